What follows belongs to an exercise in optimizing a design on an open flow for small area, a short achievable clock period and few clock cycles per item; a production flow would make more cautious choices. Where RTL was checked, it was by simulation tests only, not by an equivalence proof against the original. Order is by start time. A run may have started before the one above it ended, and the first run may already hold edits. The series may have gaps, and a smaller design here may also do less where the tests do not look. The RTL of runs 5, 6, 9 to 11 and 13 was laid out without a check of its function. Power figures rest on the tool's default switching activity, not on a simulated workload.

$ cat flow/config.mk
export PLATFORM = sky130hd
export DESIGN_NAME = vcpu_decoder
export DESIGN_NICKNAME = vcpu_decoder
export VERILOG_FILES = /design/flow/design.v
export SDC_FILE = /design/flow/constraint.sdc
export NUM_CORES = 4
export LEC_CHECK = 0
export CAP_MARGIN = 20
export CORE_MARGIN = 2
export CORE_UTILIZATION = 40
export SLEW_MARGIN = 20
$ cat flow/constraint.sdc
create_clock -name core_clock -period 5.0 [get_ports {clk}]
set_input_delay 1.0000 -clock core_clock [delete_from_list [all_inputs] [get_ports {clk}]]
set_output_delay 1.0000 -clock core_clock [all_outputs]
set_load 0.01 [all_outputs]
$ cat flow/design.v
module vcpu_decoder (
    input  wire        clk,
    input  wire        rst,         
    input  wire [63:0] in_data,
    input  wire [7:0]  in_oob,
    input  wire [3:0]  in_avail,
    output wire [3:0]  in_take,
    output reg         out_valid,
    output reg         out_ok,
    output reg  [2:0]  out_reason,
    output reg  [4:0]  out_len,
    output reg  [7:0]  out_op,
    output reg  [1:0]  out_size,
    output reg         out_dcr,
    output reg         out_scr,
    output reg  [3:0]  out_d_reg,
    output reg  [2:0]  out_d_mode,
    output reg  [7:0]  out_d_xb,
    output reg  [63:0] out_d_val,
    output reg  [3:0]  out_s_reg,
    output reg  [2:0]  out_s_mode,
    output reg  [7:0]  out_s_xb,
    output reg  [63:0] out_s_val
);
    localparam [2:0] R_NONE = 3'd0, R_UNKNOWN_OPCODE = 3'd1, R_UNKNOWN_EXT = 3'd2,
                     R_RESERVED_BITS = 3'd3, R_INVALID_ADDR = 3'd4, R_OOB = 3'd5;
    localparam [1:0] F_NONE = 2'd0, F_Z = 2'd1, F_U = 2'd2, F_B = 2'd3;
    localparam [2:0] RO_R = 3'd0, RO_W = 3'd1, RO_CNT = 3'd2, RO_OFF = 3'd3,
                     RO_OFF8 = 3'd4, RO_AW = 3'd5, RO_EA = 3'd6;
    localparam [2:0] M_IMM = 3'd1, M_ABS = 3'd2, M_REG = 3'd3, M_IND = 3'd4, M_RR = 3'd5;
    localparam [2:0] ST_OP = 3'd0, ST_B1 = 3'd1, ST_DD = 3'd2, ST_SD = 3'd3,
                     ST_DPAY = 3'd4, ST_SPAY = 3'd5;
    function [1:0] fmt_of(input [7:0] op);
        case (op)
            8'h00, 8'h01, 8'h02, 8'h03: fmt_of = F_Z;
            8'h04, 8'h08, 8'h30, 8'h31,
            8'h40, 8'h41, 8'h42, 8'h43, 8'h44, 8'h45: fmt_of = F_U;
            8'h10, 8'h11, 8'h12, 8'h13,
            8'h20, 8'h21, 8'h22, 8'h23, 8'h24, 8'h25, 8'h26: fmt_of = F_B;
            default: fmt_of = F_NONE;
        endcase
    endfunction
    function [2:0] role_d_of(input [7:0] op);
        case (op)
            8'h04, 8'h30, 8'h25: role_d_of = RO_R;      
            8'h08:               role_d_of = RO_OFF;    
            8'h40, 8'h41, 8'h42, 8'h43, 8'h44, 8'h45: role_d_of = RO_OFF8;
            8'h26:               role_d_of = RO_AW;     
            default:             role_d_of = RO_W;      
        endcase
    endfunction
    function [2:0] role_s_of(input [7:0] op);
        case (op)
            8'h10, 8'h11, 8'h12, 8'h13: role_s_of = RO_CNT;
            8'h26:                      role_s_of = RO_EA;
            default:                    role_s_of = RO_R;
        endcase
    endfunction
    function desc_ok(input [7:0] desc, input [2:0] role, input crflag);
        reg [3:0] mode;
        reg       hi_reg;
        reg       admitted;
        begin
            mode   = desc[3:0];
            hi_reg = desc[7];
            case (role)
                RO_R:    admitted = (mode >= 4'd1 && mode <= 4'd5);
                RO_W:    admitted = (mode >= 4'd2 && mode <= 4'd5);
                RO_CNT:  admitted = (mode == 4'd1 || mode == 4'd3);
                RO_OFF:  admitted = (mode == 4'd1);
                RO_OFF8: admitted = (mode == 4'd1);
                RO_AW:   admitted = (mode == 4'd3) && hi_reg;
                RO_EA:   admitted = (mode == 4'd1 || mode == 4'd2 || mode == 4'd4 || mode == 4'd5);
                default: admitted = 1'b0;
            endcase
            desc_ok = (mode >= 4'd1 && mode <= 4'd5)
                   && (!crflag || (mode == 4'd3 && hi_reg))
                   && admitted
                   && (mode != 4'd5 || hi_reg);
        end
    endfunction
    function [3:0] plen_of(input [2:0] mode, input [1:0] size);
        case (mode)
            M_IMM:   plen_of = 4'd1 << size;
            M_ABS:   plen_of = 4'd8;
            M_RR:    plen_of = 4'd1;
            default: plen_of = 4'd0;
        endcase
    endfunction
    reg [2:0]  state;
    reg [4:0]  len;         
    reg [7:0]  op;
    reg [7:0]  b1;
    reg [7:0]  dd;
    reg [7:0]  sd;
    reg [3:0]  cnt;         
    reg [7:0]  d_xb, s_xb;
    reg [63:0] d_val, s_val;
    wire [7:0] byte0   = in_data[7:0];
    wire       have    = (in_avail != 4'd0);
    wire       oob     = in_oob[0];
    wire [4:0] len1    = len + 5'd1;
    wire [1:0] fmt     = fmt_of(op);
    wire [1:0] size    = b1[1:0];
    wire [3:0] d_plen  = plen_of(dd[2:0], size);
    wire [3:0] s_plen  = plen_of(sd[2:0], size);
    assign in_take = have ? 4'd1 : 4'd0;
    task emit(input ok, input [2:0] reason, input [7:0] r_op, input [7:0] r_b1,
              input [7:0] r_dd, input [7:0] r_sd, input [7:0] r_dxb, input [63:0] r_dval,
              input [7:0] r_sxb, input [63:0] r_sval);
        begin
            out_valid  <= 1'b1;
            out_ok     <= ok;
            out_reason <= reason;
            out_len    <= len1;
            out_op     <= r_op;
            out_size   <= r_b1[1:0];
            out_dcr    <= r_b1[7];
            out_scr    <= r_b1[6];
            out_d_reg  <= r_dd[7:4];
            out_d_mode <= r_dd[2:0];
            out_d_xb   <= r_dxb;
            out_d_val  <= r_dval;
            out_s_reg  <= r_sd[7:4];
            out_s_mode <= r_sd[2:0];
            out_s_xb   <= r_sxb;
            out_s_val  <= r_sval;
            state      <= ST_OP;
            len        <= 5'd0;
        end
    endtask
    task fail(input [2:0] reason);
        emit(1'b0, reason, op, b1, dd, sd, d_xb, d_val, s_xb, s_val);
    endtask
    always @(posedge clk) begin
        if (rst) begin
            state     <= ST_OP;
            len       <= 5'd0;
            out_valid <= 1'b0;
        end else begin
            out_valid <= 1'b0;
            if (have) begin
                if (oob) begin
                    fail(R_OOB);
                end else begin
                    len <= len1;
                    case (state)
                    ST_OP: begin
                        op    <= byte0;
                        d_val <= 64'd0;
                        s_val <= 64'd0;
                        d_xb  <= 8'd0;
                        s_xb  <= 8'd0;
                        if (byte0[7:4] == 4'hf)
                            fail(R_UNKNOWN_EXT);        
                        else if (fmt_of(byte0) == F_NONE)
                            fail(R_UNKNOWN_OPCODE);
                        else
                            state <= ST_B1;
                    end
                    ST_B1: begin
                        b1 <= byte0;
                        if (byte0[5:2] != 4'd0)
                            fail(R_RESERVED_BITS);
                        else if ((byte0[7] || byte0[6]) && op != 8'h20)
                            fail(R_INVALID_ADDR);
                        else if (role_d_of(op) == RO_OFF8 && fmt == F_U && byte0[1:0] != 2'd0)
                            fail(R_INVALID_ADDR);
                        else if (fmt == F_Z)
                            emit(1'b1, R_NONE, op, byte0, 8'd0, 8'd0, 8'd0, 64'd0, 8'd0, 64'd0);
                        else
                            state <= ST_DD;
                    end
                    ST_DD: begin
                        dd <= byte0;
                        if (!desc_ok(byte0, role_d_of(op), b1[7]))
                            fail(R_INVALID_ADDR);
                        else if (fmt == F_B)
                            state <= ST_SD;
                        else if (plen_of(byte0[2:0], size) != 4'd0) begin
                            state <= ST_DPAY;
                            cnt   <= plen_of(byte0[2:0], size);
                        end else
                            emit(1'b1, R_NONE, op, b1, byte0, 8'd0, 8'd0, 64'd0, 8'd0, 64'd0);
                    end
                    ST_SD: begin
                        sd <= byte0;
                        if (!desc_ok(byte0, role_s_of(op), b1[6]))
                            fail(R_INVALID_ADDR);
                        else if (d_plen != 4'd0) begin
                            state <= ST_DPAY;
                            cnt   <= d_plen;
                        end else if (plen_of(byte0[2:0], size) != 4'd0) begin
                            state <= ST_SPAY;
                            cnt   <= plen_of(byte0[2:0], size);
                        end else
                            emit(1'b1, R_NONE, op, b1, dd, byte0, 8'd0, 64'd0, 8'd0, 64'd0);
                    end
                    ST_DPAY: begin
                        cnt <= cnt - 4'd1;
                        if (dd[2:0] == M_RR) begin
                            d_xb <= byte0;
                        end else begin
                            d_val <= {d_val[55:0], byte0};
                        end
                        if (dd[2:0] == M_RR && byte0[3] != 1'b0)
                            fail(R_INVALID_ADDR);
                        else if (cnt == 4'd1) begin
                            if (fmt == F_B && s_plen != 4'd0) begin
                                state <= ST_SPAY;
                                cnt   <= s_plen;
                            end else
                                emit(1'b1, R_NONE, op, b1, dd, sd,
                                     (dd[2:0] == M_RR) ? byte0 : d_xb,
                                     (dd[2:0] == M_RR) ? d_val : {d_val[55:0], byte0},
                                     s_xb, s_val);
                        end
                    end
                    ST_SPAY: begin
                        cnt <= cnt - 4'd1;
                        if (sd[2:0] == M_RR) begin
                            s_xb <= byte0;
                        end else begin
                            s_val <= {s_val[55:0], byte0};
                        end
                        if (sd[2:0] == M_RR && byte0[3] != 1'b0)
                            fail(R_INVALID_ADDR);
                        else if (cnt == 4'd1)
                            emit(1'b1, R_NONE, op, b1, dd, sd, d_xb, d_val,
                                 (sd[2:0] == M_RR) ? byte0 : s_xb,
                                 (sd[2:0] == M_RR) ? s_val : {s_val[55:0], byte0});
                    end
                    default: state <= ST_OP;
                    endcase
                end
            end
        end
    end
endmodule
$ cat flow/run.sh
#!/bin/bash
# synth_recipe.tcl (not shown) runs the flow's synth.tcl, then flattens the netlist and writes it again
# the make line also repeats each setting of config.mk as NAME=value (left out here)
make -C /OpenROAD-flow-scripts/flow DESIGN_CONFIG=/design/flow/config.mk WORK_HOME=/design/flow/orfs CLKGATE_MAP_FILE= SYNTH_SCRIPT=/design/flow/synth_recipe.tcl finish
==> results of run 1 <==
==> placed cells by master, fill, tap and decap left out, types with 4 or more instances in the layout <==
| cell type | netlist | final |
|---|---|---|
| edfxtp_1 | 353 | 353 |
| nand2_2 | 0 | 4 |
| clkbuf_1 | 93 | 18 |
| a22o_1 | 10 | 10 |
| buf_12 | 0 | 11 |
| buf_4 | 4 | 26 |
| a21boi_0 | 11 | 10 |
| nor4_1 | 6 | 4 |
| nand2b_1 | 11 | 11 |
| o21ai_0 | 34 | 34 |
| inv_1 | 91 | 91 |
| dfxtp_1 | 9 | 9 |
| a31oi_1 | 12 | 12 |
| nand3_1 | 9 | 9 |
| xor2_1 | 5 | 5 |
| nand2_1 | 381 | 377 |
| nand4_1 | 12 | 12 |
| nor3_1 | 77 | 75 |
| and3_1 | 5 | 5 |
| o21ai_2 | 60 | 60 |
| nor2_1 | 40 | 37 |
| nor2b_1 | 6 | 5 |
| o211ai_1 | 6 | 6 |
| or3_1 | 6 | 5 |
| nand4b_1 | 4 | 4 |
| clkbuf_16 | 0 | 43 |
| clkinv_1 | 0 | 7 |
| a21oi_1 | 294 | 291 |
| xnor2_1 | 5 | 5 |
| and2_1 | 7 | 6 |
| nor3b_1 | 4 | 4 |
| clkdlybuf4s50_1 | 0 | 195 |
==> kinds of logic (layout without fill, tap and decap cells) <==
kind of cell | Yosys count | count (layout) | synth area share, %
AOI/OAI and AO/OA | 464 | 464 | 16.4
xor gates and xnor gates | 10 | 10 | 0.509
adders and majority gates | 3 | 3 | 0.218
buffers and inverters | 211 | 400 | 5.09
DFF | 362 | 362 | 62.7
muxes | 5 | 5 | 0.313
other | 1 | 3 | 0.0218
and+or+nand+nor | 584 | 584 | 14.8
==> Yosys cell counts, drive strengths merged (9+ instances only) <==
| master | n | share of area (%) |
|---|---|---|
| a21boi | 11 | 0.48 |
| a31oi | 12 | 0.44 |
| a21oi | 294 | 8.6 |
| nand2 | 381 | 8.3 |
| a22o | 10 | 0.51 |
| nand2b | 11 | 0.40 |
| nor2 | 40 | 0.87 |
| nor3 | 78 | 2.3 |
| inv | 91 | 2.0 |
| buf | 26 | 1.0 |
| o21ai | 94 | 4.0 |
| clkbuf | 94 | 2.1 |
| edfxtp | 353 | 62 |
| nand4 | 12 | 0.44 |
| nand3 | 9 | 0.26 |
| dfxtp | 9 | 1.0 |
==> layer usage <==
metal	vias up	wire (um)	GRT usage, %
met1	6272	20400	29.1
met2	454	21200	31.3
met3	71	2740	2.95
li1	6178	-	-
met4	0	947	5.90
met5	-	0	0
==> power breakdown <==
part	internal, uW	switching [uW]
clock network	1740	1210
logic	211	259
registers	3460	65.2
==> worst register-to-register path: stages (launching register included) <==
cell and delay, ns:
dfxtp_1 0.83, nand4b_1 0.24, a21boi_0 0.41, or3_1 0.24, o311a_1 0.18, nand3_1 0.14
or2_1 0.38, a211oi_4 0.37, buf_12 0.24, buf_12 0.26
==> worst paths after layout <==
kind	end	slack [ns]	cells past startpoint
max reg2reg	out_s_val[50]$_DFFE_PP_	1.35	9
min	len[4]$_SDFFE_PP0N_	0.49	1
min reg2reg	len[4]$_SDFFE_PP0N_	0.49	1
max	out_s_val[50]$_DFFE_PP_	1.19	9
==> area by class of cell <==
| cell class | instances | share of cell area, % |
|---|---|---|
| clock inverter | 15 | 0.716 |
| sequential | 362 | 51.0 |
| tap | 539 | 3.19 |
| inverter | 91 | 1.62 |
| multi-input combinational | 1069 | 26.9 |
| clock buffer | 61 | 5.41 |
| timing repair buffer | 233 | 11.2 |
==> stage by stage <==
stage | hold slack (ns) | setup TNS, ns | total power (uW) | instances
finish | 0.486 | 0 | 6950 | 2370
detailed placement | 0.478 | 0 | 4070 | 2293
floorplan | 0.463 | -435.23 | 3800 | 1642
CTS | 0.492 | 0 | 7040 | 2369
global placement | 0.469 | 0 | 4060 | 2293
global route | 0.498 | 0 | 7180 | 2370
==> run_results.csv, run 1 <==
group,metric,value,unit
critical_path,path_buf_inv,3,
clock_network,clockRootBuffer,"clkbuf_16",
finish,final.fill_count,3809,
clock_network,ctsHoldBuffers,0,
logic_synthesis,synth-main-ff-cell,"edfxtp_1",
floorplanning,core,0.0422,mm2
critical_path,crit_slowest_cell,"clkdlybuf4s50_1",
placement,postPlaceCellArea,0.0198,mm2
critical_path,max_stage_delay,0.76,ns
route,drtIter0Drc,1097,
logic_synthesis,syn_inst,1640,
finish,final_nets,1880,
global_route,grt_max_degree,80,
route,first_pass_iters,6,
clock_network,clk-insertion-delay-late,0.56,ns
clock_network,cts_tree,"done",
placement,finalWeightedCongestion,0.851,
clock_network,cts.repair.resized,0,
critical_path,crit_type,"input pin to flip-flop",
floorplanning,initial_core_util,40.7,%
critical_path,cp-startpoint,"in_data[3]",
logic_synthesis,yosys_warnings,1,
global_route,grt_pass1_wl,70600,um
finish,area_growth,22.9,%
placement,hpwl,27600,um
logic_synthesis,ys_seq_elements,362,
logic_synthesis,ys_seq_area_share,62.7,%
floorplanning,die_w,211,um
critical_path,end_kind,"flip-flop",
route,drc,0,
critical_path,critPathLaunchType,"input pin",
job,cap_violations,0,
sta,rsz0062_at_grt,"false",
sta,fin_crit_sh,76.2,%
sta,setup_viol,0,
route,viasPerCell,5.47,
placement,pre_cts_ws,0.662,ns
critical_path,cp_cell_sequence,"clkdlybuf4s50_1 -> a21boi_0 -> or3_1 -> o311a_1 -> nand3_1 -> or2_1 -> a211oi_4 -> buf_12 -> buf_12",
sta,fin_ws,1.19,ns
floorplanning,io_pins,262,
finish,multi_input_area,0.00568,mm2
global_route,antenna_found_initial,1,
sta,period_minus_slack,3.81,ns
critical_path,worst_path_most_repeated_cell,"buf_12",
sta,slew_violations,0,
logic_synthesis,synth_edf_count,353,
placement,portBuffers,195,
power_and_ir_drop,vdd_drop_max,279,uV
finish,drive_above_1_share,9.94,%
clock_network,clk_pin_slew,0.06,ns
finish,final_util,50.1,%
route,drt-total-wl,45300,um
sta,hold_viol,0,
clock_network,numCtsBuffers,42,
sta,skew,0.0220,ns
sta,timing.fmax,262,MHz
floorplanning,dieArea,0.0447,mm2
outcome,status,"complete, no violations",
power_and_ir_drop,powerDensity,329,mW/mm2
logic_synthesis,avgSynthCellArea,10.5,um2
critical_path,worstReg2RegStart,"state[0]$_SDFFE_PP0P_",
route,wl_per_cell,19.1,um
hold_path,hp-class,"flip-flop to flip-flop",
clock_network,clockBufferDepth,3,
route,num_vias,13000,
global_route,grt.total_usage,20.1,%
global_route,grt_overflow,0,
sta,tightest_slew,1.07,ns
clock_network,cts.sinks,362,
logic_synthesis,syn_area,0.0172,mm2
clock_network,htree_levels,2,
floorplanning,fp-row-count,75,
critical_path,crit_arrival,4.04,ns
power_and_ir_drop,leakagePower,0.00741,uW
finish,regArea,0.0108,mm2
critical_path,cp_top_family,"buffers and inverters",
logic_synthesis,synth_cell_types,74,
hold_path,hp-start,"len[4]$_SDFFE_PP0N_",
critical_path,critPathRequiredTime,5.23,ns
logic_synthesis,ys_async_sr_fraction,0,%
sta,slew_headroom,28.6,%
route,antenna_left,0,
global_route,first_global_vias,12400,
finish,stdcell_area,0.0211,mm2
finish,n_antenna_cell,0,
clock_network,postCtsSetupBuffers,0,
floorplanning,die_h,211,um
critical_path,path_max_fanout,40,
Testbench counts, summed over its fixed seeds: cycles 90,770, insns 13,919.
==> inputs of run 2 (changes only) <==
==> flow/design.v (replaced) <==
module vcpu_decoder (
    input  wire        clk,
    input  wire        rst,         
    input  wire [63:0] in_data,
    input  wire [7:0]  in_oob,
    input  wire [3:0]  in_avail,
    output wire [3:0]  in_take,
    output reg         out_valid,
    output reg         out_ok,
    output reg  [2:0]  out_reason,
    output reg  [4:0]  out_len,
    output reg  [7:0]  out_op,
    output reg  [1:0]  out_size,
    output reg         out_dcr,
    output reg         out_scr,
    output reg  [3:0]  out_d_reg,
    output reg  [2:0]  out_d_mode,
    output wire [7:0]  out_d_xb,
    output reg  [63:0] out_d_val,
    output reg  [3:0]  out_s_reg,
    output reg  [2:0]  out_s_mode,
    output wire [7:0]  out_s_xb,
    output reg  [63:0] out_s_val
);
    localparam [2:0] R_UNKNOWN_OPCODE = 3'd1, R_UNKNOWN_EXT = 3'd2,
                     R_RESERVED_BITS = 3'd3, R_INVALID_ADDR = 3'd4, R_OOB = 3'd5;
    localparam [1:0] F_NONE = 2'd0, F_Z = 2'd1, F_U = 2'd2, F_B = 2'd3;
    localparam [2:0] RO_R = 3'd0, RO_W = 3'd1, RO_CNT = 3'd2, RO_OFF = 3'd3,
                     RO_OFF8 = 3'd4, RO_AW = 3'd5, RO_EA = 3'd6;
    localparam [2:0] ST_OP = 3'd0, ST_B1 = 3'd1, ST_DD = 3'd2, ST_SD = 3'd3,
                     ST_DPAY = 3'd4, ST_SPAY = 3'd5;
    function [1:0] fmt_of(input [7:0] op);
        case (op)
            8'h00, 8'h01, 8'h02, 8'h03: fmt_of = F_Z;
            8'h04, 8'h08, 8'h30, 8'h31,
            8'h40, 8'h41, 8'h42, 8'h43, 8'h44, 8'h45: fmt_of = F_U;
            8'h10, 8'h11, 8'h12, 8'h13,
            8'h20, 8'h21, 8'h22, 8'h23, 8'h24, 8'h25, 8'h26: fmt_of = F_B;
            default: fmt_of = F_NONE;
        endcase
    endfunction
    function [2:0] role_d_of(input [7:0] op);
        case (op)
            8'h04, 8'h30, 8'h25: role_d_of = RO_R;
            8'h08:               role_d_of = RO_OFF;
            8'h40, 8'h41, 8'h42, 8'h43, 8'h44, 8'h45: role_d_of = RO_OFF8;
            8'h26:               role_d_of = RO_AW;
            default:             role_d_of = RO_W;
        endcase
    endfunction
    function [2:0] role_s_of(input [7:0] op);
        case (op)
            8'h10, 8'h11, 8'h12, 8'h13: role_s_of = RO_CNT;
            8'h26:                      role_s_of = RO_EA;
            default:                    role_s_of = RO_R;
        endcase
    endfunction
    function desc_ok(input [7:0] desc, input [2:0] role, input crflag);
        reg [3:0] mode;
        reg       hi_reg;
        reg       admitted;
        begin
            mode   = desc[3:0];
            hi_reg = desc[7];
            case (role)
                RO_R:    admitted = (mode >= 4'd1 && mode <= 4'd5);
                RO_W:    admitted = (mode >= 4'd2 && mode <= 4'd5);
                RO_CNT:  admitted = (mode == 4'd1 || mode == 4'd3);
                RO_OFF:  admitted = (mode == 4'd1);
                RO_OFF8: admitted = (mode == 4'd1);
                RO_AW:   admitted = (mode == 4'd3) && hi_reg;
                RO_EA:   admitted = (mode == 4'd1 || mode == 4'd2 || mode == 4'd4 || mode == 4'd5);
                default: admitted = 1'b0;
            endcase
            desc_ok = (mode >= 4'd1 && mode <= 4'd5)
                   && (!crflag || (mode == 4'd3 && hi_reg))
                   && admitted
                   && (mode != 4'd5 || hi_reg);
        end
    endfunction
    function [3:0] plen_of(input [2:0] mode, input [1:0] size);
        case (mode)
            3'd1:    plen_of = 4'd1 << size;
            3'd2:    plen_of = 4'd8;
            3'd5:    plen_of = 4'd1;
            default: plen_of = 4'd0;
        endcase
    endfunction
    function [2:0] b1_fail(input [7:0] op, input [7:0] b1);
        if (b1[5:2] != 4'd0)
            b1_fail = R_RESERVED_BITS;
        else if ((b1[7] || b1[6]) && op != 8'h20)
            b1_fail = R_INVALID_ADDR;
        else if (op[7:4] == 4'h4 && b1[1:0] != 2'd0)    
            b1_fail = R_INVALID_ADDR;
        else
            b1_fail = 3'd0;
    endfunction
    reg [2:0] state;
    reg [3:0] cnt;           
    wire [7:0] w [0:7];
    genvar gi;
    generate
        for (gi = 0; gi < 8; gi = gi + 1) begin : g_w
            assign w[gi] = in_data[8*gi +: 8];
        end
    endgenerate
    wire [7:0] o = in_oob;
    wire [7:0] a_th;
    generate
        for (gi = 0; gi < 8; gi = gi + 1) begin : g_a
            assign a_th[gi] = (in_avail > gi);
        end
    endgenerate
    assign out_d_xb = out_d_val[7:0];
    assign out_s_xb = out_s_val[7:0];
    wire [1:0] h_fmt   = fmt_of(w[0]);
    wire       h_isZ   = (h_fmt == F_Z);
    wire       h_isU   = (h_fmt == F_U);
    wire       h_isB   = (h_fmt == F_B);
    wire       h_ext   = (w[0][7:4] == 4'hf);
    wire       h_bad0  = h_ext || (h_fmt == F_NONE);
    wire [2:0] h_b1r   = b1_fail(w[0], w[1]);
    wire       h_bad2  = !desc_ok(w[2], role_d_of(w[0]), w[1][7]);
    wire       h_bad3  = !desc_ok(w[3], role_s_of(w[0]), w[1][6]);
    wire [1:0] h_size  = w[1][1:0];
    wire [3:0] h_ld    = h_isZ ? 4'd0 : plen_of(w[2][2:0], h_size);
    wire [3:0] h_ls    = h_isB ? plen_of(w[3][2:0], h_size) : 4'd0;
    wire       h_drr   = (w[2][2:0] == 3'd5);
    wire       h_srr   = (w[3][2:0] == 3'd5);
    wire       h_dfit  = !h_ld[3];
    wire [3:0] h_lds   = h_ld + h_ls;
    wire       h_sfit  = h_dfit && (h_lds <= 4'd4);
    wire [3:0] h_hl    = h_isZ ? 4'd2 : h_isU ? 4'd3 : 4'd4;
    wire [3:0] h_end   = h_hl + (h_dfit ? h_ld : 4'd0) + (h_sfit ? h_ls : 4'd0);
    reg [7:0] h_fail;
    integer k;
    integer j;
    always @(*) begin
        h_fail[0] = h_bad0;
        h_fail[1] = (h_b1r != 3'd0);
        h_fail[2] = h_bad2;
        h_fail[3] = h_isB ? h_bad3 : (h_drr && w[3][3]);
        for (k = 4; k < 8; k = k + 1)
            h_fail[k] = (h_isB && h_drr && k == 4 && w[k][3])
                     || (h_isB && h_srr && (k == 4 + h_ld) && w[k][3]);
    end
    wire [1:0] r_fmt  = fmt_of(out_op);
    wire [3:0] r_ld   = plen_of(out_d_mode, out_size);
    wire [3:0] r_ls   = (r_fmt == F_B) ? plen_of(out_s_mode, out_size) : 4'd0;
    wire       r_drr  = (out_d_mode == 3'd5);
    wire       r_srr  = (out_s_mode == 3'd5);
    reg        wide;
    reg [3:0]  w_end;
    reg [7:0]  w_fail;
    always @(*) begin
        wide   = 1'b0;
        w_end  = 4'd0;
        w_fail = 8'd0;
        case (state)
            ST_OP: begin
                wide   = 1'b1;
                w_end  = h_end;
                w_fail = h_fail;
            end
            ST_DPAY: begin
                wide   = (cnt == 4'd8);
                w_end  = 4'd8;
            end
            ST_SPAY: begin
                wide   = (cnt == r_ls);
                w_end  = r_ls;
                w_fail = {7'd0, r_srr && w[0][3]};
            end
            default: ;
        endcase
    end
    wire [7:0] e_th;
    generate
        for (gi = 0; gi < 8; gi = gi + 1) begin : g_e
            assign e_th[gi] = (w_end > gi);
        end
    endgenerate
    wire [7:0] fv = (w_fail | o) & e_th;
    reg  [7:0] t_th;
    reg  [3:0] w_take;
    reg  [2:0] f_pos;
    reg        f_any;
    always @(*) begin
        t_th   = e_th;
        w_take = w_end;
        f_pos  = 3'd0;
        f_any  = 1'b0;
        for (k = 7; k >= 0; k = k - 1)
            if (fv[k]) begin
                t_th   = (8'd2 << k) - 8'd1;
                w_take = k + 1;
                f_pos  = k;
                f_any  = 1'b1;
            end
    end
    wire wide_go = wide && ((t_th & ~a_th) == 8'd0);
    wire ser_go  = !wide_go && a_th[0];
    assign in_take = wide_go ? w_take : {3'd0, ser_go};
    reg       s_bad;
    reg [2:0] s_rsn;
    always @(*) begin
        s_bad = 1'b0;
        s_rsn = R_INVALID_ADDR;
        case (state)
            ST_OP:   begin s_bad = h_bad0; s_rsn = h_ext ? R_UNKNOWN_EXT : R_UNKNOWN_OPCODE; end
            ST_B1:   begin s_bad = (b1_fail(out_op, w[0]) != 3'd0); s_rsn = b1_fail(out_op, w[0]); end
            ST_DD:   s_bad = !desc_ok(w[0], role_d_of(out_op), out_dcr);
            ST_SD:   s_bad = !desc_ok(w[0], role_s_of(out_op), out_scr);
            ST_DPAY: s_bad = r_drr && w[0][3];
            ST_SPAY: s_bad = r_srr && w[0][3];
            default: ;
        endcase
        if (o[0]) begin
            s_bad = 1'b1;
            s_rsn = R_OOB;
        end
    end
    wire [2:0] w_rsn = o[f_pos] ? R_OOB :
                       (state == ST_OP && f_pos == 3'd0) ? (h_ext ? R_UNKNOWN_EXT : R_UNKNOWN_OPCODE) :
                       (state == ST_OP && f_pos == 3'd1) ? h_b1r : R_INVALID_ADDR;
    reg [2:0] n_state;
    reg [3:0] n_cnt;
    reg       n_rec, n_ok;
    reg [2:0] n_rsn;
    always @(*) begin
        n_state = state;
        n_cnt   = cnt;
        n_rec   = 1'b0;
        n_ok    = 1'b1;
        n_rsn   = 3'd0;
        if (wide_go) begin
            if (f_any) begin
                n_rec = 1'b1; n_ok = 1'b0; n_rsn = w_rsn;
            end else case (state)
                ST_OP:
                    if (!h_dfit) begin
                        n_state = ST_DPAY; n_cnt = 4'd8;
                    end else if (h_ls != 4'd0 && !h_sfit) begin
                        n_state = ST_SPAY; n_cnt = h_ls;
                    end else
                        n_rec = 1'b1;
                ST_DPAY:
                    if (r_ls != 4'd0) begin
                        n_state = ST_SPAY; n_cnt = r_ls;
                    end else
                        n_rec = 1'b1;
                default: n_rec = 1'b1;
            endcase
        end else if (ser_go) begin
            if (s_bad) begin
                n_rec = 1'b1; n_ok = 1'b0; n_rsn = s_rsn;
            end else case (state)
                ST_OP: n_state = ST_B1;
                ST_B1:
                    if (r_fmt == F_Z) n_rec = 1'b1;
                    else n_state = ST_DD;
                ST_DD:
                    if (r_fmt == F_B) n_state = ST_SD;
                    else if (plen_of(w[0][2:0], out_size) != 4'd0) begin
                        n_state = ST_DPAY; n_cnt = plen_of(w[0][2:0], out_size);
                    end else n_rec = 1'b1;
                ST_SD:
                    if (r_ld != 4'd0) begin
                        n_state = ST_DPAY; n_cnt = r_ld;
                    end else if (plen_of(w[0][2:0], out_size) != 4'd0) begin
                        n_state = ST_SPAY; n_cnt = plen_of(w[0][2:0], out_size);
                    end else n_rec = 1'b1;
                ST_DPAY:
                    if (cnt != 4'd1) n_cnt = cnt - 4'd1;
                    else if (r_ls != 4'd0) begin
                        n_state = ST_SPAY; n_cnt = r_ls;
                    end else n_rec = 1'b1;
                default:
                    if (cnt != 4'd1) n_cnt = cnt - 4'd1;
                    else n_rec = 1'b1;
            endcase
        end
        if (n_rec) n_state = ST_OP;
    end
    wire       h_dn1  = h_drr || (h_size == 2'd0);
    wire       h_dn2  = !h_drr && (h_size == 2'd1);
    wire       h_dn4  = !h_drr && h_size[1];
    wire       h_sn1  = h_srr || (h_size == 2'd0);
    wire       h_sn2  = !h_srr && (h_size == 2'd1);
    wire       h_sn4  = !h_srr && h_size[1];
    wire       h_l0   = (h_ld == 4'd0);
    wire       h_l1   = (h_ld == 4'd1);
    wire       h_l2   = (h_ld == 4'd2);
    wire       h_se4  = h_l0 && h_sn1;
    wire       h_se5  = (h_l0 && h_sn2) || (h_l1 && h_sn1);
    wire       h_se6  = (h_l1 && h_sn2) || (h_l2 && h_sn1);
    wire       h_se7  = (h_l0 && h_sn4) || (h_l2 && h_sn2);
    wire st_op = (state == ST_OP);
    wire st_dp = (state == ST_DPAY);
    wire st_sp = (state == ST_SPAY);
    wire dp_w  = st_dp && wide_go;
    wire sp_w  = st_sp && wide_go;
    wire dp_s  = st_dp && !wide_go;
    wire sp_s  = st_sp && !wide_go;
    wire       r_sn1  = r_srr || (out_s_mode == 3'd1 && out_size == 2'd0);
    wire       r_sn2  = !r_srr && out_s_mode == 3'd1 && (out_size == 2'd1);
    wire       r_sn4  = !r_srr && out_s_mode == 3'd1 && (out_size == 2'd2);
    wire       r_sn8  = !r_srr && !r_sn1 && !r_sn2 && !r_sn4;
    wire du = st_op && h_isU;
    wire db = st_op && !h_isU;
    reg [7:0] d_b [0:7];
    reg [7:0] s_b [0:7];
    always @(*) begin
        d_b[0] = ({8{du && h_dn1}} & w[3]) | ({8{(du && h_dn2) || (db && h_dn1)}} & w[4])
               | ({8{db && h_dn2}} & w[5]) | ({8{du && h_dn4}} & w[6]) | ({8{db && h_dn4}} & w[7]);
        d_b[1] = ({8{du && h_dn2}} & w[3]) | ({8{db && h_dn2}} & w[4])
               | ({8{du && h_dn4}} & w[5]) | ({8{db && h_dn4}} & w[6]);
        d_b[2] = ({8{du && h_dn4}} & w[4]) | ({8{db && h_dn4}} & w[5]);
        d_b[3] = ({8{du && h_dn4}} & w[3]) | ({8{db && h_dn4}} & w[4]);
        d_b[4] = 8'd0; d_b[5] = 8'd0; d_b[6] = 8'd0; d_b[7] = 8'd0;
        s_b[0] = ({8{st_op && h_se4}} & w[4]) | ({8{st_op && h_se5}} & w[5])
               | ({8{st_op && h_se6}} & w[6]) | ({8{st_op && h_se7}} & w[7]);
        s_b[1] = ({8{st_op && h_l0 && h_sn2}} & w[4]) | ({8{st_op && h_l1 && h_sn2}} & w[5])
               | ({8{st_op && ((h_l2 && h_sn2) || (h_l0 && h_sn4))}} & w[6]);
        s_b[2] = ({8{st_op && h_l0 && h_sn4}} & w[5]);
        s_b[3] = ({8{st_op && h_l0 && h_sn4}} & w[4]);
        s_b[4] = 8'd0; s_b[5] = 8'd0; s_b[6] = 8'd0; s_b[7] = 8'd0;
        for (j = 0; j < 8; j = j + 1)
            d_b[j] = d_b[j] | ({8{dp_w}} & w[7 - j]);
        s_b[0] = s_b[0] | ({8{sp_w && r_sn1}} & w[0]) | ({8{sp_w && r_sn2}} & w[1])
               | ({8{sp_w && r_sn4}} & w[3]) | ({8{sp_w && r_sn8}} & w[7]);
        s_b[1] = s_b[1] | ({8{sp_w && r_sn2}} & w[0]) | ({8{sp_w && r_sn4}} & w[2])
               | ({8{sp_w && r_sn8}} & w[6]);
        s_b[2] = s_b[2] | ({8{sp_w && r_sn4}} & w[1]) | ({8{sp_w && r_sn8}} & w[5]);
        s_b[3] = s_b[3] | ({8{sp_w && r_sn4}} & w[0]) | ({8{sp_w && r_sn8}} & w[4]);
        for (j = 4; j < 8; j = j + 1)
            s_b[j] = s_b[j] | ({8{sp_w && r_sn8}} & w[7 - j]);
    end
    reg [63:0] n_dval, n_sval;
    always @(*) begin
        for (j = 0; j < 8; j = j + 1) begin
            if (dp_s && (cnt == j + 1))
                n_dval[8*j +: 8] = w[0];
            else if ((dp_s && cnt == r_ld) || st_op || dp_w)
                n_dval[8*j +: 8] = d_b[j];
            else
                n_dval[8*j +: 8] = out_d_val[8*j +: 8];
            if (sp_s && (cnt == j + 1))
                n_sval[8*j +: 8] = w[0];
            else if ((sp_s && cnt == r_ls) || st_op || sp_w)
                n_sval[8*j +: 8] = s_b[j];
            else
                n_sval[8*j +: 8] = out_s_val[8*j +: 8];
        end
    end
    always @(posedge clk) begin
        out_d_val <= n_dval;
        out_s_val <= n_sval;
        cnt       <= n_cnt;
        if (in_take != 4'd0)
            out_len <= ((state == ST_OP) ? 5'd0 : out_len) + {1'b0, in_take};
        out_ok     <= n_ok;
        out_reason <= n_rsn;
        case (state)
            ST_OP: begin
                out_op     <= w[0];
                out_size   <= w[1][1:0];
                out_dcr    <= w[1][7];
                out_scr    <= w[1][6];
                out_d_reg  <= w[2][7:4];
                out_d_mode <= w[2][2:0];
                out_s_reg  <= w[3][7:4];
                out_s_mode <= w[3][2:0];
            end
            ST_B1: if (ser_go) begin
                out_size   <= w[0][1:0];
                out_dcr    <= w[0][7];
                out_scr    <= w[0][6];
            end
            ST_DD: if (ser_go) begin
                out_d_reg  <= w[0][7:4];
                out_d_mode <= w[0][2:0];
            end
            ST_SD: if (ser_go) begin
                out_s_reg  <= w[0][7:4];
                out_s_mode <= w[0][2:0];
            end
            default: ;
        endcase
        if (rst) begin
            state     <= ST_OP;
            out_valid <= 1'b0;
        end else begin
            state     <= n_state;
            out_valid <= n_rec;
        end
    end
endmodule
==> run 2 against run 1 <==
Net effect:
- now fails the layout checks on setup timing
- design area is 8.1% lower
- final cell count is 7.8% lower
- sequential cell count down 191
- fmax down 56%
- clock power decreased by 55%
- global-route usage rose by 16 points
- sequential share of layout area decreased by 25 points
- first-iteration DRC count rose by 79%
- non-clock buffer count up 337
- critical endpoint is now in_take[0]
- highest routed layer unchanged
==> run_results.csv, run 2 <==
group,metric,value,unit
sta,setup_viol,296,
logic_synthesis,yosysMostFrequentCell,"edfxtp_1",
floorplanning,dieArea,0.0314,mm2
global_route,first_global_vias,13100,
sta,slew_violations,0,
placement,pre_cts_ws,-4.39,ns
clock_network,clk_pin_slew,0.08,ns
power_and_ir_drop,vdd_drop_max,192,uV
logic_synthesis,ys_top_cells_by_area,"edfxtp_1 (41%), nand2_1 (4.8%), a21oi_1 (4.5%), nand3_1 (3.0%), o21ai_0 (2.8%)",
sta,fin_crit_sh,171,%
logic_synthesis,yosys_warnings,3,
global_route,antenna_found_initial,0,
route,wl_per_cell,27.3,um
finish,layout_commonest_cell,"buf_4",
critical_path,path_max_fanout,13,
clock_network,clockBufferDepth,2,
floorplanning,core,0.0296,mm2
finish,area_growth,61.8,%
sta,slew_headroom,21.8,%
logic_synthesis,ys_seq_area_share,42.1,%
sta,timing.fmax,117,MHz
logic_synthesis,synth_cell_types,96,
finish,mostFrequentLayoutCells,"buf_4 (252), clkdlybuf4s50_1 (249), edfxtp_1 (163)",
outcome,violations,"setup timing",
outcome,status,"finished with violations",
critical_path,critPathRequiredTime,4.00,ns
finish,final_nets,1885,
hold_path,hp-class,"flip-flop to flip-flop",
critical_path,critPathLaunchType,"input pin",
sta,rsz0062_at_grt,"true",
critical_path,r2r_cells,19,
logic_synthesis,synth_top_area_cell,"edfxtp_1",
critical_path,end_kind,"primary output",
logic_synthesis,syn_area,0.0120,mm2
placement,dp_cells,2086,
global_route,grt_max_degree,49,
clock_network,clockRootBuffer,"clkbuf_16",
floorplanning,die_h,177,um
logic_synthesis,synthTopCellsByCount,"edfxtp_1 (163), nand2_1 (152), a21oi_1 (107)",
logic_synthesis,ys_seq_elements,171,
clock_network,cts_tree,"done",
route,drc,0,
route,antenna_left,0,
critical_path,rrSetupSlack,0.31,ns
floorplanning,io_pins,262,
floorplanning,fp-row-count,63,
clock_network,cts.sinks,171,
clock_network,htree_levels,4,
sta,skew,0.0118,ns
route,num_vias,14000,
logic_synthesis,ys_async_sr_fraction,0,%
logic_synthesis,avgSynthCellArea,9.17,um2
finish,final_cells,2186,
job,cap_violations,0,
finish,n_antenna_cell,0,
logic_synthesis,syn_inst,1309,
critical_path,regToRegEndpoint,"out_len[4]$_DFFE_PP_",
sta,hold_viol,0,
global_route,grt.total_usage,35.8,%
floorplanning,initial_core_util,40.5,%
global_route,grt_overflow,0,
placement,portBuffers,261,
placement,finalWeightedCongestion,0.974,
route,drt-total-wl,59600,um
route,first_pass_iters,10,
power_and_ir_drop,leakagePower,0.00764,uW
sta,fin_ws,-3.56,ns
finish,top_regs,"out_d_val (64), out_s_val (64), out_op (8)",
route,drtIter0Drc,1963,
critical_path,worstReg2RegStart,"out_s_mode[1]$_DFFE_PP_",
global_route,grt_pass1_wl,83000,um
sta,period_minus_slack,8.56,ns
critical_path,crit_type,"input pin to primary output",
sta,tightest_slew,1.16,ns
finish,drive_above_1_share,31.3,%
power_and_ir_drop,powerDensity,214,mW/mm2
route,viasPerCell,6.41,
logic_synthesis,synth_edf_count,163,
logic_synthesis,synth-main-ff-cell,"edfxtp_1",
critical_path,crit_arrival,7.56,ns
logic_synthesis,synth_top_area_share,40.8,%
clock_network,ctsHoldBuffers,0,
clock_network,numCtsBuffers,17,
placement,hpwl,42100,um
floorplanning,die_w,177,um
clock_network,clk-insertion-delay-late,0.45,ns
power_and_ir_drop,total_power,4150,uW
critical_path,crit_end,"in_take[0]",
finish,final.fill_count,2426,
critical_path,cp-startpoint,"in_data[5]",
[run 2: repair_timing]
| action | in CTS | in global routing |
|---|---|---|
| cloned | 3 | 14 |
| setup endpoints to repair | 296 | 296 |
| hold endpoints to repair | 0 | 0 |
| pin swaps | 31 | 63 |
| gates resized for setup | 89 | 178 |
| setup buffers | 21 | 36 |
[run 2: layout make-up]
cell class                      instances  area (um2)  area share [%]
Sequential cell                       171        5050            26.0
Timing Repair Buffer                  570        5520            28.4
Inverter                               45         171           0.882
Clock buffer                           18         429            2.21
Clock inverter                         14         148           0.760
Tap cell                              390         488            2.51
Multi-Input combinational cell        978        7630            39.2
[run 2: per-layer routing]
metal / vias to the layer above / routed length, um / GRT usage (%)
li1: 6064 / - / -
met1: 6658 / 22700 / 47.4
met2: 1069 / 27000 / 56.0
met3: 224 / 6420 / 5.97
met4: 0 / 3500 / 18.9
met5: - / 0 / 0
[run 2: critical path, cell delays in order]
cell and delay, ns:
buf_6 0.12, buf_4 0.32, inv_1 0.14, o211ai_1 0.21, nand2_1 0.20, ha_4 0.23
or4b_4 0.55, nor2_4 0.16, fa_1 0.44, o21ai_2 0.13, o211ai_2 0.10, or4_4 0.49
fa_1 0.50, inv_1 0.05, ha_2 0.18, fa_2 0.43, xnor2_4 0.16, and2_4 0.17
mux2_4 0.26, or4_4 0.51, a221o_1 0.38, a211oi_4 0.29, nor2_4 0.08, mux2_4 0.32
buf_6 0.12
[run 2: cells by family after synthesis]
| logic type | share of synthesized area (%) |
|---|---|
| buf+inv | 5.94 |
| simple gates | 20.3 |
| compound gates | 27.0 |
| mux | 0.917 |
| fa+ha+maj | 2.88 |
| flops | 42.1 |
| xor+xnor | 0.875 |
[run 2: through the flow]
step / utilization (%) / cell area [um2] / TNS [ns] / hold slack, ns
final: 65.6 / 19400 / -864.33 / 0.654
after global routing: 65.6 / 19400 / -919.52 / 0.703
after CTS: 60.9 / 18100 / -819.18 / 0.663
after detailed placement: 57.3 / 17000 / -1119.80 / 0.652
after global placement: 57.3 / 17000 / -1085.28 / 0.646
after floorplan: - / 12500 / -855.81 / 0.681
[run 2: how the worst min path moves through the flow]
stage                     startpoint                     to  slack, ns  depth (start not counted)
2_1_floorplan  state[2]$_SDFFE_PP0P_  state[2]$_SDFFE_PP0P_       0.68                          3
3_3_place_gp    out_len[4]$_DFFE_PP_   out_len[4]$_DFFE_PP_       0.65                          2
3_5_place_dp   state[2]$_SDFFE_PP0P_  state[2]$_SDFFE_PP0P_       0.65                          2
4_1_cts        state[2]$_SDFFE_PP0P_  state[2]$_SDFFE_PP0P_       0.66                          2
5_1_grt         out_len[4]$_DFFE_PP_   out_len[4]$_DFFE_PP_       0.70                          2
6_report        out_len[4]$_DFFE_PP_   out_len[4]$_DFFE_PP_       0.65                          2
[run 2: power breakdown]
group	switching [uW]	leakage, uW	internal, uW
logic	593	0.00540	548
registers	37.3	0.00196	1640
clock network	672	0.000276	667
total	1300	0.00764	2850
Testbench counts for the RTL of run 2, summed over its fixed seeds: cycles 19,091, insns 13,919.
==> inputs of run 3 (changes only) <==
--- a/flow/design.v
+++ b/flow/design.v
@@ -80,2 +80,11 @@
     endfunction
+    function [4:0] plen_oh(input [2:0] mode, input [1:0] size);
+        case (mode)
+            3'd1:    plen_oh = (size == 2'd0) ? 5'b00010 : (size == 2'd1) ? 5'b00100 :
+                               (size == 2'd2) ? 5'b01000 : 5'b10000;
+            3'd2:    plen_oh = 5'b10000;
+            3'd5:    plen_oh = 5'b00010;
+            default: plen_oh = 5'b00001;
+        endcase
+    endfunction
     function [3:0] plen_of(input [2:0] mode, input [1:0] size);
@@ -108,6 +117,6 @@
     wire [7:0] o = in_oob;
-    wire [7:0] a_th;
+    wire [7:0] a;
     generate
         for (gi = 0; gi < 8; gi = gi + 1) begin : g_a
-            assign a_th[gi] = (in_avail > gi);
+            assign a[gi] = (in_avail > gi);
         end
@@ -116,2 +125,5 @@
     assign out_s_xb = out_s_val[7:0];
+    wire st_op = (state == ST_OP);
+    wire st_dp = (state == ST_DPAY);
+    wire st_sp = (state == ST_SPAY);
     wire [1:0] h_fmt   = fmt_of(w[0]);
@@ -126,23 +138,38 @@
     wire [1:0] h_size  = w[1][1:0];
-    wire [3:0] h_ld    = h_isZ ? 4'd0 : plen_of(w[2][2:0], h_size);
-    wire [3:0] h_ls    = h_isB ? plen_of(w[3][2:0], h_size) : 4'd0;
+    wire [4:0] h_ldo   = plen_oh(w[2][2:0], h_size);    
+    wire [4:0] h_lso   = plen_oh(w[3][2:0], h_size);
+    wire [3:0] h_ls    = plen_of(w[3][2:0], h_size);
     wire       h_drr   = (w[2][2:0] == 3'd5);
     wire       h_srr   = (w[3][2:0] == 3'd5);
-    wire       h_dfit  = !h_ld[3];
-    wire [3:0] h_lds   = h_ld + h_ls;
-    wire       h_sfit  = h_dfit && (h_lds <= 4'd4);
-    wire [3:0] h_hl    = h_isZ ? 4'd2 : h_isU ? 4'd3 : 4'd4;
-    wire [3:0] h_end   = h_hl + (h_dfit ? h_ld : 4'd0) + (h_sfit ? h_ls : 4'd0);
-    reg [7:0] h_fail;
-    integer k;
-    integer j;
+    wire       h_sfit  = h_isB && ((h_ldo[0] && !h_lso[4]) ||
+                                   (h_ldo[1] && (h_lso[0] || h_lso[1] || h_lso[2])) ||
+                                   (h_ldo[2] && (h_lso[0] || h_lso[1] || h_lso[2])));
+    reg [7:0] h_end;
     always @(*) begin
-        h_fail[0] = h_bad0;
-        h_fail[1] = (h_b1r != 3'd0);
-        h_fail[2] = h_bad2;
-        h_fail[3] = h_isB ? h_bad3 : (h_drr && w[3][3]);
-        for (k = 4; k < 8; k = k + 1)
-            h_fail[k] = (h_isB && h_drr && k == 4 && w[k][3])
-                     || (h_isB && h_srr && (k == 4 + h_ld) && w[k][3]);
+        h_end = 8'd0;
+        if (h_isZ)
+            h_end[1] = 1'b1;
+        else if (h_isU) begin
+            h_end[2] = h_ldo[0] || h_ldo[4];
+            h_end[3] = h_ldo[1];
+            h_end[4] = h_ldo[2];
+            h_end[6] = h_ldo[3];
+        end else begin
+            h_end[3] = h_ldo[4] || (h_ldo[0] && (h_lso[0] || h_lso[4]));
+            h_end[4] = (h_ldo[0] && h_lso[1]) || (h_ldo[1] && (h_lso[0] || h_lso[3] || h_lso[4]));
+            h_end[5] = (h_ldo[0] && h_lso[2]) || (h_ldo[1] && h_lso[1]) ||
+                       (h_ldo[2] && (h_lso[0] || h_lso[3] || h_lso[4]));
+            h_end[6] = (h_ldo[1] && h_lso[2]) || (h_ldo[2] && h_lso[1]);
+            h_end[7] = (h_ldo[0] && h_lso[3]) || (h_ldo[2] && h_lso[2]) || h_ldo[3];
+        end
     end
+    wire [7:0] h_fail;
+    assign h_fail[0] = h_bad0;
+    assign h_fail[1] = (h_b1r != 3'd0);
+    assign h_fail[2] = h_bad2;
+    assign h_fail[3] = h_isB ? h_bad3 : (h_drr && w[3][3]);
+    assign h_fail[4] = h_isB && (h_drr || (h_srr && h_ldo[0])) && w[4][3];
+    assign h_fail[5] = h_isB && h_srr && h_ldo[1] && w[5][3];
+    assign h_fail[6] = h_isB && h_srr && h_ldo[2] && w[6][3];
+    assign h_fail[7] = 1'b0;
     wire [1:0] r_fmt  = fmt_of(out_op);
@@ -150,56 +177,8 @@
     wire [3:0] r_ls   = (r_fmt == F_B) ? plen_of(out_s_mode, out_size) : 4'd0;
+    wire [4:0] r_lso  = plen_oh(out_s_mode, out_size);
     wire       r_drr  = (out_d_mode == 3'd5);
     wire       r_srr  = (out_s_mode == 3'd5);
-    reg        wide;
-    reg [3:0]  w_end;
-    reg [7:0]  w_fail;
-    always @(*) begin
-        wide   = 1'b0;
-        w_end  = 4'd0;
-        w_fail = 8'd0;
-        case (state)
-            ST_OP: begin
-                wide   = 1'b1;
-                w_end  = h_end;
-                w_fail = h_fail;
-            end
-            ST_DPAY: begin
-                wide   = (cnt == 4'd8);
-                w_end  = 4'd8;
-            end
-            ST_SPAY: begin
-                wide   = (cnt == r_ls);
-                w_end  = r_ls;
-                w_fail = {7'd0, r_srr && w[0][3]};
-            end
-            default: ;
-        endcase
-    end
-    wire [7:0] e_th;
-    generate
-        for (gi = 0; gi < 8; gi = gi + 1) begin : g_e
-            assign e_th[gi] = (w_end > gi);
-        end
-    endgenerate
-    wire [7:0] fv = (w_fail | o) & e_th;
-    reg  [7:0] t_th;
-    reg  [3:0] w_take;
-    reg  [2:0] f_pos;
-    reg        f_any;
-    always @(*) begin
-        t_th   = e_th;
-        w_take = w_end;
-        f_pos  = 3'd0;
-        f_any  = 1'b0;
-        for (k = 7; k >= 0; k = k - 1)
-            if (fv[k]) begin
-                t_th   = (8'd2 << k) - 8'd1;
-                w_take = k + 1;
-                f_pos  = k;
-                f_any  = 1'b1;
-            end
-    end
-    wire wide_go = wide && ((t_th & ~a_th) == 8'd0);
-    wire ser_go  = !wide_go && a_th[0];
-    assign in_take = wide_go ? w_take : {3'd0, ser_go};
+    wire dp_wide = st_dp && (cnt == 4'd8);
+    wire sp_wide = st_sp && (cnt == r_ls);
+    wire wide    = st_op || dp_wide || sp_wide;
     reg       s_bad;
@@ -210,3 +189,2 @@
         case (state)
-            ST_OP:   begin s_bad = h_bad0; s_rsn = h_ext ? R_UNKNOWN_EXT : R_UNKNOWN_OPCODE; end
             ST_B1:   begin s_bad = (b1_fail(out_op, w[0]) != 3'd0); s_rsn = b1_fail(out_op, w[0]); end
@@ -218,14 +196,46 @@
         endcase
-        if (o[0]) begin
-            s_bad = 1'b1;
-            s_rsn = R_OOB;
+    end
+    reg [7:0] fl, en;
+    always @(*) begin
+        if (st_op) begin
+            fl = h_fail;
+            en = h_end;
+        end else if (dp_wide) begin
+            fl = 8'd0;
+            en = 8'b1000_0000;
+        end else if (sp_wide) begin
+            fl = {7'd0, r_srr && w[0][3]};
+            en = {r_lso[4], 3'd0, r_lso[3], 1'b0, r_lso[2], r_lso[1]};
+        end else begin
+            fl = {7'd0, s_bad};
+            en = 8'b0000_0001;
         end
     end
-    wire [2:0] w_rsn = o[f_pos] ? R_OOB :
-                       (state == ST_OP && f_pos == 3'd0) ? (h_ext ? R_UNKNOWN_EXT : R_UNKNOWN_OPCODE) :
-                       (state == ST_OP && f_pos == 3'd1) ? h_b1r : R_INVALID_ADDR;
+    wire [7:0] stop = fl | o | en;
+    wire [7:0] z    = stop | ~a;
+    reg  [7:0] f;            
+    integer k;
+    always @(*) begin
+        f = 8'd0;
+        for (k = 7; k >= 0; k = k - 1)
+            if (z[k]) f = 8'd1 << k;
+    end
+    wire       go    = |(f & a);                  
+    wire       go_w  = go && wide;                
+    wire       ser   = !go && a[0];               
+    wire       fails = |(f & a & (fl | o));
+    reg [3:0] take;
+    always @(*) begin
+        take = {3'd0, ser};
+        for (k = 0; k < 8; k = k + 1)
+            if (f[k] && a[k]) take = k + 1;
+    end
+    assign in_take = take;
+    wire [2:0] w_rsn = |(f & o) ? R_OOB :
+                       (st_op && f[0]) ? (h_ext ? R_UNKNOWN_EXT : R_UNKNOWN_OPCODE) :
+                       (st_op && f[1]) ? h_b1r :
+                       (!wide) ? s_rsn : R_INVALID_ADDR;
     reg [2:0] n_state;
     reg [3:0] n_cnt;
-    reg       n_rec, n_ok;
-    reg [2:0] n_rsn;
+    reg       n_rec;
     always @(*) begin
@@ -234,12 +244,10 @@
         n_rec   = 1'b0;
-        n_ok    = 1'b1;
-        n_rsn   = 3'd0;
-        if (wide_go) begin
-            if (f_any) begin
-                n_rec = 1'b1; n_ok = 1'b0; n_rsn = w_rsn;
-            end else case (state)
+        if (go) begin
+            if (fails)
+                n_rec = 1'b1;
+            else case (state)
                 ST_OP:
-                    if (!h_dfit) begin
+                    if (h_isU && h_ldo[4] || h_isB && h_ldo[4]) begin
                         n_state = ST_DPAY; n_cnt = 4'd8;
-                    end else if (h_ls != 4'd0 && !h_sfit) begin
+                    end else if (h_isB && !h_lso[0] && !h_sfit) begin
                         n_state = ST_SPAY; n_cnt = h_ls;
@@ -247,14 +255,2 @@
                         n_rec = 1'b1;
-                ST_DPAY:
-                    if (r_ls != 4'd0) begin
-                        n_state = ST_SPAY; n_cnt = r_ls;
-                    end else
-                        n_rec = 1'b1;
-                default: n_rec = 1'b1;
-            endcase
-        end else if (ser_go) begin
-            if (s_bad) begin
-                n_rec = 1'b1; n_ok = 1'b0; n_rsn = s_rsn;
-            end else case (state)
-                ST_OP: n_state = ST_B1;
                 ST_B1:
@@ -274,3 +270,3 @@
                 ST_DPAY:
-                    if (cnt != 4'd1) n_cnt = cnt - 4'd1;
+                    if (cnt != 4'd1 && !dp_wide) n_cnt = cnt - 4'd1;
                     else if (r_ls != 4'd0) begin
@@ -279,5 +275,11 @@
                 default:
-                    if (cnt != 4'd1) n_cnt = cnt - 4'd1;
+                    if (cnt != 4'd1 && !sp_wide) n_cnt = cnt - 4'd1;
                     else n_rec = 1'b1;
             endcase
+        end else if (ser) begin
+            case (state)
+                ST_OP:   n_state = ST_B1;
+                ST_DPAY: n_cnt = cnt - 4'd1;
+                default: n_cnt = cnt - 4'd1;
+            endcase
         end
@@ -291,5 +293,5 @@
     wire       h_sn4  = !h_srr && h_size[1];
-    wire       h_l0   = (h_ld == 4'd0);
-    wire       h_l1   = (h_ld == 4'd1);
-    wire       h_l2   = (h_ld == 4'd2);
+    wire       h_l0   = h_ldo[0];
+    wire       h_l1   = h_ldo[1];
+    wire       h_l2   = h_ldo[2];
     wire       h_se4  = h_l0 && h_sn1;
@@ -298,13 +300,10 @@
     wire       h_se7  = (h_l0 && h_sn4) || (h_l2 && h_sn2);
-    wire st_op = (state == ST_OP);
-    wire st_dp = (state == ST_DPAY);
-    wire st_sp = (state == ST_SPAY);
-    wire dp_w  = st_dp && wide_go;
-    wire sp_w  = st_sp && wide_go;
-    wire dp_s  = st_dp && !wide_go;
-    wire sp_s  = st_sp && !wide_go;
-    wire       r_sn1  = r_srr || (out_s_mode == 3'd1 && out_size == 2'd0);
-    wire       r_sn2  = !r_srr && out_s_mode == 3'd1 && (out_size == 2'd1);
-    wire       r_sn4  = !r_srr && out_s_mode == 3'd1 && (out_size == 2'd2);
-    wire       r_sn8  = !r_srr && !r_sn1 && !r_sn2 && !r_sn4;
+    wire dp_w  = dp_wide && go;
+    wire sp_w  = sp_wide && go;
+    wire dp_s  = st_dp && !dp_w;
+    wire sp_s  = st_sp && !sp_w;
+    wire r_sn1 = r_lso[1];
+    wire r_sn2 = r_lso[2];
+    wire r_sn4 = r_lso[3];
+    wire r_sn8 = r_lso[4];
     wire du = st_op && h_isU;
@@ -313,2 +312,3 @@
     reg [7:0] s_b [0:7];
+    integer j;
     always @(*) begin
@@ -356,2 +356,9 @@
     end
+    wire [4:0] len_base = st_op ? 5'd0 : out_len;
+    reg  [4:0] n_len;
+    always @(*) begin
+        n_len = len_base + 5'd1;
+        for (k = 0; k < 8; k = k + 1)
+            if (f[k] && a[k]) n_len = len_base + k + 1;
+    end
     always @(posedge clk) begin
@@ -360,6 +367,6 @@
         cnt       <= n_cnt;
-        if (in_take != 4'd0)
-            out_len <= ((state == ST_OP) ? 5'd0 : out_len) + {1'b0, in_take};
-        out_ok     <= n_ok;
-        out_reason <= n_rsn;
+        if (a[0])
+            out_len <= n_len;
+        out_ok     <= !fails;
+        out_reason <= w_rsn;
         case (state)
@@ -375,3 +382,3 @@
             end
-            ST_B1: if (ser_go) begin
+            ST_B1: if (a[0]) begin
                 out_size   <= w[0][1:0];
@@ -380,3 +387,3 @@
             end
-            ST_DD: if (ser_go) begin
+            ST_DD: if (a[0]) begin
                 out_d_reg  <= w[0][7:4];
@@ -384,3 +391,3 @@
             end
-            ST_SD: if (ser_go) begin
+            ST_SD: if (a[0]) begin
                 out_s_reg  <= w[0][7:4];
==> run 3 against run 2 <==
Net effect:
- the run now finishes clean
- fmax up 74%
- critical path type unchanged
- clock-buffer cell count down 1
- utilization down 6.9 points
- final cell count down 5.3%
- clock skew up 0.0081 ns
- global-route usage down 0.089 points
- synthesized area down 0.47%
- highest routed layer unchanged
- sequential cell count unchanged
- hold slack worse by 0.15 ns
- total power down 6.6%
- largest cell class unchanged
- wire length down 5.0%
==> run_results.csv, run 3 <==
group,metric,value,unit
logic_synthesis,syn_area,0.0120,mm2
clock_network,htree_levels,4,
floorplanning,initial_core_util,40.4,%
sta,skew,0.0199,ns
critical_path,critPathLaunchType,"input pin",
sta,timing.fmax,203,MHz
route,viasPerCell,6.31,
logic_synthesis,syn_inst,1238,
finish,final_cells,2070,
finish,mostFrequentLayoutCells,"clkdlybuf4s50_1 (241), buf_4 (240), edfxtp_1 (163)",
floorplanning,dieArea,0.0313,mm2
sta,period_minus_slack,4.92,ns
critical_path,crit_type,"input pin to primary output",
power_and_ir_drop,vdd_drop_max,223,uV
finish,area_growth,45.1,%
logic_synthesis,synthTopCellsByCount,"edfxtp_1 (163), nand2_1 (108), nor2_1 (89)",
finish,final_nets,1758,
outcome,status,"complete, no violations",
finish,top_regs,"out_d_val (64), out_s_val (64), out_op (8)",
power_and_ir_drop,leakagePower,0.00692,uW
clock_network,cts.sinks,171,
clock_network,clk_pin_slew,0.08,ns
route,first_pass_iters,9,
finish,layout_commonest_cell,"clkdlybuf4s50_1",
sta,fin_crit_sh,98.3,%
global_route,first_global_vias,12400,
sta,rsz0062_at_grt,"true",
global_route,antenna_found_initial,2,
critical_path,critPathRequiredTime,4.00,ns
logic_synthesis,synth_edf_count,163,
placement,hpwl,43600,um
logic_synthesis,ys_async_sr_fraction,0,%
logic_synthesis,synth_top_area_share,41.0,%
route,drtIter0Drc,1655,
hold_path,hp-class,"flip-flop to flip-flop",
clock_network,numCtsBuffers,17,
placement,finalWeightedCongestion,1.02,
logic_synthesis,ys_seq_area_share,42.3,%
sta,tightest_slew,1.03,ns
clock_network,clk-insertion-delay-late,0.45,ns
sta,hold_viol,0,
logic_synthesis,synth-main-ff-cell,"edfxtp_1",
logic_synthesis,ys_seq_elements,171,
critical_path,crit_arrival,3.92,ns
route,wl_per_cell,27.4,um
global_route,grt_max_degree,39,
critical_path,end_kind,"primary output",
clock_network,cts_tree,"done",
floorplanning,fp-row-count,63,
route,drc,0,
logic_synthesis,yosys_warnings,3,
logic_synthesis,synth_cell_types,104,
global_route,grt_overflow,0,
critical_path,path_max_fanout,9,
logic_synthesis,synth_top_area_cell,"edfxtp_1",
finish,drive_above_1_share,22.6,%
floorplanning,die_h,177,um
route,drt-total-wl,56600,um
job,cap_violations,0,
sta,setup_viol,0,
route,num_vias,13100,
floorplanning,die_w,177,um
clock_network,clockRootBuffer,"clkbuf_16",
power_and_ir_drop,total_power,3880,uW
global_route,grt_pass1_wl,81400,um
logic_synthesis,ys_top_cells_by_area,"edfxtp_1 (41%), a22o_1 (5.1%), o21ai_0 (3.5%), nand2_1 (3.4%), nor2_1 (2.8%)",
global_route,grt.total_usage,35.7,%
placement,portBuffers,261,
power_and_ir_drop,powerDensity,224,mW/mm2
floorplanning,core,0.0296,mm2
clock_network,clockBufferDepth,2,
logic_synthesis,avgSynthCellArea,9.65,um2
logic_synthesis,yosysMostFrequentCell,"edfxtp_1",
sta,slew_violations,0,
route,antenna_left,0,
sta,slew_headroom,30.7,%
placement,dp_cells,2025,
floorplanning,io_pins,262,
run 3: cell count changes in the layout (fill, tap and decap cells not counted), sizes merged, moves of 18 or more:
cell	previous run	this run
a21oi	108	52
a221o	25	7
a22o	0	70
and2	40	5
buf	310	252
nand2	154	109
nand3	71	52
nor2	60	89
run 3: power breakdown:
group | switching [uW] | total, uW | leakage (uW) | internal, uW
combinational | 456 | 862 | 0.00468 | 406
clock | 671 | 1340 | 0.000280 | 667
sequential | 44.3 | 1680 | 0.00196 | 1640
total | 1170 | 3880 | 0.00692 | 2710
run 3: per-stage QoR:
stage	hold slack [ns]	setup WS (ns)	area [um2]	util (%)	TNS, ns
finish	0.505	0.0841	17300	58.7	0
global route	0.561	-0.0854	17300	58.7	-0.0854
CTS	0.512	0.0101	17200	58.1	0
detailed placement	0.501	-0.509	16400	55.6	-26.98
global placement	0.500	-0.480	16400	55.6	-20.04
floorplan	0.616	0.296	12000	-	0
run 3: per-layer routing:
metal	routed length, um	share of wire [%]	global-route usage (%)	vias to the layer above
li1	-	-	-	5732
met3	5350	9.4	6.46	182
met5	0	0	0	-
met2	26500	47	59.0	870
met4	2700	4.8	16.3	0
met1	22100	39	45.4	6272
run 3: logic make-up after synthesis:
kind of cell    count (synthesis)  synth area share [%]
simple gates                  420                  18.9
compound gates                452                  28.4
flops                         171                  42.3
mux                            25                  2.23
buf+inv                       138                  5.34
fa+ha+maj                      14                  1.47
xor+xnor                       18                  1.32
run 3: path summary, 6_finish.rpt:
kind	start	endpoint	slack, ns	depth (start not counted)
max	in_data[17]	in_take[2]	0.08	12
min	state[2]$_SDFFE_PP0P_	state[2]$_SDFFE_PP0P_	0.50	2
min reg2reg	state[2]$_SDFFE_PP0P_	state[2]$_SDFFE_PP0P_	0.50	2
max reg2reg	out_size[1]$_DFFE_PP_	out_d_val[11]$_DFFE_PP_	0.51	12
run 3: worst max-delay path: stages:
cell             delay [ns]
clkdlybuf4s50_1        0.51
or3b_2                 0.49
o2111ai_1              0.14
a21oi_1                0.14
a2111oi_4              0.44
buf_4                  0.20
nor2b_2                0.05
or2_1                  0.27
o21ai_4                0.16
buf_8                  0.17
inv_1                  0.06
dlygate4sd2_1          0.28
run 3: layout make-up:
| type | instances | area (um2) |
|---|---|---|
| Inverter | 35 | 136 |
| Clock buffer | 17 | 425 |
| Fill cell | 2648 | 12200 |
| Tap cell | 390 | 488 |
| Clock inverter | 15 | 158 |
| Multi-Input combinational cell | 929 | 6500 |
| Timing Repair Buffer | 512 | 4590 |
| Sequential cell | 171 | 5050 |
| Antenna cell | 1 | 2.50 |
run 3: what timing repair did:
| item | in CTS | in global routing |
|---|---|---|
| resized for setup | 41 | 32 |
| setup buffers | 7 | 4 |
| pin swaps | 12 | 14 |
| hold buffers | 0 | 0 |
| cloned | 0 | 1 |
| endpoints found under the setup margin | 4 | 51 |
Testbench counts for the RTL of run 3, summed over its fixed seeds: cycles 19,091, insns 13,919.
==> inputs of run 4 (changes only) <==
--- a/flow/config.mk
+++ b/flow/config.mk
@@ -9,3 +9,4 @@
 export CORE_MARGIN = 2
-export CORE_UTILIZATION = 40
+export CORE_UTILIZATION = 30
+export SETUP_SLACK_MARGIN = 1.0
 export SLEW_MARGIN = 20
==> run 4 against run 3 <==
Net effect:
- still clean on timing, DRC and antenna
- wire length grew 3.9%
- final cell count grew 8.7%
- critical path depth grew 3
- via count grew 2.8%
- sequential power is essentially flat
- total power grew 3.0%
- fmax grew 3.3%
- sequential share of layout area shrank 2.6 points
- combinational power grew 12%
- clock skew shrank 0.0036 ns
- setup slack gained 0.16 ns
- utilization shrank 11 points
- highest routed layer unchanged
==> run_results.csv, run 4 <==
group,metric,value,unit
critical_path,cp-startpoint,"in_data[7]",
route,antenna_left,0,
finish,final_nets,1805,
critical_path,critPathRequiredTime,4.00,ns
global_route,grt_max_degree,39,
finish,final.fill_count,3690,
route,viasPerCell,5.96,
critical_path,end_kind,"primary output",
sta,fin_crit_sh,95.1,%
placement,finalWeightedCongestion,0.987,
route,first_pass_iters,7,
floorplanning,initial_core_util,30.2,%
finish,area_growth,59.1,%
clock_network,htree_levels,4,
finish,regArea,0.00505,mm2
clock_network,clk-insertion-delay-late,0.47,ns
critical_path,rrSetupSlack,0.47,ns
critical_path,crit_end,"in_take[0]",
finish,n_antenna_cell,0,
hold_path,hp-start,"state[2]$_SDFFE_PP0P_",
clock_network,cts.sinks,171,
placement,pre_cts_ws,-0.653,ns
logic_synthesis,ys_seq_area_share,42.3,%
logic_synthesis,synth_top_area_share,41.0,%
critical_path,r2r_cells,22,
global_route,grt_pass1_wl,84500,um
logic_synthesis,yosysMostFrequentCell,"edfxtp_1",
hold_path,hp-class,"flip-flop to flip-flop",
finish,mostFrequentLayoutCells,"clkdlybuf4s50_1 (236), buf_4 (228), edfxtp_1 (163)",
placement,portBuffers,261,
global_route,grt_overflow,0,
sta,fin_tns_setup,0,ns
global_route,use_met1,35.8,%
floorplanning,dieArea,0.0415,mm2
critical_path,critPathLaunchType,"input pin",
finish,multi_input_area,0.00734,mm2
sta,fin_ws,0.243,ns
sta,slew_headroom,23.2,%
global_route,antenna_found_initial,0,
floorplanning,core,0.0395,mm2
finish,drive_above_1_share,31.2,%
outcome,status,"complete, no violations",
clock_network,clk_pin_slew,0.07,ns
critical_path,worstReg2RegStart,"cnt[1]$_DFFE_PP_",
placement,hpwl,44200,um
logic_synthesis,synth_cell_types,104,
global_route,grt.total_usage,27.4,%
clock_network,cts_tree,"done",
route,drt-total-wl,58900,um
logic_synthesis,avgSynthCellArea,9.65,um2
clock_network,numCtsBuffers,17,
route,drc,0,
power_and_ir_drop,leakagePower,0.00738,uW
sta,tightest_slew,1.15,ns
floorplanning,die_h,204,um
logic_synthesis,ys_seq_elements,171,
critical_path,regToRegEndpoint,"out_s_val[3]$_DFFE_PP_",
finish,layout_commonest_cell,"clkdlybuf4s50_1",
logic_synthesis,yosys_warnings,3,
power_and_ir_drop,powerDensity,210,mW/mm2
sta,hold_viol,0,
sta,setup_viol,0,
floorplanning,io_pins,262,
logic_synthesis,syn_area,0.0120,mm2
global_route,grt.busiest_layer,"met2",
clock_network,clockRootBuffer,"clkbuf_16",
logic_synthesis,synth_edf_count,163,
floorplanning,die_w,204,um
sta,rsz0062_at_grt,"true",
critical_path,crit_type,"input pin to primary output",
sta,skew,0.0163,ns
clock_network,clockBufferDepth,2,
logic_synthesis,ys_top_cells_by_area,"edfxtp_1 (41%), a22o_1 (5.1%), o21ai_0 (3.5%), nand2_1 (3.4%), nor2_1 (2.8%)",
route,num_vias,13400,
power_and_ir_drop,vdd_drop_max,231,uV
floorplanning,fp-row-count,73,
clock_network,ctsHoldBuffers,0,
logic_synthesis,synth_top_area_cell,"edfxtp_1",
sta,whs,0.601,ns
global_route,use_met3,5.21,%
job,cap_violations,0,
global_route,first_global_vias,12800,
global_route,grtUsageMet2,43.9,%
critical_path,crit_arrival,3.76,ns
logic_synthesis,synthTopCellsByCount,"edfxtp_1 (163), nand2_1 (108), nor2_1 (89)",
logic_synthesis,ys_async_sr_fraction,0,%
route,wl_per_cell,26.2,um
route,drtIter0Drc,1928,
sta,slew_violations,0,
sta,period_minus_slack,4.76,ns
logic_synthesis,syn_inst,1238,
sta,timing.fmax,210,MHz
finish,top_regs,"out_d_val (64), out_s_val (64), out_op (8)",
critical_path,path_max_fanout,6,
logic_synthesis,synth-main-ff-cell,"edfxtp_1",
## run 4: cell counts after synthesis
Identical to the previous run, type by type.
## run 4: area by class of cell
type                            count  share of cell area (%)
Sequential cell                   171                    26.6
Clock inverter                     12                   0.730
Timing Repair Buffer              559                    27.6
Multi-Input combinational cell    929                    38.6
Inverter                           35                   0.717
Tap cell                          525                    3.45
Clock buffer                       20                    2.30
## run 4: power by group
part           leakage [uW]  switching, uW  internal [uW]
registers           0.00196           43.4           1640
logic               0.00516            500            462
clock network      0.000268            615            740
## run 4: layer usage
layer | wire [um] | up-vias
met5 | 0 | -
met4 | 2820 | 0
met3 | 6090 | 206
met2 | 26900 | 962
met1 | 23000 | 6417
li1 | - | 5832
## run 4: how the worst min path moves through the flow
stage	endpoint	cells after the start
after floorplan	state[1]$_SDFFE_PP0P_	1
after detailed placement	state[2]$_SDFFE_PP0P_	2
final	state[2]$_SDFFE_PP0P_	2
after global routing	state[2]$_SDFFE_PP0P_	2
after global placement	state[2]$_SDFFE_PP0P_	2
after CTS	state[2]$_SDFFE_PP0P_	2
## run 4: metrics by stage
| stage | instance area, um2 | total power [uW] | std cells | utilization (%) |
|---|---|---|---|---|
| finish | 19000 | 4000 | 2251 | 48.1 |
| global route | 19000 | 4110 | 2251 | 48.1 |
| detailed placement | 16600 | 2550 | 2146 | 42.0 |
| global placement | 16600 | 2540 | 2146 | 42.0 |
| CTS | 18200 | 3940 | 2226 | 46.0 |
| floorplan | 12100 | 2040 | 1238 | - |
## run 4: cells by family after synthesis
| logic type | synth area share [%] |
|---|---|
| compound gates | 28.4 |
| buf+inv | 5.34 |
| mux | 2.23 |
| flops | 42.3 |
| xor+xnor | 1.32 |
| fa+ha+maj | 1.47 |
| simple gates | 18.9 |
## run 4: critical path, cell delays in order
cell and delay [ns]:
buf_6 0.09, buf_8 0.13, buf_12 0.13, nor4b_4 0.27
a22o_1 0.23, nor4_4 0.06, a211oi_2 0.36, o211ai_1 0.24
buf_4 0.21, nor4_4 0.26, o21ai_4 0.11, and3_4 0.20
o31ai_4 0.19, nand3_2 0.12, buf_6 0.13
## run 4: repair_timing
item | in CTS | in global routing
resized for setup | 197 | 128
gates cloned | 5 | 6
endpoints found under the setup margin | 237 | 233
pin swaps | 56 | 81
setup buffers | 43 | 19
==> inputs of run 5 (changes only) <==
--- a/flow/design.v
+++ b/flow/design.v
@@ -340,16 +340,9 @@
     reg [63:0] n_dval, n_sval;
+    reg [7:0]  d_en, s_en;
     always @(*) begin
         for (j = 0; j < 8; j = j + 1) begin
-            if (dp_s && (cnt == j + 1))
-                n_dval[8*j +: 8] = w[0];
-            else if ((dp_s && cnt == r_ld) || st_op || dp_w)
-                n_dval[8*j +: 8] = d_b[j];
-            else
-                n_dval[8*j +: 8] = out_d_val[8*j +: 8];
-            if (sp_s && (cnt == j + 1))
-                n_sval[8*j +: 8] = w[0];
-            else if ((sp_s && cnt == r_ls) || st_op || sp_w)
-                n_sval[8*j +: 8] = s_b[j];
-            else
-                n_sval[8*j +: 8] = out_s_val[8*j +: 8];
+            d_en[j] = st_op || dp_w || (dp_s && (cnt == j + 1 || cnt == r_ld));
+            s_en[j] = st_op || sp_w || (sp_s && (cnt == j + 1 || cnt == r_ls));
+            n_dval[8*j +: 8] = d_b[j] | ({8{dp_s && (cnt == j + 1)}} & w[0]);
+            n_sval[8*j +: 8] = s_b[j] | ({8{sp_s && (cnt == j + 1)}} & w[0]);
         end
@@ -364,4 +357,6 @@
     always @(posedge clk) begin
-        out_d_val <= n_dval;
-        out_s_val <= n_sval;
+        for (k = 0; k < 8; k = k + 1) begin
+            if (d_en[k]) out_d_val[8*k +: 8] <= n_dval[8*k +: 8];
+            if (s_en[k]) out_s_val[8*k +: 8] <= n_sval[8*k +: 8];
+        end
         cnt       <= n_cnt;
--- a/flow/config.mk
+++ b/flow/config.mk
@@ -9,4 +9,3 @@
 export CORE_MARGIN = 2
-export CORE_UTILIZATION = 30
-export SETUP_SLACK_MARGIN = 1.0
+export CORE_UTILIZATION = 40
 export SLEW_MARGIN = 20
==> run 5 against run 4 <==
Net effect:
- critical path type is now flip-flop to primary output
- clock skew down 0.0019 ns
- still clean
- wire length down 8.7%
- largest power group unchanged
- synthesized cell count down 2.0%
- sequential share of layout area up 3.9 points
- sequential power about the same
- critical endpoint is now in_take[3]
- largest cell class unchanged
==> run_results.csv, run 5 <==
group,metric,value,unit
outcome,status,"complete, no violations",
route,drtIter0Drc,1734,
logic_synthesis,syn_inst,1213,
critical_path,crit_slowest_cell,"or4b_4",
finish,stdcell_area,0.0166,mm2
sta,skew,0.0145,ns
global_route,grt_overflow,0,
global_route,grt_max_degree,33,
logic_synthesis,ys_seq_elements,171,
critical_path,regToRegEndpoint,"out_d_val[25]$_DFFE_PP_",
route,drc,0,
critical_path,crit_type,"flip-flop to primary output",
finish,top_regs,"out_d_val (64), out_s_val (64), out_op (8)",
clock_network,cts_tree,"done",
sta,tightest_slew,1.03,ns
sta,hold_viol,0,
route,drt-total-wl,53700,um
logic_synthesis,ys_seq_area_share,44.3,%
placement,postPlaceCellArea,0.0159,mm2
critical_path,crit_end,"in_take[3]",
finish,n_antenna_cell,0,
logic_synthesis,synth_cell_types,85,
critical_path,critPathLaunchType,"flip-flop",
floorplanning,initial_core_util,40.8,%
floorplanning,die_h,173,um
clock_network,clockRootBuffer,"clkbuf_16",
route,wl_per_cell,26.5,um
logic_synthesis,ys_top_cells_by_area,"edfxtp_1 (43%), nand2_1 (6.0%), a22o_1 (5.0%), a22oi_1 (3.2%), a21oi_1 (2.9%)",
global_route,grt.total_usage,35.2,%
sta,timing.fmax,205,MHz
logic_synthesis,synth_top_area_cell,"edfxtp_1",
floorplanning,fp-row-count,61,
critical_path,critPathRequiredTime,4.00,ns
job,cap_violations,0,
placement,hpwl,41600,um
critical_path,path_max_fanout,9,
critical_path,cp_cell_sequence,"or3_4 -> a311o_1 -> and2_4 -> a22o_2 -> and3_1 -> or4b_4 -> nand3b_4 -> clkinv_4 -> buf_4 -> dlygate4sd2_1",
floorplanning,dieArea,0.0299,mm2
floorplanning,die_w,173,um
logic_synthesis,syn_area,0.0114,mm2
floorplanning,io_pins,262,
logic_synthesis,avgSynthCellArea,9.40,um2
logic_synthesis,synth_top_area_share,42.9,%
finish,final_cells,2029,
clock_network,cts.sinks,171,
finish,area_growth,45.5,%
power_and_ir_drop,power_frac_seq,44.1,%
finish,multi_input_area,0.00584,mm2
floorplanning,core,0.0279,mm2
power_and_ir_drop,total_power,3760,uW
critical_path,r2r_cells,13,
placement,dp_cells,1991,
global_route,grt_pass1_wl,78900,um
placement,finalWeightedCongestion,0.993,
critical_path,rrSetupSlack,0.60,ns
sta,fin_tns_setup,0,ns
sta,setup_viol,0,
route,viasPerCell,6.18,
finish,final.fill_count,2524,
critical_path,path_buf_inv,3,
power_and_ir_drop,combPwrFrac,19.5,%
power_and_ir_drop,pwr-share-clk,36.4,%
logic_synthesis,synth_edf_count,163,
logic_synthesis,synth-main-ff-cell,"edfxtp_1",
clock_network,clk-insertion-delay-late,0.46,ns
sta,slew_violations,0,
power_and_ir_drop,leakagePower,0.00676,uW
logic_synthesis,ys_async_sr_fraction,0,%
critical_path,cp-startpoint,"out_op[3]$_DFFE_PP_",
power_and_ir_drop,netSwitchingPower,1120,uW
critical_path,crit_arrival,3.87,ns
sta,period_minus_slack,4.87,ns
finish,layout_commonest_cell,"clkdlybuf4s50_1",
sta,slew_headroom,31.6,%
finish,regArea,0.00505,mm2
clock_network,clockBufferDepth,2,
critical_path,max_stage_delay,0.57,ns
critical_path,worstReg2RegStart,"out_op[3]$_DFFE_PP_",
clock_network,clk_pin_slew,0.08,ns
power_and_ir_drop,vdd_drop_max,155,uV
clock_network,numCtsBuffers,17,
route,first_pass_iters,8,
finish,mostFrequentLayoutCells,"clkdlybuf4s50_1 (245), buf_4 (241), nand2_1 (181)",
route,num_vias,12500,
route,antenna_left,0,
sta,fin_crit_sh,97.4,%
critical_path,end_kind,"primary output",
placement,portBuffers,261,
finish,final_util,59.4,%
critical_path,cp_top_family,"simple AND/OR/NAND/NOR gates",
hold_path,hp-class,"flip-flop to flip-flop",
critical_path,worst-path-stages,10,
power_and_ir_drop,switching_share,29.7,%
logic_synthesis,yosysMostFrequentCell,"nand2_1",
power_and_ir_drop,power.internal,2640,uW
global_route,antenna_found_initial,0,
clock_network,htree_levels,4,
finish,final_nets,1730,
finish,drive_above_1_share,20.5,%
logic_synthesis,synthTopCellsByCount,"nand2_1 (181), edfxtp_1 (163), nor2_1 (78)",
global_route,first_global_vias,12200,
power_and_ir_drop,powerDensity,227,mW/mm2
logic_synthesis,yosys_warnings,3,
-- run 5: cell count changes after synthesis, sizes merged, moves of 15 or more --
cell    before  now
a22oi       13   49
nand2      109  181
clkbuf      53   70
o21ai       89   55
buf         50   33
and2         5   20
a221o        7   26
-- run 5: power groups by stage --
stage                     Clock (uW)  Combinational [uW]  Sequential, uW
after detailed placement           0                 712            1690
after floorplan                    0                 252            1710
after global placement             0                 712            1690
after CTS                       1380                 716            1660
final                           1370                 734            1660
after global routing            1420                 764            1660
-- run 5: how the worst min path moves through the flow --
| stage | from | to | slack [ns] | cells after the start |
|---|---|---|---|---|
| finish | state[2]$_SDFFE_PP0P_ | state[2]$_SDFFE_PP0P_ | 0.62 | 3 |
| global route | state[2]$_SDFFE_PP0P_ | state[2]$_SDFFE_PP0P_ | 0.65 | 3 |
| CTS | state[2]$_SDFFE_PP0P_ | state[2]$_SDFFE_PP0P_ | 0.61 | 3 |
| detailed placement | state[2]$_SDFFE_PP0P_ | state[2]$_SDFFE_PP0P_ | 0.59 | 3 |
| global placement | state[2]$_SDFFE_PP0P_ | state[2]$_SDFFE_PP0P_ | 0.58 | 3 |
| floorplan | state[2]$_SDFFE_PP0P_ | state[2]$_SDFFE_PP0P_ | 0.52 | 2 |
-- run 5: per-layer routing --
metal,vias to the layer above,routed length [um],GRT usage [%]
li1,5518,-,-
met1,6048,21600,47.5
met2,827,24500,56.6
met3,142,5490,6.53
met4,0,2120,12.7
met5,-,0,0
-- run 5: cell type report --
class                      instances  share of cell area [%]
clock buffer                      17                    2.56
clock inverter                    15                    1.03
inverter                          26                   0.619
multi-input combinational        913                    35.2
sequential                       171                    30.5
tap                              378                    2.85
timing repair buffer             509                    27.2
-- run 5: per-stage QoR --
| stage | worst slack (ns) | hold slack (ns) |
|---|---|---|
| finish | 0.130 | 0.617 |
| global route | -0.0105 | 0.647 |
| floorplan | 0.198 | 0.517 |
| detailed placement | -0.639 | 0.593 |
| CTS | 0.0287 | 0.614 |
| global placement | -0.611 | 0.576 |
-- run 5: worst register-to-register path: stages, from the launching register on --
cell,delay [ns]
edfxtp_1,0.51
or3_4,0.45
a311o_1,0.36
and2_4,0.22
a22o_2,0.38
and3_1,0.28
or4b_4,0.57
nand3b_4,0.19
buf_4,0.20
a31oi_2,0.25
nor3_1,0.11
buf_4,0.19
o21ai_0,0.14
buf_4,0.25
-- run 5: logic make-up after synthesis --
group | after synthesis | share of synthesized area [%]
muxes | 14 | 1.32
DFF | 171 | 44.3
adders and majority gates | 14 | 1.54
and+or+nand+nor | 474 | 20.8
xor gates and xnor gates | 18 | 1.38
buffers and inverters | 129 | 5.13
AOI/OAI and AO/OA | 393 | 25.4
-- run 5: timing repair --
item,in CTS,in global routing
setup buffers,2,4
hold buffers,0,0
gates resized for setup,27,27
pin swaps,10,13
endpoints found under the setup margin,4,4
==> inputs of run 6 (changes only) <==
--- a/flow/config.mk
+++ b/flow/config.mk
@@ -7,5 +7,6 @@
 export LEC_CHECK = 0
-export CAP_MARGIN = 20
+export CAP_MARGIN = 10
 export CORE_MARGIN = 2
 export CORE_UTILIZATION = 40
-export SLEW_MARGIN = 20
+export GPL_TIMING_DRIVEN = 0
+export SLEW_MARGIN = 10
==> run 6 against run 5 <==
Net effect:
- hold slack gained 0.048 ns
- now fails the layout checks on setup timing
- highest routed layer unchanged
- synthesized cell count is the same
- largest cell class unchanged
- final cell count shrank 5.3%
==> run_results.csv, run 6 <==
group,metric,value,unit
finish,layout_commonest_cell,"clkdlybuf4s50_1",
outcome,status,"finished with violations",
power_and_ir_drop,total_power,3830,uW
global_route,grt_max_degree,22,
logic_synthesis,synth_edf_count,163,
critical_path,critPathLaunchType,"input pin",
route,drtIter0Drc,1769,
placement,finalWeightedCongestion,1.02,
logic_synthesis,synth_top_area_cell,"edfxtp_1",
route,num_vias,12300,
sta,period_minus_slack,5.00,ns
power_and_ir_drop,leakagePower,0.00611,uW
sta,fin_ws,-0.00287,ns
sta,fin_tns_setup,-0.00287,ns
logic_synthesis,ys_seq_area_share,44.3,%
floorplanning,die_h,173,um
global_route,antenna_found_initial,0,
floorplanning,die_w,173,um
sta,tightest_slew,1.21,ns
finish,area_growth,38.5,%
global_route,grt.total_usage,34.7,%
logic_synthesis,synth_top_area_share,42.9,%
logic_synthesis,syn_inst,1213,
route,drt-total-wl,54200,um
clock_network,clockRootBuffer,"clkbuf_16",
critical_path,crit_type,"input pin to primary output",
clock_network,clk_pin_slew,0.07,ns
critical_path,crit_arrival,4.00,ns
global_route,grt_overflow,0,
sta,rsz0062_at_grt,"true",
critical_path,end_kind,"primary output",
logic_synthesis,avgSynthCellArea,9.40,um2
route,first_pass_iters,8,
clock_network,cts_tree,"done",
sta,slew_headroom,18.2,%
job,cap_violations,0,
logic_synthesis,ys_top_cells_by_area,"edfxtp_1 (43%), nand2_1 (6.0%), a22o_1 (5.0%), a22oi_1 (3.2%), a21oi_1 (2.9%)",
logic_synthesis,synth-main-ff-cell,"edfxtp_1",
power_and_ir_drop,powerDensity,243,mW/mm2
route,wl_per_cell,28.2,um
logic_synthesis,ys_seq_elements,171,
global_route,grt_pass1_wl,77000,um
finish,drive_above_1_share,13.6,%
critical_path,worst_path_most_repeated_cell,"or3_4",
critical_path,max_stage_delay,0.75,ns
placement,portBuffers,256,
clock_network,clockBufferDepth,2,
floorplanning,dieArea,0.0299,mm2
logic_synthesis,yosys_warnings,3,
logic_synthesis,ys_async_sr_fraction,0,%
global_route,first_global_vias,11700,
placement,hpwl,39500,um
clock_network,clk-insertion-delay-late,0.46,ns
clock_network,htree_levels,4,
finish,mostFrequentLayoutCells,"clkdlybuf4s50_1 (234), nand2_1 (180), edfxtp_1 (163)",
route,drc,0,
critical_path,critPathRequiredTime,4.00,ns
critical_path,cp_cell_sequence,"clkdlybuf4s50_1 -> o22ai_2 -> a41oi_2 -> or3_4 -> a31oi_4 -> nand4_1 -> clkbuf_8 -> or3_4 -> nand3_1 -> clkdlybuf4s15_2",
floorplanning,core,0.0279,mm2
clock_network,cts.sinks,171,
outcome,violations,"setup timing",
finish,final_nets,1621,
clock_network,numCtsBuffers,17,
sta,skew,0.0213,ns
sta,slew_violations,0,
sta,timing.fmax,200,MHz
sta,hold_viol,0,
critical_path,crit_slowest_cell,"clkdlybuf4s50_1",
power_and_ir_drop,vdd_drop_max,168,uV
logic_synthesis,synthTopCellsByCount,"nand2_1 (181), edfxtp_1 (163), nor2_1 (78)",
floorplanning,io_pins,262,
sta,setup_viol,1,
logic_synthesis,syn_area,0.0114,mm2
logic_synthesis,yosysMostFrequentCell,"nand2_1",
logic_synthesis,synth_cell_types,85,
critical_path,path_max_fanout,7,
clock_network,ctsHoldBuffers,0,
floorplanning,initial_core_util,40.8,%
route,viasPerCell,6.43,
floorplanning,fp-row-count,61,
hold_path,hp-class,"flip-flop to flip-flop",
sta,fin_crit_sh,100,%
finish,top_regs,"out_d_val (64), out_s_val (64), out_op (8)",
route,antenna_left,0,
run 6: kinds of logic after synthesis:
logic type / count (synthesis) / synth area share [%]
simple gates: 474 / 20.8
compound gates: 393 / 25.4
flops: 171 / 44.3
buf+inv: 129 / 5.13
xor+xnor: 18 / 1.38
mux: 14 / 1.32
fa+ha+maj: 14 / 1.54
run 6: metrics by stage:
step	cell area (um2)	worst slack, ns	hold slack (ns)	utilization [%]	std cells
global route	15800	-0.0676	0.690	56.5	1920
detailed placement	14400	-1.90	0.628	51.7	1848
CTS	15600	0.000109	0.638	55.8	1914
global placement	14400	-2.47	0.642	51.7	1847
finish	15800	-0.00287	0.664	56.5	1922
floorplan	11400	0.198	0.517	-	1213
run 6: worst paths after layout:
kind / cells past startpoint / start / endpoint / slack (ns)
setup / recovery: 10 / in_data[15] / in_take[1] / -0.003
hold / removal: 2 / state[2]$_SDFFE_PP0P_ / state[2]$_SDFFE_PP0P_ / 0.66
setup reg to reg: 14 / out_op[4]$_DFFE_PP_ / out_d_val[24]$_DFFE_PP_ / 0.21
hold reg to reg: 2 / state[2]$_SDFFE_PP0P_ / state[2]$_SDFFE_PP0P_ / 0.66
run 6: metal layers:
layer | up-vias | track usage (%) | part of all wire [%]
met5 | - | 0 | 0
met2 | 954 | 53.6 | 44
met3 | 185 | 8.36 | 12
li1 | 5307 | - | -
met4 | 0 | 15.1 | 4.7
met1 | 5903 | 46.5 | 39
run 6: report_power, final:
part / total, uW / switching, uW / internal [uW]
clock network: 1450 / 758 / 696
logic: 716 / 395 / 321
registers: 1660 / 38.7 / 1620
total: 3830 / 1190 / 2640
run 6: timing repair:
action | in CTS | in global routing
endpoints found under the setup margin | 193 | 65
resized for setup | 122 | 54
cloned | 1 | 0
endpoints found under the hold margin | 0 | 0
pin swaps | 22 | 17
setup buffers | 34 | 8
run 6: layout make-up:
type / instances / area (um2)
inverter: 26 / 103
clock inverter: 15 / 214
timing repair buffer: 300 / 2910
antenna: 2 / 5.00
tap: 378 / 473
multi-input combinational: 913 / 6020
fill: 2570 / 12200
sequential: 171 / 5050
buffer: 100 / 578
clock buffer: 17 / 425
run 6: critical path, delay by kind of cell:
| kind | cells | cell delay, ns |
|---|---|---|
| compound gates | 3 | 0.75 |
| simple gates | 4 | 1.07 |
| buf+inv | 3 | 1.17 |
==> inputs of run 7 (changes only) <==
--- a/flow/design.v
+++ b/flow/design.v
@@ -300,6 +300,6 @@
     wire       h_se7  = (h_l0 && h_sn4) || (h_l2 && h_sn2);
-    wire dp_w  = dp_wide && go;
-    wire sp_w  = sp_wide && go;
-    wire dp_s  = st_dp && !dp_w;
-    wire sp_s  = st_sp && !sp_w;
+    wire dp_w  = dp_wide;
+    wire sp_w  = sp_wide;
+    wire dp_s  = st_dp && !dp_wide;
+    wire sp_s  = st_sp && !sp_wide;
     wire r_sn1 = r_lso[1];
@@ -356,38 +356,27 @@
     end
+    wire ld_b1 = (state == ST_B1) && a[0];
+    wire ld_dd = (state == ST_DD) && a[0];
+    wire ld_sd = (state == ST_SD) && a[0];
     always @(posedge clk) begin
         for (k = 0; k < 8; k = k + 1) begin
-            if (d_en[k]) out_d_val[8*k +: 8] <= n_dval[8*k +: 8];
-            if (s_en[k]) out_s_val[8*k +: 8] <= n_sval[8*k +: 8];
+            out_d_val[8*k +: 8] <= n_dval[8*k +: 8] | ({8{!d_en[k]}} & out_d_val[8*k +: 8]);
+            out_s_val[8*k +: 8] <= n_sval[8*k +: 8] | ({8{!s_en[k]}} & out_s_val[8*k +: 8]);
         end
         cnt       <= n_cnt;
-        if (a[0])
-            out_len <= n_len;
+        out_len   <= ({5{a[0]}} & n_len) | ({5{!a[0]}} & out_len);
         out_ok     <= !fails;
         out_reason <= w_rsn;
-        case (state)
-            ST_OP: begin
-                out_op     <= w[0];
-                out_size   <= w[1][1:0];
-                out_dcr    <= w[1][7];
-                out_scr    <= w[1][6];
-                out_d_reg  <= w[2][7:4];
-                out_d_mode <= w[2][2:0];
-                out_s_reg  <= w[3][7:4];
-                out_s_mode <= w[3][2:0];
-            end
-            ST_B1: if (a[0]) begin
-                out_size   <= w[0][1:0];
-                out_dcr    <= w[0][7];
-                out_scr    <= w[0][6];
-            end
-            ST_DD: if (a[0]) begin
-                out_d_reg  <= w[0][7:4];
-                out_d_mode <= w[0][2:0];
-            end
-            ST_SD: if (a[0]) begin
-                out_s_reg  <= w[0][7:4];
-                out_s_mode <= w[0][2:0];
-            end
-            default: ;
-        endcase
+        out_op     <= ({8{st_op}} & w[0]) | ({8{!st_op}} & out_op);
+        {out_size, out_dcr, out_scr} <=
+            ({4{st_op}} & {w[1][1:0], w[1][7], w[1][6]}) |
+            ({4{ld_b1}} & {w[0][1:0], w[0][7], w[0][6]}) |
+            ({4{!st_op && !ld_b1}} & {out_size, out_dcr, out_scr});
+        {out_d_reg, out_d_mode} <=
+            ({7{st_op}} & {w[2][7:4], w[2][2:0]}) |
+            ({7{ld_dd}} & {w[0][7:4], w[0][2:0]}) |
+            ({7{!st_op && !ld_dd}} & {out_d_reg, out_d_mode});
+        {out_s_reg, out_s_mode} <=
+            ({7{st_op}} & {w[3][7:4], w[3][2:0]}) |
+            ({7{ld_sd}} & {w[0][7:4], w[0][2:0]}) |
+            ({7{!st_op && !ld_sd}} & {out_s_reg, out_s_mode});
         if (rst) begin
==> flow/flow/run.sh (new file) <==
#!/bin/bash
# The standard layout, with the smallest buffer (buf_1) on every input and
# output port in place of ORFS's default port buffer (clkdlybuf4s50_1); the
# resizer still upsizes any port buffer that timing or slew needs.
set -euo pipefail
export BUFFER_PORTS_ARGS="-buffer_cell sky130_fd_sc_hd__buf_1"
bash standard.sh > standard_flow.log 2>&1
==> flow/standard.sh (new file) <==
#!/bin/bash
# synth_recipe.tcl (not shown) runs the flow's synth.tcl, then flattens the netlist and writes it again
# the make line also repeats each setting of config.mk as NAME=value (left out here)
make -C /OpenROAD-flow-scripts/flow DESIGN_CONFIG=/design/flow/config.mk WORK_HOME=/design/flow/orfs CLKGATE_MAP_FILE= SYNTH_SCRIPT=/design/flow/synth_recipe.tcl "${@:-finish}"
--- a/flow/config.mk
+++ b/flow/config.mk
@@ -7,6 +7,6 @@
 export LEC_CHECK = 0
-export CAP_MARGIN = 10
+export ABC_AREA = 1
+export CAP_MARGIN = 20
 export CORE_MARGIN = 2
 export CORE_UTILIZATION = 40
-export GPL_TIMING_DRIVEN = 0
-export SLEW_MARGIN = 10
+export SLEW_MARGIN = 20
removed: flow/run.sh
==> run 7 against run 6 <==
Net effect:
- now clean on timing, DRC and antenna
- fmax up 5.6%
- total power down 7.1%
- register-to-register slack better by 0.92 ns
- via count up 4.1%
- synthesized cell count up 30%
- clock skew up 0.0024 ns
- setup slack better by 0.27 ns
- die area down 5.0%
- sequential share of layout area down 4.3 points
==> run_results.csv, run 7 <==
group,metric,value,unit
clock_network,ctsHoldBuffers,0,
route,first_pass_iters,8,
logic_synthesis,ys_seq_elements,171,
logic_synthesis,ys_seq_area_share,33.2,%
logic_synthesis,ys_top_cells_by_area,"dfxtp_1 (28%), nand2_1 (15%), inv_1 (6.6%), o221ai_1 (6.1%), nor2_1 (5.5%)",
floorplanning,io_pins,262,
logic_synthesis,syn_area,0.0108,mm2
global_route,grt_overflow,0,
floorplanning,die_w,168,um
logic_synthesis,synth_top_area_share,28.5,%
global_route,use_met1,45.4,%
global_route,grtUsageMet2,56.2,%
critical_path,rrSetupSlack,1.13,ns
global_route,use_met3,4.07,%
global_route,grt_pass1_wl,73900,um
critical_path,cp_top_family,"simple AND/OR/NAND/NOR gates",
clock_network,clk-insertion-delay-late,0.46,ns
placement,postPlaceCellArea,0.0123,mm2
critical_path,max_stage_delay,0.32,ns
logic_synthesis,syn_inst,1578,
logic_synthesis,ys_async_sr_fraction,0,%
placement,portBuffers,261,
finish,final.fill_count,2811,
placement,hpwl,38500,um
route,wl_per_cell,22.7,um
floorplanning,initial_core_util,40.5,%
critical_path,crit_type,"input pin to primary output",
logic_synthesis,synthTopCellsByCount,"nand2_1 (423), inv_1 (189), nor2_1 (158)",
logic_synthesis,synth_edf_count,17,
finish,stdcell_area,0.0129,mm2
power_and_ir_drop,netSwitchingPower,1230,uW
finish,mostFrequentLayoutCells,"nand2_1 (423), buf_1 (258), inv_1 (189)",
floorplanning,die_h,168,um
logic_synthesis,avgSynthCellArea,6.86,um2
route,drtIter0Drc,1363,
critical_path,crit_slowest_cell,"buf_1",
sta,period_minus_slack,4.74,ns
outcome,status,"complete, no violations",
power_and_ir_drop,switching_share,34.7,%
sta,skew,0.0237,ns
floorplanning,dieArea,0.0284,mm2
power_and_ir_drop,vdd_drop_max,229,uV
finish,drive_above_1_share,9.18,%
sta,fin_crit_sh,94.7,%
route,antenna_left,0,
power_and_ir_drop,leakagePower,0.00538,uW
global_route,first_global_vias,12100,
clock_network,cts.sinks,171,
sta,tightest_slew,0.957,ns
logic_synthesis,synth_cell_types,55,
placement,finalWeightedCongestion,0.962,
critical_path,crit_arrival,3.74,ns
sta,rsz0062_at_grt,"false",
power_and_ir_drop,power_frac_seq,42.1,%
sta,timing.fmax,211,MHz
power_and_ir_drop,power.internal,2320,uW
logic_synthesis,synth-main-ff-cell,"dfxtp_1",
global_route,grt.total_usage,34.5,%
critical_path,path_max_fanout,10,
logic_synthesis,yosys_warnings,3,
power_and_ir_drop,total_power,3560,uW
power_and_ir_drop,pwr-share-clk,42.5,%
finish,layout_commonest_cell,"nand2_1",
route,drt-total-wl,50000,um
critical_path,path_buf_inv,3,
sta,fin_tns_setup,0,ns
sta,hold_viol,0,
global_route,grt_max_degree,33,
clock_network,clockBufferDepth,2,
hold_path,hp-class,"flip-flop to flip-flop",
route,num_vias,12900,
global_route,antenna_found_initial,1,
critical_path,end_kind,"primary output",
sta,slew_headroom,34.6,%
clock_network,clockRootBuffer,"clkbuf_16",
sta,slew_violations,0,
clock_network,htree_levels,4,
clock_network,clk_pin_slew,0.07,ns
clock_network,numCtsBuffers,17,
critical_path,cp_cell_sequence,"buf_1 -> buf_4 -> a21oi_1 -> nand3_1 -> nand3_1 -> nor2b_1 -> nor2_1 -> nand2_1 -> nand2_2 -> nand2_2 -> nor2_4 -> nand3_1 -> nor2_2 -> nand2_1 -> nor2_4 -> nand2_4 -> nand2_4 -> nor2_8 -> nand3_1 -> nand4_1 -> buf_1",
job,cap_violations,0,
route,viasPerCell,5.83,
finish,area_growth,19.7,%
power_and_ir_drop,combPwrFrac,15.4,%
floorplanning,fp-row-count,60,
critical_path,worst_path_most_repeated_cell,"nand3_1",
finish,top_regs,"out_d_val (64), out_s_val (64)",
logic_synthesis,synth_top_area_cell,"dfxtp_1",
finish,final_util,48.5,%
route,drc,0,
logic_synthesis,yosysMostFrequentCell,"nand2_1",
power_and_ir_drop,powerDensity,275,mW/mm2
global_route,grt.busiest_layer,"met2",
sta,setup_viol,0,
clock_network,cts_tree,"done",
critical_path,critPathLaunchType,"input pin",
critical_path,critPathRequiredTime,4.00,ns
floorplanning,core,0.0267,mm2
finish,final_nets,1941,
==> run 7: path summary, 6_finish.rpt <==
path | from | to | depth (start not counted)
worst min-delay path | out_d_reg[3]$_DFF_P_ | out_d_reg[3]$_DFF_P_ | 2
worst max register to register | out_s_mode[0]$_DFF_P_ | cnt[1]$_DFFE_PP_ | 20
worst min register to register | out_d_reg[3]$_DFF_P_ | out_d_reg[3]$_DFF_P_ | 2
worst max-delay path | in_data[2] | in_take[0] | 21
==> run 7: cells by family after synthesis <==
group	Yosys count	share of synthesized area, %
AO/OA/AOI/OAI	337	21.8
XOR/XNOR	16	1.30
adder cells (fa/ha/maj)	14	1.62
buffers and inverters	270	10.2
flip-flops	171	33.2
multiplexers	3	0.278
AND/OR/NAND/NOR	767	31.6
==> run 7: through the flow <==
stage	worst slack, ns	instances	hold WS, ns
floorplan	1.02	1578	0.496
global placement	0.322	2171	0.441
detailed placement	0.258	2171	0.451
CTS	0.228	2203	0.472
global route	0.0188	2203	0.499
finish	0.264	2205	0.470
==> run 7: layer usage <==
layer	up-vias	routed length, um	part of all wire, %
li1	5936	-	-
met1	6069	20600	41
met2	731	23100	46
met3	119	3890	7.8
met4	0	2420	4.8
met5	-	0	0
==> run 7: layout make-up <==
class	count	area (um2)	area share (%)
Antenna cell	2	5.00	0.0387
Sequential cell	171	3590	27.8
Multi-Input combinational cell	1137	6130	47.3
Clock buffer	17	425	3.29
Clock inverter	15	225	1.74
Inverter	214	806	6.22
Timing Repair Buffer	308	1340	10.3
Tap cell	341	427	3.29
==> run 7: timing repair <==
item	CTS	global route
setup buffers	0	0
endpoints found under the setup margin	0	1
resized for setup	0	4
hold endpoints to repair	0	0
==> run 7: power by group through the flow <==
stage                     Combinational, uW  Sequential [uW]  Clock (uW)
after floorplan                         278             1550           0
after global placement                  532             1530           0
after detailed placement                531             1530           0
after CTS                               534             1500        1510
after global routing                    581             1500        1570
final                                   547             1500        1510
==> run 7: tightest hold or removal path, delay by kind of cell (launching register included) <==
| kind | cells | cell delay [ns] |
|---|---|---|
| flip-flops | 1 | 0.33 |
| AO/OA/AOI/OAI | 1 | 0.05 |
| AND/OR/NAND/NOR | 1 | 0.05 |
Testbench counts for the RTL of run 7, summed over its fixed seeds: cycles 19,091, insns 13,919.
==> inputs of run 8 (changes only) <==
--- a/flow/config.mk
+++ b/flow/config.mk
@@ -11,2 +11,3 @@
 export CORE_UTILIZATION = 40
+export SETUP_SLACK_MARGIN = 0.6
 export SLEW_MARGIN = 20
==> run 8 against run 7 <==
Net effect:
- still clean
- non-clock buffer count grew 37
- clock skew is essentially flat
- sequential share of layout area down 1.6 points
- final cell count increased by 1.7%
- setup slack improved by 0.47 ns
- clock power about the same
- first-iteration DRC count is 11% higher
- synthesized cell count is the same
- largest power group unchanged
- design area rose by 6.2%
==> run_results.csv, run 8 <==
group,metric,value,unit
outcome,status,"complete, no violations",
route,drt-total-wl,51000,um
logic_synthesis,synth_top_area_cell,"dfxtp_1",
logic_synthesis,synth_top_area_share,28.5,%
floorplanning,die_h,168,um
route,first_pass_iters,6,
clock_network,clockBufferDepth,2,
critical_path,critPathLaunchType,"input pin",
finish,stdcell_area,0.0137,mm2
critical_path,cp_top_family,"simple AND/OR/NAND/NOR gates",
global_route,first_global_vias,12100,
placement,finalWeightedCongestion,0.962,
placement,postPlaceCellArea,0.0123,mm2
critical_path,regToRegEndpoint,"cnt[1]$_DFFE_PP_",
critical_path,rrSetupSlack,1.31,ns
placement,hpwl,38500,um
logic_synthesis,yosys_warnings,3,
sta,rsz0062_at_grt,"false",
global_route,grt.total_usage,34.6,%
sta,whs,0.473,ns
global_route,grt_pass1_wl,74300,um
sta,slew_headroom,32.2,%
floorplanning,fp-row-count,60,
global_route,grt.busiest_layer,"met2",
power_and_ir_drop,combPwrFrac,16.7,%
clock_network,cts_tree,"done",
power_and_ir_drop,leakagePower,0.00573,uW
sta,slew_violations,0,
finish,layout_commonest_cell,"nand2_1",
clock_network,htree_levels,4,
logic_synthesis,syn_area,0.0108,mm2
critical_path,r2r_cells,22,
sta,timing.fmax,234,MHz
floorplanning,dieArea,0.0284,mm2
global_route,use_met3,3.95,%
critical_path,crit_end,"in_take[0]",
logic_synthesis,synth_edf_count,17,
global_route,grt_overflow,0,
sta,tightest_slew,0.991,ns
global_route,antenna_found_initial,1,
power_and_ir_drop,switching_share,34.9,%
route,num_vias,13100,
critical_path,max_stage_delay,0.27,ns
clock_network,clk-insertion-delay-late,0.46,ns
logic_synthesis,synthTopCellsByCount,"nand2_1 (423), inv_1 (189), nor2_1 (158)",
critical_path,cp_cell_sequence,"buf_1 -> nor2_2 -> inv_2 -> nor2_1 -> inv_2 -> nor2_1 -> inv_2 -> nand4_4 -> nor2_4 -> nand2_4 -> nand2_4 -> nor2_8 -> nand3_2 -> nand4_1 -> buf_2",
clock_network,ctsHoldBuffers,0,
sta,fin_tns_setup,0,ns
logic_synthesis,ys_async_sr_fraction,0,%
clock_network,numCtsBuffers,17,
logic_synthesis,syn_inst,1578,
route,drc,0,
power_and_ir_drop,power.internal,2350,uW
finish,final_nets,1979,
critical_path,crit_slowest_cell,"nand4_4",
finish,top_regs,"out_d_val (64), out_s_val (64)",
logic_synthesis,yosysMostFrequentCell,"nand2_1",
route,wl_per_cell,22.7,um
clock_network,clk_pin_slew,0.10,ns
power_and_ir_drop,total_power,3610,uW
critical_path,path_max_fanout,12,
power_and_ir_drop,powerDensity,263,mW/mm2
logic_synthesis,synth-main-ff-cell,"dfxtp_1",
power_and_ir_drop,vdd_drop_max,230,uV
sta,skew,0.0241,ns
critical_path,crit_arrival,3.26,ns
finish,area_growth,27.1,%
global_route,use_met1,45.6,%
placement,portBuffers,261,
finish,drive_above_1_share,15.3,%
sta,hold_viol,0,
floorplanning,initial_core_util,40.5,%
route,drtIter0Drc,1515,
logic_synthesis,synth_cell_types,55,
power_and_ir_drop,pwr-share-clk,41.8,%
critical_path,path_buf_inv,5,
power_and_ir_drop,netSwitchingPower,1260,uW
job,cap_violations,0,
route,antenna_left,0,
sta,fin_crit_sh,85.3,%
logic_synthesis,ys_top_cells_by_area,"dfxtp_1 (28%), nand2_1 (15%), inv_1 (6.6%), o221ai_1 (6.1%), nor2_1 (5.5%)",
floorplanning,core,0.0267,mm2
global_route,grt_max_degree,33,
global_route,grtUsageMet2,57.1,%
finish,mostFrequentLayoutCells,"nand2_1 (406), buf_1 (245), inv_1 (179)",
critical_path,crit_type,"input pin to primary output",
critical_path,end_kind,"primary output",
sta,setup_viol,0,
floorplanning,io_pins,262,
clock_network,cts.sinks,171,
power_and_ir_drop,power_frac_seq,41.5,%
sta,period_minus_slack,4.26,ns
critical_path,cp-startpoint,"in_avail[3]",
floorplanning,die_w,168,um
critical_path,worst-path-stages,15,
critical_path,worst_path_most_repeated_cell,"inv_2",
logic_synthesis,avgSynthCellArea,6.86,um2
logic_synthesis,ys_seq_area_share,33.2,%
clock_network,clockRootBuffer,"clkbuf_16",
logic_synthesis,ys_seq_elements,171,
critical_path,critPathRequiredTime,4.00,ns
route,viasPerCell,5.86,
hold_path,hp-class,"flip-flop to flip-flop",
==> run 8: cell types whose count changed in the layout (fill, tap and decap cells not counted), moves of 11 or more <==
cell,change
nor2_1,-24
buf_1,-13
nand2_1,-17
nor2_4,+19
buf_6,+11
buf_4,+27
==> run 8: worst min-delay path by stage <==
stage	to	depth (start not counted)	from	slack (ns)
floorplan	out_d_val[56]$_DFF_P_	2	out_d_val[56]$_DFF_P_	0.50
global placement	out_d_val[63]$_DFF_P_	2	out_d_val[63]$_DFF_P_	0.44
detailed placement	out_d_val[58]$_DFF_P_	2	out_d_val[58]$_DFF_P_	0.45
CTS	out_d_reg[3]$_DFF_P_	2	out_d_reg[3]$_DFF_P_	0.47
global route	out_d_val[42]$_DFF_P_	2	out_d_val[42]$_DFF_P_	0.50
finish	out_d_val[58]$_DFF_P_	2	out_d_val[58]$_DFF_P_	0.47
==> run 8: power by group through the flow <==
stage | clock, uW | combinational, uW | sequential, uW
2_1_floorplan | 0 | 278 | 1550
3_3_place_gp | 0 | 532 | 1530
3_5_place_dp | 0 | 531 | 1530
4_1_cts | 1510 | 550 | 1500
5_1_grt | 1570 | 636 | 1510
6_report | 1510 | 602 | 1500
==> run 8: through the flow <==
| stage | setup WS, ns | utilization, % | instances |
|---|---|---|---|
| finish | 0.735 | 51.4 | 2242 |
| global route | 0.550 | 51.4 | 2241 |
| CTS | 0.610 | 49.3 | 2210 |
| floorplan | 1.02 | - | 1578 |
| global placement | 0.322 | 46.0 | 2171 |
| detailed placement | 0.258 | 46.0 | 2171 |
==> run 8: tightest hold or removal path: stages, from the launching register on <==
cell and delay, ns:
dfxtp_1 0.34, nand2_1 0.05, o21ai_0 0.06
==> run 8: area by class of cell <==
class	instances	area, um2
fillers	2746	13000
multi-input cells	1138	6510
flip-flops and latches	171	3590
repair buffers	345	1730
inverters	214	831
well taps	341	427
clock buffers	17	425
clock inverters	15	225
diodes	1	2.50
==> run 8: kinds of logic after synthesis <==
group           after synthesis  synth area share (%)
xor+xnor                     16                  1.30
flops                       171                  33.2
compound gates              337                  21.8
mux                           3                 0.278
simple gates                767                  31.6
fa+ha+maj                    14                  1.62
buf+inv                     270                  10.2
==> run 8: what timing repair did <==
| action | CTS | global route |
|---|---|---|
| pin swaps | 8 | 34 |
| setup endpoints to repair | 4 | 4 |
| setup buffers | 7 | 30 |
| gates resized for setup | 63 | 100 |
| hold endpoints to repair | 0 | 0 |
| gates cloned | 0 | 1 |
==> run 8: metal layers <==
layer,share of wire [%],vias up
li1,-,6031
met1,41,6229
met2,46,743
met3,8.2,140
met4,5.1,0
met5,0,-
==> inputs of run 9 (changes only) <==
--- a/flow/design.v
+++ b/flow/design.v
@@ -350,8 +350,9 @@
     wire [4:0] len_base = st_op ? 5'd0 : out_len;
-    reg  [4:0] n_len;
+    reg  [3:0] n_tk;
     always @(*) begin
-        n_len = len_base + 5'd1;
+        n_tk = 4'd1;
         for (k = 0; k < 8; k = k + 1)
-            if (f[k] && a[k]) n_len = len_base + k + 1;
+            if (f[k] && a[k]) n_tk = k + 1;
     end
+    wire [4:0] n_len = len_base + {1'b0, n_tk};
     wire ld_b1 = (state == ST_B1) && a[0];
--- a/flow/config.mk
+++ b/flow/config.mk
@@ -11,3 +11,2 @@
 export CORE_UTILIZATION = 40
-export SETUP_SLACK_MARGIN = 0.6
 export SLEW_MARGIN = 20
==> run 9 against run 8 <==
Net effect:
- largest power group is now registers
- setup slack worse by 0.45 ns
- total power is 3.4% lower
- synthesized cell count is 7.1% lower
- clock-buffer cell count is 1 higher
- global-route usage is 1.3 points higher
- via count is 6.3% lower
- critical path depth is 6 higher
- first-iteration DRC count is 2.2% higher
- clock skew is 0.0078 ns lower
==> run_results.csv, run 9 <==
group,metric,value,unit
outcome,status,"complete, no violations",
sta,hold_viol,0,
route,wl_per_cell,23.5,um
sta,timing.fmax,212,MHz
logic_synthesis,syn_inst,1466,
floorplanning,dieArea,0.0268,mm2
finish,n_antenna_cell,0,
clock_network,cts_tree,"done",
route,num_vias,12300,
finish,mostFrequentLayoutCells,"nand2_1 (387), buf_1 (258), inv_1 (190)",
placement,dp_cells,2050,
placement,hpwl,37800,um
finish,final.fill_count,2695,
sta,setup_viol,0,
critical_path,path_max_fanout,10,
clock_network,htree_levels,4,
finish,multi_input_area,0.00555,mm2
finish,final_nets,1826,
sta,period_minus_slack,4.72,ns
power_and_ir_drop,powerDensity,283,mW/mm2
sta,fin_ws,0.282,ns
placement,finalWeightedCongestion,1.05,
finish,area_growth,20.9,%
floorplanning,die_h,164,um
clock_network,clockBufferDepth,2,
logic_synthesis,ys_seq_area_share,35.2,%
global_route,grt_overflow,0,
critical_path,r2r_cells,21,
clock_network,clk-insertion-delay-late,0.44,ns
global_route,first_global_vias,11400,
power_and_ir_drop,total_power,3490,uW
power_and_ir_drop,pwr-share-clk,41.5,%
finish,top_regs,"out_d_val (64), out_s_val (64)",
clock_network,cts.sinks,171,
logic_synthesis,ys_top_cells_by_area,"dfxtp_1 (30%), nand2_1 (14%), inv_1 (7.0%), o221ai_1 (6.7%), nor2_1 (5.5%)",
critical_path,crit_type,"input pin to primary output",
sta,rsz0062_at_grt,"false",
floorplanning,fp-row-count,58,
clock_network,clockRootBuffer,"clkbuf_16",
logic_synthesis,synthTopCellsByCount,"nand2_1 (388), inv_1 (191), dfxtp_1 (154)",
global_route,grt_pass1_wl,71600,um
power_and_ir_drop,switching_share,33.5,%
placement,pre_cts_ws,0.121,ns
power_and_ir_drop,vdd_drop_max,215,uV
sta,fin_crit_sh,94.4,%
finish,final_cells,2082,
clock_network,postCtsSetupBuffers,0,
critical_path,critPathRequiredTime,4.00,ns
sta,tightest_slew,1.06,ns
floorplanning,initial_core_util,40.6,%
sta,fin_tns_setup,0,ns
route,drtIter0Drc,1549,
sta,whs,0.463,ns
power_and_ir_drop,leakagePower,0.00513,uW
finish,regArea,0.00359,mm2
job,cap_violations,0,
power_and_ir_drop,combPwrFrac,15.6,%
critical_path,crit_arrival,3.72,ns
route,drt-total-wl,48800,um
floorplanning,die_w,164,um
power_and_ir_drop,power_frac_seq,42.9,%
finish,layout_commonest_cell,"nand2_1",
critical_path,worstReg2RegStart,"out_size[1]$_DFF_P_",
logic_synthesis,yosysMostFrequentCell,"nand2_1",
critical_path,critPathLaunchType,"input pin",
sta,skew,0.0162,ns
logic_synthesis,yosys_warnings,3,
logic_synthesis,synth_top_area_share,30.2,%
logic_synthesis,syn_area,0.0102,mm2
logic_synthesis,synth-main-ff-cell,"dfxtp_1",
critical_path,end_kind,"primary output",
global_route,antenna_found_initial,0,
floorplanning,core,0.0251,mm2
critical_path,crit_end,"in_take[0]",
logic_synthesis,avgSynthCellArea,6.96,um2
clock_network,numCtsBuffers,17,
global_route,grt_max_degree,34,
global_route,grt.total_usage,35.9,%
finish,drive_above_1_share,9.42,%
logic_synthesis,synth_edf_count,17,
power_and_ir_drop,netSwitchingPower,1170,uW
critical_path,cp-startpoint,"in_data[16]",
logic_synthesis,ys_async_sr_fraction,0,%
sta,slew_headroom,29.3,%
logic_synthesis,synth_cell_types,55,
placement,portBuffers,261,
critical_path,rrSetupSlack,1.06,ns
logic_synthesis,synth_top_area_cell,"dfxtp_1",
route,antenna_left,0,
power_and_ir_drop,power.internal,2320,uW
sta,slew_violations,0,
route,drc,0,
route,viasPerCell,5.91,
hold_path,hp-class,"flip-flop to flip-flop",
floorplanning,io_pins,262,
route,first_pass_iters,6,
clock_network,clk_pin_slew,0.09,ns
logic_synthesis,ys_seq_elements,171,
[run 9: cell types whose count changed in the layout (fill, tap and decap cells not counted), sizes merged, moves of 6 or more]
| cell | change |
|---|---|
| o22ai | -6 |
| o21ai | -7 |
| nand2 | -38 |
| inv | -7 |
| buf | -32 |
| xor2 | -8 |
| nand3 | -27 |
| o2111ai | +6 |
| nand4 | +13 |
| a21oi | -11 |
| nor2 | -13 |
| ha | -6 |
[run 9: cell type report]
| cell class | count | share of cell area (%) |
|---|---|---|
| clock buffers | 18 | 3.65 |
| clock inverters | 14 | 1.52 |
| inverters | 213 | 6.48 |
| multi-input cells | 1027 | 45.0 |
| flip-flops and latches | 171 | 29.1 |
| well taps | 330 | 3.35 |
| repair buffers | 309 | 10.9 |
[run 9: kinds of logic (layout without fill, tap and decap cells)]
family | after synthesis | in the layout | synth area share, %
AND/OR/NAND/NOR | 697 | 697 | 30.1
flip-flops | 171 | 171 | 35.2
buffers and inverters | 268 | 554 | 10.7
AO/OA/AOI/OAI | 313 | 313 | 22.0
XOR/XNOR | 6 | 6 | 0.515
multiplexers | 2 | 2 | 0.196
adder cells (fa/ha/maj) | 9 | 9 | 1.18
[run 9: power groups by stage]
stage | combinational [uW] | clock (uW) | sequential (uW)
2_1_floorplan | 267 | 0 | 1540
3_5_place_dp | 526 | 0 | 1530
5_1_grt | 578 | 1510 | 1500
6_report | 545 | 1450 | 1500
4_1_cts | 528 | 1440 | 1500
3_3_place_gp | 528 | 0 | 1530
[run 9: routing by layer]
layer	global-route usage (%)	wire length (um)	up-vias
met5	0	0	-
met4	17.4	2620	0
met3	5.28	4260	164
met2	56.7	21900	784
met1	48.1	20100	5789
li1	-	-	5575
[run 9: timing repair]
item                       in CTS  in global routing
setup endpoints to repair       0                  1
hold buffers                    0                  0
resized for setup               0                 12
[run 9: worst min path at each step]
stage / start / end / slack, ns / cells after the start
CTS: out_d_val[59]$_DFF_P_ / out_d_val[59]$_DFF_P_ / 0.47 / 2
finish: out_d_val[59]$_DFF_P_ / out_d_val[59]$_DFF_P_ / 0.46 / 2
detailed placement: out_d_val[59]$_DFF_P_ / out_d_val[59]$_DFF_P_ / 0.45 / 2
global placement: out_d_val[59]$_DFF_P_ / out_d_val[59]$_DFF_P_ / 0.44 / 2
floorplan: out_d_val[56]$_DFF_P_ / out_d_val[56]$_DFF_P_ / 0.50 / 2
global route: out_d_val[51]$_DFF_P_ / out_d_val[51]$_DFF_P_ / 0.50 / 2
[run 9: stage by stage]
step                      util [%]  area (um2)
after floorplan                  -       10200
final                         49.1       12300
after global routing          49.1       12300
after detailed placement      46.5       11700
after CTS                     49.0       12300
after global placement        46.5       11700
[run 9: critical path, stage by stage]
cell	delay, ns
buf_1	0.19
inv_1	0.21
nor2_4	0.18
nand2_2	0.12
nor2_1	0.18
inv_1	0.09
nor2_1	0.24
nand4_1	0.20
nand4_1	0.15
nand3_1	0.08
nor2_1	0.12
nand3_2	0.09
nor2_2	0.15
nand2_2	0.08
nand2_2	0.08
nor2_4	0.06
nand2_8	0.10
inv_2	0.05
nand2_2	0.08
nand4_1	0.09
buf_1	0.14
==> inputs of run 10 (changes only) <==
--- a/flow/config.mk
+++ b/flow/config.mk
@@ -11,2 +11,3 @@
 export CORE_UTILIZATION = 40
+export SETUP_SLACK_MARGIN = 1.5
 export SLEW_MARGIN = 20
==> run 10 against run 9 <==
Net effect:
- hold slack gained 0.0042 ns
- via count rose by 3.7%
- sequential power about the same
- critical endpoint unchanged
- combinational power up 16%
- largest cell class unchanged
- sequential share of layout area shrank 2.9 points
- still clean on timing, DRC and antenna
- design area increased by 11%
- global-route usage about the same
- wire length increased by 1.6%
- clock power up 4%
- non-clock buffer count increased by 77
- synthesized cell count did not move
- clock skew is 0.00093 ns lower
==> run_results.csv, run 10 <==
group,metric,value,unit
finish,final_util,54.6,%
logic_synthesis,yosys.area_share.simple,30.1,%
floorplanning,initial_core_util,40.6,%
critical_path,path_max_fanout,6,
clock_network,clk-insertion-delay-late,0.46,ns
outcome,status,"complete, no violations",
critical_path,critPathLaunchType,"flip-flop",
critical_path,rrSetupSlack,1.25,ns
critical_path,r2r_cells,29,
sta,slew_violations,0,
floorplanning,io_pins,262,
global_route,grt_pass1_wl,72000,um
logic_synthesis,syn_area,0.0102,mm2
critical_path,regToRegEndpoint,"cnt[2]$_DFFE_PP_",
finish,n_antenna_cell,0,
finish,final.fill_count,2502,
hold_path,hp-start,"out_d_val[57]$_DFF_P_",
finish,mostFrequentLayoutCells,"nand2_1 (350), buf_1 (245), inv_1 (181)",
logic_synthesis,synthTopCellsByCount,"nand2_1 (388), inv_1 (191), dfxtp_1 (154)",
clock_network,clockBufferDepth,2,
hold_path,hp-class,"flip-flop to flip-flop",
logic_synthesis,synthMuxAreaShare,0.196,%
logic_synthesis,synth-main-ff-cell,"dfxtp_1",
power_and_ir_drop,combPwrFrac,17.4,%
logic_synthesis,synth_comb_area_leader,"simple AND/OR/NAND/NOR gates",
logic_synthesis,yosys_warnings,3,
sta,tightest_slew,0.974,ns
sta,rsz0062_at_grt,"true",
job,cap_violations,0,
sta,period_minus_slack,4.39,ns
logic_synthesis,synthXorXnorAreaFrac,0.515,%
route,dr_wl_met3,4630,um
route,met1_length,19600,um
route,routed.top_layer,"met4",
placement,finalWeightedCongestion,1.01,
floorplanning,fp-row-count,58,
finish,drive_above_1_share,19.5,%
logic_synthesis,ys_async_sr_fraction,0,%
critical_path,crit_type,"flip-flop to primary output",
power_and_ir_drop,switching_share,34.9,%
critical_path,worstReg2RegStart,"state[0]$_SDFFE_PP0P_",
sta,timing.fmax,228,MHz
route,drtIter0Drc,1400,
power_and_ir_drop,netSwitchingPower,1270,uW
clock_network,clockRootBuffer,"clkbuf_16",
route,first_pass_iters,6,
clock_network,ctsHoldBuffers,0,
logic_synthesis,synth_cell_types,55,
power_and_ir_drop,total_power,3640,uW
logic_synthesis,ys_top_cells_by_area,"dfxtp_1 (30%), nand2_1 (14%), inv_1 (7.0%), o221ai_1 (6.7%), nor2_1 (5.5%)",
floorplanning,die_w,164,um
sta,fin_ws,0.610,ns
clock_network,htree_levels,4,
power_and_ir_drop,vdd_drop_max,227,uV
global_route,first_global_vias,11800,
sta,setup_viol,0,
clock_network,cts_tree,"done",
global_route,antenna_found_initial,0,
power_and_ir_drop,leakagePower,0.00575,uW
power_and_ir_drop,powerDensity,265,mW/mm2
sta,slew_headroom,34.8,%
finish,final_nets,1904,
global_route,grt_max_degree,34,
logic_synthesis,synth_compound_area_share,22.0,%
critical_path,end_kind,"primary output",
route,antenna_left,0,
placement,portBuffers,261,
logic_synthesis,synth_edf_count,17,
logic_synthesis,synthAdderAreaFrac,1.18,%
route,num_vias,12800,
placement,hpwl,36900,um
logic_synthesis,synth_top_area_cell,"dfxtp_1",
power_and_ir_drop,power_frac_seq,41.1,%
power_and_ir_drop,power.internal,2370,uW
global_route,grt.total_usage,35.9,%
global_route,grt_overflow,0,
route,viasPerCell,5.91,
finish,top_regs,"out_d_val (64), out_s_val (64)",
sta,skew,0.0153,ns
route,wl_per_cell,23.0,um
finish,layout_commonest_cell,"nand2_1",
power_and_ir_drop,pwr-share-clk,41.5,%
logic_synthesis,synth_top_area_share,30.2,%
clock_network,numCtsBuffers,17,
finish,regArea,0.00359,mm2
sta,fin_tns_setup,0,ns
floorplanning,die_h,164,um
logic_synthesis,yosysMostFrequentCell,"nand2_1",
sta,fin_crit_sh,87.8,%
hold_path,hold_depth,2,
placement,pre_cts_ws,0.0645,ns
logic_synthesis,syn_inst,1466,
finish,multi_input_area,0.00613,mm2
finish,area_growth,34.3,%
route,drt-total-wl,49600,um
logic_synthesis,ys_seq_elements,171,
clock_network,clk_pin_slew,0.09,ns
critical_path,critPathRequiredTime,4.00,ns
route,route.met2.wl,22600,um
logic_synthesis,ys_seq_area_share,35.2,%
clock_network,cts.sinks,171,
floorplanning,core,0.0251,mm2
floorplanning,dieArea,0.0268,mm2
route,drc,0,
critical_path,crit_arrival,3.39,ns
hold_path,min_to,"out_d_val[57]$_DFF_P_",
logic_synthesis,avgSynthCellArea,6.96,um2
sta,hold_viol,0,
[run 10: layout make-up]
class                      count  share of cell area (%)
sequential                   171                    26.2
multi-input combinational   1028                    44.7
tap                          330                    3.01
clock inverter                15                    1.63
timing repair buffer         386                    15.1
clock buffer                  17                    3.11
inverter                     213                    6.21
[run 10: worst max-delay path by stage]
stage,endpoint,cells after the start,slack [ns],from
2_1_floorplan,in_take[0],23,1.04,in_data[7]
3_3_place_gp,in_take[0],21,0.09,in_data[8]
5_1_grt,in_take[0],21,0.43,in_data[8]
4_1_cts,in_take[0],24,0.68,in_data[2]
3_5_place_dp,in_take[0],21,0.06,in_data[8]
6_report,in_take[0],22,0.61,flip-flop
[run 10: worst max-delay path: stages (launching register included)]
cell and delay (ns):
edfxtp_1 0.40, buf_4 0.15, buf_4 0.13, nor2_1 0.16, nand3_1 0.16, o21ai_0 0.19, o21ai_0 0.13, nand2_1 0.07
nand3_1 0.07, nor2_1 0.13, nand2_2 0.10, a21oi_4 0.20, nand2_4 0.10, nor2_8 0.16, buf_12 0.14, nand4_4 0.10
nand2_2 0.11, nor2_4 0.05, nand2_8 0.07, inv_4 0.04, nand2_4 0.04, nand4_1 0.10, buf_2 0.16
[run 10: through the flow]
stage,hold slack [ns],cells,cell area (um2)
finish,0.467,2160,13700
CTS,0.470,2134,13200
floorplan,0.496,1466,10400
global placement,0.443,2041,11700
global route,0.496,2160,13700
detailed placement,0.447,2041,11700
[run 10: repair_timing]
| item | CTS | global route |
|---|---|---|
| setup buffers | 60 | 26 |
| gates resized for setup | 95 | 74 |
| pin swaps | 41 | 34 |
| hold endpoints to repair | 0 | 0 |
| gates cloned | 1 | 0 |
| endpoints found under the setup margin | 31 | 33 |
[run 10: cell families after synthesis]
kind of cell               Yosys count
adders and majority gates            9
buffers and inverters              268
muxes                                2
DFF                                171
and+or+nand+nor                    697
AOI/OAI and AO/OA                  313
xor gates and xnor gates             6
[run 10: power groups by stage]
stage / clock network, uW / registers (uW) / logic, uW
floorplan: 0 / 1540 / 279
global placement: 0 / 1530 / 527
detailed placement: 0 / 1520 / 526
CTS: 1510 / 1490 / 586
global route: 1560 / 1500 / 664
finish: 1510 / 1490 / 631
[run 10: metal layers]
metal,vias to the layer above,global-route usage (%)
met1,6026,46.5
met4,0,17.8
met2,838,57.8
met5,-,0
li1,5734,-
met3,173,6.01
==> inputs of run 11 (changes only) <==
--- a/flow/config.mk
+++ b/flow/config.mk
@@ -11,3 +11,3 @@
 export CORE_UTILIZATION = 40
-export SETUP_SLACK_MARGIN = 1.5
+export SETUP_SLACK_MARGIN = 1.0
 export SLEW_MARGIN = 20
==> run 11 against run 10 <==
Net effect:
- total power is 1.6% lower
- largest cell class unchanged
- utilization is 0.69 points lower
- first-iteration DRC count is 12% lower
- global-route usage is 1.1 points higher
- critical path type is now input pin to primary output
- register-to-register slack worse by 0.36 ns
- hold slack worse by 0.0025 ns
- still clean on timing, DRC and antenna
- highest routed layer is now met5
==> run_results.csv, run 11 <==
group,metric,value,unit
outcome,status,"complete, no violations",
clock_network,clk-insertion-delay-late,0.45,ns
finish,top_regs,"out_d_val (64), out_s_val (64)",
sta,slew_headroom,26.5,%
power_and_ir_drop,combPwrFrac,17.1,%
global_route,grt_max_degree,34,
route,drt-total-wl,50600,um
logic_synthesis,avgSynthCellArea,6.96,um2
placement,postPlaceCellArea,0.0117,mm2
clock_network,cts.sinks,171,
global_route,first_global_vias,12000,
critical_path,critPathLaunchType,"input pin",
route,drc,0,
power_and_ir_drop,power_frac_seq,41.8,%
global_route,grt_pass1_wl,73900,um
floorplanning,die_h,164,um
route,num_vias,12700,
power_and_ir_drop,power.internal,2340,uW
logic_synthesis,yosysMostFrequentCell,"nand2_1",
sta,slew_violations,0,
sta,fin_tns_setup,0,ns
clock_network,clk_pin_slew,0.09,ns
finish,multi_input_area,0.00600,mm2
route,drtIter0Drc,1231,
power_and_ir_drop,total_power,3580,uW
sta,whs,0.465,ns
global_route,grt_overflow,0,
sta,timing.fmax,226,MHz
finish,stdcell_area,0.0135,mm2
logic_synthesis,ys_top_cells_by_area,"dfxtp_1 (30%), nand2_1 (14%), inv_1 (7.0%), o221ai_1 (6.7%), nor2_1 (5.5%)",
logic_synthesis,ys_seq_area_share,35.2,%
logic_synthesis,synth_edf_count,17,
logic_synthesis,ys_seq_elements,171,
finish,mostFrequentLayoutCells,"nand2_1 (358), buf_1 (244), inv_1 (181)",
sta,skew,0.0159,ns
hold_path,hp-start,"out_d_val[60]$_DFF_P_",
critical_path,end_kind,"primary output",
finish,final_nets,1904,
hold_path,hold_depth,2,
sta,period_minus_slack,4.42,ns
placement,portBuffers,261,
logic_synthesis,synth_top_area_cell,"dfxtp_1",
logic_synthesis,syn_inst,1466,
logic_synthesis,yosys_warnings,3,
power_and_ir_drop,powerDensity,264,mW/mm2
power_and_ir_drop,pwr-share-clk,41.0,%
critical_path,r2r_cells,33,
clock_network,ctsHoldBuffers,0,
finish,area_growth,32.6,%
critical_path,critPathRequiredTime,4.00,ns
critical_path,path_max_fanout,7,
logic_synthesis,synth_cell_types,55,
floorplanning,fp-row-count,58,
finish,regArea,0.00359,mm2
critical_path,crit_type,"input pin to primary output",
clock_network,clockRootBuffer,"clkbuf_16",
job,cap_violations,0,
finish,n_antenna_cell,0,
clock_network,clockBufferDepth,2,
placement,hpwl,37100,um
critical_path,regToRegEndpoint,"out_reason[2]$_SDFF_PP1_",
finish,layout_commonest_cell,"nand2_1",
clock_network,htree_levels,4,
hold_path,hp-class,"flip-flop to flip-flop",
global_route,antenna_found_initial,1,
logic_synthesis,syn_area,0.0102,mm2
floorplanning,core,0.0251,mm2
finish,final_util,53.9,%
floorplanning,io_pins,262,
finish,drive_above_1_share,18.3,%
power_and_ir_drop,vdd_drop_max,185,uV
sta,rsz0062_at_grt,"true",
sta,setup_viol,0,
route,antenna_left,0,
critical_path,crit_arrival,3.42,ns
sta,hold_viol,0,
finish,final.fill_count,2542,
power_and_ir_drop,leakagePower,0.00571,uW
power_and_ir_drop,netSwitchingPower,1240,uW
route,first_pass_iters,6,
floorplanning,dieArea,0.0268,mm2
route,viasPerCell,5.86,
critical_path,rrSetupSlack,0.89,ns
clock_network,numCtsBuffers,17,
floorplanning,initial_core_util,40.6,%
hold_path,min_to,"out_d_val[60]$_DFF_P_",
logic_synthesis,ys_async_sr_fraction,0,%
logic_synthesis,synthTopCellsByCount,"nand2_1 (388), inv_1 (191), dfxtp_1 (154)",
floorplanning,die_w,164,um
power_and_ir_drop,switching_share,34.6,%
logic_synthesis,synth-main-ff-cell,"dfxtp_1",
global_route,grt.total_usage,37.0,%
sta,tightest_slew,1.10,ns
sta,fin_crit_sh,88.5,%
logic_synthesis,synth_top_area_share,30.2,%
placement,finalWeightedCongestion,1.01,
route,wl_per_cell,23.4,um
clock_network,cts_tree,"done",
-- run 11: cell counts after synthesis --
Identical to the previous run, type by type.
-- run 11: critical path, cell delays in order --
cell and delay, ns:
buf_6 0.09, buf_8 0.13, nor2_4 0.23, buf_6 0.14
nand2_1 0.05, nand4_1 0.13, nand3_1 0.09, nand2_1 0.07
inv_1 0.04, nor2_1 0.12, nand2_2 0.10, a21oi_4 0.21
nand2_4 0.10, nor2_8 0.16, buf_12 0.12, nand4_4 0.08
nand2_2 0.10, nor2_4 0.05, nand2_8 0.07, inv_4 0.04
nand2_4 0.05, nand4_1 0.09, buf_2 0.16
-- run 11: per-layer routing --
metal / routed length (um) / track usage, % / vias to the layer above
li1: - / - / 5750
met1: 19800 / 46.9 / 5942
met2: 22700 / 59.0 / 785
met3: 4990 / 7.68 / 176
met4: 3130 / 20.0 / 2
met5: 13 / 0 / -
-- run 11: what timing repair did --
action | in CTS | in global routing
setup endpoints to repair | 6 | 8
pin swaps | 43 | 35
gates resized for setup | 109 | 54
setup buffers | 65 | 16
gates cloned | 2 | 0
-- run 11: kinds of logic after synthesis --
group / Yosys count / synth area share [%]
adders and majority gates: 9 / 1.18
DFF: 171 / 35.2
and+or+nand+nor: 697 / 30.1
buffers and inverters: 268 / 10.7
AOI/OAI and AO/OA: 313 / 22.0
xor gates and xnor gates: 6 / 0.515
muxes: 2 / 0.196
-- run 11: how the worst max path moves through the flow --
stage,slack (ns),end,cells past startpoint,startpoint
2_1_floorplan,1.00,in_take[0],21,in_data[6]
3_3_place_gp,0.10,in_take[0],20,in_data[8]
3_5_place_dp,0.06,in_take[0],20,in_data[8]
4_1_cts,0.70,in_take[0],23,in_data[1]
5_1_grt,0.38,in_take[0],23,in_data[2]
6_report,0.58,in_take[0],23,in_data[2]
-- run 11: cell type report --
class	count	area share [%]
well taps	330	3.05
repair buffers	385	15.3
clock buffers	17	3.14
inverters	213	6.06
multi-input cells	1029	44.4
clock inverters	15	1.54
flip-flops and latches	171	26.6
-- run 11: per-stage QoR --
| step | setup slack, ns | instances |
|---|---|---|
| floorplan | 1.00 | 1466 |
| global placement | 0.105 | 2045 |
| detailed placement | 0.0581 | 2045 |
| CTS | 0.703 | 2144 |
| global route | 0.383 | 2160 |
| finish | 0.577 | 2160 |
-- run 11: power groups by stage --
stage / sequential (uW) / combinational (uW) / clock [uW]
final: 1500 / 613 / 1470
after global routing: 1500 / 648 / 1520
after CTS: 1500 / 576 / 1470
after detailed placement: 1530 / 525 / 0
after global placement: 1530 / 527 / 0
after floorplan: 1540 / 270 / 0
==> inputs of run 12 (changes only) <==
--- a/flow/design.v
+++ b/flow/design.v
@@ -117,8 +117,12 @@
     wire [7:0] o = in_oob;
+    wire [3:0] av = in_avail;
     wire [7:0] a;
-    generate
-        for (gi = 0; gi < 8; gi = gi + 1) begin : g_a
-            assign a[gi] = (in_avail > gi);
-        end
-    endgenerate
+    assign a[0] = av[3] | av[2] | av[1] | av[0];
+    assign a[1] = av[3] | av[2] | av[1];
+    assign a[2] = av[3] | av[2] | (av[1] & av[0]);
+    assign a[3] = av[3] | av[2];
+    assign a[4] = av[3] | (av[2] & (av[1] | av[0]));
+    assign a[5] = av[3] | (av[2] & av[1]);
+    assign a[6] = av[3] | (av[2] & av[1] & av[0]);
+    assign a[7] = av[3];
     assign out_d_xb = out_d_val[7:0];
@@ -214,3 +218,2 @@
     wire [7:0] stop = fl | o | en;
-    wire [7:0] z    = stop | ~a;
     reg  [7:0] f;            
@@ -220,3 +223,3 @@
         for (k = 7; k >= 0; k = k - 1)
-            if (z[k]) f = 8'd1 << k;
+            if (stop[k]) f = 8'd1 << k;
     end
--- a/flow/config.mk
+++ b/flow/config.mk
@@ -11,3 +11,2 @@
 export CORE_UTILIZATION = 40
-export SETUP_SLACK_MARGIN = 1.0
 export SLEW_MARGIN = 20
==> run 12 against run 11 <==
Net effect:
- final cell count is 4.0% lower
- register-to-register slack worse by 0.11 ns
- highest routed layer is now met4
- wire length is 8.0% lower
- total power is 2.5% lower
- still clean on timing, DRC and antenna
- combinational power is 15% lower
- setup slack worse by 0.33 ns
- clock power hardly changed
- utilization is 5.0 points lower
==> run_results.csv, run 12 <==
group,metric,value,unit
finish,final_util,48.8,%
clock_network,clk_pin_slew,0.09,ns
sta,fin_tns_setup,0,ns
floorplanning,initial_core_util,40.4,%
route,drt-total-wl,46600,um
placement,hpwl,35400,um
finish,drive_above_1_share,8.43,%
clock_network,cts.sinks,171,
sta,timing.fmax,210,MHz
global_route,antenna_found_initial,0,
route,drc,0,
finish,layout_commonest_cell,"nand2_1",
logic_synthesis,avgSynthCellArea,6.91,um2
finish,top_regs,"out_d_val (64), out_s_val (64)",
logic_synthesis,ys_async_sr_fraction,0,%
power_and_ir_drop,total_power,3490,uW
finish,final.fill_count,2675,
sta,whs,0.470,ns
critical_path,crit_type,"input pin to primary output",
hold_path,hp-start,"out_d_val[62]$_DFF_P_",
logic_synthesis,ys_top_cells_by_area,"dfxtp_1 (31%), nand2_1 (15%), o221ai_1 (6.9%), inv_1 (6.7%), nor2_1 (5.8%)",
logic_synthesis,synthTopCellsByCount,"nand2_1 (397), inv_1 (181), nor2_1 (156)",
power_and_ir_drop,powerDensity,286,mW/mm2
power_and_ir_drop,vdd_drop_max,197,uV
clock_network,clockRootBuffer,"clkbuf_16",
logic_synthesis,ys_seq_area_share,35.6,%
sta,slew_violations,0,
finish,n_antenna_cell,0,
outcome,status,"complete, no violations",
finish,final_nets,1818,
clock_network,htree_levels,4,
floorplanning,fp-row-count,58,
global_route,grt_overflow,0,
hold_path,hp-class,"flip-flop to flip-flop",
clock_network,clk-insertion-delay-late,0.45,ns
clock_network,cts_tree,"done",
route,num_vias,12100,
sta,tightest_slew,1.04,ns
route,first_pass_iters,6,
critical_path,cp-startpoint,"in_data[16]",
critical_path,path_max_fanout,7,
critical_path,critPathLaunchType,"input pin",
logic_synthesis,synth-main-ff-cell,"dfxtp_1",
finish,mostFrequentLayoutCells,"nand2_1 (397), buf_1 (261), inv_1 (181)",
sta,rsz0062_at_grt,"false",
clock_network,numCtsBuffers,17,
sta,hold_viol,0,
route,drtIter0Drc,1252,
logic_synthesis,syn_area,0.0101,mm2
logic_synthesis,yosysMostFrequentCell,"nand2_1",
floorplanning,core,0.0250,mm2
logic_synthesis,syn_inst,1459,
global_route,first_global_vias,11100,
route,wl_per_cell,22.4,um
logic_synthesis,synth_top_area_cell,"dfxtp_1",
sta,slew_headroom,30.1,%
sta,fin_crit_sh,95.1,%
route,antenna_left,0,
job,cap_violations,0,
critical_path,crit_arrival,3.75,ns
sta,period_minus_slack,4.75,ns
global_route,grt.total_usage,34.3,%
logic_synthesis,synth_cell_types,50,
sta,setup_viol,0,
logic_synthesis,synth_top_area_share,30.6,%
placement,portBuffers,261,
global_route,grt_pass1_wl,67600,um
floorplanning,io_pins,262,
logic_synthesis,yosys_warnings,3,
placement,finalWeightedCongestion,1.01,
floorplanning,die_w,163,um
floorplanning,die_h,163,um
critical_path,critPathRequiredTime,4.00,ns
finish,area_growth,20.9,%
logic_synthesis,synth_edf_count,17,
critical_path,end_kind,"primary output",
sta,skew,0.0209,ns
floorplanning,dieArea,0.0265,mm2
power_and_ir_drop,leakagePower,0.00504,uW
logic_synthesis,ys_seq_elements,171,
route,viasPerCell,5.82,
finish,stdcell_area,0.0122,mm2
clock_network,clockBufferDepth,2,
placement,postPlaceCellArea,0.0115,mm2
global_route,grt_max_degree,35,
[run 12: cell types whose count changed after synthesis, sizes merged, moves of 5 or more]
| cell | change |
|---|---|
| a21oi | +5 |
| inv | -12 |
| nand2 | +5 |
| nand4 | -15 |
| nor3 | +7 |
| o21ai | -9 |
[run 12: path summary, 6_finish.rpt]
kind / endpoint / slack (ns) / cells past startpoint
setup / recovery: in_take[0] / 0.25 / 21
hold / removal: out_d_val[62]$_DFF_P_ / 0.47 / 2
setup reg to reg: flip-flop / 0.78 / 21
hold reg to reg: out_d_val[62]$_DFF_P_ / 0.47 / 2
[run 12: worst max-delay path: stages]
cell     delay [ns]
buf_1          0.26
inv_1          0.25
nor2_4         0.23
nand2_1        0.15
nor2_2         0.19
inv_1          0.14
nor3_1         0.16
nand2_1        0.08
nand2_1        0.10
inv_1          0.05
nand2_1        0.07
nand3_1        0.09
nor3_2         0.25
nand3_2        0.11
nand2_2        0.10
inv_2          0.04
nand2_2        0.07
nor2_2         0.06
nand2_1        0.11
nand3_1        0.09
buf_1          0.14
[run 12: kinds of logic after synthesis]
family                   Yosys count  synth area share [%]
AND/OR/NAND/NOR                  698                  29.7
flip-flops                       171                  35.6
multiplexers                       3                 0.298
adder cells (fa/ha/maj)            9                  1.19
XOR/XNOR                           7                 0.608
buffers and inverters            258                  10.4
AO/OA/AOI/OAI                    313                  22.2
[run 12: layout make-up]
class | count | area, um2 | area share, %
Tap cell | 330 | 413 | 3.39
Clock inverter | 15 | 215 | 1.77
Inverter | 203 | 762 | 6.25
Sequential cell | 171 | 3590 | 29.5
Multi-Input combinational cell | 1030 | 5450 | 44.7
Timing Repair Buffer | 308 | 1330 | 10.9
Clock buffer | 17 | 425 | 3.49
[run 12: metal layers]
metal  up-vias  routed length [um]  GRT usage [%]
li1       5544                   -              -
met1      5613               19000           45.5
met2       754               20600           53.2
met3       159                4430           6.67
met4         0                2520           17.2
met5         -                   0              0
[run 12: repair_timing]
item / in CTS / in global routing
setup endpoints to repair: 0 / 1
resized for setup: 0 / 1
setup buffers: 0 / 0
hold buffers: 0 / 0
[run 12: power breakdown]
part	internal [uW]	switching [uW]	leakage, uW
combinational	151	368	0.00328
clock	710	757	0.000309
sequential	1450	54.8	0.00144
total	2310	1180	0.00504
[run 12: stage by stage]
step,cells,setup WS [ns]
floorplan,1459,1.08
global placement,2042,0.0105
detailed placement,2042,0.127
CTS,2074,0.244
global route,2074,0.0730
finish,2074,0.245
Testbench counts for the RTL of run 12, summed over its fixed seeds: cycles 19,091, insns 13,919.
==> inputs of run 13 (changes only) <==
--- a/flow/design.v
+++ b/flow/design.v
@@ -161,3 +161,3 @@
         end else begin
-            h_end[3] = h_ldo[4] || (h_ldo[0] && (h_lso[0] || h_lso[4]));
+            h_end[3] = h_ldo[0] && (h_lso[0] || h_lso[4]);
             h_end[4] = (h_ldo[0] && h_lso[1]) || (h_ldo[1] && (h_lso[0] || h_lso[3] || h_lso[4]));
@@ -166,3 +166,3 @@
             h_end[6] = (h_ldo[1] && h_lso[2]) || (h_ldo[2] && h_lso[1]);
-            h_end[7] = (h_ldo[0] && h_lso[3]) || (h_ldo[2] && h_lso[2]) || h_ldo[3];
+            h_end[7] = (h_ldo[0] && h_lso[3]) || (h_ldo[2] && h_lso[2]) || h_ldo[3] || h_ldo[4];
         end
@@ -186,3 +186,4 @@
     wire sp_wide = st_sp && (cnt == r_ls);
-    wire wide    = st_op || dp_wide || sp_wide;
+    wire dp4     = st_dp && (cnt == 4'd4);
+    wire wide    = st_op || dp_wide || sp_wide || dp4;
     reg       s_bad;
@@ -209,2 +210,5 @@
             en = 8'b1000_0000;
+        end else if (dp4) begin
+            fl = {3'd0, r_srr && w[4][3], 4'd0};
+            en = {r_lso[3], 1'b0, r_lso[2], r_lso[1], r_lso[0] || r_lso[4] || (r_fmt != F_B), 3'd0};
         end else if (sp_wide) begin
@@ -252,4 +256,6 @@
                 ST_OP:
-                    if (h_isU && h_ldo[4] || h_isB && h_ldo[4]) begin
+                    if (h_isU && h_ldo[4]) begin
                         n_state = ST_DPAY; n_cnt = 4'd8;
+                    end else if (h_isB && h_ldo[4]) begin
+                        n_state = ST_DPAY; n_cnt = 4'd4;
                     end else if (h_isB && !h_lso[0] && !h_sfit) begin
@@ -273,3 +279,7 @@
                 ST_DPAY:
-                    if (cnt != 4'd1 && !dp_wide) n_cnt = cnt - 4'd1;
+                    if (dp4) begin
+                        if (r_lso[4] && r_fmt == F_B) begin
+                            n_state = ST_SPAY; n_cnt = 4'd8;
+                        end else n_rec = 1'b1;
+                    end else if (cnt != 4'd1 && !dp_wide) n_cnt = cnt - 4'd1;
                     else if (r_ls != 4'd0) begin
@@ -305,3 +315,3 @@
     wire sp_w  = sp_wide;
-    wire dp_s  = st_dp && !dp_wide;
+    wire dp_s  = st_dp && !dp_wide && !dp4;
     wire sp_s  = st_sp && !sp_wide;
@@ -333,2 +343,11 @@
             d_b[j] = d_b[j] | ({8{dp_w}} & w[7 - j]);
+        for (j = 4; j < 8; j = j + 1)
+            d_b[j] = d_b[j] | ({8{db && h_ldo[4]}} & w[11 - j]);
+        for (j = 0; j < 4; j = j + 1)
+            d_b[j] = d_b[j] | ({8{dp4}} & w[3 - j]);
+        s_b[0] = s_b[0] | ({8{dp4 && r_sn1}} & w[4]) | ({8{dp4 && r_sn2}} & w[5])
+               | ({8{dp4 && r_sn4}} & w[7]);
+        s_b[1] = s_b[1] | ({8{dp4 && r_sn2}} & w[4]) | ({8{dp4 && r_sn4}} & w[6]);
+        s_b[2] = s_b[2] | ({8{dp4 && r_sn4}} & w[5]);
+        s_b[3] = s_b[3] | ({8{dp4 && r_sn4}} & w[4]);
         s_b[0] = s_b[0] | ({8{sp_w && r_sn1}} & w[0]) | ({8{sp_w && r_sn2}} & w[1])
@@ -346,4 +365,5 @@
         for (j = 0; j < 8; j = j + 1) begin
-            d_en[j] = st_op || dp_w || (dp_s && (cnt == j + 1 || cnt == r_ld));
-            s_en[j] = st_op || sp_w || (sp_s && (cnt == j + 1 || cnt == r_ls));
+            d_en[j] = st_op || dp_w || (dp4 && (j < 4 || r_ld != 4'd8)) ||
+                      (dp_s && (cnt == j + 1 || cnt == r_ld));
+            s_en[j] = st_op || sp_w || dp4 || (sp_s && (cnt == j + 1 || cnt == r_ls));
             n_dval[8*j +: 8] = d_b[j] | ({8{dp_s && (cnt == j + 1)}} & w[0]);
==> run 13 against run 12 <==
Net effect:
- combinational power grew 9.8%
- final cell count grew 3.0%
- still clean on timing, DRC and antenna
- highest routed layer unchanged
- clock-buffer cell count is the same
- utilization grew 0.34 points
- setup slack lost 0.057 ns
==> run_results.csv, run 13 <==
group,metric,value,unit
outcome,status,"complete, no violations",
logic_synthesis,yosysMostFrequentCell,"nand2_1",
power_and_ir_drop,vdd_drop_max,239,uV
route,antenna_left,0,
global_route,grt_overflow,0,
route,wl_per_cell,25.5,um
clock_network,clk_pin_slew,0.09,ns
finish,final_nets,1877,
global_route,use_met1,50.7,%
clock_network,numCtsBuffers,17,
critical_path,path_buf_inv,6,
sta,fin_crit_sh,96.2,%
floorplanning,die_h,165,um
finish,mostFrequentLayoutCells,"nand2_1 (325), buf_1 (260), inv_1 (199)",
global_route,grt_max_degree,27,
sta,period_minus_slack,4.81,ns
global_route,antenna_found_initial,1,
floorplanning,die_w,165,um
clock_network,cts.sinks,171,
logic_synthesis,ys_seq_area_share,34.5,%
sta,rsz0062_at_grt,"false",
sta,slew_violations,0,
critical_path,crit_slowest_cell,"nor2_1",
logic_synthesis,syn_inst,1500,
floorplanning,dieArea,0.0273,mm2
clock_network,cts_tree,"done",
power_and_ir_drop,leakagePower,0.00531,uW
critical_path,crit_arrival,3.81,ns
critical_path,critPathRequiredTime,4.00,ns
finish,area_growth,21.8,%
sta,timing.fmax,208,MHz
route,num_vias,13000,
power_and_ir_drop,powerDensity,282,mW/mm2
global_route,grt.total_usage,39.5,%
power_and_ir_drop,pwr-share-clk,41.8,%
global_route,grtUsageMet2,60.3,%
clock_network,clk-insertion-delay-late,0.45,ns
floorplanning,initial_core_util,40.4,%
placement,finalWeightedCongestion,1.02,
route,viasPerCell,6.08,
sta,slew_headroom,32.9,%
logic_synthesis,ys_top_cells_by_area,"dfxtp_1 (30%), nand2_1 (12%), inv_1 (7.2%), nor2_1 (6.4%), o221ai_1 (5.0%)",
critical_path,critPathLaunchType,"flip-flop",
logic_synthesis,synth_top_area_cell,"dfxtp_1",
global_route,grt.busiest_layer,"met2",
finish,drive_above_1_share,8.50,%
critical_path,end_kind,"primary output",
critical_path,crit_type,"flip-flop to primary output",
clock_network,clockBufferDepth,2,
critical_path,path_max_fanout,12,
logic_synthesis,synth_top_area_share,29.6,%
sta,hold_viol,0,
route,drc,0,
placement,portBuffers,261,
hold_path,hp-class,"flip-flop to flip-flop",
sta,tightest_slew,1.00,ns
power_and_ir_drop,power.internal,2320,uW
floorplanning,fp-row-count,59,
logic_synthesis,synthTopCellsByCount,"nand2_1 (326), inv_1 (199), nor2_1 (176)",
route,drtIter0Drc,1547,
clock_network,htree_levels,4,
logic_synthesis,synth-main-ff-cell,"dfxtp_1",
critical_path,cp_cell_sequence,"inv_1 -> nor2_1 -> inv_1 -> nor2_1 -> nor2_1 -> nand2_1 -> inv_1 -> o21ai_2 -> nand3_4 -> nand2_2 -> inv_2 -> a21oi_4 -> inv_2 -> nor2_4 -> nand2_4 -> o2111ai_1 -> buf_1",
route,drt-total-wl,54500,um
critical_path,max_stage_delay,0.56,ns
finish,top_regs,"out_d_val (64), out_s_val (64)",
logic_synthesis,avgSynthCellArea,6.93,um2
global_route,use_met3,10.2,%
power_and_ir_drop,netSwitchingPower,1250,uW
logic_synthesis,yosys_warnings,3,
sta,skew,0.0195,ns
finish,final_cells,2137,
clock_network,clockRootBuffer,"clkbuf_16",
logic_synthesis,ys_seq_elements,171,
finish,layout_commonest_cell,"nand2_1",
floorplanning,core,0.0258,mm2
logic_synthesis,synth_edf_count,17,
power_and_ir_drop,combPwrFrac,16.0,%
clock_network,ctsHoldBuffers,0,
logic_synthesis,syn_area,0.0104,mm2
critical_path,cp_top_family,"simple AND/OR/NAND/NOR gates",
floorplanning,io_pins,262,
sta,setup_viol,0,
power_and_ir_drop,switching_share,35.1,%
route,first_pass_iters,6,
job,cap_violations,0,
power_and_ir_drop,power_frac_seq,42.3,%
logic_synthesis,ys_async_sr_fraction,0,%
global_route,grt_pass1_wl,78500,um
global_route,first_global_vias,12100,
placement,dp_cells,2103,
placement,hpwl,41600,um
logic_synthesis,synth_cell_types,57,
sta,fin_tns_setup,0,ns
run 13: final timing paths:
path	from	endpoint	slack, ns	depth (start not counted)
max	state[2]$_SDFFE_PP0P_	in_take[0]	0.19	17
min	out_d_val[60]$_DFF_P_	out_d_val[60]$_DFF_P_	0.46	2
max reg2reg	state[2]$_SDFFE_PP0P_	flip-flop	0.74	16
min reg2reg	out_d_val[60]$_DFF_P_	out_d_val[60]$_DFF_P_	0.46	2
run 13: worst min-delay path: cells and delay by family (launching register included):
family / cells / cell delay, ns
flops: 1 / 0.32
simple gates: 2 / 0.10
run 13: routing by layer:
layer	wire, um	vias up
li1	-	5802
met1	21500	6077
met2	23400	883
met3	6110	225
met4	3550	0
met5	0	-
run 13: timing repair:
action | CTS | global route
setup buffers | 0 | 1
resized for setup | 1 | 7
endpoints found under the setup margin | 1 | 4
cloned | 0 | 0
run 13: logic make-up after synthesis:
| group | Yosys count | share of synthesized area [%] |
|---|---|---|
| adders and majority gates | 11 | 1.40 |
| DFF | 171 | 34.5 |
| buffers and inverters | 273 | 10.7 |
| xor gates and xnor gates | 8 | 0.674 |
| muxes | 1 | 0.0962 |
| AOI/OAI and AO/OA | 387 | 26.1 |
| and+or+nand+nor | 649 | 26.5 |
run 13: metrics by stage:
| step | worst slack (ns) | hold WS (ns) | instance area [um2] | utilization [%] | power, uW |
|---|---|---|---|---|---|
| 2_1_floorplan | 0.853 | 0.472 | 10400 | - | 1810 |
| 3_3_place_gp | 0.194 | 0.429 | 12000 | 46.5 | 2090 |
| 3_5_place_dp | 0.240 | 0.441 | 12000 | 46.5 | 2090 |
| 4_1_cts | 0.0627 | 0.456 | 12600 | 49.0 | 3550 |
| 5_1_grt | 0.000332 | 0.471 | 12700 | 49.2 | 3660 |
| 6_report | 0.188 | 0.455 | 12700 | 49.2 | 3570 |
run 13: layout make-up:
class | count | area, um2
antenna | 1 | 2.50
clock buffer | 17 | 425
clock inverter | 15 | 214
fill | 2742 | 13100
inverter | 216 | 811
multi-input combinational | 1056 | 5730
sequential | 171 | 3590
tap | 335 | 419
timing repair buffer | 326 | 1470
run 13: power groups by stage:
stage | Combinational [uW] | Sequential (uW) | Clock [uW]
floorplan | 259 | 1550 | 0
global placement | 549 | 1540 | 0
detailed placement | 546 | 1540 | 0
CTS | 549 | 1510 | 1490
global route | 599 | 1520 | 1550
finish | 571 | 1510 | 1490
==> inputs of run 14 (changes only) <==
==> flow/design.v: back to that of run 12 <==
--- a/flow/config.mk
+++ b/flow/config.mk
@@ -11,2 +11,3 @@
 export CORE_UTILIZATION = 40
+export GPL_TIMING_DRIVEN = 0
 export SLEW_MARGIN = 20
==> run 14 against run 13 <==
Net effect:
- still clean
- critical path depth up 5
- die area down 3.0%
- sequential power about the same
- fmax up 1.5%
- hold slack better by 0.012 ns
- via count down 7.5%
- first-iteration DRC count down 7.1%
- largest cell class unchanged
- largest power group is now clock
==> run_results.csv, run 14 <==
group,metric,value,unit
outcome,status,"complete, no violations",
sta,timing.fmax,211,MHz
clock_network,clockRootBuffer,"clkbuf_16",
sta,slew_violations,0,
global_route,grt.total_usage,33.5,%
clock_network,clk_pin_slew,0.09,ns
finish,regArea,0.00359,mm2
logic_synthesis,ys_seq_elements,171,
critical_path,critPathRequiredTime,4.00,ns
critical_path,end_kind,"primary output",
global_route,grtUsageMet2,53.3,%
logic_synthesis,synth_top_area_share,30.6,%
finish,mostFrequentLayoutCells,"nand2_1 (397), buf_1 (261), inv_1 (180)",
critical_path,crit_type,"input pin to primary output",
logic_synthesis,synthXorXnorAreaFrac,0.608,%
floorplanning,core,0.0250,mm2
power_and_ir_drop,leakagePower,0.00500,uW
finish,final_nets,1825,
route,antenna_left,0,
logic_synthesis,ys_top_cells_by_area,"dfxtp_1 (31%), nand2_1 (15%), o221ai_1 (6.9%), inv_1 (6.7%), nor2_1 (5.8%)",
critical_path,rrSetupSlack,0.77,ns
sta,hold_viol,0,
clock_network,cts.sinks,171,
clock_network,numCtsBuffers,17,
logic_synthesis,synth_comb_area_leader,"simple AND/OR/NAND/NOR gates",
finish,multi_input_area,0.00548,mm2
global_route,first_global_vias,11000,
sta,fin_crit_sh,94.8,%
floorplanning,die_h,163,um
sta,setup_viol,0,
finish,top_regs,"out_d_val (64), out_s_val (64)",
logic_synthesis,syn_inst,1459,
placement,hpwl,34800,um
hold_path,hp-start,"out_d_val[57]$_DFF_P_",
route,wl_per_cell,22.0,um
power_and_ir_drop,powerDensity,290,mW/mm2
logic_synthesis,ys_seq_area_share,35.6,%
floorplanning,dieArea,0.0265,mm2
route,drtIter0Drc,1437,
placement,pre_cts_ws,-0.0147,ns
logic_synthesis,yosysMostFrequentCell,"nand2_1",
route,drc,0,
hold_path,hp-class,"flip-flop to flip-flop",
sta,period_minus_slack,4.74,ns
global_route,grt_max_degree,24,
logic_synthesis,synth-main-ff-cell,"dfxtp_1",
sta,rsz0062_at_grt,"false",
job,cap_violations,0,
logic_synthesis,avgSynthCellArea,6.91,um2
global_route,grt_pass1_wl,66200,um
critical_path,r2r_cells,20,
hold_path,hold_depth,2,
clock_network,cts_tree,"done",
finish,drive_above_1_share,7.94,%
placement,finalWeightedCongestion,0.988,
sta,fin_ws,0.259,ns
logic_synthesis,synth_compound_area_share,22.2,%
logic_synthesis,ys_async_sr_fraction,0,%
logic_synthesis,synth_top_area_cell,"dfxtp_1",
finish,final_util,48.8,%
finish,final.fill_count,2692,
logic_synthesis,yosys_warnings,3,
route,viasPerCell,5.77,
logic_synthesis,synthMuxAreaShare,0.298,%
route,first_pass_iters,6,
clock_network,ctsHoldBuffers,0,
floorplanning,die_w,163,um
floorplanning,io_pins,262,
global_route,use_met3,6.26,%
clock_network,htree_levels,4,
route,drt-total-wl,45700,um
global_route,antenna_found_initial,0,
sta,tightest_slew,0.894,ns
critical_path,critPathLaunchType,"input pin",
route,num_vias,12000,
sta,slew_headroom,40.4,%
finish,area_growth,20.9,%
logic_synthesis,synth_edf_count,17,
placement,portBuffers,259,
floorplanning,fp-row-count,58,
power_and_ir_drop,total_power,3540,uW
finish,stdcell_area,0.0122,mm2
global_route,grt.busiest_layer,"met2",
logic_synthesis,synth_cell_types,50,
global_route,grt_overflow,0,
hold_path,min_to,"out_d_val[57]$_DFF_P_",
power_and_ir_drop,vdd_drop_max,205,uV
logic_synthesis,synthTopCellsByCount,"nand2_1 (397), inv_1 (181), nor2_1 (156)",
critical_path,crit_arrival,3.74,ns
placement,postPlaceCellArea,0.0115,mm2
sta,whs,0.468,ns
finish,n_antenna_cell,0,
logic_synthesis,syn_area,0.0101,mm2
clock_network,clk-insertion-delay-late,0.46,ns
logic_synthesis,synthAdderAreaFrac,1.19,%
sta,skew,0.0238,ns
floorplanning,initial_core_util,40.4,%
finish,layout_commonest_cell,"nand2_1",
clock_network,clockBufferDepth,2,
logic_synthesis,yosys.area_share.simple,29.7,%
critical_path,worstReg2RegStart,"out_size[0]$_DFF_P_",
global_route,use_met1,44.2,%
critical_path,path_max_fanout,9,
run 14: cell count changes after synthesis, sizes merged, moves of 12 or more:
cell    previous run  this run
a221o             22         4
o21ai             78        53
a21oi             68        50
o221ai            59        80
inv              210       198
o22ai             60        39
nor2             190       172
nand2            340       413
run 14: timing repair:
action / in CTS / in global routing
endpoints found under the setup margin: 1 / 1
setup buffers: 0 / 1
pin swaps: 0 / 1
gates resized for setup: 2 / 19
run 14: report_power, final:
| part | internal, uW | switching [uW] | leakage (uW) |
|---|---|---|---|
| logic | 158 | 370 | 0.00324 |
| registers | 1450 | 55.4 | 0.00144 |
| clock network | 722 | 785 | 0.000317 |
| total | 2330 | 1210 | 0.00500 |
run 14: routing by layer:
metal | vias up | wire length [um]
met3 | 159 | 4170
met4 | 0 | 2210
met1 | 5551 | 18700
met2 | 723 | 20600
li1 | 5577 | -
met5 | - | 0
run 14: per-stage QoR:
stage	TNS (ns)	std cells
after global routing	0	2081
after global placement	0	2048
after detailed placement	-0.0147	2048
final	0	2081
after CTS	0	2080
after floorplan	0	1459
run 14: final cells by class:
cell class | count | share of cell area, %
multi-input cells | 1030 | 44.9
inverters | 203 | 6.29
plain buffers | 55 | 2.50
well taps | 330 | 3.39
repair buffers | 260 | 8.07
flip-flops and latches | 171 | 29.5
clock buffers | 17 | 3.49
clock inverters | 15 | 1.88
run 14: kinds of logic after synthesis:
logic type	count (synthesis)
muxes	3
xor gates and xnor gates	7
DFF	171
and+or+nand+nor	698
adders and majority gates	9
AOI/OAI and AO/OA	313
buffers and inverters	258
run 14: how the worst max path moves through the flow:
| stage | startpoint | to | slack (ns) | cells after the start |
|---|---|---|---|---|
| 2_1_floorplan | in_data[4] | in_take[0] | 1.08 | 19 |
| 3_3_place_gp | in_data[7] | in_take[0] | 0.004 | 21 |
| 3_5_place_dp | in_data[7] | in_take[0] | -0.01 | 21 |
| 4_1_cts | in_data[8] | in_take[0] | 0.1 | 21 |
| 5_1_grt | in_data[17] | in_take[0] | 0.002 | 18 |
| 6_report | in_data[5] | in_take[0] | 0.26 | 22 |
run 14: worst max-delay path, stage by stage:
cell,delay [ns]
buf_1,0.10
clkbuf_4,0.25
inv_2,0.14
nand2_1,0.15
nor2_2,0.07
nand2_1,0.12
nand3_2,0.13
nor2_4,0.23
nor2_2,0.10
nand2_1,0.11
nand3_2,0.12
inv_1,0.09
nand3_1,0.14
nor2_1,0.16
nand3_1,0.10
nand2_1,0.11
clkinv_1,0.07
nand2_2,0.12
nor2_4,0.06
nand2_1,0.12
nand3_1,0.10
buf_1,0.14
Testbench counts for the RTL of run 14, summed over its fixed seeds: cycles 19,091, insns 13,919.
==> inputs of run 15 (changes only) <==
--- a/flow/config.mk
+++ b/flow/config.mk
@@ -11,3 +11,3 @@
 export CORE_UTILIZATION = 40
-export GPL_TIMING_DRIVEN = 0
+export SETUP_SLACK_MARGIN = 0.7
 export SLEW_MARGIN = 20
==> run 15 against run 14 <==
Net effect:
- via count increased by 1.7%
- clock-buffer cell count unchanged
- sequential share of layout area decreased by 1.6 points
- design area up 5.8%
- first-iteration DRC count is 0.63% lower
- clock skew decreased by 0.0051 ns
- final cell count increased by 1.7%
- hold slack better by 0.0022 ns
- sequential power about the same
- combinational power is 7.6% higher
- utilization rose by 2.8 points
- critical endpoint unchanged
==> run_results.csv, run 15 <==
group,metric,value,unit
clock_network,cts_tree,"done",
logic_synthesis,synthTopCellsByCount,"nand2_1 (397), inv_1 (181), nor2_1 (156)",
floorplanning,die_w,163,um
logic_synthesis,avgSynthCellArea,6.91,um2
logic_synthesis,ys_async_sr_fraction,0,%
route,wl_per_cell,22.5,um
sta,skew,0.0186,ns
clock_network,htree_levels,4,
finish,stdcell_area,0.0129,mm2
finish,final_util,51.7,%
logic_synthesis,ys_seq_elements,171,
finish,n_antenna_cell,0,
floorplanning,core,0.0250,mm2
hold_path,hp-class,"flip-flop to flip-flop",
placement,portBuffers,261,
critical_path,crit_type,"input pin to primary output",
logic_synthesis,synth_top_area_share,30.6,%
sta,hold_viol,0,
floorplanning,dieArea,0.0265,mm2
clock_network,clockRootBuffer,"clkbuf_16",
power_and_ir_drop,vdd_drop_max,194,uV
placement,hpwl,35400,um
floorplanning,die_h,163,um
finish,layout_commonest_cell,"nand2_1",
critical_path,path_max_fanout,7,
critical_path,r2r_cells,23,
clock_network,clk-insertion-delay-late,0.45,ns
sta,slew_violations,0,
floorplanning,fp-row-count,58,
sta,rsz0062_at_grt,"true",
hold_path,hold_depth,2,
critical_path,critPathLaunchType,"input pin",
logic_synthesis,yosys_warnings,3,
clock_network,ctsHoldBuffers,0,
power_and_ir_drop,powerDensity,274,mW/mm2
clock_network,numCtsBuffers,17,
global_route,grt_pass1_wl,67900,um
route,drtIter0Drc,1428,
route,drt-total-wl,47700,um
critical_path,critPathRequiredTime,4.00,ns
outcome,status,"complete, no violations",
logic_synthesis,ys_seq_area_share,35.6,%
global_route,grt_overflow,0,
global_route,grt.total_usage,34.4,%
logic_synthesis,syn_inst,1459,
placement,finalWeightedCongestion,1.01,
critical_path,crit_arrival,3.26,ns
route,viasPerCell,5.77,
sta,slew_headroom,33.0,%
logic_synthesis,syn_area,0.0101,mm2
global_route,antenna_found_initial,0,
logic_synthesis,synth-main-ff-cell,"dfxtp_1",
route,drc,0,
critical_path,end_kind,"primary output",
floorplanning,initial_core_util,40.4,%
sta,setup_viol,0,
logic_synthesis,yosysMostFrequentCell,"nand2_1",
clock_network,clockBufferDepth,2,
power_and_ir_drop,leakagePower,0.00537,uW
finish,area_growth,27.9,%
finish,drive_above_1_share,15.2,%
global_route,grt_max_degree,35,
logic_synthesis,synth_top_area_cell,"dfxtp_1",
power_and_ir_drop,total_power,3530,uW
sta,period_minus_slack,4.26,ns
route,num_vias,12200,
global_route,first_global_vias,11100,
sta,tightest_slew,0.999,ns
logic_synthesis,ys_top_cells_by_area,"dfxtp_1 (31%), nand2_1 (15%), o221ai_1 (6.9%), inv_1 (6.7%), nor2_1 (5.8%)",
critical_path,rrSetupSlack,0.94,ns
placement,postPlaceCellArea,0.0115,mm2
sta,fin_tns_setup,0,ns
logic_synthesis,synth_edf_count,17,
sta,timing.fmax,235,MHz
finish,top_regs,"out_d_val (64), out_s_val (64)",
job,cap_violations,0,
clock_network,cts.sinks,171,
finish,mostFrequentLayoutCells,"nand2_1 (382), buf_1 (246), inv_1 (167)",
route,antenna_left,0,
sta,fin_crit_sh,85.2,%
clock_network,clk_pin_slew,0.09,ns
finish,final_nets,1861,
route,first_pass_iters,7,
floorplanning,io_pins,262,
logic_synthesis,synth_cell_types,50,
-- run 15: cell counts after synthesis --
No cell type changed its count.
-- run 15: metal layers --
metal	GRT usage (%)	part of all wire (%)	wire (um)	vias up
li1	-	-	-	5647
met1	45.2	40	19200	5649
met2	53.7	45	21300	760
met3	7.31	9.4	4480	163
met4	16.9	5.6	2690	0
met5	0	0	0	-
-- run 15: area by class of cell --
type                            instances  area, um2
Inverter                              203        771
Tap cell                              330        413
Multi-Input combinational cell       1031       5740
Clock inverter                         15        215
Timing Repair Buffer                  350       1740
Sequential cell                       171       3590
Fill cell                            2628      12100
Clock buffer                           17        425
-- run 15: worst paths after layout --
check / to / from
setup / recovery: in_take[0] / in_data[6]
hold / removal: out_d_val[63]$_DFF_P_ / out_d_val[63]$_DFF_P_
setup reg to reg: flip-flop / flip-flop
hold reg to reg: out_d_val[63]$_DFF_P_ / out_d_val[63]$_DFF_P_
-- run 15: through the flow --
step / instances / hold slack [ns] / worst slack, ns
6_report: 2117 / 0.470 / 0.740
5_1_grt: 2117 / 0.494 / 0.508
4_1_cts: 2086 / 0.473 / 0.721
3_5_place_dp: 2042 / 0.449 / 0.127
3_3_place_gp: 2042 / 0.439 / 0.0105
2_1_floorplan: 1459 / 0.452 / 1.08
-- run 15: worst max-delay path, stage by stage --
cell      delay, ns
buf_2          0.12
buf_6          0.15
nand2_1        0.12
nor2_4         0.15
nand2_2        0.10
nand3_2        0.12
nor2_1         0.05
nand2_1        0.06
nand3_1        0.08
nand2_1        0.13
nand3_4        0.12
inv_2          0.09
nand3_2        0.10
nor2_2         0.14
nand3_1        0.09
nand2_1        0.11
clkinv_1       0.10
nand2_4        0.09
nor2_4         0.05
nand2_2        0.08
nand3_2        0.08
buf_6          0.13
-- run 15: cells by family after synthesis --
logic type / count (synthesis) / share of synthesized area [%]
buffers and inverters: 258 / 10.4
xor gates and xnor gates: 7 / 0.608
muxes: 3 / 0.298
adders and majority gates: 9 / 1.19
and+or+nand+nor: 698 / 29.7
AOI/OAI and AO/OA: 313 / 22.2
DFF: 171 / 35.6
-- run 15: what timing repair did --
| action | CTS | global route |
|---|---|---|
| endpoints found under the hold margin | 0 | 0 |
| pin swaps | 10 | 28 |
| setup endpoints to repair | 5 | 5 |
| cloned | 0 | 1 |
| resized for setup | 44 | 88 |
| setup buffers | 12 | 30 |
-- run 15: power by group --
part / switching, uW / internal, uW / total (uW)
Combinational: 389 / 178 / 567
Clock: 757 / 710 / 1470
Sequential: 54.1 / 1450 / 1500
==> inputs of run 16 (changes only) <==
--- a/flow/config.mk
+++ b/flow/config.mk
@@ -11,3 +11,3 @@
 export CORE_UTILIZATION = 40
-export SETUP_SLACK_MARGIN = 0.7
+export SETUP_SLACK_MARGIN = 0.4
 export SLEW_MARGIN = 20
==> run 16 against run 15 <==
Net effect:
- still clean
- hold slack better by 0.00053 ns
- combinational power is 5.3% lower
- clock-buffer cell count stayed put
- register-to-register slack worse by 0.04 ns
- critical path type unchanged
- highest routed layer unchanged
==> run_results.csv, run 16 <==
group,metric,value,unit
logic_synthesis,avgSynthCellArea,6.91,um2
sta,fin_tns_setup,0,ns
clock_network,ctsHoldBuffers,0,
power_and_ir_drop,netSwitchingPower,1180,uW
sta,whs,0.470,ns
floorplanning,io_pins,262,
route,wl_per_cell,22.4,um
logic_synthesis,syn_area,0.0101,mm2
sta,hold_viol,0,
finish,final_cells,2090,
power_and_ir_drop,power.internal,2320,uW
global_route,grt_overflow,0,
global_route,first_global_vias,11100,
sta,rsz0062_at_grt,"false",
route,drt-total-wl,46800,um
finish,final_nets,1834,
clock_network,clk_pin_slew,0.09,ns
finish,top_regs,"out_d_val (64), out_s_val (64)",
finish,final.fill_count,2660,
placement,finalWeightedCongestion,1.01,
clock_network,htree_levels,4,
power_and_ir_drop,powerDensity,282,mW/mm2
logic_synthesis,synth_cell_types,50,
route,num_vias,12100,
sta,timing.fmax,227,MHz
logic_synthesis,synth_top_area_share,30.6,%
logic_synthesis,ys_seq_elements,171,
sta,period_minus_slack,4.41,ns
floorplanning,die_w,163,um
power_and_ir_drop,total_power,3500,uW
floorplanning,core,0.0250,mm2
outcome,status,"complete, no violations",
route,antenna_left,0,
critical_path,critPathRequiredTime,4.00,ns
global_route,antenna_found_initial,0,
route,first_pass_iters,7,
logic_synthesis,yosys_warnings,3,
sta,slew_headroom,31.8,%
floorplanning,dieArea,0.0265,mm2
placement,hpwl,35400,um
critical_path,end_kind,"primary output",
job,cap_violations,0,
route,viasPerCell,5.80,
logic_synthesis,yosysMostFrequentCell,"nand2_1",
logic_synthesis,synthTopCellsByCount,"nand2_1 (397), inv_1 (181), nor2_1 (156)",
finish,layout_commonest_cell,"nand2_1",
power_and_ir_drop,switching_share,33.8,%
clock_network,clockBufferDepth,2,
global_route,grt_max_degree,35,
global_route,grt_pass1_wl,67600,um
logic_synthesis,synth-main-ff-cell,"dfxtp_1",
placement,dp_cells,2042,
logic_synthesis,synth_top_area_cell,"dfxtp_1",
power_and_ir_drop,leakagePower,0.00516,uW
sta,fin_crit_sh,88.3,%
finish,area_growth,23.3,%
logic_synthesis,ys_seq_area_share,35.6,%
power_and_ir_drop,vdd_drop_max,194,uV
critical_path,crit_arrival,3.41,ns
sta,slew_violations,0,
global_route,grt.total_usage,34.3,%
finish,mostFrequentLayoutCells,"nand2_1 (393), buf_1 (253), inv_1 (176)",
critical_path,crit_type,"input pin to primary output",
route,drtIter0Drc,1336,
finish,n_antenna_cell,0,
floorplanning,die_h,163,um
hold_path,hp-class,"flip-flop to flip-flop",
route,drc,0,
power_and_ir_drop,power_frac_seq,42.9,%
clock_network,cts_tree,"done",
placement,portBuffers,261,
logic_synthesis,syn_inst,1459,
sta,setup_viol,0,
sta,skew,0.0226,ns
power_and_ir_drop,pwr-share-clk,41.8,%
clock_network,clk-insertion-delay-late,0.45,ns
floorplanning,initial_core_util,40.4,%
finish,multi_input_area,0.00554,mm2
logic_synthesis,synth_edf_count,17,
logic_synthesis,ys_async_sr_fraction,0,%
finish,final_util,49.8,%
clock_network,cts.sinks,171,
finish,regArea,0.00359,mm2
clock_network,numCtsBuffers,17,
floorplanning,fp-row-count,58,
clock_network,clockRootBuffer,"clkbuf_16",
logic_synthesis,ys_top_cells_by_area,"dfxtp_1 (31%), nand2_1 (15%), o221ai_1 (6.9%), inv_1 (6.7%), nor2_1 (5.8%)",
finish,drive_above_1_share,11.1,%
critical_path,path_max_fanout,7,
critical_path,critPathLaunchType,"input pin",
power_and_ir_drop,combPwrFrac,15.3,%
sta,tightest_slew,1.02,ns
[run 16: cell count changes in the layout (fill, tap and decap cells not counted), sizes merged]
cell	previous run	this run
buf	345	317
clkbuf	22	24
clkinv	9	8
clkinvlp	0	1
nand3	80	79
[run 16: layout make-up]
type                    count  share of cell area, %
flip-flops and latches    171                   28.9
repair buffers            324                   11.9
inverters                 203                   6.16
multi-input cells        1030                   44.6
well taps                 330                   3.32
clock buffers              17                   3.42
clock inverters            15                   1.73
[run 16: timing repair]
| action | 4_1_cts | 5_1_grt |
|---|---|---|
| setup buffers | 0 | 16 |
| resized for setup | 2 | 44 |
| pin swaps | 0 | 11 |
| endpoints found under the setup margin | 1 | 5 |
[run 16: metal layers]
layer / vias to the layer above / global-route usage [%] / wire length, um
li1: 5579 / - / -
met5: - / 0 / 0
met2: 752 / 53.1 / 20600
met1: 5621 / 45.5 / 19100
met4: 0 / 17.3 / 2760
met3: 164 / 6.67 / 4340
[run 16: critical path, stage by stage]
cell	delay [ns]
buf_2	0.16
inv_2	0.12
nor2_4	0.22
nand2_2	0.12
inv_1	0.13
nand4_1	0.11
nand2_1	0.07
nand3_1	0.08
nand2_1	0.10
nand3_2	0.14
inv_1	0.14
nand3_2	0.11
nor2_2	0.15
nand3_1	0.10
nand2_1	0.11
clkinv_1	0.07
nand2_2	0.11
nor2_4	0.06
nand2_2	0.08
nand3_1	0.08
buf_1	0.13
[run 16: worst paths after layout]
| kind | depth (start not counted) | slack [ns] | startpoint | end |
|---|---|---|---|---|
| worst max-delay path | 21 | 0.59 | in_data[16] | in_take[0] |
| worst min register to register | 2 | 0.47 | out_d_val[62]$_DFF_P_ | out_d_val[62]$_DFF_P_ |
| worst max register to register | 23 | 0.90 | flip-flop | flip-flop |
| worst min-delay path | 2 | 0.47 | out_d_val[62]$_DFF_P_ | out_d_val[62]$_DFF_P_ |
[run 16: kinds of logic after synthesis]
family / share of synthesized area [%]
adder cells (fa/ha/maj): 1.19
XOR/XNOR: 0.608
multiplexers: 0.298
buffers and inverters: 10.4
AO/OA/AOI/OAI: 22.2
AND/OR/NAND/NOR: 29.7
flip-flops: 35.6
[run 16: power groups by stage]
stage	clock (uW)	combinational (uW)	sequential, uW
CTS	1480	505	1500
global route	1530	571	1510
finish	1460	537	1500
floorplan	0	261	1550
global placement	0	504	1530
detailed placement	0	502	1530
[run 16: through the flow]
stage / setup slack, ns / area [um2]
after detailed placement: 0.127 / 11500
final: 0.586 / 12400
after global routing: 0.379 / 12400
after CTS: 0.482 / 12200
after floorplan: 1.08 / 10100
after global placement: 0.0105 / 11500

-- port drivers added, routing unchanged --
The flow's constraints put no driver on any port. The routed layouts listed below were extracted and timed again, unchanged, in two steps.
Step 1 sets driving cells, clkbuf_16 on the clock port and buf_2 on the other inputs (assumed; they add their load-dependent delay and slew).
Step 2 times the ports against the registers' clock, not the clock port: input delays grow and output delays shrink by t, the midpoint of the rising clock arrivals with the driver on.
Slacks: ideal ports / drivers / drivers and shift; pairs: ideal ports / drivers.
run	t (ns)	setup WS [ns]	worst hold slack (ns)	slew at the worst register clock pin (ns)	worst data-port slew with drivers (ns)
run 1	0.601	1.190 / 1.209 / 0.607	0.486 / 0.486 / 0.486	0.06 / 0.06	0.05
run 2	0.492	-3.563 / -3.600 / -3.896	0.654 / 0.654 / 0.654	0.08 / 0.08	0.08
run 3	0.499	0.084 / 0.056 / -0.319	0.505 / 0.505 / 0.505	0.09 / 0.09	0.07
run 4	0.513	0.243 / 0.201 / -0.039	0.601 / 0.601 / 0.601	0.08 / 0.08	0.06
run 5	0.501	0.130 / 0.076 / 0.119	0.617 / 0.617 / 0.617	0.08 / 0.08	0.06
run 6	0.502	-0.003 / -0.031 / -0.309	0.664 / 0.664 / 0.664	0.10 / 0.10	0.07
run 7	0.497	0.264 / 0.241 / 0.241	0.470 / 0.470 / 0.470	0.10 / 0.10	0.08
run 8	0.501	0.735 / 0.700 / 0.706	0.473 / 0.473 / 0.473	0.10 / 0.10	0.09
run 9	0.486	0.282 / 0.259 / 0.259	0.463 / 0.463 / 0.463	0.09 / 0.09	0.09
run 10	0.504	0.610 / 0.558 / 0.229	0.467 / 0.467 / 0.467	0.09 / 0.09	0.05
run 11	0.493	0.577 / 0.544 / 0.279	0.465 / 0.465 / 0.465	0.09 / 0.09	0.05
run 12	0.491	0.245 / 0.214 / 0.138	0.470 / 0.470 / 0.470	0.09 / 0.09	0.09
run 13	0.492	0.188 / 0.139 / 0.228	0.455 / 0.455 / 0.455	0.09 / 0.09	0.05
run 14	0.502	0.259 / 0.234 / 0.131	0.468 / 0.468 / 0.468	0.09 / 0.09	0.09
run 15	0.490	0.740 / 0.698 / 0.462	0.470 / 0.470 / 0.470	0.09 / 0.09	0.09
run 16	0.494	0.586 / 0.555 / 0.318	0.470 / 0.470 / 0.470	0.09 / 0.09	0.09
Met with ideal ports but missed after step 2: setup timing in run 3 and run 4. The setup slack of run 1, which loses most, moves by +0.019 ns with the drivers and by -0.583 ns with both steps.
